From an optimization exercise on the open Yosys and OpenROAD flow, aimed at small area; shortcuts taken in it are not production practice.
Function was checked by simulation only, so behaviour that the tests miss may differ from the original.
The runs stand in the order in which they began. Some may have run side by side, so a run need not build on the results above it, and the first need not be the original design.
Some runs may be left out. An edit can pass the tests and still lose a function that they never use.

**design/flow/design.v**
```verilog
module ssc_digit_glyph (
    input  wire [7:0] n,
    output reg  [7:0] glyph
);
    always @(*) begin
        case (n)
            8'd0:    glyph = 8'h3F;
            8'd1:    glyph = 8'h06;
            8'd2:    glyph = 8'h5B;
            8'd3:    glyph = 8'h4F;
            8'd4:    glyph = 8'h66;
            8'd5:    glyph = 8'h6D;
            8'd6:    glyph = 8'h7D;
            8'd7:    glyph = 8'h07;
            8'd8:    glyph = 8'h7F;
            8'd9:    glyph = 8'h6F;
            default: glyph = 8'h00;
        endcase
    end
endmodule
module ssc_char_glyph (
    input  wire [7:0] c,
    input  wire [7:0] unk,
    output reg  [7:0] glyph
);
    wire [7:0] dglyph;
    ssc_digit_glyph u_dig (.n(c - 8'h30), .glyph(dglyph));
    wire [7:0] letter = (c >= 8'h61 && c <= 8'h7A) ? (c - 8'h20) : c;
    always @(*) begin
        if (c >= 8'h30 && c <= 8'h39) begin
            glyph = dglyph;
        end else begin
            case (letter)
                "A": glyph = 8'h77;
                "B": glyph = 8'h7C;
                "C": glyph = 8'h39;
                "D": glyph = 8'h5E;
                "E": glyph = 8'h79;
                "F": glyph = 8'h71;
                "G": glyph = 8'h3D;
                "H": glyph = 8'h76;
                "I": glyph = 8'h30;
                "J": glyph = 8'h1E;
                "K": glyph = 8'h75;
                "L": glyph = 8'h38;
                "M": glyph = 8'h37;
                "N": glyph = 8'h54;
                "O": glyph = 8'h3F;
                "P": glyph = 8'h73;
                "Q": glyph = 8'h67;
                "R": glyph = 8'h50;
                "S": glyph = 8'h6D;
                "T": glyph = 8'h78;
                "U": glyph = 8'h3E;
                "V": glyph = 8'h3E;
                "W": glyph = 8'h2A;
                "X": glyph = 8'h76;
                "Y": glyph = 8'h6E;
                "Z": glyph = 8'h5B;
                ".":   glyph = 8'h80;
                "-":   glyph = 8'h40;
                "!":   glyph = 8'h82;
                "?":   glyph = 8'h53;
                "(":   glyph = 8'h39;
                ")":   glyph = 8'h0F;
                "[":   glyph = 8'h39;
                "]":   glyph = 8'h0F;
                "/":   glyph = 8'h52;
                8'h5C: glyph = 8'h64;    
                "*":   glyph = 8'h63;
                8'hB0: glyph = 8'h63;    
                8'h22: glyph = 8'h22;    
                8'h27: glyph = 8'h02;    
                "+":   glyph = 8'h46;
                "_":   glyph = 8'h08;
                ":":   glyph = 8'h09;
                ";":   glyph = 8'h0D;
                "=":   glyph = 8'h48;
                ">":   glyph = 8'h0C;
                "<":   glyph = 8'h18;
                "^":   glyph = 8'h23;
                ",":   glyph = 8'h04;
                " ":   glyph = 8'h00;
                default: glyph = unk;
            endcase
        end
    end
endmodule
module ssc_int_enc (
    input  wire [31:0] v,        
    input  wire [3:0]  dlen,     
    input  wire        lz,       
    output reg         in_range,
    output reg  [63:0] digits
);
    localparam [7:0] MINUS = 8'h40;
    wire        neg = v[31];
    wire [31:0] mag = neg ? (~v + 32'd1) : v;
    reg [31:0] hi_lim;    
    reg [31:0] lo_mag;    
    always @(*) begin
        case (dlen)
            4'd1:    begin hi_lim = 32'd9;        lo_mag = 32'd0;       end
            4'd2:    begin hi_lim = 32'd99;       lo_mag = 32'd9;       end
            4'd3:    begin hi_lim = 32'd999;      lo_mag = 32'd99;      end
            4'd4:    begin hi_lim = 32'd9999;     lo_mag = 32'd999;     end
            4'd5:    begin hi_lim = 32'd99999;    lo_mag = 32'd9999;    end
            4'd6:    begin hi_lim = 32'd999999;   lo_mag = 32'd99999;   end
            4'd7:    begin hi_lim = 32'd9999999;  lo_mag = 32'd999999;  end
            default: begin hi_lim = 32'd99999999; lo_mag = 32'd9999999; end
        endcase
        in_range = neg ? (mag <= lo_mag) : (v <= hi_lim);
    end
    reg [26:0] rest;
    reg [3:0]  dec [0:7];
    integer i;
    always @(*) begin
        rest = mag[26:0];
        for (i = 0; i < 8; i = i + 1) begin
            dec[i] = 4'(rest % 10);
            rest   = rest / 10;
        end
    end
    wire [7:0] dglyph [0:7];
    genvar g;
    generate
        for (g = 0; g < 8; g = g + 1) begin : g_glyph
            ssc_digit_glyph u_glyph (.n({4'd0, dec[g]}), .glyph(dglyph[g]));
        end
    endgenerate
    reg [3:0] msd;
    reg [3:0] minus_pos;
    always @(*) begin
        msd = 4'd0;
        for (i = 0; i < 8; i = i + 1)
            if (i < dlen && dec[i] != 4'd0)
                msd = i[3:0];
        if (lz)
            minus_pos = dlen - 4'd1;
        else if (msd + 4'd1 < dlen)
            minus_pos = msd + 4'd1;
        else
            minus_pos = dlen - 4'd1;
        for (i = 0; i < 8; i = i + 1) begin
            if (lz || i <= msd)
                digits[i*8 +: 8] = dglyph[i];
            else
                digits[i*8 +: 8] = 8'h00;
            if (neg && i[3:0] == minus_pos)
                digits[i*8 +: 8] = MINUS;
        end
    end
endmodule
module ssc_mux #(
    parameter integer CLK_PER_MS = 16
) (
    input  wire        clk,
    input  wire        rst,          
    input  wire        bus_rd,
    input  wire        bus_wr,
    input  wire [3:0]  bus_addr,
    input  wire [31:0] bus_wdata,
    output reg  [31:0] rdata,
    output wire [7:0]  seg_out,
    output wire [7:0]  dig_act,
    output wire [63:0] dig_duty,     
    output wire        out_en
);
    localparam integer MAXDIGITS = 8;
    localparam [3:0] A_CMD = 4'h0, A_ARG = 4'h1, A_RESULT = 4'h2, A_STATUS = 4'h3,
                     A_CONFIG = 4'h4, A_BLINK_IV = 4'h5, A_UNK_GLYPH = 4'h6,
                     A_CTRL = 4'h7, A_NOW_MS = 4'h8, A_EN_MASK = 4'h9,
                     A_BL_MASK = 4'hA, A_SEQ = 4'hB;
    localparam [7:0] OP_NOP = 8'h00, OP_INIT = 8'h01, OP_CLEAR = 8'h02, OP_REFRESH = 8'h03,
                     OP_SET_BYTE = 8'h10, OP_SET_DIGIT = 8'h11, OP_SET_CHAR = 8'h12,
                     OP_SET_SEG = 8'h13, OP_SET_INT = 8'h14, OP_SHIFT = 8'h15,
                     OP_EN_DIGIT = 8'h20, OP_BLINK_DIGIT = 8'h21, OP_EN_ALL = 8'h22,
                     OP_BLINK_ALL = 8'h23,
                     OP_GET_BYTE = 8'h30, OP_GET_SEG = 8'h31, OP_GLYPH_DIGIT = 8'h32,
                     OP_GLYPH_CHAR = 8'h33, OP_GLYPH_MINUS = 8'h34, OP_GLYPH_DOT = 8'h35,
                     OP_SEG_SET = 8'h36, OP_SEG_TEST = 8'h37, OP_INVERT = 8'h38,
                     OP_IN_RANGE = 8'h39;
    localparam [1:0] S_IDLE = 2'd0, S_SLOT = 2'd1, S_GAP = 2'd2;
    localparam integer PW = (CLK_PER_MS > 1) ? $clog2(CLK_PER_MS) : 1;
    reg [7:0]  fb [0:MAXDIGITS-1];
    reg [MAXDIGITS-1:0] en;
    reg [MAXDIGITS-1:0] bl;
    reg [31:0] arg;
    reg [31:0] result;
    reg        init, rej, pend;
    reg        pol, has_dp;
    reg [3:0]  dlen;
    reg [7:0]  dwell, bright;
    reg [15:0] iv;
    reg [7:0]  unk;
    reg        cont;
    reg [31:0] now_ms;
    reg [PW-1:0] presc;
    reg [1:0]  seq_state;
    reg [3:0]  seq_idx;
    reg [7:0]  seq_cnt;
    reg        seq_lit;
    reg [7:0]  seq_latch;
    wire [7:0] op  = bus_wdata[31:24];
    wire [7:0] f_d = bus_wdata[23:16];
    wire [7:0] f_s = bus_wdata[15:8];
    wire [7:0] f_b = bus_wdata[7:0];
    wire d_ok   = (f_d < {4'd0, dlen});
    wire seg_ok = (f_s < 8'd7) || (f_s == 8'd7 && has_dp);
    wire [7:0] digit_glyph_b;
    wire [7:0] char_glyph_b;
    ssc_digit_glyph u_dglyph (.n(f_b), .glyph(digit_glyph_b));
    ssc_char_glyph  u_cglyph (.c(f_b), .unk(unk), .glyph(char_glyph_b));
    wire        int_ok;
    wire [63:0] int_bytes;
    ssc_int_enc u_int (.v(arg), .dlen(dlen), .lz(f_b[0]),
                       .in_range(int_ok), .digits(int_bytes));
    wire [7:0] fb_d = fb[f_d[2:0]];
    wire [7:0] seg_mask = 8'd1 << f_s[2:0];
    wire        tick  = (presc == PW'(CLK_PER_MS - 1));
    wire [31:0] now_n = now_ms + {31'd0, tick};
    wire [16:0] iv2      = {iv, 1'b0};
    wire [31:0] phase    = now_n % {15'd0, iv2};
    wire        blink_on = (phase < {16'd0, iv});
    reg       first_found, next_found;
    reg [3:0] first_j, next_j;
    integer   k;
    always @(*) begin
        first_found = 1'b0;
        first_j     = 4'd0;
        next_found  = 1'b0;
        next_j      = 4'd0;
        for (k = MAXDIGITS - 1; k >= 0; k = k - 1) begin
            if (k < dlen && en[k]) begin
                first_found = 1'b1;
                first_j     = k[3:0];
                if (k > seq_idx) begin
                    next_found = 1'b1;
                    next_j     = k[3:0];
                end
            end
        end
    end
    wire busy = (seq_state != S_IDLE);
    always @(*) begin
        rdata = 32'd0;
        if (!rst && bus_rd) begin
            case (bus_addr)
                A_ARG:       rdata = arg;
                A_RESULT:    rdata = result;
                A_STATUS:    rdata = {28'd0, pend, rej, busy, init};
                A_CONFIG:    rdata = {8'd0, bright, dwell, dlen, 2'b00, has_dp, pol};
                A_BLINK_IV:  rdata = {16'd0, iv};
                A_UNK_GLYPH: rdata = {24'd0, unk};
                A_CTRL:      rdata = {31'd0, cont};
                A_NOW_MS:    rdata = now_ms;
                A_EN_MASK:   rdata = {24'd0, en};
                A_BL_MASK:   rdata = {24'd0, bl};
                A_SEQ:       rdata = {8'd0, seq_latch, seq_cnt, seq_idx, 1'b0, seq_lit, seq_state};
                default:     rdata = 32'd0;
            endcase
        end
    end
    integer i;
    wire pend_set   = bus_wr && bus_addr == A_CMD && init && op == OP_REFRESH;
    wire start_pass = (seq_state == S_IDLE && init && (cont || pend)) ||
                      (seq_state == S_GAP && tick && seq_cnt == 8'd1 && (cont || pend));
    reg [7:0]        shift_fb [0:MAXDIGITS-1];
    reg signed [9:0] src;
    always @(*) begin
        for (i = 0; i < MAXDIGITS; i = i + 1) begin
            src = i[9:0] - {{2{f_b[7]}}, f_b};
            if (src >= 0 && src < $signed({6'd0, dlen}))
                shift_fb[i] = fb[src[2:0]];
            else
                shift_fb[i] = 8'h00;
        end
    end
    always @(posedge clk) begin
        if (rst) begin
            for (i = 0; i < MAXDIGITS; i = i + 1)
                fb[i] <= 8'h00;
            en        <= {MAXDIGITS{1'b1}};
            bl        <= {MAXDIGITS{1'b0}};
            arg       <= 32'd0;
            result    <= 32'd0;
            init      <= 1'b0;
            rej       <= 1'b0;
            pend      <= 1'b0;
            pol       <= 1'b0;
            has_dp    <= 1'b1;
            dlen      <= 4'(MAXDIGITS);
            dwell     <= 8'd2;
            bright    <= 8'd200;
            iv        <= 16'd250;
            unk       <= 8'h49;
            cont      <= 1'b1;
            now_ms    <= 32'd0;
            presc     <= {PW{1'b0}};
            seq_state <= S_IDLE;
            seq_idx   <= 4'd0;
            seq_cnt   <= 8'd0;
            seq_lit   <= 1'b0;
            seq_latch <= 8'h00;
        end else begin
            presc  <= tick ? {PW{1'b0}} : presc + 1'b1;
            now_ms <= now_n;
            if (bus_wr) begin
                case (bus_addr)
                    A_CMD: begin
                        if (!init) begin
                            if (op == OP_INIT)
                                init <= 1'b1;
                            else if (op != OP_NOP)
                                rej <= 1'b1;
                        end else begin
                            case (op)
                                OP_NOP: ;
                                OP_CLEAR:
                                    for (i = 0; i < MAXDIGITS; i = i + 1)
                                        if (i < dlen) fb[i] <= 8'h00;
                                OP_REFRESH: ;    
                                OP_SET_BYTE:
                                    if (d_ok) fb[f_d[2:0]] <= f_b;
                                    else rej <= 1'b1;
                                OP_SET_DIGIT:
                                    if (d_ok) fb[f_d[2:0]] <= digit_glyph_b;
                                    else rej <= 1'b1;
                                OP_SET_CHAR:
                                    if (d_ok) fb[f_d[2:0]] <= char_glyph_b;
                                    else rej <= 1'b1;
                                OP_SET_SEG:
                                    if (d_ok && seg_ok)
                                        fb[f_d[2:0]] <= f_b[0] ? (fb_d | seg_mask) : (fb_d & ~seg_mask);
                                    else rej <= 1'b1;
                                OP_SET_INT:
                                    if (int_ok) begin
                                        for (i = 0; i < MAXDIGITS; i = i + 1)
                                            if (i < dlen) fb[i] <= int_bytes[i*8 +: 8];
                                    end else rej <= 1'b1;
                                OP_SHIFT:
                                    for (i = 0; i < MAXDIGITS; i = i + 1)
                                        if (i < dlen) fb[i] <= shift_fb[i];
                                OP_EN_DIGIT:
                                    if (d_ok) en[f_d[2:0]] <= f_b[0];
                                    else rej <= 1'b1;
                                OP_BLINK_DIGIT:
                                    if (d_ok) bl[f_d[2:0]] <= f_b[0];
                                    else rej <= 1'b1;
                                OP_EN_ALL:
                                    for (i = 0; i < MAXDIGITS; i = i + 1)
                                        if (i < dlen) en[i] <= f_b[0];
                                OP_BLINK_ALL:
                                    for (i = 0; i < MAXDIGITS; i = i + 1)
                                        if (i < dlen) bl[i] <= f_b[0];
                                OP_GET_BYTE:
                                    if (d_ok) result <= {24'd0, fb_d};
                                    else begin
                                        result <= 32'd0;
                                        rej    <= 1'b1;
                                    end
                                OP_GET_SEG:
                                    if (d_ok && seg_ok) result <= {31'd0, fb_d[f_s[2:0]]};
                                    else begin
                                        result <= 32'd0;
                                        rej    <= 1'b1;
                                    end
                                OP_GLYPH_DIGIT:
                                    result <= {24'd0, digit_glyph_b};
                                OP_GLYPH_CHAR:
                                    result <= {24'd0, char_glyph_b};
                                OP_GLYPH_MINUS:
                                    result <= 32'h40;
                                OP_GLYPH_DOT:
                                    result <= 32'h80;
                                OP_SEG_SET:
                                    if (seg_ok)
                                        result <= {24'd0, f_d[0] ? (f_b | seg_mask) : (f_b & ~seg_mask)};
                                    else begin
                                        result <= {24'd0, f_b};
                                        rej    <= 1'b1;
                                    end
                                OP_SEG_TEST:
                                    if (seg_ok) result <= {31'd0, f_b[f_s[2:0]]};
                                    else begin
                                        result <= 32'd0;
                                        rej    <= 1'b1;
                                    end
                                OP_INVERT:
                                    result <= {24'd0, ~f_b};
                                OP_IN_RANGE:
                                    result <= {31'd0, int_ok};
                                default:         
                                    rej <= 1'b1;
                            endcase
                        end
                    end
                    A_ARG:
                        arg <= bus_wdata;
                    A_STATUS:
                        if (bus_wdata[2]) rej <= 1'b0;
                    A_CONFIG:
                        if (init) rej <= 1'b1;
                        else begin
                            pol    <= bus_wdata[0];
                            has_dp <= bus_wdata[1];
                            if (bus_wdata[7:4] >= 4'd1 && bus_wdata[7:4] <= 4'(MAXDIGITS))
                                dlen <= bus_wdata[7:4];
                            else
                                rej <= 1'b1;
                            if (bus_wdata[15:8] != 8'd0)
                                dwell <= bus_wdata[15:8];
                            else
                                rej <= 1'b1;
                            bright <= bus_wdata[23:16];
                        end
                    A_BLINK_IV:
                        if (bus_wdata[15:0] != 16'd0) iv <= bus_wdata[15:0];
                        else rej <= 1'b1;
                    A_UNK_GLYPH:
                        if (init) rej <= 1'b1;
                        else unk <= bus_wdata[7:0];
                    A_CTRL:
                        cont <= bus_wdata[0];
                    default:         
                        rej <= 1'b1;
                endcase
            end
            case (seq_state)
                S_SLOT:
                    if (tick) begin
                        if (seq_cnt == 8'd1) begin
                            if (next_found) begin
                                seq_state <= S_SLOT;
                                seq_idx   <= next_j;
                                seq_cnt   <= dwell;
                                seq_lit   <= !(bl[next_j[2:0]] && !blink_on);
                                seq_latch <= fb[next_j[2:0]];
                            end else begin
                                seq_state <= S_GAP;
                                seq_idx   <= dlen;
                                seq_cnt   <= dwell;
                                seq_lit   <= 1'b0;
                            end
                        end else
                            seq_cnt <= seq_cnt - 8'd1;
                    end
                S_GAP:
                    if (tick) begin
                        if (seq_cnt == 8'd1) begin
                            if (!(cont || pend)) begin
                                seq_state <= S_IDLE;
                                seq_idx   <= 4'd0;
                                seq_cnt   <= 8'd0;
                                seq_lit   <= 1'b0;
                            end
                        end else
                            seq_cnt <= seq_cnt - 8'd1;
                    end
                default: ;
            endcase
            if (start_pass) begin
                if (first_found) begin
                    seq_state <= S_SLOT;
                    seq_idx   <= first_j;
                    seq_cnt   <= dwell;
                    seq_lit   <= !(bl[first_j[2:0]] && !blink_on);
                    seq_latch <= fb[first_j[2:0]];
                end else begin
                    seq_state <= S_GAP;
                    seq_idx   <= dlen;
                    seq_cnt   <= dwell;
                    seq_lit   <= 1'b0;
                end
            end
            if (pend_set)
                pend <= 1'b1;
            else if (start_pass)
                pend <= 1'b0;
        end
    end
    wire lit_now = (seq_state == S_SLOT) && seq_lit;
    wire [7:0] duty_on  = pol ? ~bright : bright;
    wire [7:0] duty_off = pol ? 8'hFF : 8'h00;
    genvar g;
    generate
        for (g = 0; g < MAXDIGITS; g = g + 1) begin : g_digit
            assign dig_act[g] = lit_now && (seq_idx == g);
            assign dig_duty[g*8 +: 8] = dig_act[g] ? duty_on : duty_off;
        end
        for (g = 0; g < 8; g = g + 1) begin : g_seg
            assign seg_out[g] = (lit_now && seq_latch[g] && (g < 7 || has_dp)) ^ pol;
        end
    endgenerate
    assign out_en = init;
endmodule
```
**design/flow/run.sh**
```bash
#!/bin/bash
# synth_recipe.tcl (not shown) runs the flow's synth.tcl, then flattens the netlist and writes it again
# the make line also repeats each setting of config.mk as NAME=value (left out here)
make -C /OpenROAD-flow-scripts/flow DESIGN_CONFIG=/design/flow/config.mk WORK_HOME=/design/flow/orfs CLKGATE_MAP_FILE= SYNTH_SCRIPT=/design/flow/synth_recipe.tcl finish
```
**design/flow/config.mk**
```make
export PLATFORM = sky130hd
export DESIGN_NAME = ssc_mux
export DESIGN_NICKNAME = ssc_mux
export VERILOG_FILES = /design/flow/design.v
export SDC_FILE = /design/flow/constraint.sdc
export NUM_CORES = 4
export LEC_CHECK = 0
export CAP_MARGIN = 20
export CORE_MARGIN = 2
export CORE_UTILIZATION = 40
export PLACE_DENSITY = 0.6
export SLEW_MARGIN = 20
```
**design/flow/constraint.sdc**
```tcl
create_clock -name core_clock -period 140.0 [get_ports {clk}]
set_input_delay 28.0000 -clock core_clock [delete_from_list [all_inputs] [get_ports {clk}]]
set_output_delay 28.0000 -clock core_clock [all_outputs]
set_load 0.01 [all_outputs]
```
==> impl_metrics.py, run 1 <==
metrics = {
    "global_route": {
        "grt_pass1_vias": 64733,
        "grt_max_degree": 93,
        "antenna_found_initial": 12,
        "grt_pass1_wl_um": 377300,
        "gr-total-overflow": 0,
        "grt_usage_pct": 29.71,
    },
    "sta": {
        "setup_viol": 0,
        "timing.hold.ws_ns": 0.4803,
        "hold_viol": 0,
        "fmax_mhz": 8.915,
        "fin_crit_sh_pct": 80.12,
        "finalMaxSlewViolations": 0,
        "period_needed_ns": 112.17,
        "slew_headroom_pct": 20.16,
        "skew_ns": 0.05164,
        "rsz0062_at_grt": "false",
        "max_slew.worst_pin.slew_ns": 1.193,
        "finalSetupTns_ns": 0,
    },
    "detailed_routing": {
        "vias_per_cell": 6.628,
        "drc": 0,
        "vias": 70618,
        "drt_first_pass_iters": 8,
        "post_drt_wl_per_cell_um": 23.04,
        "final_antenna_net_count": 0,
        "drt_iter0_drc": 8182,
        "drt-total-wl_um": 245500,
    },
    "die": {
        "dieArea_mm2": 0.1557,
        "core_area_mm2": 0.1517,
        "io_pins": 153,
        "start_util_pct": 40.22,
        "die_w_um": 394.6,
        "num_rows": 143,
        "die_h_um": 394.6,
    },
    "setup_path": {
        "cp-end-kind": "register",
        "arrival_ns": 112.72,
        "r2r_end": "seq_lit",
        "critPathMaxFanout": 34,
        "worstReg2RegStart": "presc[0]",
        "crit_path_start": "presc[0]",
        "critPathKind": "reg2reg",
        "cp-endpoint": "seq_lit",
        "critPathRequiredTime_ns": 140.55,
        "reg2reg_slack_ns": 27.83,
        "max_stage_delay_ns": 0.76,
        "reg2reg_depth": 509,
        "slowest_stage": "a211oi_1",
        "cpLargestDelayFamily": "compound AO/OA/AOI/OAI gates",
        "start_kind": "register",
        "path_depth": 509,
        "worst_path_most_repeated_cell": "o21a_1",
        "critPathBufInv": 14,
    },
    "synthesis": {
        "syn-instance-count": 8764,
        "synthFlopType": "dfxtp_1",
        "synth_edf_count": 64,
        "ys_types": 139,
        "yosys_warnings": 7,
        "ys_ff_latch": 229,
        "ys_seq_area_share_pct": 8.562,
        "syn_area_per_cell_um2": 6.963,
        "synthArstFlopShare_pct": 0,
        "synth.cell_area_mm2": 0.06102,
    },
    "run_status": {
        "status": "complete, no violations",
    },
    "place": {
        "place_congestion": 1.030,
        "io_buffer_count": 152,
        "place_hpwl_um": 187900,
    },
    "cts": {
        "root_buffer": "clkbuf_16",
        "clk_latency_ns": 0.61,
        "cts_tree": "built",
        "cts_buffers": 28,
        "cts.htree.levels": 1,
        "cts_resized": 0,
        "cts_buffer_depth": 3,
        "post_cts_buffers": 0,
        "clk_pin_slew_worst_paths_ns": 0.06,
        "cts.sinks": 229,
        "cts_hold_buf": 0,
    },
    "worst_hold_path": {
        "min_path_cells": 2,
        "hold_class": "reg2reg",
        "min_to": "dwell[3]",
        "min_from": "dwell[3]",
    },
    "job": {
        "cap_violations": 0,
    },
    "layout": {
        "syn_to_final_growth_pct": 7.002,
        "final_nets": 9212,
        "layout-drive-gt1-share_pct": 7.898,
    },
}
synth_stat cells (87+ instances only):
library cell | n | area (µm²)
nand2_1 | 1101 | 4133
nor2_1 | 769 | 2887
a21oi_1 | 600 | 3003
ha_1 | 571 | 7144
nor3_1 | 453 | 2267
o21ai_0 | 437 | 2187
clkbuf_1 | 372 | 1396
o21a_1 | 348 | 2613
nand3_1 | 278 | 1391
inv_1 | 249 | 934.7
xnor2_1 | 236 | 2067
o31ai_1 | 204 | 1531
mux2i_1 | 184 | 1842
dfxtp_1 | 165 | 3303
mux2_2 | 151 | 1700
a31oi_1 | 138 | 863.3
nand4_1 | 134 | 838.3
a21o_1 | 125 | 938.4
a211oi_1 | 120 | 900.9
o211ai_1 | 95 | 713.2
nor4_1 | 94 | 588.1
nand2b_1 | 92 | 575.6
a22oi_1 | 88 | 660.6
or3_1 | 88 | 550.5
and2_1 | 87 | 544.3
state kept, by name, summed over array words and instances (netlist names), 2 cells and up:
signal	flops
arg	32
en	8
iv	16
seq_latch	8
dwell	8
bright	8
seq_idx	4
now_ms	32
seq_state	2
seq_cnt	8
bl	8
presc	4
result	8
unk	8
fb	64
dlen	4
placed cells by master (no fill, tap or decap), types with 79 or more instances in the layout:
| cell type | n |
|---|---|
| nor2_1 | 767 |
| nand3_1 | 278 |
| ha_1 | 570 |
| a22oi_1 | 87 |
| o31ai_1 | 201 |
| mux2i_1 | 184 |
| and2_1 | 87 |
| a31oi_1 | 137 |
| nor3_1 | 449 |
| dfxtp_1 | 163 |
| xnor2_1 | 235 |
| a21o_1 | 125 |
| o21ai_0 | 437 |
| nor4_1 | 91 |
| a211oi_1 | 120 |
| buf_4 | 152 |
| o211ai_1 | 95 |
| o21a_1 | 348 |
| a21oi_1 | 600 |
| or3_1 | 88 |
| nand4_1 | 134 |
| o22ai_1 | 79 |
| mux2_2 | 151 |
| nand2b_1 | 92 |
| inv_1 | 248 |
| nand2_1 | 1101 |
| clkdlybuf4s50_1 | 148 |
routing by layer:
layer,track usage [%],wire [µm],part of all wire [%],vias up
met5,0,89,0.036,-
met1,40.27,105600,43,33599
li1,-,-,-,33228
met3,5.029,22310,9.1,519
met2,46.53,106500,43,3258
met4,12.00,11030,4.5,14
worst max-delay path by stage:
stage                          to  slack (ns)  depth (start not counted)
after detailed placement  seq_lit       29.53                        509
after global placement    seq_lit       32.36                        511
after floorplan           seq_lit       34.12                        538
area by class of cell:
class	count	area [µm²]
fill	15870	86430
multi-input combinational	7771	52900
sequential	229	5230
timing repair buffer	303	2638
tap	2030	2540
inverter	268	1006
clock buffer	35	758.2
clock inverter	16	219.0
antenna	3	7.507
kinds of logic (layout without fill, tap and decap cells):
| group | Yosys count | in the layout | share of synthesized area (%) |
|---|---|---|---|
| AO/OA/AOI/OAI | 3013 | 3013 | 34.68 |
| XOR/XNOR | 306 | 306 | 4.447 |
| adder cells (fa/ha/maj) | 582 | 582 | 11.89 |
| buffers and inverters | 764 | 622 | 4.948 |
| flip-flops | 229 | 229 | 8.562 |
| multiplexers | 411 | 411 | 8.529 |
| other | 0 | 3 | 0 |
| AND/OR/NAND/NOR | 3459 | 3459 | 26.94 |
stage by stage:
stage / instances / util, % / area [µm²] / setup WS [ns]
after global placement: 10600 / 42.37 / 64280 / 32.36
final: 10655 / 43.04 / 65300 / 27.83
after floorplan: 8764 / - / 61020 / 34.12
after detailed placement: 10600 / 42.37 / 64290 / 29.53
after CTS: 10651 / 43.02 / 65270 / 28.97
after global routing: 10652 / 43.03 / 65290 / 18.13
Power of run 1 is not shown: the default activity estimate is doubtful for this run.
==> run 2, diff against run 1 <==
==> design/flow/design.v (replaced) <==
module ssc_seg7 (
    input  wire [3:0] n,
    output reg  [6:0] glyph
);
    always @(*) begin
        case (n)
            4'd0:    glyph = 7'h3F;
            4'd1:    glyph = 7'h06;
            4'd2:    glyph = 7'h5B;
            4'd3:    glyph = 7'h4F;
            4'd4:    glyph = 7'h66;
            4'd5:    glyph = 7'h6D;
            4'd6:    glyph = 7'h7D;
            4'd7:    glyph = 7'h07;
            4'd8:    glyph = 7'h7F;
            4'd9:    glyph = 7'h6F;
            default: glyph = 7'h00;
        endcase
    end
endmodule
module ssc_glyphs (
    input  wire [7:0] c,
    input  wire [7:0] unk,
    output wire [7:0] dglyph,    
    output reg  [7:0] cglyph     
);
    wire [6:0] g7;
    ssc_seg7 u_seg7 (.n(c[3:0]), .glyph(g7));
    wire lo_digit = (c[3:0] <= 4'd9);
    assign dglyph = (c[7:4] == 4'h0 && lo_digit) ? {1'b0, g7} : 8'h00;
    wire [7:0] letter = (c >= 8'h61 && c <= 8'h7A) ? {c[7:6], 1'b0, c[4:0]} : c;
    always @(*) begin
        if (c[7:4] == 4'h3 && lo_digit) begin
            cglyph = {1'b0, g7};
        end else begin
            case (letter)
                "A": cglyph = 8'h77;
                "B": cglyph = 8'h7C;
                "C": cglyph = 8'h39;
                "D": cglyph = 8'h5E;
                "E": cglyph = 8'h79;
                "F": cglyph = 8'h71;
                "G": cglyph = 8'h3D;
                "H": cglyph = 8'h76;
                "I": cglyph = 8'h30;
                "J": cglyph = 8'h1E;
                "K": cglyph = 8'h75;
                "L": cglyph = 8'h38;
                "M": cglyph = 8'h37;
                "N": cglyph = 8'h54;
                "O": cglyph = 8'h3F;
                "P": cglyph = 8'h73;
                "Q": cglyph = 8'h67;
                "R": cglyph = 8'h50;
                "S": cglyph = 8'h6D;
                "T": cglyph = 8'h78;
                "U": cglyph = 8'h3E;
                "V": cglyph = 8'h3E;
                "W": cglyph = 8'h2A;
                "X": cglyph = 8'h76;
                "Y": cglyph = 8'h6E;
                "Z": cglyph = 8'h5B;
                ".":   cglyph = 8'h80;
                "-":   cglyph = 8'h40;
                "!":   cglyph = 8'h82;
                "?":   cglyph = 8'h53;
                "(":   cglyph = 8'h39;
                ")":   cglyph = 8'h0F;
                "[":   cglyph = 8'h39;
                "]":   cglyph = 8'h0F;
                "/":   cglyph = 8'h52;
                8'h5C: cglyph = 8'h64;    
                "*":   cglyph = 8'h63;
                8'hB0: cglyph = 8'h63;    
                8'h22: cglyph = 8'h22;    
                8'h27: cglyph = 8'h02;    
                "+":   cglyph = 8'h46;
                "_":   cglyph = 8'h08;
                ":":   cglyph = 8'h09;
                ";":   cglyph = 8'h0D;
                "=":   cglyph = 8'h48;
                ">":   cglyph = 8'h0C;
                "<":   cglyph = 8'h18;
                "^":   cglyph = 8'h23;
                ",":   cglyph = 8'h04;
                " ":   cglyph = 8'h00;
                default: cglyph = unk;
            endcase
        end
    end
endmodule
module ssc_add3 (
    input  wire [3:0] a,
    output wire [3:0] s
);
    assign s[3] = a[3] | (a[2] & a[0]) | (a[2] & a[1]);
    assign s[2] = (a[3] & a[0]) | (a[2] & ~a[1] & ~a[0]);
    assign s[1] = (a[3] & ~a[0]) | (~a[2] & a[1]) | (a[1] & a[0]);
    assign s[0] = (a[3] & ~a[0]) | (~a[3] & ~a[2] & a[0]) | (a[2] & a[1] & ~a[0]);
endmodule
module ssc_int_enc (
    input  wire [31:0] v,        
    input  wire [3:0]  dlen,     
    input  wire        lz,       
    output reg         in_range,
    output reg  [63:0] digits
);
    wire neg = v[31];
    function automatic le32(input [31:0] a, input [31:0] b);
        integer k;
        reg le;
        begin
            le = 1'b1;
            for (k = 0; k < 32; k = k + 1)
                le = (~a[k] & b[k]) | (~(a[k] ^ b[k]) & le);
            le32 = le;
        end
    endfunction
    reg [7:0] pos_ok, neg_ok;
    always @(*) begin
        pos_ok[0] = le32(v, 32'd9);
        pos_ok[1] = le32(v, 32'd99);
        pos_ok[2] = le32(v, 32'd999);
        pos_ok[3] = le32(v, 32'd9999);
        pos_ok[4] = le32(v, 32'd99999);
        pos_ok[5] = le32(v, 32'd999999);
        pos_ok[6] = le32(v, 32'd9999999);
        pos_ok[7] = le32(v, 32'd99999999);
        neg_ok[0] = 1'b0;
        neg_ok[1] = le32(-32'sd9, v);
        neg_ok[2] = le32(-32'sd99, v);
        neg_ok[3] = le32(-32'sd999, v);
        neg_ok[4] = le32(-32'sd9999, v);
        neg_ok[5] = le32(-32'sd99999, v);
        neg_ok[6] = le32(-32'sd999999, v);
        neg_ok[7] = le32(-32'sd9999999, v);
        case (dlen[2:0])
            3'd1:    in_range = neg ? neg_ok[0] : pos_ok[0];
            3'd2:    in_range = neg ? neg_ok[1] : pos_ok[1];
            3'd3:    in_range = neg ? neg_ok[2] : pos_ok[2];
            3'd4:    in_range = neg ? neg_ok[3] : pos_ok[3];
            3'd5:    in_range = neg ? neg_ok[4] : pos_ok[4];
            3'd6:    in_range = neg ? neg_ok[5] : pos_ok[5];
            3'd7:    in_range = neg ? neg_ok[6] : pos_ok[6];
            default: in_range = neg ? neg_ok[7] : pos_ok[7];
        endcase
    end
    reg [23:0] neg_lo;
    reg        bw;
    integer i, k;
    always @(*) begin
        bw = 1'b1;
        for (i = 0; i < 24; i = i + 1) begin
            neg_lo[i] = ~(v[i] ^ bw);
            bw = bw & ~v[i];
        end
    end
    wire [26:0] mag = neg ? {3'b000, neg_lo} : v[26:0];
    wire [31:0] bcd;
    genvar s, g;
    generate
        for (s = 0; s <= 27; s = s + 1) begin : g_dd
            wire [31:0] b;       
            if (s == 0) begin : g0
                assign b = 32'd0;
            end else begin : gs
                wire [31:0] a;
                for (g = 0; g < 8; g = g + 1) begin : g_dig
                    if ((1 << (s - 1)) - 1 >= 5 * (10 ** g)) begin : g_a3
                        ssc_add3 u_a3 (.a(g_dd[s-1].b[g*4 +: 4]), .s(a[g*4 +: 4]));
                    end else begin : g_pass
                        assign a[g*4 +: 4] = g_dd[s-1].b[g*4 +: 4];
                    end
                end
                assign b = {a[30:0], mag[27-s]};
            end
        end
    endgenerate
    assign bcd = g_dd[27].b;
    wire [6:0] g7 [0:7];
    generate
        for (g = 0; g < 8; g = g + 1) begin : g_glyph
            ssc_seg7 u_glyph (.n(bcd[g*4 +: 4]), .glyph(g7[g]));
        end
    endgenerate
    reg [7:0] show;
    reg       any;
    always @(*) begin
        any = 1'b0;
        for (i = 7; i >= 0; i = i - 1) begin
            any = any | (bcd[i*4 +: 4] != 4'd0);
            show[i] = lz | any | (i == 0);
        end
        for (i = 0; i < 8; i = i + 1) begin
            digits[i*8 +: 8] = show[i] ? {1'b0, g7[i]} : 8'h00;
            if (neg && (lz ? (dlen[2:0] == i[2:0] + 3'd1) : (i > 0 && !show[i] && show[i-1])))
                digits[i*8 +: 8] = 8'h40;
        end
    end
endmodule
module ssc_div_q0 (
    input  wire [31:0] n,
    input  wire [15:0] d,
    output reg         q0
);
    wire [16:0] de = {1'b0, d};
    reg [16:0] t;
    reg [15:0] r;
    reg [16:0] diff;
    reg        bw, ge;
    integer s, k, w;
    always @(*) begin
        r  = 16'd0;
        ge = 1'b0;
        for (s = 0; s < 32; s = s + 1) begin
            t  = {r, n[31-s]};
            w  = (s + 1 < 17) ? s + 1 : 17;      
            bw = 1'b0;
            for (k = 0; k < 17; k = k + 1) begin
                if (k < w) begin
                    diff[k] = t[k] ^ de[k] ^ bw;
                    bw = (~t[k] & de[k]) | (~t[k] & bw) | (de[k] & bw);
                end else begin
                    diff[k] = 1'b0;
                    bw = bw | de[k];
                end
            end
            ge = ~bw;
            r  = ge ? diff[15:0] : t[15:0];
        end
        q0 = ge;
    end
endmodule
module ssc_mux #(
    parameter integer CLK_PER_MS = 16
) (
    input  wire        clk,
    input  wire        rst,          
    input  wire        bus_rd,
    input  wire        bus_wr,
    input  wire [3:0]  bus_addr,
    input  wire [31:0] bus_wdata,
    output reg  [31:0] rdata,
    output wire [7:0]  seg_out,
    output wire [7:0]  dig_act,
    output wire [63:0] dig_duty,     
    output wire        out_en
);
    localparam [3:0] A_CMD = 4'h0, A_ARG = 4'h1, A_RESULT = 4'h2, A_STATUS = 4'h3,
                     A_CONFIG = 4'h4, A_BLINK_IV = 4'h5, A_UNK_GLYPH = 4'h6,
                     A_CTRL = 4'h7, A_NOW_MS = 4'h8, A_EN_MASK = 4'h9,
                     A_BL_MASK = 4'hA, A_SEQ = 4'hB;
    localparam [7:0] OP_NOP = 8'h00, OP_INIT = 8'h01, OP_CLEAR = 8'h02, OP_REFRESH = 8'h03,
                     OP_SET_BYTE = 8'h10, OP_SET_DIGIT = 8'h11, OP_SET_CHAR = 8'h12,
                     OP_SET_SEG = 8'h13, OP_SET_INT = 8'h14, OP_SHIFT = 8'h15,
                     OP_EN_DIGIT = 8'h20, OP_BLINK_DIGIT = 8'h21, OP_EN_ALL = 8'h22,
                     OP_BLINK_ALL = 8'h23,
                     OP_GET_BYTE = 8'h30, OP_GET_SEG = 8'h31, OP_GLYPH_DIGIT = 8'h32,
                     OP_GLYPH_CHAR = 8'h33, OP_GLYPH_MINUS = 8'h34, OP_GLYPH_DOT = 8'h35,
                     OP_SEG_SET = 8'h36, OP_SEG_TEST = 8'h37, OP_INVERT = 8'h38,
                     OP_IN_RANGE = 8'h39;
    localparam [1:0] S_IDLE = 2'd0, S_SLOT = 2'd1, S_GAP = 2'd2;
    localparam integer PW = (CLK_PER_MS > 1) ? $clog2(CLK_PER_MS) : 1;
    reg [7:0]  fb [0:7];
    reg [7:0]  en;
    reg [7:0]  bl;
    reg [31:0] arg;
    reg [7:0]  result;           
    reg        init, rej, pend;
    reg        pol, has_dp;
    reg [3:0]  dlen;
    reg [7:0]  dwell, bright;
    reg [15:0] iv;
    reg [7:0]  unk;
    reg        cont;
    reg [31:0] now_ms;
    reg [PW-1:0] presc;
    reg [1:0]  seq_state;
    reg [3:0]  seq_idx;
    reg [7:0]  seq_cnt;
    reg        seq_lit;
    reg [7:0]  seq_latch;
    wire [7:0] op  = bus_wdata[31:24];
    wire [7:0] f_d = bus_wdata[23:16];
    wire [7:0] f_s = bus_wdata[15:8];
    wire [7:0] f_b = bus_wdata[7:0];
    wire wr     = bus_wr && !rst;
    wire wr_cmd = wr && bus_addr == A_CMD;
    wire cmd    = wr_cmd && init;        
    wire d_ok   = (f_d < {4'd0, dlen});
    wire seg_ok = (f_s < 8'd7) || (f_s == 8'd7 && has_dp);
    wire [7:0] digit_glyph_b, char_glyph_b;
    ssc_glyphs u_glyphs (.c(f_b), .unk(unk), .dglyph(digit_glyph_b), .cglyph(char_glyph_b));
    wire        int_ok;
    wire [63:0] int_bytes;
    ssc_int_enc u_int (.v(arg), .dlen(dlen), .lz(f_b[0]),
                       .in_range(int_ok), .digits(int_bytes));
    wire       is_shift = (op == OP_SHIFT);
    wire [2:0] amt = is_shift ? (3'd0 - f_b[2:0]) : f_d[2:0];
    reg  [7:0] r1 [0:7];
    reg  [7:0] r2 [0:7];
    reg  [7:0] rot [0:7];
    reg  [7:0] shift_fb [0:7];
    reg  signed [9:0] src;
    integer i;
    always @(*) begin
        for (i = 0; i < 8; i = i + 1) r1[i]  = amt[0] ? fb[(i + 1) % 8] : fb[i];
        for (i = 0; i < 8; i = i + 1) r2[i]  = amt[1] ? r1[(i + 2) % 8] : r1[i];
        for (i = 0; i < 8; i = i + 1) rot[i] = amt[2] ? r2[(i + 4) % 8] : r2[i];
        for (i = 0; i < 8; i = i + 1) begin
            src = i[9:0] - {{2{f_b[7]}}, f_b};
            shift_fb[i] = (src >= 0 && src < $signed({6'd0, dlen})) ? rot[i] : 8'h00;
        end
    end
    wire [7:0] fb_d = rot[0];
    wire [7:0] seg_mask = 8'd1 << f_s[2:0];
    wire        tick  = (presc == PW'(CLK_PER_MS - 1));
    wire [31:0] now_n = now_ms + {31'd0, tick};
    wire q0;
    ssc_div_q0 u_div (.n(now_n), .d(iv), .q0(q0));
    wire blink_on = ~q0;
    wire st_idle = (seq_state == S_IDLE);
    wire st_slot = (seq_state == S_SLOT);
    wire st_gap  = (seq_state == S_GAP);
    wire cnt_one = (seq_cnt == 8'd1);
    wire run     = cont || pend;
    wire start_pass = (st_idle && init && run) || (st_gap && tick && cnt_one && run);
    wire slot_next  = st_slot && tick && cnt_one;
    wire begin_slot = start_pass || slot_next;
    reg [7:0] cand, onehot;
    reg [7:0] latch_n;
    reg [2:0] j;
    reg       found, bl_j, seen;
    always @(*) begin
        for (i = 0; i < 8; i = i + 1)
            cand[i] = en[i] && (i < dlen) && (!st_slot || i > seq_idx[2:0]);
        seen = 1'b0;
        for (i = 0; i < 8; i = i + 1) begin
            onehot[i] = cand[i] && !seen;
            seen = seen || cand[i];
        end
        found   = seen;
        j       = 3'd0;
        latch_n = 8'd0;
        bl_j    = 1'b0;
        for (i = 0; i < 8; i = i + 1) begin
            if (onehot[i]) j = i[2:0];
            latch_n = latch_n | ({8{onehot[i]}} & fb[i]);
            bl_j    = bl_j | (onehot[i] & bl[i]);
        end
    end
    wire busy = !st_idle;
    always @(*) begin
        rdata = 32'd0;
        if (!rst && bus_rd) begin
            case (bus_addr)
                A_ARG:       rdata = arg;
                A_RESULT:    rdata = {24'd0, result};
                A_STATUS:    rdata = {28'd0, pend, rej, busy, init};
                A_CONFIG:    rdata = {8'd0, bright, dwell, dlen, 2'b00, has_dp, pol};
                A_BLINK_IV:  rdata = {16'd0, iv};
                A_UNK_GLYPH: rdata = {24'd0, unk};
                A_CTRL:      rdata = {31'd0, cont};
                A_NOW_MS:    rdata = now_ms;
                A_EN_MASK:   rdata = {24'd0, en};
                A_BL_MASK:   rdata = {24'd0, bl};
                A_SEQ:       rdata = {8'd0, seq_latch, seq_cnt, seq_idx, 1'b0, seq_lit, seq_state};
                default:     rdata = 32'd0;
            endcase
        end
    end
    wire pend_set = cmd && op == OP_REFRESH;
    wire single_wr = cmd && d_ok &&
                     (op == OP_SET_BYTE || op == OP_SET_DIGIT || op == OP_SET_CHAR ||
                      (op == OP_SET_SEG && seg_ok));
    reg [7:0] single_v;
    always @(*) begin
        case (op[1:0])
            2'd0:    single_v = f_b;
            2'd1:    single_v = digit_glyph_b;
            2'd2:    single_v = char_glyph_b;
            default: single_v = f_b[0] ? (fb_d | seg_mask) : (fb_d & ~seg_mask);
        endcase
    end
    wire multi_wr = cmd && (op == OP_CLEAR || op == OP_SHIFT || (op == OP_SET_INT && int_ok));
    always @(posedge clk) begin
        if (rst) begin
            for (i = 0; i < 8; i = i + 1)
                fb[i] <= 8'h00;
            en        <= 8'hFF;
            bl        <= 8'h00;
            arg       <= 32'd0;
            result    <= 8'd0;
            init      <= 1'b0;
            rej       <= 1'b0;
            pend      <= 1'b0;
            pol       <= 1'b0;
            has_dp    <= 1'b1;
            dlen      <= 4'd8;
            dwell     <= 8'd2;
            bright    <= 8'd200;
            iv        <= 16'd250;
            unk       <= 8'h49;
            cont      <= 1'b1;
            now_ms    <= 32'd0;
            presc     <= {PW{1'b0}};
            seq_state <= S_IDLE;
            seq_idx   <= 4'd0;
            seq_cnt   <= 8'd0;
            seq_lit   <= 1'b0;
            seq_latch <= 8'h00;
        end else begin
            presc  <= tick ? {PW{1'b0}} : presc + 1'b1;
            now_ms <= now_n;
            for (i = 0; i < 8; i = i + 1) begin
                if (single_wr && f_d[2:0] == i[2:0])
                    fb[i] <= single_v;
                else if (multi_wr && i < dlen)
                    fb[i] <= (op[2] ? (op[0] ? shift_fb[i] : int_bytes[i*8 +: 8]) : 8'h00);
            end
            if (bus_wr) begin
                case (bus_addr)
                    A_CMD: begin
                        if (!init) begin
                            if (op == OP_INIT)
                                init <= 1'b1;
                            else if (op != OP_NOP)
                                rej <= 1'b1;
                        end else begin
                            case (op)
                                OP_NOP, OP_CLEAR, OP_REFRESH, OP_SHIFT: ;
                                OP_SET_BYTE, OP_SET_DIGIT, OP_SET_CHAR:
                                    if (!d_ok) rej <= 1'b1;
                                OP_SET_SEG:
                                    if (!(d_ok && seg_ok)) rej <= 1'b1;
                                OP_SET_INT:
                                    if (!int_ok) rej <= 1'b1;
                                OP_EN_DIGIT:
                                    if (d_ok) en[f_d[2:0]] <= f_b[0];
                                    else rej <= 1'b1;
                                OP_BLINK_DIGIT:
                                    if (d_ok) bl[f_d[2:0]] <= f_b[0];
                                    else rej <= 1'b1;
                                OP_EN_ALL:
                                    for (i = 0; i < 8; i = i + 1)
                                        if (i < dlen) en[i] <= f_b[0];
                                OP_BLINK_ALL:
                                    for (i = 0; i < 8; i = i + 1)
                                        if (i < dlen) bl[i] <= f_b[0];
                                OP_GET_BYTE:
                                    if (d_ok) result <= fb_d;
                                    else begin
                                        result <= 8'd0;
                                        rej    <= 1'b1;
                                    end
                                OP_GET_SEG:
                                    if (d_ok && seg_ok) result <= {7'd0, fb_d[f_s[2:0]]};
                                    else begin
                                        result <= 8'd0;
                                        rej    <= 1'b1;
                                    end
                                OP_GLYPH_DIGIT:
                                    result <= digit_glyph_b;
                                OP_GLYPH_CHAR:
                                    result <= char_glyph_b;
                                OP_GLYPH_MINUS:
                                    result <= 8'h40;
                                OP_GLYPH_DOT:
                                    result <= 8'h80;
                                OP_SEG_SET:
                                    if (seg_ok)
                                        result <= f_d[0] ? (f_b | seg_mask) : (f_b & ~seg_mask);
                                    else begin
                                        result <= f_b;
                                        rej    <= 1'b1;
                                    end
                                OP_SEG_TEST:
                                    if (seg_ok) result <= {7'd0, f_b[f_s[2:0]]};
                                    else begin
                                        result <= 8'd0;
                                        rej    <= 1'b1;
                                    end
                                OP_INVERT:
                                    result <= ~f_b;
                                OP_IN_RANGE:
                                    result <= {7'd0, int_ok};
                                default:         
                                    rej <= 1'b1;
                            endcase
                        end
                    end
                    A_ARG:
                        arg <= bus_wdata;
                    A_STATUS:
                        if (bus_wdata[2]) rej <= 1'b0;
                    A_CONFIG:
                        if (init) rej <= 1'b1;
                        else begin
                            pol    <= bus_wdata[0];
                            has_dp <= bus_wdata[1];
                            if (bus_wdata[7:4] >= 4'd1 && bus_wdata[7:4] <= 4'd8)
                                dlen <= bus_wdata[7:4];
                            else
                                rej <= 1'b1;
                            if (bus_wdata[15:8] != 8'd0)
                                dwell <= bus_wdata[15:8];
                            else
                                rej <= 1'b1;
                            bright <= bus_wdata[23:16];
                        end
                    A_BLINK_IV:
                        if (bus_wdata[15:0] != 16'd0) iv <= bus_wdata[15:0];
                        else rej <= 1'b1;
                    A_UNK_GLYPH:
                        if (init) rej <= 1'b1;
                        else unk <= bus_wdata[7:0];
                    A_CTRL:
                        cont <= bus_wdata[0];
                    default:         
                        rej <= 1'b1;
                endcase
            end
            if (begin_slot) begin
                seq_cnt <= dwell;
                if (found) begin
                    seq_state <= S_SLOT;
                    seq_idx   <= {1'b0, j};
                    seq_lit   <= !(bl_j && !blink_on);
                    seq_latch <= latch_n;
                end else begin
                    seq_state <= S_GAP;
                    seq_idx   <= dlen;
                    seq_lit   <= 1'b0;
                end
            end else if (!st_idle && tick) begin
                if (cnt_one) begin       
                    seq_state <= S_IDLE;
                    seq_idx   <= 4'd0;
                    seq_cnt   <= 8'd0;
                    seq_lit   <= 1'b0;
                end else
                    seq_cnt <= seq_cnt - 8'd1;
            end
            if (pend_set)
                pend <= 1'b1;
            else if (start_pass)
                pend <= 1'b0;
        end
    end
    wire lit_now = st_slot && seq_lit;
    wire [7:0] duty_on = pol ? ~bright : bright;
    genvar g;
    generate
        for (g = 0; g < 8; g = g + 1) begin : g_digit
            assign dig_act[g] = lit_now && (seq_idx == g);
            assign dig_duty[g*8 +: 8] = dig_act[g] ? duty_on : {8{pol}};
        end
        for (g = 0; g < 8; g = g + 1) begin : g_seg
            assign seg_out[g] = (lit_now && seq_latch[g] && (g < 7 || has_dp)) ^ pol;
        end
    endgenerate
    assign out_en = init;
endmodule
--- a/design/flow/config.mk
+++ b/design/flow/config.mk
@@ -5,6 +5,8 @@
 export SDC_FILE = /design/flow/constraint.sdc
 export NUM_CORES = 4
 export LEC_CHECK = 0
+export ABC_AREA = 1
+export ABC_CLOCK_PERIOD_IN_PS = 140000
 export CAP_MARGIN = 20
 export CORE_MARGIN = 2
 export CORE_UTILIZATION = 40
==> run 2 against run 1 <==
Effect of this change:
- synthesized cell count down 12%
- die area shrank 26%
- worst setup slack lost 23 ns
- wire length decreased by 26%
- first-iteration DRC count down 30%
- register-to-register slack worse by 23 ns
- final area decreased by 23%
- sequential share of layout area is 1.1 points higher
- clock-buffer cell count shrank 4
- worst hold slack worse by 0.027 ns
==> impl_metrics.py, run 2 <==
metrics = {
    "global_route": {
        "gr-total-overflow": 0,
        "grt_max_degree": 101,
        "antenna_found_initial": 3,
        "grt_usage_pct": 30.60,
        "grt_pass1_vias": 47224,
        "grt_pass1_wl_um": 279600,
    },
    "cts": {
        "cts.htree.levels": 1,
        "cts_buffers": 27,
        "cts_tree": "built",
        "root_buffer": "clkbuf_16",
        "clk_pin_slew_worst_paths_ns": 0.07,
        "clk_latency_ns": 0.59,
        "cts_hold_buf": 0,
        "cts.sinks": 229,
        "cts_buffer_depth": 3,
    },
    "synthesis": {
        "synth_comb_area_leader": "simple AND/OR/NAND/NOR gates",
        "yosys.area.top_type_share_pct": 20.14,
        "ys_types": 82,
        "syn-instance-count": 7672,
        "syn_area_per_cell_um2": 5.854,
        "synth_area_leaders": "nand2_1 (20%), fa_1 (14%), dfxtp_1 (10%)",
        "synth_xor_area_share_pct": 1.385,
        "synthFlopType": "dfxtp_1",
        "synth_compound_area_share_pct": 17.11,
        "yosysMostFrequentCell": "nand2_1",
        "synth_mux_area_share_pct": 0.1365,
        "yosys.area_share.simple_pct": 41.57,
        "synthArstFlopShare_pct": 0,
        "synthAdderAreaFrac_pct": 18.62,
        "ys_seq_area_share_pct": 10.21,
        "yosysTopAreaCell": "nand2_1",
        "synth_common_cells": "nand2_1 (2410), inv_1 (959), nor2_1 (684), nand3_1 (682), o21ai_0 (545)",
        "synth.cell_area_mm2": 0.04491,
        "ys_ff_latch": 229,
        "yosys_warnings": 12,
        "synth_edf_count": 0,
    },
    "detailed_routing": {
        "drt_iter0_drc": 5704,
        "vias_per_cell": 5.568,
        "drt_first_pass_iters": 6,
        "post_drt_wl_per_cell_um": 19.67,
        "vias": 51736,
        "final_antenna_net_count": 0,
        "drc": 0,
        "drt-total-wl_um": 182800,
    },
    "setup_path": {
        "start_kind": "register",
        "r2r_end": "seq_lit",
        "critPathBufInv": 57,
        "arrival_ns": 135.59,
        "worstReg2RegStart": "presc[0]",
        "crit_path_start": "presc[0]",
        "cpLargestDelayFamily": "adder cells",
        "critPathRequiredTime_ns": 140.43,
        "slowest_stage": "fa_1",
        "critPathKind": "reg2reg",
        "critPathMaxFanout": 15,
        "worst_path_most_repeated_cell": "fa_2",
        "reg2reg_slack_ns": 4.84,
        "path_depth": 523,
        "reg2reg_depth": 523,
        "cp-endpoint": "seq_lit",
        "max_stage_delay_ns": 0.43,
        "cp-end-kind": "register",
    },
    "place": {
        "dpl-instance-area_mm2": 0.04859,
        "io_buffer_count": 152,
        "place_hpwl_um": 143800,
        "place_congestion": 1.011,
        "placed_cells": 9211,
    },
    "die": {
        "num_rows": 122,
        "start_util_pct": 40.47,
        "io_pins": 153,
        "die_h_um": 339.1,
        "dieArea_mm2": 0.1150,
        "core_area_mm2": 0.1110,
        "die_w_um": 339.1,
    },
    "sta": {
        "period_needed_ns": 135.16,
        "skew_ns": 0.02065,
        "setup_viol": 0,
        "fmax_mhz": 7.399,
        "slew_headroom_pct": 22.65,
        "max_slew.worst_pin.slew_ns": 1.151,
        "fin_crit_sh_pct": 96.54,
        "hold_viol": 0,
        "timing.hold.ws_ns": 0.4535,
        "finalMaxSlewViolations": 0,
    },
    "layout": {
        "fillCellCount": 11952,
        "largest_register": "fb",
        "utilization_pct": 45.46,
        "syn_to_final_growth_pct": 12.32,
        "largest_reg_flops": 64,
        "layout_commonest_cell": "nand2_1",
        "final_nets": 8299,
        "final_area_mm2": 0.05045,
        "instances_no_fill": 9292,
        "reg.largest.list": "fb x64, arg x32, now_ms x32",
        "layout_common_cells": "nand2_1 (2398), inv_1 (949), nor2_1 (676)",
        "layout-drive-gt1-share_pct": 11.37,
    },
    "run_status": {
        "status": "complete, no violations",
    },
    "worst_hold_path": {
        "min_to": "presc[0]",
        "min_path_cells": 1,
        "hold_class": "reg2reg",
        "min_from": "presc[0]",
    },
    "job": {
        "cap_violations": 0,
    },
}
run 2: changes by cell type after synthesis, sizes merged, moves of 203 or more:
cell    previous run  this run
o21a             348        16
clkbuf           372       169
nor3             462        84
ha               571       158
fa                 0       319
nand3            279       736
inv              257      1008
xnor2            238        23
a21oi            607       308
nand2           1106      2539
run 2: worst max-delay path by stage:
stage / depth (start not counted) / slack (ns) / to
floorplan: 557 / 0.04 / seq_lit
global placement: 523 / 0.41 / seq_lit
run 2: through the flow:
stage	TNS [ns]	worst slack, ns
global placement	0	0.4061
finish	0	4.840
CTS	0	0.03037
floorplan	0	0.03770
detailed placement	-1.871	-1.871
global route	-0.08704	-0.08704
run 2: cell type report:
| cell class | instances | area [µm²] | share of cell area [%] |
|---|---|---|---|
| antenna | 1 | 2.502 | 0.004961 |
| clock buffer | 31 | 720.7 | 1.429 |
| clock inverter | 19 | 317.8 | 0.6300 |
| inverter | 1035 | 3896 | 7.724 |
| multi-input combinational | 6173 | 36290 | 71.93 |
| sequential | 229 | 4603 | 9.125 |
| tap | 1488 | 1862 | 3.691 |
| timing repair buffer | 316 | 2756 | 5.464 |
run 2: cell families (layout without fill, tap and decap cells):
| kind of cell | after synthesis | in the layout |
|---|---|---|
| adder cells (fa/ha/maj) | 477 | 477 |
| buffers and inverters | 1270 | 1401 |
| flip-flops | 229 | 229 |
| other | 0 | 1 |
| AND/OR/NAND/NOR | 4313 | 4313 |
| AO/OA/AOI/OAI | 1306 | 1306 |
| XOR/XNOR | 71 | 71 |
| multiplexers | 6 | 6 |
run 2: repair_timing:
action,in CTS,in global routing
setup endpoints to repair,1,1
pin swaps,18,33
gates resized for setup,37,155
endpoints found under the hold margin,0,0
setup buffers,19,11
run 2: metal layers:
| metal | share of wire, % | wire length, µm | GRT usage [%] | up-vias |
|---|---|---|---|---|
| met4 | 3.0 | 5549 | 7.713 | 0 |
| met3 | 9.4 | 17260 | 5.468 | 306 |
| met1 | 46 | 84010 | 45.01 | 24210 |
| li1 | - | - | - | 25038 |
| met2 | 42 | 75940 | 45.68 | 2182 |
| met5 | 0 | 0 | 0 | - |
Power of run 2 is not shown: the default activity estimate is doubtful for this run.
==> run 3, diff against run 2 <==
--- a/design/flow/design.v
+++ b/design/flow/design.v
@@ -1,22 +1,32 @@
 module ssc_seg7 (
     input  wire [3:0] n,
-    output reg  [6:0] glyph
+    output wire [6:0] g
 );
-    always @(*) begin
-        case (n)
-            4'd0:    glyph = 7'h3F;
-            4'd1:    glyph = 7'h06;
-            4'd2:    glyph = 7'h5B;
-            4'd3:    glyph = 7'h4F;
-            4'd4:    glyph = 7'h66;
-            4'd5:    glyph = 7'h6D;
-            4'd6:    glyph = 7'h7D;
-            4'd7:    glyph = 7'h07;
-            4'd8:    glyph = 7'h7F;
-            4'd9:    glyph = 7'h6F;
-            default: glyph = 7'h00;
-        endcase
-    end
+    assign g[0] = n[3] | n[1] | (n[2] & n[0]) | (~n[2] & ~n[0]);
+    assign g[1] = ~n[2] | (n[1] & n[0]) | (~n[1] & ~n[0]);
+    assign g[2] = n[2] | ~n[1] | n[0];
+    assign g[3] = n[3] | (~n[2] & ~n[0]) | (n[1] & ~n[0]) | (~n[2] & n[1]) | (n[2] & ~n[1] & n[0]);
+    assign g[4] = ~n[0] & (~n[2] | n[1]);
+    assign g[5] = n[3] | (~n[1] & ~n[0]) | (n[2] & ~n[1]) | (n[2] & ~n[0]);
+    assign g[6] = n[3] | (n[2] & ~n[1]) | (~n[2] & n[1]) | (n[1] & ~n[0]);
+endmodule
+module ssc_add3 (
+    input  wire [3:0] a,
+    output wire [3:0] s
+);
+    assign s[3] = a[3] | (a[2] & a[0]) | (a[2] & a[1]);
+    assign s[2] = (a[3] & a[0]) | (a[2] & ~a[1] & ~a[0]);
+    assign s[1] = (a[3] & ~a[0]) | (~a[2] & a[1]) | (a[1] & a[0]);
+    assign s[0] = (a[3] & ~a[0]) | (~a[3] & ~a[2] & a[0]) | (a[2] & a[1] & ~a[0]);
+endmodule
+module ssc_add3s (
+    input  wire [2:0] a,
+    output wire [3:0] s
+);
+    assign s[3] = a[2] & (a[1] | a[0]);
+    assign s[2] = a[2] & ~a[1] & ~a[0];
+    assign s[1] = a[1] & (~a[2] | a[0]);
+    assign s[0] = (~a[2] & a[0]) | (a[2] & a[1] & ~a[0]);
 endmodule
 module ssc_glyphs (
     input  wire [7:0] c,
@@ -25,8 +35,8 @@
     output reg  [7:0] cglyph     
 );
     wire [6:0] g7;
-    ssc_seg7 u_seg7 (.n(c[3:0]), .glyph(g7));
-    wire lo_digit = (c[3:0] <= 4'd9);
+    ssc_seg7 u_seg7 (.n(c[3:0]), .g(g7));
+    wire lo_digit = ~c[3] | (~c[2] & ~c[1]);        
     assign dglyph = (c[7:4] == 4'h0 && lo_digit) ? {1'b0, g7} : 8'h00;
     wire [7:0] letter = (c >= 8'h61 && c <= 8'h7A) ? {c[7:6], 1'b0, c[4:0]} : c;
     always @(*) begin
@@ -89,15 +99,6 @@
         end
     end
 endmodule
-module ssc_add3 (
-    input  wire [3:0] a,
-    output wire [3:0] s
-);
-    assign s[3] = a[3] | (a[2] & a[0]) | (a[2] & a[1]);
-    assign s[2] = (a[3] & a[0]) | (a[2] & ~a[1] & ~a[0]);
-    assign s[1] = (a[3] & ~a[0]) | (~a[2] & a[1]) | (a[1] & a[0]);
-    assign s[0] = (a[3] & ~a[0]) | (~a[3] & ~a[2] & a[0]) | (a[2] & a[1] & ~a[0]);
-endmodule
 module ssc_int_enc (
     input  wire [31:0] v,        
     input  wire [3:0]  dlen,     
@@ -106,48 +107,9 @@
     output reg  [63:0] digits
 );
     wire neg = v[31];
-    function automatic le32(input [31:0] a, input [31:0] b);
-        integer k;
-        reg le;
-        begin
-            le = 1'b1;
-            for (k = 0; k < 32; k = k + 1)
-                le = (~a[k] & b[k]) | (~(a[k] ^ b[k]) & le);
-            le32 = le;
-        end
-    endfunction
-    reg [7:0] pos_ok, neg_ok;
-    always @(*) begin
-        pos_ok[0] = le32(v, 32'd9);
-        pos_ok[1] = le32(v, 32'd99);
-        pos_ok[2] = le32(v, 32'd999);
-        pos_ok[3] = le32(v, 32'd9999);
-        pos_ok[4] = le32(v, 32'd99999);
-        pos_ok[5] = le32(v, 32'd999999);
-        pos_ok[6] = le32(v, 32'd9999999);
-        pos_ok[7] = le32(v, 32'd99999999);
-        neg_ok[0] = 1'b0;
-        neg_ok[1] = le32(-32'sd9, v);
-        neg_ok[2] = le32(-32'sd99, v);
-        neg_ok[3] = le32(-32'sd999, v);
-        neg_ok[4] = le32(-32'sd9999, v);
-        neg_ok[5] = le32(-32'sd99999, v);
-        neg_ok[6] = le32(-32'sd999999, v);
-        neg_ok[7] = le32(-32'sd9999999, v);
-        case (dlen[2:0])
-            3'd1:    in_range = neg ? neg_ok[0] : pos_ok[0];
-            3'd2:    in_range = neg ? neg_ok[1] : pos_ok[1];
-            3'd3:    in_range = neg ? neg_ok[2] : pos_ok[2];
-            3'd4:    in_range = neg ? neg_ok[3] : pos_ok[3];
-            3'd5:    in_range = neg ? neg_ok[4] : pos_ok[4];
-            3'd6:    in_range = neg ? neg_ok[5] : pos_ok[5];
-            3'd7:    in_range = neg ? neg_ok[6] : pos_ok[6];
-            default: in_range = neg ? neg_ok[7] : pos_ok[7];
-        endcase
-    end
+    integer i;
     reg [23:0] neg_lo;
     reg        bw;
-    integer i, k;
     always @(*) begin
         bw = 1'b1;
         for (i = 0; i < 24; i = i + 1) begin
@@ -156,7 +118,6 @@
         end
     end
     wire [26:0] mag = neg ? {3'b000, neg_lo} : v[26:0];
-    wire [31:0] bcd;
     genvar s, g;
     generate
         for (s = 0; s <= 27; s = s + 1) begin : g_dd
@@ -166,8 +127,10 @@
             end else begin : gs
                 wire [31:0] a;
                 for (g = 0; g < 8; g = g + 1) begin : g_dig
-                    if ((1 << (s - 1)) - 1 >= 5 * (10 ** g)) begin : g_a3
+                    if ((1 << (s - 1)) - 1 >= 8 * (10 ** g)) begin : g_a3
                         ssc_add3 u_a3 (.a(g_dd[s-1].b[g*4 +: 4]), .s(a[g*4 +: 4]));
+                    end else if ((1 << (s - 1)) - 1 >= 5 * (10 ** g)) begin : g_a3s
+                        ssc_add3s u_a3 (.a(g_dd[s-1].b[g*4 +: 3]), .s(a[g*4 +: 4]));
                     end else begin : g_pass
                         assign a[g*4 +: 4] = g_dd[s-1].b[g*4 +: 4];
                     end
@@ -176,60 +139,147 @@
             end
         end
     endgenerate
-    assign bcd = g_dd[27].b;
+    wire [31:0] bcd = g_dd[27].b;
     wire [6:0] g7 [0:7];
     generate
         for (g = 0; g < 8; g = g + 1) begin : g_glyph
-            ssc_seg7 u_glyph (.n(bcd[g*4 +: 4]), .glyph(g7[g]));
+            ssc_seg7 u_glyph (.n(bcd[g*4 +: 4]), .g(g7[g]));
         end
     endgenerate
-    reg [7:0] show;
-    reg       any;
+    reg [8:0] tz;
+    always @(*) begin
+        tz[8] = 1'b1;
+        for (i = 7; i >= 0; i = i - 1)
+            tz[i] = tz[i+1] & (bcd[i*4 +: 4] == 4'd0);
+    end
+    wire below_1e8 = (v[26:0] < 27'd100000000);
+    always @(*) begin
+        if (!neg)
+            in_range = (v[30:27] == 4'd0) && below_1e8 && tz[dlen];
+        else
+            in_range = (v[30:24] == 7'h7F) && (v[23:0] != 24'd0) && tz[dlen - 4'd1];
+    end
     always @(*) begin
-        any = 1'b0;
-        for (i = 7; i >= 0; i = i - 1) begin
-            any = any | (bcd[i*4 +: 4] != 4'd0);
-            show[i] = lz | any | (i == 0);
-        end
         for (i = 0; i < 8; i = i + 1) begin
-            digits[i*8 +: 8] = show[i] ? {1'b0, g7[i]} : 8'h00;
-            if (neg && (lz ? (dlen[2:0] == i[2:0] + 3'd1) : (i > 0 && !show[i] && show[i-1])))
+            if (neg && (lz ? (dlen[2:0] == i[2:0] + 3'd1)
+                           : (i > 0 && tz[i] && (i == 1 || !tz[i-1]))))
                 digits[i*8 +: 8] = 8'h40;
+            else if (lz || i == 0 || !tz[i])
+                digits[i*8 +: 8] = {1'b0, g7[i]};
+            else
+                digits[i*8 +: 8] = 8'h00;
         end
     end
 endmodule
-module ssc_div_q0 (
-    input  wire [31:0] n,
-    input  wire [15:0] d,
-    output reg         q0
-);
-    wire [16:0] de = {1'b0, d};
-    reg [16:0] t;
-    reg [15:0] r;
-    reg [16:0] diff;
-    reg        bw, ge;
-    integer s, k, w;
-    always @(*) begin
-        r  = 16'd0;
-        ge = 1'b0;
-        for (s = 0; s < 32; s = s + 1) begin
-            t  = {r, n[31-s]};
-            w  = (s + 1 < 17) ? s + 1 : 17;      
-            bw = 1'b0;
-            for (k = 0; k < 17; k = k + 1) begin
-                if (k < w) begin
-                    diff[k] = t[k] ^ de[k] ^ bw;
-                    bw = (~t[k] & de[k]) | (~t[k] & bw) | (de[k] & bw);
-                end else begin
-                    diff[k] = 1'b0;
-                    bw = bw | de[k];
+module ssc_fa (
+    input  wire a, b, ci,
+    output wire s, co
+);
+    assign s  = a ^ b ^ ci;
+    assign co = (a & b) | (a & ci) | (b & ci);
+endmodule
+module ssc_fa1 (
+    input  wire a, b,
+    output wire s, co
+);
+    assign s  = ~(a ^ b);
+    assign co = a | b;
+endmodule
+module ssc_sel (
+    input  wire s, sn,           
+    input  wire a, b,
+    output wire y                
+);
+    assign y = (s & b) | (sn & a);
+endmodule
+module ssc_div_hi #(
+    parameter integer H = 18
+) (
+    input  wire [H-1:0] nh,
+    input  wire [15:0]  d,
+    output wire [15:0]  rh       
+);
+    wire [15:0] nd = ~d;
+    wire [16:0] dz;
+    assign dz[16] = 1'b1;
+    genvar k, s;
+    generate
+        for (k = 15; k >= 0; k = k - 1) begin : g_dz
+            assign dz[k] = dz[k+1] & ~d[k];
+        end
+        for (s = 0; s < H; s = s + 1) begin : st
+            localparam integer W = (s < 16) ? s + 1 : 17;      
+            wire [W-1:0] t;
+            wire [16:1] c;
+            wire [15:0] sum;
+            wire [15:0] r;
+            wire ge, gen;
+            if (s == 0) begin : t0
+                assign t = nh[H-1];
+            end else begin : ts
+                assign t = {st[s-1].r[W-2:0], nh[H-1-s]};
+            end
+            for (k = 0; k < 16; k = k + 1) begin : b
+                if (k < W) begin : u
+                    if (k == 0) begin : f1
+                        ssc_fa1 u_fa (.a(t[k]), .b(nd[k]), .s(sum[k]), .co(c[k+1]));
+                    end else begin : f
+                        ssc_fa u_fa (.a(t[k]), .b(nd[k]), .ci(c[k]), .s(sum[k]), .co(c[k+1]));
+                    end
+                    ssc_sel u_sel (.s(ge), .sn(gen), .a(t[k]), .b(sum[k]), .y(r[k]));
+                end else begin : z
+                    assign r[k] = 1'b0;
                 end
             end
-            ge = ~bw;
-            r  = ge ? diff[15:0] : t[15:0];
+            if (W == 17) begin : gw
+                assign ge = t[16] | c[16];
+            end else begin : gn
+                assign ge = c[W] & dz[W];
+            end
+            assign gen = ~ge;
         end
-        q0 = ge;
-    end
+    endgenerate
+    assign rh = st[H-1].r;
+endmodule
+module ssc_div_lo #(
+    parameter integer L = 14
+) (
+    input  wire [15:0]  rh,
+    input  wire [L-1:0] nl,
+    input  wire [15:0]  d,
+    output wire         q0
+);
+    wire [15:0] nd = ~d;
+    genvar k, s;
+    generate
+        for (s = 0; s < L; s = s + 1) begin : st
+            wire [16:0] t;
+            wire [16:1] c;
+            wire [15:0] sum;
+            wire [15:0] r;
+            wire ge, gen;
+            if (s == 0) begin : t0
+                assign t = {rh, nl[L-1]};
+            end else begin : ts
+                assign t = {st[s-1].r, nl[L-1-s]};
+            end
+            for (k = 0; k < 16; k = k + 1) begin : b
+                if (k == 0) begin : f1
+                    ssc_fa1 u_fa (.a(t[k]), .b(nd[k]), .s(sum[k]), .co(c[k+1]));
+                end else begin : f
+                    ssc_fa u_fa (.a(t[k]), .b(nd[k]), .ci(c[k]), .s(sum[k]), .co(c[k+1]));
+                end
+                if (s < L - 1) begin : m
+                    ssc_sel u_sel (.s(ge), .sn(gen), .a(t[k]), .b(sum[k]), .y(r[k]));
+                end else begin : mz
+                    assign r[k] = 1'b0;
+                end
+            end
+            assign ge  = t[16] | c[16];
+            assign gen = ~ge;
+        end
+    endgenerate
+    assign q0 = st[L-1].ge;
 endmodule
 module ssc_mux #(
     parameter integer CLK_PER_MS = 16
@@ -261,6 +311,7 @@
                      OP_IN_RANGE = 8'h39;
     localparam [1:0] S_IDLE = 2'd0, S_SLOT = 2'd1, S_GAP = 2'd2;
     localparam integer PW = (CLK_PER_MS > 1) ? $clog2(CLK_PER_MS) : 1;
+    integer i;
     reg [7:0]  fb [0:7];
     reg [7:0]  en;
     reg [7:0]  bl;
@@ -280,6 +331,7 @@
     reg [7:0]  seq_cnt;
     reg        seq_lit;
     reg [7:0]  seq_latch;
+    reg [15:0] rh;               
     wire [7:0] op  = bus_wdata[31:24];
     wire [7:0] f_d = bus_wdata[23:16];
     wire [7:0] f_s = bus_wdata[15:8];
@@ -302,7 +354,6 @@
     reg  [7:0] rot [0:7];
     reg  [7:0] shift_fb [0:7];
     reg  signed [9:0] src;
-    integer i;
     always @(*) begin
         for (i = 0; i < 8; i = i + 1) r1[i]  = amt[0] ? fb[(i + 1) % 8] : fb[i];
         for (i = 0; i < 8; i = i + 1) r2[i]  = amt[1] ? r1[(i + 2) % 8] : r1[i];
@@ -314,10 +365,30 @@
     end
     wire [7:0] fb_d = rot[0];
     wire [7:0] seg_mask = 8'd1 << f_s[2:0];
-    wire        tick  = (presc == PW'(CLK_PER_MS - 1));
-    wire [31:0] now_n = now_ms + {31'd0, tick};
+    wire tick      = (presc == PW'(CLK_PER_MS - 1));
+    wire tick_next = (presc == PW'(CLK_PER_MS - 2));     
+    reg [31:0] now_n;
+    localparam integer SPLIT = 14;       
+    reg [31-SPLIT:0] nh_next;
+    reg        cy;
+    always @(*) begin
+        cy = tick;
+        for (i = 0; i < 32; i = i + 1) begin
+            now_n[i] = now_ms[i] ^ cy;
+            cy = cy & now_ms[i];
+        end
+        cy = tick_next & (&now_n[SPLIT-1:0]);
+        for (i = 0; i < 32 - SPLIT; i = i + 1) begin
+            nh_next[i] = now_n[SPLIT+i] ^ cy;
+            cy = cy & now_n[SPLIT+i];
+        end
+    end
+    wire        iv_load = wr && bus_addr == A_BLINK_IV && bus_wdata[15:0] != 16'd0;
+    wire [15:0] iv_next = iv_load ? bus_wdata[15:0] : iv;
+    wire [15:0] rh_next;
+    ssc_div_hi #(.H(32 - SPLIT)) u_div_hi (.nh(nh_next), .d(iv_next), .rh(rh_next));
     wire q0;
-    ssc_div_q0 u_div (.n(now_n), .d(iv), .q0(q0));
+    ssc_div_lo #(.L(SPLIT)) u_div_lo (.rh(rh), .nl(now_n[SPLIT-1:0]), .d(iv), .q0(q0));
     wire blink_on = ~q0;
     wire st_idle = (seq_state == S_IDLE);
     wire st_slot = (seq_state == S_SLOT);
@@ -409,7 +480,9 @@
             seq_cnt   <= 8'd0;
             seq_lit   <= 1'b0;
             seq_latch <= 8'h00;
+            rh        <= 16'd0;
         end else begin
+            rh <= rh_next;
             presc  <= tick ? {PW{1'b0}} : presc + 1'b1;
             now_ms <= now_n;
             for (i = 0; i < 8; i = i + 1) begin
==> design/flow/flow/run.sh (new file) <==
#!/bin/bash
# Layout flow: the standard layout (standard.sh), except that synthesis
# runs flow/my_synth.tcl, which is synth_recipe.tcl with an area-recovering
# ABC script (flow/abc_own.script) for the final technology mapping.
# Each step's full output goes to a log file in the work folder.
set -euo pipefail
here=$(cd "$(dirname "${BASH_SOURCE[0]}")" && pwd)
sed "s#SYNTH_SCRIPT=[^ ]*#SYNTH_SCRIPT=$here/my_synth.tcl#" standard.sh > own_synth.sh
grep -q "SYNTH_SCRIPT=$here/my_synth.tcl" own_synth.sh
bash own_synth.sh synth > synth.log 2>&1
bash standard.sh > layout.log 2>&1
==> design/flow/flow/abc_own.script (new file) <==
strash
dch
amap
topo
==> design/flow/flow/my_synth.tcl (new file) <==
# The standard synthesis (synth_recipe.tcl), with one change: the final
# technology mapping runs ABC with the area-recovering script in
# abc_own.script (beside this file) in place of ORFS's abc script.
set ::own_dir [file dirname [file normalize [info script]]]
proc synth {args} { yosys synth -nofsm -noshare {*}$args }
proc abc {args} {
  set out {}
  set skip 0
  foreach a $args {
    if { $skip } { lappend out [file join $::own_dir abc_own.script]; set skip 0; continue }
    if { $a eq "-script" } { set skip 1 }
    lappend out $a
  }
  yosys abc {*}$out
}
source $::env(SCRIPTS_DIR)/synth.tcl
# left out here: clear keep_hierarchy, flatten, clean up, hide names made inside functions, write 1_2_yosys.v
==> design/flow/standard.sh (new file) <==
#!/bin/bash
# synth_recipe.tcl (not shown) runs the flow's synth.tcl, then flattens the netlist and writes it again
# the make line also repeats each setting of config.mk as NAME=value (left out here)
make -C /OpenROAD-flow-scripts/flow DESIGN_CONFIG=/design/flow/config.mk WORK_HOME=/design/flow/orfs CLKGATE_MAP_FILE= SYNTH_SCRIPT=/design/flow/synth_recipe.tcl "${@:-finish}"
--- a/design/flow/config.mk
+++ b/design/flow/config.mk
@@ -12,3 +12,4 @@
 export CORE_UTILIZATION = 40
 export PLACE_DENSITY = 0.6
 export SLEW_MARGIN = 20
+export SYNTH_HIERARCHICAL = 1
removed: design/flow/run.sh
==> run 3 against run 2 <==
Effect of this change:
- sequential share of layout area increased by 2.4 points
- synthesized area shrank 16%
- worst setup slack gained 27 ns
- maximum frequency is 25% higher
- final area shrank 16%
- wire length shrank 26%
- final cell count fell by 28%
- first-iteration DRC count fell by 29%
- core utilization is 0.098 points higher
- register-to-register slack gained 33 ns
- die area decreased by 16%
- critical endpoint is now rh[2]
- highest routed layer is now met5
==> impl_metrics.py, run 3 <==
metrics = {
    "run_status": {
        "status": "complete, no violations",
    },
    "cts": {
        "clk_pin_slew_worst_paths_ns": 0.07,
        "cts.sinks": 245,
        "cts_resized": 0,
        "cts_buffers": 29,
        "root_buffer": "clkbuf_16",
        "clk_latency_ns": 0.60,
        "cts_hold_buf": 0,
        "cts.htree.levels": 1,
        "cts_tree": "built",
        "cts_buffer_depth": 3,
        "post_cts_buffers": 0,
    },
    "sta": {
        "period_needed_ns": 108.36,
        "hold_viol": 0,
        "slew_headroom_pct": 16.93,
        "skew_ns": 0.01356,
        "finalSetupTns_ns": 0,
        "worst_slack_ns": 31.64,
        "fmax_mhz": 9.228,
        "timing.hold.ws_ns": 0.4818,
        "max_slew.worst_pin.slew_ns": 1.246,
        "finalMaxSlewViolations": 0,
        "fin_crit_sh_pct": 77.40,
        "rsz0062_at_grt": "false",
        "setup_viol": 0,
    },
    "die": {
        "core_area_mm2": 0.09333,
        "io_pins": 153,
        "dieArea_mm2": 0.09676,
        "die_w_um": 311.1,
        "die_h_um": 311.1,
        "start_util_pct": 40.41,
        "num_rows": 112,
    },
    "layout": {
        "largest_register": "fb",
        "reg.largest.list": "fb x64, arg x32, now_ms x32",
        "layout-drive-gt1-share_pct": 2.886,
        "layout_commonest_cell": "clkinv_1",
        "largest_reg_flops": 64,
        "instances_no_fill": 6664,
        "final_nets": 5937,
        "syn_to_final_growth_pct": 12.74,
        "layout_common_cells": "clkinv_1 (976), nor2_1 (637), o21ai_0 (418)",
    },
    "setup_path": {
        "slowest_stage": "nor4_1",
        "crit_path_start": "bus_wdata[4]",
        "worst_path_most_repeated_cell": "fa_1",
        "max_stage_delay_ns": 1.06,
        "arrival_ns": 108.81,
        "critPathKind": "in2reg",
        "critPathRequiredTime_ns": 140.44,
        "start_kind": "input pin",
        "critPathMaxFanout": 29,
        "cp-end-kind": "register",
        "worstReg2RegStart": "presc[0]",
    },
    "global_route": {
        "gr-total-overflow": 0,
        "grt_usage_pct": 27.29,
        "grt_pass1_wl_um": 213400,
        "grt_max_degree": 93,
        "antenna_found_initial": 9,
        "grt_pass1_vias": 37228,
    },
    "place": {
        "place_ws_ns": 31.30,
        "place_hpwl_um": 107800,
        "placed_cells": 6605,
        "place_congestion": 1.016,
        "io_buffer_count": 152,
    },
    "detailed_routing": {
        "post_drt_wl_per_cell_um": 20.28,
        "drt_iter0_drc": 4050,
        "drc": 0,
        "vias": 39900,
        "final_antenna_net_count": 0,
        "vias_per_cell": 5.987,
        "drt-total-wl_um": 135100,
        "drt_first_pass_iters": 10,
    },
    "synthesis": {
        "yosys_warnings": 16,
        "synth.cell_area_mm2": 0.03771,
        "syn-instance-count": 5111,
        "syn_area_per_cell_um2": 7.379,
    },
    "worst_hold_path": {
        "hold_class": "reg2reg",
        "min_from": "dwell[6]",
    },
    "job": {
        "cap_violations": 0,
    },
}
[run 3: worst paths after layout]
path,slack [ns],to,cells past startpoint
setup / recovery,31.64,rh[2],218
hold / removal,0.48,dwell[6],2
setup reg to reg,37.73,seq_lit,284
hold reg to reg,0.48,dwell[6],2
[run 3: through the flow]
step	area, µm²	util, %
after global placement	41510	44.47
after floorplan	37740	-
after CTS	42490	45.53
after detailed placement	41520	44.49
final	42520	45.56
after global routing	42510	45.55
[run 3: area by class of cell]
| class | instances | area [µm²] |
|---|---|---|
| Multi-Input combinational cell | 3887 | 29200 |
| Sequential cell | 245 | 4906 |
| Timing Repair Buffer | 243 | 2201 |
| Inverter | 977 | 3667 |
| Tap cell | 1254 | 1569 |
| Clock inverter | 16 | 178.9 |
| Antenna cell | 4 | 10.01 |
| Clock buffer | 38 | 789.5 |
| Fill cell | 9495 | 50810 |
[run 3: per-layer routing]
metal,global-route usage (%),wire length (µm),up-vias
met3,4.199,11150,266
met4,9.223,5069,6
met5,0,46,-
met2,42.34,58370,1607
li1,-,-,19199
met1,38.55,60480,18822
[run 3: worst max-delay path: cells and delay by family]
kind | cells | cell delay (ns)
AND/OR/NAND/NOR | 27 | 7.81
adder cells (fa/ha/maj) | 150 | 59.65
AO/OA/AOI/OAI | 20 | 6.20
buffers and inverters | 21 | 7.03
Power of run 3 is left out: the tool's default activity adds up to more than one toggle a clock period on the data nets, which glitch-free logic cannot reach.
==> run 4, diff against run 3 <==
==> design/flow/run.sh (new file) <==
#!/bin/bash
# synth_recipe.tcl (not shown) runs the flow's synth.tcl, then flattens the netlist and writes it again
# the make line also repeats each setting of config.mk as NAME=value (left out here)
make -C /OpenROAD-flow-scripts/flow DESIGN_CONFIG=/design/flow/config.mk WORK_HOME=/design/flow/orfs CLKGATE_MAP_FILE= SYNTH_SCRIPT=/design/flow/synth_recipe.tcl finish
removed: design/flow/flow/run.sh
removed: design/flow/flow/abc_own.script
removed: design/flow/flow/my_synth.tcl
removed: design/flow/standard.sh
==> run 4 against run 3 <==
Effect of this change:
- still clean
- synthesized cell count rose by 38%
- sequential cell count did not move
- die area rose by 12%
==> impl_metrics.py, run 4 <==
metrics = {
    "setup_path": {
        "critPathBufInv": 24,
        "max_stage_delay_ns": 0.80,
        "cp-end-kind": "register",
        "reg2reg_slack_ns": 42.77,
        "critPathRequiredTime_ns": 140.38,
        "cpLargestDelayFamily": "adder cells",
        "slowest_stage": "nor2_1",
        "critPathKind": "in2reg",
        "critPathMaxFanout": 21,
        "worst_path_most_repeated_cell": "fa_1",
        "arrival_ns": 103.66,
        "start_kind": "input pin",
    },
    "worst_hold_path": {
        "hold_class": "reg2reg",
    },
    "cts": {
        "cts.htree.levels": 2,
        "root_buffer": "clkbuf_16",
        "cts_buffers": 34,
        "cts_resized": 0,
        "cts_hold_buf": 0,
        "cts_tree": "built",
        "cts_buffer_depth": 3,
        "post_cts_buffers": 0,
        "clk_latency_ns": 0.58,
        "clk_pin_slew_worst_paths_ns": 0.06,
        "cts.sinks": 245,
    },
    "sta": {
        "hold_viol": 0,
        "fin_crit_sh_pct": 73.77,
        "slew_headroom_pct": 8.598,
        "rsz0062_at_grt": "false",
        "period_needed_ns": 103.28,
        "finalMaxSlewViolations": 0,
        "skew_ns": 0.04154,
        "worst_slack_ns": 36.72,
        "finalSetupTns_ns": 0,
        "setup_viol": 0,
        "fmax_mhz": 9.683,
        "max_slew.worst_pin.slew_ns": 1.357,
    },
    "detailed_routing": {
        "drc": 0,
        "drt-total-wl_um": 165400,
        "drt_iter0_drc": 5274,
        "vias": 46791,
        "post_drt_wl_per_cell_um": 19.23,
        "drt_first_pass_iters": 8,
        "vias_per_cell": 5.440,
        "final_antenna_net_count": 0,
    },
    "run_status": {
        "status": "complete, no violations",
    },
    "layout": {
        "final_area_mm2": 0.04648,
        "final_nets": 7739,
        "utilization_pct": 44.28,
        "fillCellCount": 11375,
        "syn_to_final_growth_pct": 10.27,
        "largest_register": "fb",
        "layout_commonest_cell": "nand2_1",
        "largest_reg_flops": 64,
        "reg.largest.list": "fb x64, arg x32, now_ms x32",
        "layout_common_cells": "nand2_1 (2776), inv_1 (650), nand3_1 (566)",
        "layout-drive-gt1-share_pct": 8.159,
    },
    "synthesis": {
        "yosys_warnings": 16,
        "syn_area_per_cell_um2": 5.959,
        "synth.cell_area_mm2": 0.04215,
        "syn-instance-count": 7073,
    },
    "global_route": {
        "grt_pass1_vias": 42808,
        "grt_usage_pct": 30.39,
        "antenna_found_initial": 11,
        "gr-total-overflow": 0,
        "grt_max_degree": 92,
        "grt_pass1_wl_um": 255700,
    },
    "die": {
        "dieArea_mm2": 0.1080,
        "die_w_um": 328.6,
        "core_area_mm2": 0.1050,
        "start_util_pct": 40.15,
        "io_pins": 153,
        "die_h_um": 328.6,
        "num_rows": 119,
    },
    "place": {
        "io_buffer_count": 152,
        "place_ws_ns": 36.43,
        "dpl-instance-area_mm2": 0.04527,
        "place_congestion": 1.044,
        "place_hpwl_um": 131500,
    },
    "job": {
        "cap_violations": 0,
    },
}
-- run 4: final timing paths --
path	cells after the start	start	to
worst max-delay path	240	bus_wdata[3]	rh[12]
worst min-delay path	1	en[7]	en[7]
worst max register to register	287	presc[0]	seq_lit
worst min register to register	1	en[7]	en[7]
-- run 4: area by class of cell --
class / instances / area [µm²] / share of cell area [%]
Antenna cell: 3 / 7.507 / 0.01615
Clock buffer: 48 / 973.4 / 2.094
Clock inverter: 10 / 133.9 / 0.2881
Inverter: 819 / 3074 / 6.614
Multi-Input combinational cell: 5861 / 33510 / 72.10
Sequential cell: 245 / 4906 / 10.56
Tap cell: 1391 / 1740 / 3.745
Timing Repair Buffer: 224 / 2131 / 4.585
-- run 4: layer usage --
metal | part of all wire (%) | track usage [%] | vias to the layer above
li1 | - | - | 22828
met1 | 44 | 43.19 | 21597
met2 | 41 | 45.02 | 1991
met3 | 10 | 6.676 | 367
met4 | 4.1 | 10.81 | 8
met5 | 0.030 | 0 | -
-- run 4: metrics by stage --
stage / hold WS, ns / instances
floorplan: 0.4297 / 7080
global placement: 0.4443 / 8531
detailed placement: 0.4509 / 8535
CTS: 0.4629 / 8593
global route: 0.4826 / 8598
finish: 0.4629 / 8601
Power of run 4 is left out for the same reason.
==> run 5, diff against run 4 <==
--- a/design/flow/design.v
+++ b/design/flow/design.v
@@ -31,13 +31,13 @@
 module ssc_glyphs (
     input  wire [7:0] c,
     input  wire [7:0] unk,
-    output wire [7:0] dglyph,    
+    output wire [6:0] dglyph,    
     output reg  [7:0] cglyph     
 );
     wire [6:0] g7;
     ssc_seg7 u_seg7 (.n(c[3:0]), .g(g7));
     wire lo_digit = ~c[3] | (~c[2] & ~c[1]);        
-    assign dglyph = (c[7:4] == 4'h0 && lo_digit) ? {1'b0, g7} : 8'h00;
+    assign dglyph = (c[7:4] == 4'h0 && lo_digit) ? g7 : 7'h00;
     wire [7:0] letter = (c >= 8'h61 && c <= 8'h7A) ? {c[7:6], 1'b0, c[4:0]} : c;
     always @(*) begin
         if (c[7:4] == 4'h3 && lo_digit) begin
@@ -104,7 +104,7 @@
     input  wire [3:0]  dlen,     
     input  wire        lz,       
     output reg         in_range,
-    output reg  [63:0] digits
+    output reg  [55:0] digits    
 );
     wire neg = v[31];
     integer i;
@@ -163,11 +163,11 @@
         for (i = 0; i < 8; i = i + 1) begin
             if (neg && (lz ? (dlen[2:0] == i[2:0] + 3'd1)
                            : (i > 0 && tz[i] && (i == 1 || !tz[i-1]))))
-                digits[i*8 +: 8] = 8'h40;
+                digits[i*7 +: 7] = 7'h40;
             else if (lz || i == 0 || !tz[i])
-                digits[i*8 +: 8] = {1'b0, g7[i]};
+                digits[i*7 +: 7] = g7[i];
             else
-                digits[i*8 +: 8] = 8'h00;
+                digits[i*7 +: 7] = 7'h00;
         end
     end
 endmodule
@@ -341,10 +341,12 @@
     wire cmd    = wr_cmd && init;        
     wire d_ok   = (f_d < {4'd0, dlen});
     wire seg_ok = (f_s < 8'd7) || (f_s == 8'd7 && has_dp);
-    wire [7:0] digit_glyph_b, char_glyph_b;
-    ssc_glyphs u_glyphs (.c(f_b), .unk(unk), .dglyph(digit_glyph_b), .cglyph(char_glyph_b));
+    wire [6:0] digit7;
+    wire [7:0] char_glyph_b;
+    wire [7:0] digit_glyph_b = {1'b0, digit7};
+    ssc_glyphs u_glyphs (.c(f_b), .unk(unk), .dglyph(digit7), .cglyph(char_glyph_b));
     wire        int_ok;
-    wire [63:0] int_bytes;
+    wire [55:0] int_bytes;
     ssc_int_enc u_int (.v(arg), .dlen(dlen), .lz(f_b[0]),
                        .in_range(int_ok), .digits(int_bytes));
     wire       is_shift = (op == OP_SHIFT);
@@ -421,24 +423,22 @@
         end
     end
     wire busy = !st_idle;
+    wire rd_ok = bus_rd && !rst;
+    reg  [15:0] rsel;            
     always @(*) begin
-        rdata = 32'd0;
-        if (!rst && bus_rd) begin
-            case (bus_addr)
-                A_ARG:       rdata = arg;
-                A_RESULT:    rdata = {24'd0, result};
-                A_STATUS:    rdata = {28'd0, pend, rej, busy, init};
-                A_CONFIG:    rdata = {8'd0, bright, dwell, dlen, 2'b00, has_dp, pol};
-                A_BLINK_IV:  rdata = {16'd0, iv};
-                A_UNK_GLYPH: rdata = {24'd0, unk};
-                A_CTRL:      rdata = {31'd0, cont};
-                A_NOW_MS:    rdata = now_ms;
-                A_EN_MASK:   rdata = {24'd0, en};
-                A_BL_MASK:   rdata = {24'd0, bl};
-                A_SEQ:       rdata = {8'd0, seq_latch, seq_cnt, seq_idx, 1'b0, seq_lit, seq_state};
-                default:     rdata = 32'd0;
-            endcase
-        end
+        for (i = 0; i < 16; i = i + 1)
+            rsel[i] = rd_ok && bus_addr == i[3:0];
+        rdata = ({32{rsel[A_ARG]}}       & arg)
+              | ({32{rsel[A_RESULT]}}    & {24'd0, result})
+              | ({32{rsel[A_STATUS]}}    & {28'd0, pend, rej, busy, init})
+              | ({32{rsel[A_CONFIG]}}    & {8'd0, bright, dwell, dlen, 2'b00, has_dp, pol})
+              | ({32{rsel[A_BLINK_IV]}}  & {16'd0, iv})
+              | ({32{rsel[A_UNK_GLYPH]}} & {24'd0, unk})
+              | ({32{rsel[A_CTRL]}}      & {31'd0, cont})
+              | ({32{rsel[A_NOW_MS]}}    & now_ms)
+              | ({32{rsel[A_EN_MASK]}}   & {24'd0, en})
+              | ({32{rsel[A_BL_MASK]}}   & {24'd0, bl})
+              | ({32{rsel[A_SEQ]}}       & {8'd0, seq_latch, seq_cnt, seq_idx, 1'b0, seq_lit, seq_state});
     end
     wire pend_set = cmd && op == OP_REFRESH;
     wire single_wr = cmd && d_ok &&
@@ -489,7 +489,7 @@
                 if (single_wr && f_d[2:0] == i[2:0])
                     fb[i] <= single_v;
                 else if (multi_wr && i < dlen)
-                    fb[i] <= (op[2] ? (op[0] ? shift_fb[i] : int_bytes[i*8 +: 8]) : 8'h00);
+                    fb[i] <= (op[2] ? (op[0] ? shift_fb[i] : {1'b0, int_bytes[i*7 +: 7]}) : 8'h00);
             end
             if (bus_wr) begin
                 case (bus_addr)
==> design/flow/flow/run.sh (new file) <==
#!/bin/bash
# Layout flow: the standard layout (standard.sh) with two changes.
#  - Synthesis runs flow/my_synth.tcl: synth_recipe.tcl with an
#    area-recovering ABC script (flow/abc_own.script) for the final
#    mapping, and full/half adders taken only from the ssc_fa cell.
#  - The port buffers that placement inserts on every input and output
#    are sky130_fd_sc_hd__buf_1 (BUFFER_PORTS_ARGS).
# Each step's full output goes to a log file in the work folder (and
# ORFS's own logs under orfs/logs).
set -euo pipefail
here=$(cd "$(dirname "${BASH_SOURCE[0]}")" && pwd)
sed "s#SYNTH_SCRIPT=[^ ]*#SYNTH_SCRIPT=$here/my_synth.tcl#" standard.sh > own_synth.sh
grep -q "SYNTH_SCRIPT=$here/my_synth.tcl" own_synth.sh
sed 's#"\${@:-finish}"#"BUFFER_PORTS_ARGS=-buffer_cell sky130_fd_sc_hd__buf_1" "${@:-finish}"#' standard.sh > own_layout.sh
grep -q "BUFFER_PORTS_ARGS" own_layout.sh
bash own_synth.sh synth > synth.log 2>&1
bash own_layout.sh > layout.log 2>&1
==> design/flow/flow/abc_own.script (new file) <==
strash
dch
amap
topo
==> design/flow/flow/my_synth.tcl (new file) <==
# The standard synthesis (synth_recipe.tcl), with one change: the final
# technology mapping runs ABC with the area-recovering script in
# abc_own.script (beside this file) in place of ORFS's abc script.
set ::own_dir [file dirname [file normalize [info script]]]
proc synth {args} { yosys synth -nofsm -noshare {*}$args }
proc abc {args} {
  set out {}
  set skip 0
  foreach a $args {
    if { $skip } { lappend out [file join $::own_dir abc_own.script]; set skip 0; continue }
    if { $a eq "-script" } { set skip 1 }
    lappend out $a
  }
  yosys abc {*}$out
}
# Full and half adders are taken only from the adder cell module (ssc_fa);
# everywhere else ABC maps the logic.
proc extract_fa {args} { yosys extract_fa {*}$args ssc_fa }
source $::env(SCRIPTS_DIR)/synth.tcl
# left out here: clear keep_hierarchy, flatten, clean up, hide names made inside functions, write 1_2_yosys.v
==> design/flow/standard.sh (new file) <==
#!/bin/bash
# synth_recipe.tcl (not shown) runs the flow's synth.tcl, then flattens the netlist and writes it again
# the make line also repeats each setting of config.mk as NAME=value (left out here)
make -C /OpenROAD-flow-scripts/flow DESIGN_CONFIG=/design/flow/config.mk WORK_HOME=/design/flow/orfs CLKGATE_MAP_FILE= SYNTH_SCRIPT=/design/flow/synth_recipe.tcl "${@:-finish}"
--- a/design/flow/config.mk
+++ b/design/flow/config.mk
@@ -10,6 +10,7 @@
 export CAP_MARGIN = 20
 export CORE_MARGIN = 2
 export CORE_UTILIZATION = 40
+export GPL_TIMING_DRIVEN = 0
 export PLACE_DENSITY = 0.6
 export SLEW_MARGIN = 20
 export SYNTH_HIERARCHICAL = 1
removed: design/flow/run.sh
==> run 5 against run 4 <==
Effect of this change:
- first-iteration DRC count is 26% lower
- synthesized cell count is 29% lower
- final cell count is 25% lower
- synthesized area is 15% lower
- critical path depth is 21 lower
- non-clock buffer count is 38 lower
- clock skew is 0.015 ns lower
==> impl_metrics.py, run 5 <==
metrics = {
    "run_status": {
        "status": "complete, no violations",
    },
    "cts": {
        "post_cts_buffers": 0,
        "cts.htree.levels": 1,
        "cts.sinks": 245,
        "cts_hold_buf": 0,
        "clk_latency_ns": 0.61,
        "cts_resized": 0,
        "clk_pin_slew_worst_paths_ns": 0.06,
        "root_buffer": "clkbuf_16",
        "cts_buffers": 30,
        "cts_buffer_depth": 3,
        "cts_tree": "built",
    },
    "place": {
        "place_ws_ns": 26.30,
        "io_buffer_count": 152,
        "place_congestion": 0.9959,
        "place_hpwl_um": 106200,
    },
    "job": {
        "cap_violations": 0,
    },
    "global_route": {
        "grt_max_degree": 52,
        "grt_pass1_wl_um": 207200,
        "use_met3_pct": 5.188,
        "use_met2_pct": 44.08,
        "grt_most_used_layer": "met2",
        "grt_pass1_vias": 36514,
        "grt_usage_pct": 27.96,
        "use_met1_pct": 39.11,
        "antenna_found_initial": 16,
        "gr-total-overflow": 0,
    },
    "sta": {
        "setup_viol": 0,
        "slew_headroom_pct": 19.89,
        "max_slew.worst_pin.slew_ns": 1.194,
        "timing.hold.ws_ns": 0.4622,
        "worst_slack_ns": 30.81,
        "fin_crit_sh_pct": 77.99,
        "period_needed_ns": 109.19,
        "rsz0062_at_grt": "false",
        "fmax_mhz": 9.158,
        "hold_viol": 0,
        "finalSetupTns_ns": 0,
        "finalMaxSlewViolations": 0,
        "skew_ns": 0.02685,
    },
    "die": {
        "core_area_mm2": 0.08960,
        "die_h_um": 303.9,
        "io_pins": 153,
        "start_util_pct": 40.16,
        "num_rows": 110,
        "dieArea_mm2": 0.09238,
        "die_w_um": 303.9,
    },
    "detailed_routing": {
        "drt_iter0_drc": 3903,
        "vias": 39420,
        "drc": 0,
        "drt-total-wl_um": 131900,
        "final_antenna_net_count": 0,
        "vias_per_cell": 6.092,
        "post_drt_wl_per_cell_um": 20.38,
        "drt_first_pass_iters": 6,
    },
    "layout": {
        "fillCellCount": 9165,
        "reg.largest.list": "fb x64, arg x32, now_ms x32",
        "layout-drive-gt1-share_pct": 2.608,
        "final_nets": 5669,
        "largest_reg_flops": 64,
        "largest_register": "fb",
        "syn_to_final_growth_pct": 10.44,
        "layout_common_cells": "clkinv_1 (967), nor2_1 (756), o21ai_0 (490)",
        "layout_commonest_cell": "clkinv_1",
    },
    "setup_path": {
        "start_kind": "input pin",
        "slowest_stage": "clkinv_1",
        "cp-end-kind": "register",
        "critPathKind": "in2reg",
        "arrival_ns": 109.67,
        "critPathMaxFanout": 26,
        "worst_path_most_repeated_cell": "fa_1",
        "critPathRequiredTime_ns": 140.48,
        "max_stage_delay_ns": 0.96,
    },
    "synthesis": {
        "syn-instance-count": 5051,
        "yosys_warnings": 16,
        "syn_area_per_cell_um2": 7.124,
        "synth.cell_area_mm2": 0.03599,
    },
    "worst_hold_path": {
        "hold_class": "reg2reg",
    },
}
==> run 5: worst paths after layout <==
check / startpoint / to / slack, ns / depth (start not counted)
setup / recovery: bus_wdata[4] / rh[14] / 30.81 / 219
hold / removal: dwell[7] / seq_cnt[7] / 0.46 / 2
setup reg to reg: presc[0] / seq_lit / 31.12 / 291
hold reg to reg: dwell[7] / seq_cnt[7] / 0.46 / 2
==> run 5: routing by layer <==
layer  routed length [µm]  up-vias
li1                     -    18960
met1                57740    18592
met2                57770     1595
met3                12270      255
met4                 3992       18
met5                  126        -
==> run 5: per-stage QoR <==
| step | utilization, % | instance area (µm²) | std cells |
|---|---|---|---|
| floorplan | - | 35990 | 5051 |
| global placement | 42.44 | 38030 | 6379 |
| detailed placement | 43.16 | 38670 | 6410 |
| CTS | 44.28 | 39680 | 6465 |
| global route | 44.35 | 39740 | 6469 |
| finish | 44.36 | 39740 | 6471 |
==> run 5: area by class of cell <==
type	count	area, µm²	area share (%)
multi-input cells	3830	27600	69.44
flip-flops and latches	245	4906	12.34
inverters	976	3672	9.240
well taps	1176	1471	3.702
repair buffers	186	1077	2.711
clock buffers	36	813.3	2.046
clock inverters	19	196.4	0.4943
diodes	3	7.507	0.01889
==> run 5: worst max-delay path: cells and delay by family <==
family	cells	cell delay (ns)
adders and majority gates	150	59.69
buffers and inverters	21	8.02
and+or+nand+nor	28	7.40
AOI/OAI and AO/OA	20	6.41
Power of run 5 is left out for the same reason.
==> run 6, diff against run 5 <==
--- a/design/flow/config.mk
+++ b/design/flow/config.mk
@@ -10,6 +10,7 @@
 export CAP_MARGIN = 20
 export CORE_MARGIN = 2
 export CORE_UTILIZATION = 40
+export CTS_BUF_LIST = sky130_fd_sc_hd__clkbuf_4 sky130_fd_sc_hd__clkbuf_8
 export GPL_TIMING_DRIVEN = 0
 export PLACE_DENSITY = 0.6
 export SLEW_MARGIN = 20
==> run 6 against run 5 <==
Effect of this change:
- global-route usage increased by 0.18 points
- final area about the same
- sequential cell count unchanged
- first-iteration DRC count decreased by 2.5%
- final cell count increased by 0.42%
- core utilization about the same
- critical endpoint unchanged
- largest cell class unchanged
- highest routed layer unchanged
==> impl_metrics.py, run 6 <==
metrics = {
    "run_status": {
        "status": "complete, no violations",
    },
    "die": {
        "num_rows": 110,
        "die_w_um": 303.9,
        "start_util_pct": 40.16,
        "die_h_um": 303.9,
        "core_area_mm2": 0.08960,
        "dieArea_mm2": 0.09238,
        "io_pins": 153,
    },
    "setup_path": {
        "worst_path_most_repeated_cell": "fa_1",
        "arrival_ns": 109.59,
        "critPathKind": "in2reg",
        "max_stage_delay_ns": 0.94,
        "critPathMaxFanout": 26,
        "start_kind": "input pin",
        "slowest_stage": "clkinv_1",
        "cp-end-kind": "register",
        "critPathRequiredTime_ns": 140.51,
    },
    "global_route": {
        "grt_usage_pct": 28.14,
        "gr-total-overflow": 0,
        "grt_max_degree": 52,
        "grt_pass1_wl_um": 208100,
        "grt_pass1_vias": 36704,
        "antenna_found_initial": 15,
    },
    "sta": {
        "period_needed_ns": 109.07,
        "skew_ns": 0.07134,
        "hold_viol": 0,
        "max_slew.worst_pin.slew_ns": 1.213,
        "slew_headroom_pct": 18.66,
        "finalMaxSlewViolations": 0,
        "finalSetupTns_ns": 0,
        "setup_viol": 0,
        "fmax_mhz": 9.168,
        "rsz0062_at_grt": "false",
        "fin_crit_sh_pct": 77.91,
    },
    "cts": {
        "cts_buffers": 47,
        "cts_hold_buf": 0,
        "post_cts_buffers": 0,
        "cts.sinks": 245,
        "clk_latency_ns": 0.66,
        "root_buffer": "clkbuf_8",
        "clk_pin_slew_worst_paths_ns": 0.06,
        "cts_tree": "built",
        "cts.htree.levels": 2,
        "cts_buffer_depth": 3,
        "cts_resized": 0,
    },
    "detailed_routing": {
        "final_antenna_net_count": 0,
        "drc": 0,
        "drt_iter0_drc": 3807,
        "drt-total-wl_um": 132300,
        "vias_per_cell": 6.081,
        "drt_first_pass_iters": 9,
        "post_drt_wl_per_cell_um": 20.35,
        "vias": 39513,
    },
    "layout": {
        "reg.largest.list": "fb x64, arg x32, now_ms x32",
        "syn_to_final_growth_pct": 10.39,
        "layout_common_cells": "clkinv_1 (967), nor2_1 (756), o21ai_0 (490)",
        "final_area_mm2": 0.03972,
        "largest_reg_flops": 64,
        "layout_commonest_cell": "clkinv_1",
        "fillCellCount": 9191,
        "layout-drive-gt1-share_pct": 3.067,
        "largest_register": "fb",
        "final_nets": 5686,
    },
    "place": {
        "place_congestion": 0.9959,
        "io_buffer_count": 152,
        "place_hpwl_um": 106200,
        "dpl-instance-area_mm2": 0.03867,
    },
    "job": {
        "cap_violations": 0,
    },
    "synthesis": {
        "syn_area_per_cell_um2": 7.124,
        "syn-instance-count": 5051,
        "yosys_warnings": 16,
        "synth.cell_area_mm2": 0.03599,
    },
    "worst_hold_path": {
        "hold_class": "reg2reg",
    },
}
==> run 6: path summary, 6_finish.rpt <==
check | from | endpoint | slack (ns) | depth (start not counted)
worst max-delay path | bus_wdata[4] | rh[14] | 30.93 | 219
worst min-delay path | dwell[7] | seq_cnt[7] | 0.46 | 2
worst max register to register | presc[0] | seq_lit | 31.11 | 291
worst min register to register | dwell[7] | seq_cnt[7] | 0.46 | 2
==> run 6: per-layer routing <==
layer | share of wire, % | track usage (%)
met1 | 44 | 39.21
met2 | 44 | 44.11
met3 | 9.4 | 5.383
met4 | 3.1 | 8.435
met5 | 0.079 | 0
==> run 6: layout make-up <==
class                           instances  area [µm²]  share of cell area, %
Antenna cell                            7       17.52                0.04410
Clock buffer                           67       834.6                  2.101
Clock inverter                         11       146.4                 0.3685
Inverter                              976        3672                  9.245
Multi-Input combinational cell       3830       27600                  69.48
Sequential cell                       245        4906                  12.35
Tap cell                             1176        1471                  3.704
Timing Repair Buffer                  186        1077                  2.712
==> run 6: per-stage QoR <==
stage / std cells / setup slack [ns] / hold WS [ns] / utilization, %
3_3_place_gp: 6379 / 22.75 / 0.4460 / 42.44
4_1_cts: 6488 / 26.15 / 0.4628 / 44.25
5_1_grt: 6494 / 24.45 / 0.4680 / 44.32
3_5_place_dp: 6410 / 26.30 / 0.4540 / 43.16
2_1_floorplan: 5051 / 36.75 / 0.4288 / -
6_report: 6498 / 30.93 / 0.4620 / 44.33
==> run 6: critical path, delay by kind of cell <==
family | cells | cell delay, ns
AND/OR/NAND/NOR | 28 | 7.43
adder cells (fa/ha/maj) | 150 | 59.65
buffers and inverters | 21 | 7.95
AO/OA/AOI/OAI | 20 | 6.42
Power of run 6 is left out for the same reason.
==> run 7, diff against run 6 <==
--- a/design/flow/design.v
+++ b/design/flow/design.v
@@ -14,10 +14,11 @@
     input  wire [3:0] a,
     output wire [3:0] s
 );
-    assign s[3] = a[3] | (a[2] & a[0]) | (a[2] & a[1]);
-    assign s[2] = (a[3] & a[0]) | (a[2] & ~a[1] & ~a[0]);
-    assign s[1] = (a[3] & ~a[0]) | (~a[2] & a[1]) | (a[1] & a[0]);
-    assign s[0] = (a[3] & ~a[0]) | (~a[3] & ~a[2] & a[0]) | (a[2] & a[1] & ~a[0]);
+    wire ge5 = a[3] | (a[2] & (a[1] | a[0]));
+    assign s[3] = ge5;
+    assign s[2] = ge5 ? (a[3] & a[0]) : a[2];
+    assign s[1] = ge5 ? ~(a[1] ^ a[0]) : a[1];
+    assign s[0] = ge5 ? ~a[0] : a[0];
 endmodule
 module ssc_add3s (
     input  wire [2:0] a,
@@ -108,6 +109,13 @@
 );
     wire neg = v[31];
     integer i;
+    function automatic [3:0] add3(input [3:0] a);
+        reg ge5;
+        begin
+            ge5 = a[3] | (a[2] & (a[1] | a[0]));
+            add3 = {ge5, ge5 ? (a[3] & a[0]) : a[2], ge5 ? ~(a[1] ^ a[0]) : a[1], ge5 ? ~a[0] : a[0]};
+        end
+    endfunction
     reg [23:0] neg_lo;
     reg        bw;
     always @(*) begin
@@ -127,10 +135,12 @@
             end else begin : gs
                 wire [31:0] a;
                 for (g = 0; g < 8; g = g + 1) begin : g_dig
-                    if ((1 << (s - 1)) - 1 >= 8 * (10 ** g)) begin : g_a3
-                        ssc_add3 u_a3 (.a(g_dd[s-1].b[g*4 +: 4]), .s(a[g*4 +: 4]));
-                    end else if ((1 << (s - 1)) - 1 >= 5 * (10 ** g)) begin : g_a3s
-                        ssc_add3s u_a3 (.a(g_dd[s-1].b[g*4 +: 3]), .s(a[g*4 +: 4]));
+                    localparam integer PMAX = (100000000 - 1) >> (28 - s);
+                    localparam integer DMAX = (PMAX >= 10 * (10 ** g)) ? 9 : PMAX / (10 ** g);
+                    if (DMAX >= 8) begin : g_a3
+                        assign a[g*4 +: 4] = add3(g_dd[s-1].b[g*4 +: 4]);
+                    end else if (DMAX >= 5) begin : g_a3s
+                        assign a[g*4 +: 4] = add3({1'b0, g_dd[s-1].b[g*4 +: 3]});
                     end else begin : g_pass
                         assign a[g*4 +: 4] = g_dd[s-1].b[g*4 +: 4];
                     end
@@ -185,12 +195,84 @@
     assign s  = ~(a ^ b);
     assign co = a | b;
 endmodule
-module ssc_sel (
-    input  wire s, sn,           
+module ssc_fa0 (
+    input  wire a, b,
+    output wire s, co
+);
+    assign s  = a ^ b;
+    assign co = a & b;
+endmodule
+module ssc_seln (
+    input  wire s, sn,
     input  wire a, b,
-    output wire y                
+    output wire y
+);
+    assign y = ~((s & b) | (sn & a));
+endmodule
+module ssc_div_stage #(
+    parameter integer W   = 17,
+    parameter integer INV = 0
+) (
+    input  wire [W-1:0] t,       
+    input  wire [15:0]  d,
+    input  wire [15:0]  nd,      
+    input  wire         dz,      
+    output wire         ge,
+    output wire [((W < 16) ? W : 16)-1:0] r    
 );
-    assign y = (s & b) | (sn & a);
+    localparam integer N = (W < 16) ? W : 16;    
+    wire [15:0] db = INV ? d : nd;               
+    wire [N:1]  c;                               
+    wire [N-1:0] sum;
+    wire gen;
+    genvar k;
+    generate
+        for (k = 0; k < N; k = k + 1) begin : b
+            if (k == 0 && INV == 0) begin : f1
+                ssc_fa1 u_fa (.a(t[0]), .b(db[0]), .s(sum[0]), .co(c[1]));
+            end else if (k == 0) begin : f0
+                ssc_fa0 u_fa (.a(t[0]), .b(db[0]), .s(sum[0]), .co(c[1]));
+            end else begin : f
+                ssc_fa u_fa (.a(t[k]), .b(db[k]), .ci(c[k]), .s(sum[k]), .co(c[k+1]));
+            end
+            ssc_seln u_sel (.s(ge), .sn(gen), .a(t[k]), .b(sum[k]), .y(r[k]));
+        end
+        if (W == 17) begin : gw
+            if (INV) begin : i
+                assign gen = t[16] & c[16];
+                assign ge  = ~gen;
+            end else begin : n
+                assign ge  = t[16] | c[16];
+                assign gen = ~ge;
+            end
+        end else begin : gn
+            if (INV) begin : i
+                assign ge = ~c[N] & dz;
+            end else begin : n
+                assign ge = c[N] & dz;
+            end
+            assign gen = ~ge;
+        end
+    endgenerate
+endmodule
+module ssc_div_cmp #(
+    parameter integer INV = 0
+) (
+    input  wire [16:0] t,
+    input  wire [15:0] d,
+    input  wire [15:0] nd,
+    output wire        ge
+);
+    wire [15:0] db = INV ? d : nd;
+    wire [16:0] c;
+    assign c[0] = INV ? 1'b0 : 1'b1;
+    genvar k;
+    generate
+        for (k = 0; k < 16; k = k + 1) begin : b
+            assign c[k+1] = (t[k] & db[k]) | (t[k] & c[k]) | (db[k] & c[k]);
+        end
+    endgenerate
+    assign ge = INV ? ~(t[16] & c[16]) : (t[16] | c[16]);
 endmodule
 module ssc_div_hi #(
     parameter integer H = 18
@@ -210,33 +292,17 @@
         for (s = 0; s < H; s = s + 1) begin : st
             localparam integer W = (s < 16) ? s + 1 : 17;      
             wire [W-1:0] t;
-            wire [16:1] c;
-            wire [15:0] sum;
-            wire [15:0] r;
-            wire ge, gen;
+            wire [((W < 16) ? W : 16)-1:0] r;
+            wire ge;
             if (s == 0) begin : t0
                 assign t = nh[H-1];
-            end else begin : ts
+            end else if (s % 2 == 1) begin : ti       
+                assign t = {st[s-1].r[W-2:0], ~nh[H-1-s]};
+            end else begin : tt
                 assign t = {st[s-1].r[W-2:0], nh[H-1-s]};
             end
-            for (k = 0; k < 16; k = k + 1) begin : b
-                if (k < W) begin : u
-                    if (k == 0) begin : f1
-                        ssc_fa1 u_fa (.a(t[k]), .b(nd[k]), .s(sum[k]), .co(c[k+1]));
-                    end else begin : f
-                        ssc_fa u_fa (.a(t[k]), .b(nd[k]), .ci(c[k]), .s(sum[k]), .co(c[k+1]));
-                    end
-                    ssc_sel u_sel (.s(ge), .sn(gen), .a(t[k]), .b(sum[k]), .y(r[k]));
-                end else begin : z
-                    assign r[k] = 1'b0;
-                end
-            end
-            if (W == 17) begin : gw
-                assign ge = t[16] | c[16];
-            end else begin : gn
-                assign ge = c[W] & dz[W];
-            end
-            assign gen = ~ge;
+            ssc_div_stage #(.W(W), .INV(s % 2)) u_st (
+                .t(t), .d(d), .nd(nd), .dz(dz[W < 17 ? W : 16]), .ge(ge), .r(r));
         end
     endgenerate
     assign rh = st[H-1].r;
@@ -250,33 +316,25 @@
     output wire         q0
 );
     wire [15:0] nd = ~d;
-    genvar k, s;
+    genvar s;
     generate
         for (s = 0; s < L; s = s + 1) begin : st
             wire [16:0] t;
-            wire [16:1] c;
-            wire [15:0] sum;
             wire [15:0] r;
-            wire ge, gen;
+            wire ge;
             if (s == 0) begin : t0
                 assign t = {rh, nl[L-1]};
-            end else begin : ts
+            end else if (s % 2 == 1) begin : ti
+                assign t = {st[s-1].r, ~nl[L-1-s]};
+            end else begin : tt
                 assign t = {st[s-1].r, nl[L-1-s]};
             end
-            for (k = 0; k < 16; k = k + 1) begin : b
-                if (k == 0) begin : f1
-                    ssc_fa1 u_fa (.a(t[k]), .b(nd[k]), .s(sum[k]), .co(c[k+1]));
-                end else begin : f
-                    ssc_fa u_fa (.a(t[k]), .b(nd[k]), .ci(c[k]), .s(sum[k]), .co(c[k+1]));
-                end
-                if (s < L - 1) begin : m
-                    ssc_sel u_sel (.s(ge), .sn(gen), .a(t[k]), .b(sum[k]), .y(r[k]));
-                end else begin : mz
-                    assign r[k] = 1'b0;
-                end
+            if (s < L - 1) begin : sr
+                ssc_div_stage #(.W(17), .INV(s % 2)) u_st (
+                    .t(t), .d(d), .nd(nd), .dz(1'b1), .ge(ge), .r(r));
+            end else begin : sl       
+                ssc_div_cmp #(.INV(s % 2)) u_st (.t(t), .d(d), .nd(nd), .ge(ge));
             end
-            assign ge  = t[16] | c[16];
-            assign gen = ~ge;
         end
     endgenerate
     assign q0 = st[L-1].ge;
@@ -418,9 +476,9 @@
         bl_j    = 1'b0;
         for (i = 0; i < 8; i = i + 1) begin
             if (onehot[i]) j = i[2:0];
-            latch_n = latch_n | ({8{onehot[i]}} & fb[i]);
             bl_j    = bl_j | (onehot[i] & bl[i]);
         end
+        latch_n = fb[j];
     end
     wire busy = !st_idle;
     wire rd_ok = bus_rd && !rst;
==> design/flow/flow/abc_own.script (replaced) <==
strash
dch -f
amap -m -F 4 -A 8
topo
--- a/design/flow/config.mk
+++ b/design/flow/config.mk
@@ -10,7 +10,6 @@
 export CAP_MARGIN = 20
 export CORE_MARGIN = 2
 export CORE_UTILIZATION = 40
-export CTS_BUF_LIST = sky130_fd_sc_hd__clkbuf_4 sky130_fd_sc_hd__clkbuf_8
 export GPL_TIMING_DRIVEN = 0
 export PLACE_DENSITY = 0.6
 export SLEW_MARGIN = 20
==> run 7 against run 6 <==
Effect of this change:
- largest cell class unchanged
- still clean on timing, DRC and antenna
- worst hold slack got worse by 0.0096 ns
- register-to-register slack improved by 11 ns
- sequential cell count unchanged
- non-clock buffer count is 7 higher
- critical path depth down 5
==> impl_metrics.py, run 7 <==
metrics = {
    "synthesis": {
        "synth.cell_area_mm2": 0.03301,
        "syn-instance-count": 4557,
        "syn_area_per_cell_um2": 7.244,
        "yosys_warnings": 16,
    },
    "setup_path": {
        "crit_path_start": "bus_wdata[10]",
        "critPathRequiredTime_ns": 140.52,
        "max_stage_delay_ns": 0.81,
        "slowest_stage": "o2111ai_1",
        "reg2reg_depth": 282,
        "cp-end-kind": "register",
        "critPathMaxFanout": 33,
        "start_kind": "input pin",
        "r2r_end": "seq_lit",
        "cp-endpoint": "rh[12]",
        "worstReg2RegStart": "presc[0]",
        "critPathKind": "in2reg",
        "arrival_ns": 106.85,
        "reg2reg_slack_ns": 42.05,
        "worst_path_most_repeated_cell": "fa_1",
    },
    "sta": {
        "period_needed_ns": 106.33,
        "worst_slack_ns": 33.67,
        "rsz0062_at_grt": "false",
        "finalMaxSlewViolations": 0,
        "fin_crit_sh_pct": 75.95,
        "finalSetupTns_ns": 0,
        "max_slew.worst_pin.slew_ns": 1.238,
        "fmax_mhz": 9.405,
        "skew_ns": 0.02052,
        "hold_viol": 0,
        "setup_viol": 0,
        "slew_headroom_pct": 16.82,
    },
    "detailed_routing": {
        "drc": 0,
        "drt-total-wl_um": 128900,
        "post_drt_wl_per_cell_um": 21.92,
        "vias": 37240,
        "drt_first_pass_iters": 8,
        "drt_iter0_drc": 4527,
        "final_antenna_net_count": 0,
        "vias_per_cell": 6.335,
    },
    "die": {
        "start_util_pct": 40.33,
        "num_rows": 105,
        "core_area_mm2": 0.08185,
        "die_w_um": 291.3,
        "dieArea_mm2": 0.08485,
        "io_pins": 153,
        "die_h_um": 291.3,
    },
    "global_route": {
        "grt_usage_pct": 29.81,
        "antenna_found_initial": 4,
        "grt_max_degree": 51,
        "grt_pass1_wl_um": 202100,
        "gr-total-overflow": 0,
        "grt_pass1_vias": 35100,
    },
    "place": {
        "io_buffer_count": 152,
        "place_ws_ns": 32.53,
        "placed_cells": 5818,
        "dpl-instance-area_mm2": 0.03578,
        "place_congestion": 1.005,
        "place_hpwl_um": 103000,
    },
    "cts": {
        "cts_buffer_depth": 3,
        "cts_hold_buf": 0,
        "cts_tree": "built",
        "cts.sinks": 245,
        "clk_pin_slew_worst_paths_ns": 0.06,
        "clk_latency_ns": 0.61,
        "cts.htree.levels": 1,
        "cts_buffers": 30,
        "cts_resized": 0,
        "post_cts_buffers": 0,
        "root_buffer": "clkbuf_16",
    },
    "worst_hold_path": {
        "min_from": "presc[0]",
        "min_path_cells": 1,
        "hold_class": "reg2reg",
    },
    "job": {
        "cap_violations": 0,
    },
    "layout": {
        "final_area_mm2": 0.03691,
        "largest_reg_flops": 64,
        "layout-drive-gt1-share_pct": 3.038,
        "final_nets": 5167,
        "layout_common_cells": "nor2_1 (845), clkinv_1 (585), a22oi_1 (459)",
        "fillCellCount": 8379,
        "largest_register": "fb",
        "layout_commonest_cell": "nor2_1",
        "reg.largest.list": "fb x64, arg x32, now_ms x32",
        "instances_no_fill": 5878,
        "syn_to_final_growth_pct": 11.81,
    },
    "run_status": {
        "status": "complete, no violations",
    },
}
-- run 7: cell type report --
class | instances | area (µm²) | share of cell area (%)
Sequential cell | 245 | 4907 | 13.29
Multi-Input combinational cell | 3720 | 26090 | 70.68
Timing Repair Buffer | 193 | 1251 | 3.390
Clock inverter | 18 | 270.3 | 0.7322
Antenna cell | 2 | 5.005 | 0.01356
Clock buffer | 38 | 820.8 | 2.224
Inverter | 592 | 2231 | 6.044
Tap cell | 1070 | 1339 | 3.627
-- run 7: critical path: cells and delay by family --
kind	cells	cell delay (ns)
adders and majority gates	150	59.91
buffers and inverters	7	2.65
AOI/OAI and AO/OA	21	5.11
and+or+nand+nor	36	11.00
-- run 7: layer usage --
metal / global-route usage (%) / vias up / share of wire [%]
met5: 0 / - / 0.029
met4: 11.74 / 6 / 4.2
met3: 6.131 / 320 / 10
met2: 45.24 / 1720 / 43
met1: 41.40 / 17583 / 43
li1: - / 17611 / -
-- run 7: worst min-delay path by stage --
stage	endpoint	slack, ns
2_1_floorplan	presc[0]	0.42
3_3_place_gp	presc[0]	0.44
3_5_place_dp	presc[0]	0.44
4_1_cts	presc[0]	0.45
5_1_grt	presc[0]	0.48
6_report	presc[0]	0.45
-- run 7: metrics by stage --
step | hold slack, ns | utilization, %
floorplan | 0.4179 | -
global placement | 0.4354 | 42.67
detailed placement | 0.4427 | 43.71
CTS | 0.4528 | 45.04
global route | 0.4760 | 45.09
finish | 0.4524 | 45.10
Power of run 7 is left out for the same reason.
==> run 8, diff against run 7 <==
--- a/design/flow/design.v
+++ b/design/flow/design.v
@@ -109,6 +109,17 @@
 );
     wire neg = v[31];
     integer i;
+    function automatic [6:0] seg7(input [3:0] n);
+        begin
+            seg7[0] = n[3] | n[1] | (n[2] & n[0]) | (~n[2] & ~n[0]);
+            seg7[1] = ~n[2] | (n[1] & n[0]) | (~n[1] & ~n[0]);
+            seg7[2] = n[2] | ~n[1] | n[0];
+            seg7[3] = n[3] | (~n[2] & ~n[0]) | (n[1] & ~n[0]) | (~n[2] & n[1]) | (n[2] & ~n[1] & n[0]);
+            seg7[4] = ~n[0] & (~n[2] | n[1]);
+            seg7[5] = n[3] | (~n[1] & ~n[0]) | (n[2] & ~n[1]) | (n[2] & ~n[0]);
+            seg7[6] = n[3] | (n[2] & ~n[1]) | (~n[2] & n[1]) | (n[1] & ~n[0]);
+        end
+    endfunction
     function automatic [3:0] add3(input [3:0] a);
         reg ge5;
         begin
@@ -153,7 +164,7 @@
     wire [6:0] g7 [0:7];
     generate
         for (g = 0; g < 8; g = g + 1) begin : g_glyph
-            ssc_seg7 u_glyph (.n(bcd[g*4 +: 4]), .g(g7[g]));
+            assign g7[g] = seg7(bcd[g*4 +: 4]);
         end
     endgenerate
     reg [8:0] tz;
@@ -188,27 +199,6 @@
     assign s  = a ^ b ^ ci;
     assign co = (a & b) | (a & ci) | (b & ci);
 endmodule
-module ssc_fa1 (
-    input  wire a, b,
-    output wire s, co
-);
-    assign s  = ~(a ^ b);
-    assign co = a | b;
-endmodule
-module ssc_fa0 (
-    input  wire a, b,
-    output wire s, co
-);
-    assign s  = a ^ b;
-    assign co = a & b;
-endmodule
-module ssc_seln (
-    input  wire s, sn,
-    input  wire a, b,
-    output wire y
-);
-    assign y = ~((s & b) | (sn & a));
-endmodule
 module ssc_div_stage #(
     parameter integer W   = 17,
     parameter integer INV = 0
@@ -228,14 +218,16 @@
     genvar k;
     generate
         for (k = 0; k < N; k = k + 1) begin : b
-            if (k == 0 && INV == 0) begin : f1
-                ssc_fa1 u_fa (.a(t[0]), .b(db[0]), .s(sum[0]), .co(c[1]));
-            end else if (k == 0) begin : f0
-                ssc_fa0 u_fa (.a(t[0]), .b(db[0]), .s(sum[0]), .co(c[1]));
+            if (k == 0 && INV == 0) begin : f1       
+                assign sum[0] = ~(t[0] ^ db[0]);
+                assign c[1]   = t[0] | db[0];
+            end else if (k == 0) begin : f0          
+                assign sum[0] = t[0] ^ db[0];
+                assign c[1]   = t[0] & db[0];
             end else begin : f
                 ssc_fa u_fa (.a(t[k]), .b(db[k]), .ci(c[k]), .s(sum[k]), .co(c[k+1]));
             end
-            ssc_seln u_sel (.s(ge), .sn(gen), .a(t[k]), .b(sum[k]), .y(r[k]));
+            assign r[k] = ~((ge & sum[k]) | (gen & t[k]));
         end
         if (W == 17) begin : gw
             if (INV) begin : i
@@ -512,6 +504,8 @@
         endcase
     end
     wire multi_wr = cmd && (op == OP_CLEAR || op == OP_SHIFT || (op == OP_SET_INT && int_ok));
+    always @(posedge clk)
+        rh <= rh_next;
     always @(posedge clk) begin
         if (rst) begin
             for (i = 0; i < 8; i = i + 1)
@@ -538,9 +532,7 @@
             seq_cnt   <= 8'd0;
             seq_lit   <= 1'b0;
             seq_latch <= 8'h00;
-            rh        <= 16'd0;
         end else begin
-            rh <= rh_next;
             presc  <= tick ? {PW{1'b0}} : presc + 1'b1;
             now_ms <= now_n;
             for (i = 0; i < 8; i = i + 1) begin
==> design/flow/flow/abc_own.script (replaced) <==
strash
dch -f
amap -m -F 4 -A 8
strash
dch -f
amap -m -F 4 -A 8
topo
==> run 8 against run 7 <==
Effect of this change:
- critical path depth increased by 12
- synthesized cell count decreased by 3.5%
- sequential cell count unchanged
- sequential share of layout area increased by 0.50 points
- critical endpoint is now rh[6]
- final cell count decreased by 3.0%
- synthesized area decreased by 3.9%
- clock skew increased by 0.0061 ns
==> impl_metrics.py, run 8 <==
metrics = {
    "synthesis": {
        "synth.cell_area_mm2": 0.03172,
        "syn_area_per_cell_um2": 7.212,
        "yosys_warnings": 15,
        "syn-instance-count": 4398,
    },
    "cts": {
        "cts_buffers": 29,
        "post_cts_buffers": 0,
        "clk_latency_ns": 0.61,
        "clk_pin_slew_worst_paths_ns": 0.06,
        "cts.sinks": 245,
        "cts_resized": 0,
        "cts_buffer_depth": 3,
        "root_buffer": "clkbuf_16",
        "cts_tree": "built",
        "cts.htree.levels": 1,
        "cts_hold_buf": 0,
    },
    "setup_path": {
        "arrival_ns": 107.83,
        "worstReg2RegStart": "presc[0]",
        "reg2reg_depth": 290,
        "critPathMaxFanout": 20,
        "cp-end-kind": "register",
        "start_kind": "input pin",
        "critPathKind": "in2reg",
        "critPathRequiredTime_ns": 140.51,
        "reg2reg_slack_ns": 41.84,
        "r2r_end": "seq_lit",
        "crit_path_start": "bus_wdata[10]",
        "cp-endpoint": "rh[6]",
        "slowest_stage": "o22ai_1",
        "worst_path_most_repeated_cell": "fa_1",
        "max_stage_delay_ns": 0.94,
    },
    "sta": {
        "timing.hold.ws_ns": 0.4574,
        "finalMaxSlewViolations": 0,
        "fin_crit_sh_pct": 76.66,
        "rsz0062_at_grt": "false",
        "setup_viol": 0,
        "max_slew.worst_pin.slew_ns": 1.273,
        "hold_viol": 0,
        "period_needed_ns": 107.33,
        "skew_ns": 0.02664,
        "slew_headroom_pct": 15.16,
        "fmax_mhz": 9.317,
        "finalSetupTns_ns": 0,
    },
    "die": {
        "die_w_um": 285.6,
        "io_pins": 153,
        "die_h_um": 285.6,
        "core_area_mm2": 0.07874,
        "start_util_pct": 40.28,
        "dieArea_mm2": 0.08157,
        "num_rows": 103,
    },
    "run_status": {
        "status": "complete, no violations",
    },
    "place": {
        "io_buffer_count": 152,
        "place_hpwl_um": 103600,
        "place_congestion": 1.002,
    },
    "layout": {
        "layout_common_cells": "nor2_1 (815), o22ai_1 (633), clkinv_1 (578)",
        "final_nets": 5016,
        "largest_reg_flops": 64,
        "layout-drive-gt1-share_pct": 3.419,
        "fillCellCount": 7979,
        "layout_commonest_cell": "nor2_1",
        "reg.largest.list": "fb x64, arg x32, now_ms x32",
        "syn_to_final_growth_pct": 12.14,
        "largest_register": "fb",
    },
    "job": {
        "cap_violations": 0,
    },
    "global_route": {
        "use_met2_pct": 45.27,
        "grt_usage_pct": 30.99,
        "grt_pass1_wl_um": 199000,
        "grt_most_used_layer": "met2",
        "grt_max_degree": 45,
        "use_met1_pct": 44.75,
        "grt_pass1_vias": 33277,
        "antenna_found_initial": 6,
        "gr-total-overflow": 0,
        "use_met3_pct": 6.778,
    },
    "detailed_routing": {
        "vias_per_cell": 6.307,
        "drt_first_pass_iters": 10,
        "post_drt_wl_per_cell_um": 22.56,
        "drt_iter0_drc": 4886,
        "drt-total-wl_um": 128700,
        "drc": 0,
        "final_antenna_net_count": 0,
        "vias": 35971,
    },
    "worst_hold_path": {
        "hold_class": "reg2reg",
    },
}
## run 8: routing by layer
metal  vias to the layer above  wire length [µm]
li1                      17040                 -
met1                     16906             56070
met2                      1759             53230
met3                       260             14260
met4                         6              5081
met5                         -                40
## run 8: final cells by class
type,instances,area (µm²),share of cell area (%)
clock inverters,11,182.7,0.5136
multi-input cells,3569,24890,69.98
inverters,584,2200,6.184
flip-flops and latches,245,4906,13.79
well taps,1050,1314,3.693
clock buffers,39,813.3,2.286
repair buffers,202,1255,3.528
diodes,3,7.507,0.02111
## run 8: critical path, delay by kind of cell
family,cells,cell delay (ns)
compound gates,21,5.23
fa+ha+maj,150,59.89
buf+inv,9,3.63
simple gates,46,10.89
## run 8: worst min-delay path by stage
stage	start	end	slack, ns	depth (start not counted)
after floorplan	presc[0]	presc[0]	0.42	1
after global placement	presc[0]	presc[0]	0.45	1
after detailed placement	presc[0]	presc[0]	0.45	1
after CTS	presc[0]	presc[0]	0.45	1
after global routing	presc[0]	presc[0]	0.50	1
final	presc[0]	presc[0]	0.46	1
## run 8: stage by stage
stage	setup slack [ns]	std cells	area [µm²]	utilization (%)
5_1_grt	28.51	5701	35570	45.17
3_5_place_dp	32.16	5647	34510	43.83
6_report	32.67	5703	35570	45.17
4_1_cts	32.71	5697	35510	45.09
2_1_floorplan	38.17	4398	31720	-
3_3_place_gp	24.49	5600	33600	42.68
Power of run 8 is left out for the same reason.
==> run 9, diff against run 8 <==
--- a/design/flow/design.v
+++ b/design/flow/design.v
@@ -10,25 +10,6 @@
     assign g[5] = n[3] | (~n[1] & ~n[0]) | (n[2] & ~n[1]) | (n[2] & ~n[0]);
     assign g[6] = n[3] | (n[2] & ~n[1]) | (~n[2] & n[1]) | (n[1] & ~n[0]);
 endmodule
-module ssc_add3 (
-    input  wire [3:0] a,
-    output wire [3:0] s
-);
-    wire ge5 = a[3] | (a[2] & (a[1] | a[0]));
-    assign s[3] = ge5;
-    assign s[2] = ge5 ? (a[3] & a[0]) : a[2];
-    assign s[1] = ge5 ? ~(a[1] ^ a[0]) : a[1];
-    assign s[0] = ge5 ? ~a[0] : a[0];
-endmodule
-module ssc_add3s (
-    input  wire [2:0] a,
-    output wire [3:0] s
-);
-    assign s[3] = a[2] & (a[1] | a[0]);
-    assign s[2] = a[2] & ~a[1] & ~a[0];
-    assign s[1] = a[1] & (~a[2] | a[0]);
-    assign s[0] = (~a[2] & a[0]) | (a[2] & a[1] & ~a[0]);
-endmodule
 module ssc_glyphs (
     input  wire [7:0] c,
     input  wire [7:0] unk,
==> design/flow/flow/abc_own.script (replaced) <==
strash
dch -f
amap -m -F 8 -A 16
strash
dch -f
amap -m -F 8 -A 16
strash
dch -f
amap -m -F 8 -A 16
strash
dch -f
amap -m -F 8 -A 16
strash
dch -f
amap -m -F 8 -A 16
topo
==> run 9 against run 8 <==
Effect of this change:
- still clean
- maximum frequency increased by 1.1%
- synthesized cell count decreased by 3.3%
- worst hold slack improved by 0.016 ns
- clock skew increased by 0.0013 ns
- core utilization is 0.12 points higher
- clock-buffer cell count down 1
- critical path depth is 1 lower
- non-clock buffer count stayed put
- die area is 1.7% lower
- critical endpoint is now rh[4]
==> impl_metrics.py, run 9 <==
metrics = {
    "setup_path": {
        "max_stage_delay_ns": 0.99,
        "cp-end-kind": "register",
        "critPathMaxFanout": 20,
        "r2r_end": "seq_lit",
        "worstReg2RegStart": "presc[0]",
        "reg2reg_slack_ns": 43.47,
        "start_kind": "input pin",
        "slowest_stage": "o22ai_1",
        "critPathKind": "in2reg",
        "worst_path_most_repeated_cell": "fa_1",
        "critPathRequiredTime_ns": 140.48,
        "arrival_ns": 106.62,
        "reg2reg_depth": 291,
    },
    "layout": {
        "layout-drive-gt1-share_pct": 3.393,
        "layout_common_cells": "nor2_1 (750), o22ai_1 (652), clkinv_1 (506)",
        "final_nets": 4872,
        "largest_register": "fb",
        "syn_to_final_growth_pct": 12.41,
        "largest_reg_flops": 64,
        "layout_commonest_cell": "nor2_1",
        "reg.largest.list": "fb x64, arg x32, now_ms x32",
    },
    "detailed_routing": {
        "drt-total-wl_um": 124300,
        "final_antenna_net_count": 0,
        "post_drt_wl_per_cell_um": 22.39,
        "drc": 0,
        "drt_first_pass_iters": 10,
        "drt_iter0_drc": 4469,
        "vias": 35523,
        "vias_per_cell": 6.395,
    },
    "worst_hold_path": {
        "min_path_cells": 1,
        "min_from": "presc[0]",
        "min_to": "presc[0]",
        "hold_class": "reg2reg",
    },
    "global_route": {
        "grt_pass1_wl_um": 194900,
        "gr-total-overflow": 0,
        "grt_max_degree": 48,
        "grt_usage_pct": 30.21,
        "antenna_found_initial": 18,
        "grt_pass1_vias": 32951,
    },
    "cts": {
        "cts.htree.levels": 1,
        "cts_tree": "built",
        "clk_pin_slew_worst_paths_ns": 0.06,
        "clk_latency_ns": 0.61,
        "cts_buffers": 29,
        "cts_buffer_depth": 3,
        "cts_hold_buf": 0,
        "cts_resized": 0,
        "root_buffer": "clkbuf_16",
        "cts.sinks": 245,
        "post_cts_buffers": 0,
    },
    "place": {
        "io_buffer_count": 152,
        "place_congestion": 0.9957,
        "place_hpwl_um": 98980,
    },
    "sta": {
        "skew_ns": 0.02794,
        "fin_crit_sh_pct": 75.81,
        "max_slew.worst_pin.slew_ns": 1.288,
        "period_needed_ns": 106.13,
        "hold_viol": 0,
        "slew_headroom_pct": 14.14,
        "rsz0062_at_grt": "false",
        "finalSetupTns_ns": 0,
        "finalMaxSlewViolations": 0,
        "fmax_mhz": 9.422,
        "setup_viol": 0,
    },
    "synthesis": {
        "syn_area_per_cell_um2": 7.326,
        "syn-instance-count": 4254,
        "yosys_warnings": 15,
        "synth.cell_area_mm2": 0.03116,
    },
    "die": {
        "die_w_um": 283.1,
        "io_pins": 153,
        "dieArea_mm2": 0.08016,
        "start_util_pct": 40.29,
        "core_area_mm2": 0.07734,
        "num_rows": 102,
        "die_h_um": 283.1,
    },
    "job": {
        "cap_violations": 0,
    },
    "run_status": {
        "status": "complete, no violations",
    },
}
-- run 9: cell types whose count changed in the layout (fill, tap and decap cells not counted), sizes merged, moves of 7 or more --
cell	before	now
clkinv	588	519
nor2	826	764
a21oi	264	226
o21ai	411	449
a221oi	63	36
nor3	91	70
o22a	83	63
o22ai	641	658
nor2b	29	42
o21a	21	32
a2111oi	3	11
a222oi	119	127
o221a	0	7
-- run 9: per-stage QoR --
| step | cell area [µm²] | setup WS (ns) | util [%] | hold WS, ns | cells |
|---|---|---|---|---|---|
| 2_1_floorplan | 31160 | 38.03 | - | 0.4277 | 4254 |
| 3_3_place_gp | 33040 | 24.71 | 42.71 | 0.4556 | 5446 |
| 3_5_place_dp | 33930 | 33.13 | 43.87 | 0.4580 | 5492 |
| 4_1_cts | 34950 | 33.74 | 45.19 | 0.4679 | 5545 |
| 5_1_grt | 35020 | 29.57 | 45.28 | 0.4908 | 5550 |
| 6_report | 35030 | 33.87 | 45.30 | 0.4735 | 5555 |
-- run 9: layout make-up --
| class | count | area, µm² |
|---|---|---|
| fillers | 7938 | 42310 |
| multi-input cells | 3497 | 24570 |
| flip-flops and latches | 245 | 4907 |
| inverters | 512 | 1929 |
| well taps | 1040 | 1301 |
| repair buffers | 202 | 1284 |
| clock buffers | 38 | 799.5 |
| clock inverters | 15 | 227.7 |
| diodes | 6 | 15.01 |
-- run 9: how the worst max path moves through the flow --
stage	from	end	cells past startpoint
CTS	bus_wdata[10]	rh[3]	225
global route	bus_wdata[10]	rh[4]	225
global placement	rst	rh[3]	209
finish	bus_wdata[10]	rh[4]	225
detailed placement	bus_wdata[10]	rh[3]	225
floorplan	bus_wdata[8]	rh[0]	223
-- run 9: worst max-delay path, delay by kind of cell --
kind | cells | cell delay, ns
buffers and inverters | 8 | 3.18
and+or+nand+nor | 46 | 10.61
AOI/OAI and AO/OA | 21 | 5.44
adders and majority gates | 150 | 59.26
-- run 9: per-layer routing --
metal | GRT usage (%) | share of wire (%) | up-vias
met4 | 13.28 | 5.3 | 24
met1 | 39.78 | 41 | 16721
met2 | 46.69 | 44 | 1712
met5 | 0 | 0.11 | -
li1 | - | - | 16668
met3 | 7.802 | 10 | 398
Power of run 9 is left out for the same reason.
==> run 10, diff against run 9 <==
--- a/design/flow/config.mk
+++ b/design/flow/config.mk
@@ -9,8 +9,8 @@
 export ABC_CLOCK_PERIOD_IN_PS = 140000
 export CAP_MARGIN = 20
 export CORE_MARGIN = 2
-export CORE_UTILIZATION = 40
+export CORE_UTILIZATION = 60
 export GPL_TIMING_DRIVEN = 0
-export PLACE_DENSITY = 0.6
+export PLACE_DENSITY = 0.75
 export SLEW_MARGIN = 20
 export SYNTH_HIERARCHICAL = 1
==> run 10 against run 9 <==
Effect of this change:
- worst setup slack got worse by 1.2 ns
- wire length down 3.7%
- register-to-register slack lost 2.8 ns
- die area fell by 33%
- final cell count is 6.7% lower
- synthesized cell count is the same
==> impl_metrics.py, run 10 <==
metrics = {
    "synthesis": {
        "syn-instance-count": 4254,
        "synth.cell_area_mm2": 0.03116,
        "syn_area_per_cell_um2": 7.326,
        "yosys_warnings": 15,
    },
    "die": {
        "die_h_um": 231.9,
        "core_area_mm2": 0.05130,
        "io_pins": 153,
        "dieArea_mm2": 0.05378,
        "die_w_um": 231.9,
        "num_rows": 83,
        "start_util_pct": 60.75,
    },
    "global_route": {
        "grt_max_degree": 57,
        "grt_pass1_wl_um": 186600,
        "gr-total-overflow": 0,
        "grt_usage_pct": 44.15,
        "grt_pass1_vias": 33293,
        "antenna_found_initial": 7,
    },
    "setup_path": {
        "critPathRequiredTime_ns": 140.46,
        "critPathBufInv": 10,
        "cp-end-kind": "register",
        "max_stage_delay_ns": 0.82,
        "cp-endpoint": "rh[11]",
        "worst_path_most_repeated_cell": "fa_1",
        "critPathKind": "in2reg",
        "slowest_stage": "nor2_1",
        "start_kind": "input pin",
        "reg2reg_depth": 288,
        "cpLargestDelayFamily": "adder cells",
        "worstReg2RegStart": "presc[0]",
        "critPathMaxFanout": 20,
        "crit_path_start": "bus_wdata[8]",
        "arrival_ns": 107.80,
        "path_depth": 230,
        "r2r_end": "seq_lit",
        "reg2reg_slack_ns": 40.70,
    },
    "layout": {
        "syn_to_final_growth_pct": 10.48,
        "reg.largest.list": "fb x64, arg x32, now_ms x32",
        "largest_reg_flops": 64,
        "layout_common_cells": "nor2_1 (754), o22ai_1 (654), clkinv_1 (507)",
        "layout-drive-gt1-share_pct": 3.024,
        "layout_commonest_cell": "nor2_1",
        "final_nets": 4863,
        "utilization_pct": 67.11,
        "largest_register": "fb",
    },
    "place": {
        "io_buffer_count": 152,
        "place_congestion": 1.098,
        "place_ws_ns": 32.87,
        "place_hpwl_um": 95300,
    },
    "cts": {
        "cts_hold_buf": 0,
        "cts_resized": 0,
        "post_cts_buffers": 0,
        "cts_tree": "built",
        "cts_buffer_depth": 3,
        "root_buffer": "clkbuf_16",
        "cts.sinks": 245,
        "cts_buffers": 27,
        "clk_pin_slew_worst_paths_ns": 0.07,
        "clk_latency_ns": 0.62,
        "cts.htree.levels": 1,
    },
    "detailed_routing": {
        "drc": 0,
        "vias_per_cell": 7.017,
        "vias": 36371,
        "post_drt_wl_per_cell_um": 23.09,
        "drt_first_pass_iters": 13,
        "drt_iter0_drc": 5410,
        "final_antenna_net_count": 0,
        "drt-total-wl_um": 119700,
    },
    "sta": {
        "rsz0062_at_grt": "false",
        "fin_crit_sh_pct": 76.68,
        "max_slew.worst_pin.slew_ns": 1.331,
        "setup_viol": 0,
        "finalSetupTns_ns": 0,
        "skew_ns": 0.07349,
        "fmax_mhz": 9.316,
        "slew_headroom_pct": 10.95,
        "finalMaxSlewViolations": 0,
        "period_needed_ns": 107.35,
        "worst_slack_ns": 32.65,
        "hold_viol": 0,
    },
    "worst_hold_path": {
        "hold_class": "reg2reg",
    },
    "job": {
        "cap_violations": 0,
    },
    "run_status": {
        "status": "complete, no violations",
    },
}
-- run 10: worst min path at each step --
stage	cells past startpoint	start	slack, ns	to
global placement	2	presc[3]	0.46	presc[3]
CTS	2	dwell[0]	0.45	seq_cnt[0]
global route	2	dwell[0]	0.49	seq_cnt[0]
finish	2	dwell[0]	0.43	seq_cnt[0]
floorplan	1	presc[0]	0.43	presc[0]
detailed placement	2	presc[3]	0.46	presc[3]
-- run 10: routing by layer --
layer | vias up | GRT usage, % | part of all wire (%)
li1 | 16613 | - | -
met1 | 16915 | 59.89 | 39
met2 | 2343 | 64.06 | 41
met3 | 490 | 13.63 | 14
met4 | 10 | 20.79 | 5.7
met5 | - | 1.011 | 0.094
-- run 10: through the flow --
stage                     area (µm²)  hold WS (ns)  instances
final                          34430        0.4296       5183
after global routing           34420        0.4887       5180
after CTS                      34370        0.4506       5176
after detailed placement       33410        0.4617       5127
after global placement         32590        0.4566       5086
after floorplan                31160        0.4277       4254
-- run 10: cell type report --
cell class | instances | area [µm²]
multi-input cells | 3497 | 24530
inverters | 512 | 1928
clock inverters | 17 | 235.2
fillers | 4479 | 16870
clock buffers | 32 | 724.4
repair buffers | 195 | 1240
diodes | 5 | 12.51
well taps | 680 | 850.8
flip-flops and latches | 245 | 4906
-- run 10: tightest hold or removal path, cell delays in order, from the launching register on --
cell and delay [ns]:
dfxtp_1 0.32, clkinv_1 0.06, a221oi_1 0.06
Power of run 10 is left out for the same reason.
==> run 11, diff against run 10 <==
--- a/design/flow/flow/my_synth.tcl
+++ b/design/flow/flow/my_synth.tcl
@@ -1,6 +1,7 @@
-# The standard synthesis (synth_recipe.tcl), with one change: the final
+# The standard synthesis (synth_recipe.tcl), with two changes: the final
 # technology mapping runs ABC with the area-recovering script in
-# abc_own.script (beside this file) in place of ORFS's abc script.
+# abc_own.script (beside this file) in place of ORFS's abc script, and
+# full/half adders are extracted only in the adder cell module (below).
 set ::own_dir [file dirname [file normalize [info script]]]
 proc synth {args} { yosys synth -nofsm -noshare {*}$args }
 proc abc {args} {
--- a/design/flow/config.mk
+++ b/design/flow/config.mk
@@ -9,8 +9,10 @@
 export ABC_CLOCK_PERIOD_IN_PS = 140000
 export CAP_MARGIN = 20
 export CORE_MARGIN = 2
-export CORE_UTILIZATION = 60
+export CORE_UTILIZATION = 40
+export CTS_CLUSTER_DIAMETER = 100
+export CTS_CLUSTER_SIZE = 25
 export GPL_TIMING_DRIVEN = 0
-export PLACE_DENSITY = 0.75
+export PLACE_DENSITY = 0.6
 export SLEW_MARGIN = 20
 export SYNTH_HIERARCHICAL = 1
==> run 11 against run 10 <==
Effect of this change:
- critical endpoint is now rh[6]
- worst hold slack gained 0.046 ns
- clock-buffer cell count decreased by 16
- core utilization shrank 23 points
- highest routed layer unchanged
- wire length is 3.4% higher
- sequential share of layout area about the same
- global-route usage is 14 points lower
- sequential cell count unchanged
- die area rose by 49%
- first-iteration DRC count is 13% lower
==> impl_metrics.py, run 11 <==
metrics = {
    "run_status": {
        "status": "complete, no violations",
    },
    "layout": {
        "layout_common_cells": "nor2_1 (750), o22ai_1 (652), clkinv_1 (506)",
        "instances_no_fill": 5524,
        "syn_to_final_growth_pct": 10.58,
        "reg.largest.list": "fb x64, arg x32, now_ms x32",
        "largest_reg_flops": 64,
        "layout_commonest_cell": "nor2_1",
        "largest_register": "fb",
        "utilization_pct": 44.56,
        "final_nets": 4857,
        "layout-drive-gt1-share_pct": 2.814,
    },
    "setup_path": {
        "cp-end-kind": "register",
        "slowest_stage": "o22ai_1",
        "worst_path_most_repeated_cell": "fa_1",
        "arrival_ns": 106.55,
        "critPathKind": "in2reg",
        "start_kind": "input pin",
        "critPathRequiredTime_ns": 140.43,
        "critPathMaxFanout": 20,
        "reg2reg_depth": 291,
        "max_stage_delay_ns": 0.99,
    },
    "die": {
        "dieArea_mm2": 0.08016,
        "die_h_um": 283.1,
        "io_pins": 153,
        "die_w_um": 283.1,
        "start_util_pct": 40.29,
        "core_area_mm2": 0.07734,
        "num_rows": 102,
    },
    "sta": {
        "fin_crit_sh_pct": 75.80,
        "setup_viol": 0,
        "finalSetupTns_ns": 0,
        "rsz0062_at_grt": "false",
        "fmax_mhz": 9.423,
        "hold_viol": 0,
        "max_slew.worst_pin.slew_ns": 1.346,
        "period_needed_ns": 106.12,
        "slew_headroom_pct": 9.897,
        "skew_ns": 0.02360,
        "finalMaxSlewViolations": 0,
    },
    "job": {
        "cap_violations": 0,
    },
    "global_route": {
        "grt_max_degree": 48,
        "grt_most_used_layer": "met2",
        "grt_usage_pct": 30.07,
        "use_met3_pct": 7.424,
        "use_met1_pct": 39.85,
        "antenna_found_initial": 17,
        "use_met2_pct": 46.34,
        "grt_pass1_vias": 32818,
        "gr-total-overflow": 0,
        "grt_pass1_wl_um": 193900,
    },
    "cts": {
        "cts.sinks": 245,
        "post_cts_buffers": 0,
        "clk_latency_ns": 0.54,
        "cts_resized": 0,
        "clk_pin_slew_worst_paths_ns": 0.10,
        "cts_tree": "built",
        "cts_buffers": 15,
        "cts_buffer_depth": 3,
        "cts_hold_buf": 0,
        "cts.htree.levels": 1,
        "root_buffer": "clkbuf_16",
    },
    "place": {
        "place_congestion": 0.9957,
        "io_buffer_count": 152,
        "place_hpwl_um": 98980,
        "placed_cells": 5492,
    },
    "synthesis": {
        "synth.cell_area_mm2": 0.03116,
        "syn-instance-count": 4254,
        "yosys_warnings": 15,
        "syn_area_per_cell_um2": 7.326,
    },
    "detailed_routing": {
        "drt-total-wl_um": 123800,
        "post_drt_wl_per_cell_um": 22.41,
        "drc": 0,
        "drt_first_pass_iters": 14,
        "vias": 35313,
        "drt_iter0_drc": 4691,
        "final_antenna_net_count": 0,
        "vias_per_cell": 6.393,
    },
    "worst_hold_path": {
        "min_path_cells": 2,
        "hold_class": "reg2reg",
    },
}
==> run 11: worst paths after layout <==
path	startpoint	end	slack [ns]
min reg2reg	presc[2]	presc[2]	0.48
min	presc[2]	presc[2]	0.48
max reg2reg	presc[0]	seq_lit	43.59
max	bus_wdata[10]	rh[6]	33.88
==> run 11: per-layer routing <==
layer	part of all wire, %	up-vias
met1	41	16668
met3	9.7	368
li1	-	16613
met5	0.11	-
met2	43	1640
met4	5.6	24
==> run 11: worst max-delay path: cells and delay by family <==
family                     cells  cell delay [ns]
buffers and inverters          8             3.21
and+or+nand+nor               46            10.59
AOI/OAI and AO/OA             21             5.36
adders and majority gates    150            59.29
==> run 11: cell type report <==
class	count	area (µm²)
antenna	7	17.52
clock buffer	16	389.1
clock inverter	6	72.57
fill	7990	42880
inverter	512	1929
multi-input combinational	3497	24570
sequential	245	4907
tap	1040	1301
timing repair buffer	201	1276
==> run 11: metrics by stage <==
stage          area (µm²)  hold slack (ns)  setup WS (ns)
5_1_grt             34450           0.4975          29.52
4_1_cts             34390           0.4734          33.71
3_3_place_gp        33040           0.4556          24.71
6_report            34460           0.4757          33.88
3_5_place_dp        33930           0.4580          33.13
2_1_floorplan       31160           0.4277          38.03
Power of run 11 is left out for the same reason.
==> run 12, diff against run 11 <==
--- a/design/flow/config.mk
+++ b/design/flow/config.mk
@@ -9,10 +9,10 @@
 export ABC_CLOCK_PERIOD_IN_PS = 140000
 export CAP_MARGIN = 20
 export CORE_MARGIN = 2
-export CORE_UTILIZATION = 40
+export CORE_UTILIZATION = 60
 export CTS_CLUSTER_DIAMETER = 100
 export CTS_CLUSTER_SIZE = 25
 export GPL_TIMING_DRIVEN = 0
-export PLACE_DENSITY = 0.6
+export PLACE_DENSITY = 0.75
 export SLEW_MARGIN = 20
 export SYNTH_HIERARCHICAL = 1
==> run 12 against run 11 <==
Effect of this change:
- clock skew is 0.0062 ns higher
- wire length is 3.3% lower
- sequential share of layout area up 0.22 points
- worst hold slack lost 0.00079 ns
- via count is 3.0% higher
- register-to-register slack got worse by 3.1 ns
- critical path depth is 5 higher
- die area decreased by 33%
- first-iteration DRC count rose by 22%
- synthesized cell count unchanged
==> impl_metrics.py, run 12 <==
metrics = {
    "run_status": {
        "status": "complete, no violations",
    },
    "cts": {
        "clk_pin_slew_worst_paths_ns": 0.10,
        "cts_buffers": 15,
        "cts_hold_buf": 0,
        "cts.sinks": 245,
        "cts.htree.levels": 1,
        "root_buffer": "clkbuf_16",
        "clk_latency_ns": 0.54,
        "cts_resized": 0,
        "cts_buffer_depth": 3,
        "cts_tree": "built",
        "post_cts_buffers": 0,
    },
    "setup_path": {
        "cp-end-kind": "register",
        "reg2reg_slack_ns": 40.46,
        "max_stage_delay_ns": 0.82,
        "critPathRequiredTime_ns": 140.43,
        "worst_path_most_repeated_cell": "fa_1",
        "critPathMaxFanout": 20,
        "slowest_stage": "nor2_1",
        "critPathKind": "in2reg",
        "arrival_ns": 107.86,
        "cpLargestDelayFamily": "adder cells",
        "start_kind": "input pin",
        "critPathBufInv": 10,
    },
    "place": {
        "io_buffer_count": 152,
        "place_congestion": 1.098,
        "placed_cells": 5127,
        "place_hpwl_um": 95300,
    },
    "detailed_routing": {
        "drt-total-wl_um": 119700,
        "vias_per_cell": 7.054,
        "post_drt_wl_per_cell_um": 23.22,
        "final_antenna_net_count": 0,
        "drc": 0,
        "drt_first_pass_iters": 12,
        "drt_iter0_drc": 5703,
        "vias": 36356,
    },
    "global_route": {
        "antenna_found_initial": 5,
        "grt_pass1_vias": 33197,
        "grt_pass1_wl_um": 186400,
        "gr-total-overflow": 0,
        "grt_max_degree": 57,
        "grt_usage_pct": 44.10,
    },
    "sta": {
        "finalMaxSlewViolations": 0,
        "finalSetupTns_ns": 0,
        "period_needed_ns": 107.43,
        "fin_crit_sh_pct": 76.74,
        "skew_ns": 0.02979,
        "fmax_mhz": 9.308,
        "setup_viol": 0,
        "rsz0062_at_grt": "false",
        "hold_viol": 0,
        "slew_headroom_pct": 10.34,
        "max_slew.worst_pin.slew_ns": 1.340,
    },
    "synthesis": {
        "yosys_warnings": 15,
        "syn-instance-count": 4254,
        "synth.cell_area_mm2": 0.03116,
        "syn_area_per_cell_um2": 7.326,
    },
    "layout": {
        "fillCellCount": 4534,
        "final_nets": 4851,
        "instances_no_fill": 5154,
        "largest_register": "fb",
        "layout_common_cells": "nor2_1 (754), o22ai_1 (654), clkinv_1 (507)",
        "reg.largest.list": "fb x64, arg x32, now_ms x32",
        "layout-drive-gt1-share_pct": 2.483,
        "largest_reg_flops": 64,
        "ff_latch_area_mm2": 0.004906,
        "layout_commonest_cell": "nor2_1",
        "multi_input_area_mm2": 0.02454,
        "syn_to_final_growth_pct": 8.909,
    },
    "job": {
        "cap_violations": 0,
    },
    "die": {
        "core_area_mm2": 0.05130,
        "num_rows": 83,
        "dieArea_mm2": 0.05378,
        "io_pins": 153,
        "start_util_pct": 60.75,
        "die_w_um": 231.9,
        "die_h_um": 231.9,
    },
    "worst_hold_path": {
        "hold_class": "reg2reg",
    },
}
==> run 12: changes by cell type in the layout (fill, tap and decap cells not counted), sizes merged <==
cell,before,now
buf,201,193
bufinv,0,1
clkbuf,16,17
clkinv,512,515
clkinvlp,1,0
diode,7,4
inv,5,2
==> run 12: worst paths after layout <==
path / startpoint / end / cells after the start
max: bus_wdata[8] / rh[0] / 230
max reg2reg: presc[0] / seq_lit / 288
min reg2reg: presc[3] / presc[3] / 2
min: presc[3] / presc[3] / 2
==> run 12: metal layers <==
metal,global-route usage (%),wire (µm),vias to the layer above
li1,-,-,16549
met1,60.42,46820,16967
met2,63.80,49320,2370
met3,12.92,16520,468
met4,21.03,7028,2
met5,0.09191,8,-
==> run 12: cell type report <==
type                       count  share of cell area, %
timing repair buffer         195                  3.653
antenna                        4                0.02949
sequential                   245                  14.45
clock inverter                 6                 0.2728
multi-input combinational   3497                  72.30
inverter                     512                  5.681
tap                          680                  2.507
clock buffer                  15                  1.106
==> run 12: worst register-to-register path, delay by kind of cell, from the launching register on <==
| family | cells | cell delay, ns |
|---|---|---|
| AO/OA/AOI/OAI | 32 | 6.73 |
| adder cells (fa/ha/maj) | 195 | 78.05 |
| buffers and inverters | 8 | 0.98 |
| flip-flops | 1 | 0.39 |
| AND/OR/NAND/NOR | 53 | 13.25 |
==> run 12: per-stage QoR <==
| step | hold WS, ns | setup slack, ns | area (µm²) | utilization [%] |
|---|---|---|---|---|
| floorplan | 0.4277 | 38.03 | 31160 | - |
| global placement | 0.4566 | 26.39 | 32590 | 63.52 |
| detailed placement | 0.4617 | 32.87 | 33410 | 65.13 |
| CTS | 0.4751 | 33.32 | 33880 | 66.05 |
| global route | 0.5097 | 28.83 | 33930 | 66.14 |
| finish | 0.4749 | 32.57 | 33940 | 66.16 |
Power of run 12 is left out for the same reason.

## re-timing with driven ports
How much do the figures lean on ideal ports? The routed layouts below were timed once more, with nothing changed but the port constraints.
Step 1 (the two cells are an assumption about what drives the block):
set clk [get_ports {clk}]
set_driving_cell -lib_cell sky130_fd_sc_hd__clkbuf_16 $clk
set_driving_cell -lib_cell sky130_fd_sc_hd__buf_2 [delete_from_list [all_inputs] $clk]
Step 2 also shifts input and output timing later by t, the mid clock arrival at the registers, as if the neighbouring blocks saw the same clock.
Slacks: no drivers / after step 1 / after step 2; pairs: no drivers / after step 1.
| run | t, ns | slack for setup (ns) | worst register clock-pin slew, ns | cell pins on the clock port's net |
|---|---|---|---|---|
| run 1 | 0.661 | 27.828 / 27.828 / 27.828 | 0.07 / 0.07 | 1 |
| run 2 | 0.647 | 4.840 / 4.840 / 4.840 | 0.08 / 0.08 | 1 |
| run 3 | 0.646 | 31.636 / 31.630 / 30.984 | 0.07 / 0.07 | 1 |
| run 4 | 0.627 | 36.723 / 36.764 / 36.137 | 0.06 / 0.06 | 1 |
| run 5 | 0.661 | 30.811 / 30.819 / 30.159 | 0.08 / 0.08 | 1 |
| run 6 | 0.698 | 30.927 / 30.940 / 30.243 | 0.07 / 0.07 | 1 |
| run 7 | 0.671 | 33.672 / 33.623 / 32.952 | 0.07 / 0.07 | 1 |
| run 8 | 0.665 | 32.673 / 32.643 / 31.978 | 0.07 / 0.07 | 1 |
| run 9 | 0.653 | 33.865 / 33.820 / 33.166 | 0.07 / 0.07 | 1 |
| run 10 | 0.649 | 32.654 / 32.683 / 32.033 | 0.08 / 0.08 | 1 |
| run 11 | 0.602 | 33.876 / 33.837 / 33.235 | 0.12 / 0.12 | 1 |
| run 12 | 0.588 | 32.570 / 32.600 / 32.012 | 0.11 / 0.11 | 1 |
After both steps every run listed still meets setup and hold. The setup slack of run 7, which loses most, moves by -0.049 ns with the drivers and by -0.720 ns with both steps.
